Context: an optimization exercise on an open-source flow, tuned for small area, a short achievable clock period and few clock cycles. The choices shown serve that exercise and are no tape-out recipe. RTL that was checked went through simulation tests only; none was proved equivalent to the original. The runs stand in the order in which they began. Some may have run side by side, so a run need not build on the results above it, and the first need not be the original design. Some runs may be left out. An edit can pass the tests and still lose a function that they never use. Only the layout flow was run in runs 4, 5, 8 to 12 and 16 to 19; the RTL was not checked for function there.

### design/flow/constraint.sdc
create_clock -name core_clock -period 7.0 [get_ports {clk}]
set_input_delay 1.4000 -clock core_clock [delete_from_list [all_inputs] [get_ports {clk}]]
set_output_delay 1.4000 -clock core_clock [all_outputs]
set_load 0.01 [all_outputs]
### design/flow/config.mk
export PLATFORM = sky130hd
export DESIGN_NAME = wnaf_expander
export DESIGN_NICKNAME = wnaf_expander
export VERILOG_FILES = /design/flow/design.v
export SDC_FILE = /design/flow/constraint.sdc
export NUM_CORES = 4
export LEC_CHECK = 0
export CAP_MARGIN = 20
export CORE_MARGIN = 2
export CORE_UTILIZATION = 35
export PLACE_DENSITY = 0.55
export SETUP_SLACK_MARGIN = 1.0
export SLEW_MARGIN = 20
### design/flow/design.v
module wnaf_expander (
    input  wire       clk,
    input  wire       rst,           
    input  wire       req_valid,
    output wire       req_ready,
    input  wire       req_we,
    input  wire [8:0] req_addr,
    input  wire [7:0] req_wdata,
    output reg        rsp_valid,
    output reg        rsp_err,
    output reg  [7:0] rsp_rdata
);
    localparam [1:0] PH_IDLE  = 2'd0,
                     PH_BUSY  = 2'd1,
                     PH_DONE  = 2'd2,
                     PH_FAULT = 2'd3;
    reg [7:0]   scalar [0:31];   
    reg [31:0]  svalid;
    reg [7:0]   w;
    reg [1:0]   phase;
    reg [1:0]   fcause;
    reg         cout;
    reg [7:0]   ring [0:31];     
    reg         rp;              
    reg [1:0]   ws;              
    reg [4:0]   q;               
    reg [2:0]   r;
    reg [5:0]   bm;              
    reg         stall;           
    reg         ld;              
    reg [7:0]   tgt;             
    assign req_ready = ~(stall | ld);
    wire accept = req_valid & ~(stall | ld);
    wire sel_digit  = req_addr[8];
    wire sel_scalar = (req_addr[8:5] == 4'b0000);
    wire sel_w      = (req_addr == 9'h020);
    wire sel_cmd    = (req_addr == 9'h021);
    wire sel_status = (req_addr == 9'h022);
    wire sel_fcause = (req_addr == 9'h023);
    wire ph_idle  = (phase == PH_IDLE);
    wire ph_busy  = (phase == PH_BUSY);
    wire ph_done  = (phase == PH_DONE);
    wire ph_fault = (phase == PH_FAULT);
    wire srdy = &svalid;
    wire [7:0] status = {3'b000, srdy, ph_done & cout, ph_fault, ph_done, ph_busy};
    wire host_can_write = ph_idle | ph_done;
    wire is_expand = (req_wdata == 8'h01);
    wire is_srst   = (req_wdata == 8'h02);
    wire wr_scalar = accept & req_we & sel_scalar & host_can_write;
    wire wr_w      = accept & req_we & sel_w & host_can_write;
    wire do_expand = accept & req_we & sel_cmd & is_expand & host_can_write;
    wire do_srst   = accept & req_we & sel_cmd & is_srst & ~ph_busy;
    wire badw  = (w[7:2] != 6'b000001);
    wire short = ~srdy;
    wire start = do_expand & ~badw & ~short;
    wire [7:0] pos = {q, r};
    wire [7:0] b0  = rp ? ring[1] : ring[0];             
    wire [7:0] b1  = rp ? ring[2] : ring[1];             
    wire       bm1 = rp ? ring[0][7] : ring[31][7];      
    wire [16:0] v = {(q == 5'd31) ? 8'h00 : b1, b0, (q == 5'd0) ? 1'b0 : bm1};
    wire [7:0]  u = v[r +: 8];                    
    wire [5:0] wfill = {ws == 2'd3, ws >= 2'd2, ws != 2'd0, 3'b111};   
    wire       s_start = ~bm[0] & (u[1] ^ u[0]);
    wire [5:0] s_bm    = s_start ? wfill : {1'b0, bm[5:1]};
    reg  [7:0] s_digit;
    always @(*) begin
        case (ws)
            2'd0: s_digit = {{5{u[4]}}, u[4:2], 1'b1};
            2'd1: s_digit = {{4{u[5]}}, u[5:2], 1'b1};
            2'd2: s_digit = {{3{u[6]}}, u[6:2], 1'b1};
            default: s_digit = {{2{u[7]}}, u[7:2], 1'b1};
        endcase
        if (!s_start) s_digit = 8'h00;
    end
    reg [7:0] c_in;        
    reg [7:0] c_st;        
    reg [5:0] c_bm;        
    integer ci, cj;
    always @(*) begin
        for (ci = 0; ci < 8; ci = ci + 1) begin
            c_in[ci] = 1'b0;
            for (cj = 0; cj < 6; cj = cj + 1)
                if (ci - cj >= 0)
                    c_in[ci] = c_in[ci] | ((r == ci - cj) & bm[cj]);
        end
        for (ci = 0; ci < 8; ci = ci + 1) begin
            c_st[ci] = (ci >= r) & (v[ci + 1] ^ v[ci]) & ~c_in[ci];
            for (cj = 1; cj <= 6; cj = cj + 1)
                if (ci - cj >= 0 && (cj <= 3 || (cj == 4 && ws != 2'd0) ||
                                     (cj == 5 && ws[1]) || (cj == 6 && ws == 2'd3)))
                    c_st[ci] = c_st[ci] & ~c_st[ci - cj];
        end
        for (ci = 0; ci < 6; ci = ci + 1) begin
            c_bm[ci] = 1'b0;
            for (cj = 0; cj < 6; cj = cj + 1)
                if (cj >= ci + 1)
                    c_bm[ci] = c_bm[ci] | ((r == 8 + ci - cj) & bm[cj]);
            for (cj = 0; cj < 8; cj = cj + 1)
                if (8 + ci - cj <= 3)
                    c_bm[ci] = c_bm[ci] | c_st[cj];
                else if (8 + ci - cj <= 6)
                    c_bm[ci] = c_bm[ci] | (c_st[cj] & (ws >= (8 + ci - cj - 3)));
        end
    end
    wire rd_digit = accept & ~req_we & sel_digit & ph_done;
    wire [7:0] ra = stall ? tgt : req_addr[7:0];
    wire hit = (ra == pos);
    wire dig_now  = (rd_digit | stall) & hit;       
    wire dig_wait = rd_digit & ~hit;                
    wire seek = stall & ~hit;
    wire seek_single = (tgt[7:3] == q) & (tgt[2:0] > r);
    reg       resp_err;
    reg [7:0] resp_data;
    always @(*) begin
        resp_err  = 1'b1;
        resp_data = 8'h80;
        if (req_we) begin
            if (wr_scalar | wr_w | do_expand | do_srst) begin
                resp_err  = 1'b0;
                resp_data = 8'h00;
            end
        end else begin
            if (sel_digit) begin
                if (ph_done) begin
                    resp_err  = 1'b0;
                    resp_data = s_digit;
                end
            end else if (sel_scalar) begin
                resp_err  = 1'b0;
                resp_data = svalid[req_addr[4:0]] ? scalar[req_addr[4:0]] : 8'h00;
            end else if (sel_w) begin
                resp_err  = 1'b0;
                resp_data = w;
            end else if (sel_status) begin
                resp_err  = 1'b0;
                resp_data = status;
            end else if (sel_fcause) begin
                resp_err  = 1'b0;
                resp_data = {6'b000000, fcause};
            end
        end
        if (stall) begin
            resp_err  = 1'b0;
            resp_data = s_digit;
        end
    end
    always @(posedge clk) begin
        if (rst) begin
            rsp_valid <= 1'b0;
            rsp_err   <= 1'b0;
            rsp_rdata <= 8'h00;
        end else begin
            rsp_valid <= (accept & ~dig_wait) | (stall & hit);
            if (accept | stall) begin
                rsp_err   <= resp_err;
                rsp_rdata <= resp_data;
            end
        end
    end
    always @(posedge clk) begin
        if (rst) begin
            phase  <= PH_IDLE;
            fcause <= 2'b00;
            stall  <= 1'b0;
        end else if (do_srst) begin
            phase  <= PH_IDLE;
            fcause <= 2'b00;
        end else if (do_expand) begin
            if (badw | short) begin
                phase  <= PH_FAULT;
                fcause <= {short, badw};
            end else begin
                phase <= scalar[31][7] ? PH_BUSY : PH_DONE;
            end
        end else if (ph_busy) begin
            if (~ld && q == 5'd31)
                phase <= PH_DONE;
        end else begin
            if (dig_wait)
                stall <= 1'b1;
            else if (stall & hit)
                stall <= 1'b0;
        end
    end
    wire scan      = ph_busy & ~ld;
    wire mv_byte   = scan | (seek & ~seek_single);
    wire mv_single = (seek & seek_single) | (~seek & dig_now);
    always @(posedge clk) begin
        if (start) begin
            q    <= 5'd0;
            r    <= 3'd0;
            bm   <= 6'd0;
            cout <= 1'b0;
        end else if (mv_byte) begin
            q  <= q + 5'd1;
            r  <= 3'd0;
            bm <= (q == 5'd31) ? 6'd0 : c_bm;
            if (scan && q == 5'd31)
                cout <= v[8] & ~c_bm[0];
        end else if (mv_single) begin
            if (r == 3'd7)
                q <= q + 5'd1;
            r  <= r + 3'd1;
            bm <= (pos == 8'd255) ? 6'd0 : s_bm;
        end
        if (dig_wait)
            tgt <= req_addr[7:0];
    end
    always @(posedge clk) begin
        if (rst) begin
            rp <= 1'b0;
            ld <= 1'b0;
        end else begin
            rp <= ~start & ~ld & (mv_byte | (mv_single & (r == 3'd7)));
            ld <= start;
        end
    end
    integer k;
    always @(posedge clk) begin
        if (ld) begin
            for (k = 0; k < 32; k = k + 1)
                ring[k] <= scalar[k];
            ws <= w[1:0];
        end else if (rp) begin
            for (k = 0; k < 32; k = k + 1)
                ring[k] <= ring[(k + 1) % 32];
        end
    end
    always @(posedge clk) begin
        if (rst || do_srst) begin
            svalid <= 32'h0;
            w      <= 8'h00;
        end else begin
            if (wr_scalar)
                svalid[req_addr[4:0]] <= 1'b1;
            if (wr_w)
                w <= req_wdata;
        end
    end
    always @(posedge clk) begin
        if (wr_scalar)
            scalar[req_addr[4:0]] <= req_wdata;
    end
endmodule
### design/flow/run.sh
#!/bin/bash
# synth_recipe.tcl (not shown) runs the flow's synth.tcl, then flattens the netlist and writes it again
# the make line also repeats each setting of config.mk as NAME=value (left out here)
make -C /OpenROAD-flow-scripts/flow DESIGN_CONFIG=/design/flow/config.mk WORK_HOME=/design/flow/orfs CLKGATE_MAP_FILE= SYNTH_SCRIPT=/design/flow/synth_recipe.tcl finish
==> results.yml, run 1 <==
critical_path:
  cp.arrival_ns: 5.12
  crit_cells: 8
  worst_path_most_repeated_cell: "and2_1"
  reg2reg_depth: 5
  crit_path_end_kind: "flop"
  critPathBufInv: 1
  max_stage_delay_ns: 0.98
  crit_path_start_kind: "primary input"
  worst-path-max-fanout: 20
  required_ns: 7.51
  reg2reg_slack_ns: 3.13
  crit_chain: "clkdlybuf4s50_1 -> nor4b_1 -> nand2_1 -> nor3_1 -> and2_1 -> and2_1 -> nor2_1 -> a221o_1"
  crit_family: "simple AND/OR/NAND/NOR gates"
  critPathKind: "primary input to flop"
  critPathSlowestCell: "clkdlybuf4s50_1"
floorplanning:
  die_w_um: 279
  core-area_um2: 74700
  die_height_um: 279
  fp-row-count: 100
  io_pins: 32
  initial_core_util: 0.355
  dieArea_um2: 77900
place:
  place_congestion: 0.854
  pre_cts_slack_ns: 1.82
  port_buffers: 31
  dpl.hpwl_mm: 44.1
finish:
  drive_gt1_frac: 0.275
  diodes: 0
  nets: 1761
  n_fill_cell: 6815
  syn2layout_area_growth_pct: 11.9
routing:
  m1WireLength_mm: 30.0
  wl_met3_mm: 3.87
  drt-total-wl_mm: 66.7
  dr.max_layer_used: "met4"
  wl_met2_mm: 31.2
  drc: 0
  wl_per_cell_um: 24.3
  vias: 15200
  vias_per_cell: 5.53
  first_iter_violations: 1479
  drt_pre_antenna_iters: 7
  drtAntennaViolNets: 0
sta:
  fin_crit_ns: 4.60
  fin_worst_skew_ns: 0.0181
  worstMarginPinSlew_ns: 1.37
  drv_slew: 0
  slew_headroom: 0.0857
  finalCritPeriodShare: 0.658
  setup_viol: 0
  finalHoldViolCount: 0
  rsz0062_at_grt: "false"
  finalSetupTns_ns: 0
  max_freq_mhz: 217
  setup_ws_ns: 2.40
synthesis:
  ys_seq_area_frac: 0.641
  synth_flop_cell: "edfxtp_1"
  ys_ff_latch: 594
  avgSynthCellArea_um2: 15.5
  ys_types: 89
  synth_edf_count: 508
  syn_inst: 1714
  syn-num-nets: 1749
  yosysWarnings: 23
  async_flop_share: 0
  syn-cell-area_um2: 26500
global_routing:
  grt_util_all_layers: 0.171
  grt_overflow: 0
  grt_pass1_wl_mm: 101
  antenna_found_initial: 0
  grt_pass1_vias: 15500
  grt_max_degree: 171
clock_tree:
  clk_latency_ns: 0.64
  cts-buffers-inserted: 59
  cts_tree: "built"
  cts_resized: 0
  clkTransAtPathRegs_ns: 0.07
  clock_tree.root_cell: "clkbuf_16"
  cts_hold_buffers: 0
  cts.path.max_buffers: 3
  cts.sinks: 594
  cts.htree.levels: 2
  cts_setup_buffers: 0
min_path:
  hold_depth: 2
  hp-class: "flop to flop"
job:
  drv_cap: 0
status:
  outcome: "finished clean"
==> cell usage in the layout, fill, tap and decap left out, drive strengths merged, types with 18 or more instances in the layout <==
cell / count
edfxtp: 508
mux2: 262
nor2: 133
dfxtp: 86
mux4: 80
clkbuf: 71
nand2: 66
a21oi: 66
mux2i: 42
a22oi: 41
buf: 29
clkdlybuf4s50: 28
clkinv: 27
o21ai: 23
nor3: 21
xnor2: 18
nand4: 18
inv: 18
==> per-stage QoR <==
stage	hold slack, ns	cell area (µm²)	cells	utilization
2_1_floorplan	0.428	26500	1714	-
3_3_place_gp	0.443	27800	2633	0.372
3_5_place_dp	0.449	27800	2633	0.372
4_1_cts	0.457	29600	2743	0.397
5_1_grt	0.484	29600	2744	0.397
6_report	0.459	29600	2744	0.397
==> layout make-up <==
cell class | count | area, µm² | area share
flip-flops and latches | 594 | 17000 | 0.573
multi-input cells | 1000 | 9010 | 0.304
clock buffers | 71 | 1520 | 0.0513
well taps | 969 | 1210 | 0.0409
repair buffers | 57 | 524 | 0.0177
clock inverters | 39 | 340 | 0.0115
inverters | 14 | 52.6 | 0.00177
==> path summary, 6_finish.rpt <==
path / from / end
worst max-delay path: req_addr[4] / bm[4]
worst min-delay path: fcause[0] / fcause[0]
worst min register to register: fcause[0] / fcause[0]
worst max register to register: ld / scalar[6][7]
==> registers in the layout, indices dropped and copies added, names as in the netlist, 3 cells and up, named ones only <==
name,count
bm,6
q,5
r,3
ring,254
rsp_rdata,8
scalar,256
svalid,32
tgt,8
w,8
==> cell families (layout without fill, tap and decap cells) <==
group           after synthesis  in the layout  share of synthesized area
buf+inv                     120            181                     0.0195
xor+xnor                     30             30                    0.00992
fa+ha+maj                    14             14                    0.00661
mux                         384            384                      0.196
compound gates              237            237                     0.0643
flops                       594            594                      0.641
simple gates                335            335                     0.0629
==> worst reg2reg max path: stages, from the launching register on <==
cell and delay [ns]:
dfxtp_4 0.39, inv_1 0.63, nand4_1 0.40, nor3_1 0.64
nand2_1 0.63, nor2_1 0.81
==> metal layers <==
metal,up-vias,track usage
met2,539,0.272
met4,0,0.0489
met5,-,0
met1,7755,0.242
li1,6778,-
met3,101,0.0272
==> cell usage after synthesis, types with 18 or more instances <==
cell type  number  area [µm²]
xnor2_1        18         158
buf_2          22         110
clkbuf_1       62         233
mux4_2         80        1800
nor2_1        133         499
nand2_1        65         244
nand4_1        18         113
mux2i_1        40         400
mux2_2        260        2930
a21oi_1        63         315
edfxtp_1      508       15300
o21ai_0        19        95.1
nor3_1         19        95.1
a22oi_1        40         300
dfxtp_1        86        1720
Testbench counts, summed over its fixed seeds: cycles 28,456.
Power of run 1 is not shown: the default activity estimate is doubtful for this run.
==> inputs of run 2 (changes only) <==
--- a/design/flow/config.mk
+++ b/design/flow/config.mk
@@ -11,3 +11,3 @@
 export PLACE_DENSITY = 0.55
-export SETUP_SLACK_MARGIN = 1.0
+export SETUP_SLACK_MARGIN = 2.5
 export SLEW_MARGIN = 20
==> run 2 against run 1 <==
Against the previous run: via count up 0.77%; worst setup slack better by 0.081 ns; first-iteration DRC count about the same; global-route usage up 0.073 points; register-to-register slack worse by 0.25 ns; flip-flop and latch count unchanged; design area up 0.14%; highest routed layer unchanged.
==> results.yml, run 2 <==
routing:
  drt-total-wl_mm: 67.4
  vias: 15300
  drc: 0
  drtAntennaViolNets: 0
  vias_per_cell: 5.58
  first_iter_violations: 1480
  drt_pre_antenna_iters: 5
  wl_per_cell_um: 24.6
sta:
  fin_crit_ns: 4.52
  finalCritPeriodShare: 0.646
  rsz0062_at_grt: "true"
  finalSetupTns_ns: 0
  max_freq_mhz: 221
  setup_viol: 0
  finalHoldViolCount: 0
  worstMarginPinSlew_ns: 0.972
  fin_worst_skew_ns: 0.0353
  drv_slew: 0
  slew_headroom: 0.343
synthesis:
  yosys-top-cells-count: "edfxtp_1, mux2_2, nor2_1, dfxtp_1, mux4_2"
  synthMuxAreaShare: 0.196
  avgSynthCellArea_um2: 15.5
  syn_inst: 1714
  yosysWarnings: 23
  ys_types: 89
  ys_seq_area_frac: 0.641
  synth_simple_gate_area_frac: 0.0629
  synth_area_leader_cell: "edfxtp_1"
  synth_comb_area_leader: "multiplexers"
  ys_top_cells_by_area: "edfxtp_1, mux2_2, mux4_2"
  ys_ff_latch: 594
  synthXorXnorAreaFrac: 0.00992
  syn-num-nets: 1749
  synth_most_common_cell: "edfxtp_1"
  async_flop_share: 0
  syn-cell-area_um2: 26500
  synth_compound_area_frac: 0.0643
  synth_edf_count: 508
  synth_flop_cell: "edfxtp_1"
  synthAdderAreaFrac: 0.00661
  synth_top_area_share: 0.576
floorplanning:
  io_pins: 32
  dieArea_um2: 77900
  die_w_um: 279
  initial_core_util: 0.355
  core-area_um2: 74700
  die_height_um: 279
  fp-row-count: 100
finish:
  syn2layout_area_growth_pct: 12.0
  largest_reg_flops: 256
  drive_gt1_frac: 0.287
  diodes: 0
  final_common_cell: "edfxtp_1"
  nets: 1760
  final_util: 0.397
  layout_common_cells: "edfxtp_1, mux2_2, nor2_1"
clock_tree:
  clkTransAtPathRegs_ns: 0.06
  cts.htree.levels: 2
  cts.sinks: 594
  clk_latency_ns: 0.63
  cts_tree: "built"
  cts-buffers-inserted: 60
  clock_tree.root_cell: "clkbuf_16"
  cts_setup_buffers: 0
  cts.path.max_buffers: 3
  cts_hold_buffers: 0
global_routing:
  grt_overflow: 0
  antenna_found_initial: 0
  grt_pass1_wl_mm: 101
  grt_pass1_vias: 15200
  grt_util_all_layers: 0.172
  grt_max_degree: 147
critical_path:
  cp.arrival_ns: 4.76
  crit_path_start_kind: "primary input"
  critPathKind: "primary input to flop"
  worst-path-max-fanout: 8
  crit_path_end_kind: "flop"
  required_ns: 7.24
place:
  dpl.hpwl_mm: 44.4
  port_buffers: 31
  place_congestion: 0.867
job:
  drv_cap: 0
status:
  outcome: "finished clean"
min_path:
  hp-class: "flop to flop"
[run 2: metal layers]
| layer | vias up | part of all wire | GRT usage |
|---|---|---|---|
| li1 | 6776 | - | - |
| met1 | 7954 | 0.45 | 0.244 |
| met2 | 488 | 0.48 | 0.279 |
| met3 | 72 | 0.051 | 0.0223 |
| met4 | 0 | 0.017 | 0.0415 |
| met5 | - | 0 | 0 |
[run 2: final timing paths]
kind	from	to	slack, ns	depth (start not counted)
setup / recovery	req_addr[6]	scalar[29][6]	2.48	6
hold / removal	fcause[0]	fcause[0]	0.46	2
setup reg to reg	ld	scalar[29][6]	2.88	5
hold reg to reg	fcause[0]	fcause[0]	0.46	2
[run 2: worst max-delay path, stage by stage]
cell             delay [ns]
clkdlybuf4s50_1        0.48
nor3_1                 0.60
nand2b_1               0.20
nor3_1                 0.63
nand2_1                0.66
nor2_1                 0.78
[run 2: cell type report]
type	instances	area, µm²
clock buffer	76	1580
sequential	594	17000
timing repair buffer	55	492
inverter	14	52.6
multi-input combinational	1000	9070
clock inverter	31	289
tap	969	1210
fill	6720	45000
[run 2: repair_timing]
item                                    CTS  global route
endpoints found under the setup margin    0           261
resized for setup                         0            26
endpoints found under the hold margin     0             0
[run 2: stage by stage]
step	hold slack (ns)	worst slack, ns	instance area, µm²	std cells
6_report	0.463	2.48	29700	2739
5_1_grt	0.483	2.28	29700	2739
4_1_cts	0.462	2.60	29600	2739
3_5_place_dp	0.452	1.94	27800	2632
3_3_place_gp	0.445	1.97	27700	2632
2_1_floorplan	0.428	2.75	26500	1714
[run 2: cell families (layout without fill, tap and decap cells)]
logic type,after synthesis,in the layout
and+or+nand+nor,335,335
adders and majority gates,14,14
muxes,384,384
buffers and inverters,120,176
AOI/OAI and AO/OA,237,237
DFF,594,594
xor gates and xnor gates,30,30
Power of run 2 is not shown: the default activity estimate is doubtful for this run.
==> inputs of run 3 (changes only) <==
--- a/design/flow/config.mk
+++ b/design/flow/config.mk
@@ -11,3 +11,3 @@
 export PLACE_DENSITY = 0.55
-export SETUP_SLACK_MARGIN = 2.5
+export SETUP_SLACK_MARGIN = 4.5
 export SLEW_MARGIN = 20
==> run 3 against run 2 <==
Against the previous run: still clean; count of clock-buffer cells in the layout fell by 1; first-iteration DRC count increased by 6.6%; non-clock buffer count up 162; synthesized cell count unchanged; die area unchanged; core utilization grew 5.0 points; design area rose by 13%; final cell count grew 6.2%; flip-flop and latch count unchanged; via count up 6.6%; routed wire length rose by 13%; largest cell class unchanged.
==> results.yml, run 3 <==
status:
  outcome: "finished clean"
synthesis:
  synth_area_leader_cell: "edfxtp_1"
  ys_seq_area_frac: 0.641
  synth_flop_cell: "edfxtp_1"
  syn-cell-area_um2: 26500
  yosys-top-cells-count: "edfxtp_1, mux2_2, nor2_1, dfxtp_1, mux4_2"
  synth_top_area_share: 0.576
  syn_inst: 1714
  ys_ff_latch: 594
  ys_top_cells_by_area: "edfxtp_1, mux2_2, mux4_2"
  ys_types: 89
  avgSynthCellArea_um2: 15.5
  syn-num-nets: 1749
  synth_most_common_cell: "edfxtp_1"
  async_flop_share: 0
  synth_edf_count: 508
  yosysWarnings: 23
sta:
  setup_ws_ns: 4.00
  rsz0062_at_grt: "true"
  slew_headroom: 0.328
  finalHoldViolCount: 0
  finalSetupTns_ns: 0
  max_freq_mhz: 334
  worstMarginPinSlew_ns: 1.01
  setup_viol: 0
  fin_crit_ns: 3.00
  fin_worst_skew_ns: 0.0395
  drv_slew: 0
  finalCritPeriodShare: 0.428
clock_tree:
  cts.htree.levels: 2
  cts.path.max_buffers: 3
  clk_latency_ns: 0.65
  cts_tree: "built"
  cts-buffers-inserted: 61
  clkTransAtPathRegs_ns: 0.07
  clock_tree.root_cell: "clkbuf_16"
  cts.sinks: 594
critical_path:
  crit_path_start_kind: "primary input"
  crit_path_end_kind: "flop"
  critPathBufInv: 2
  cp.arrival_ns: 3.47
  worst-path-max-fanout: 8
  critPathSlowestCell: "mux4_2"
  worst_path_most_repeated_cell: "buf_16"
  max_stage_delay_ns: 0.53
  required_ns: 7.47
  critPathKind: "primary input to flop"
  crit_family: "compound AO/OA/AOI/OAI gates"
  crit_chain: "buf_16 -> buf_16 -> mux4_2 -> a22oi_2 -> nand4_1 -> nand2_1 -> o2111ai_2 -> a32oi_1 -> nor2_1"
routing:
  drc: 0
  drt_pre_antenna_iters: 6
  drt-total-wl_mm: 75.9
  first_iter_violations: 1578
  wl_per_cell_um: 26.1
  vias: 16300
  drtAntennaViolNets: 0
  vias_per_cell: 5.60
finish:
  diodes: 0
  final_common_cell: "edfxtp_1"
  final_area_um2: 33400
  multi_input_comb_area_um2: 10600
  layout_common_cells: "edfxtp_1, mux2_2, buf_4"
  n_fill_cell: 6460
  drive_gt1_frac: 0.474
  largest_reg_flops: 256
  ff_latch_area_um2: 17000
  syn2layout_area_growth_pct: 26.2
  nets: 1924
global_routing:
  antenna_found_initial: 1
  grt_overflow: 0
  grt_pass1_wl_mm: 110
  grt_pass1_vias: 16200
  grt_max_degree: 111
  grt_util_all_layers: 0.189
floorplanning:
  die_w_um: 279
  dieArea_um2: 77900
  core-area_um2: 74700
  initial_core_util: 0.355
  io_pins: 32
  fp-row-count: 100
  die_height_um: 279
place:
  dpl_cell_area_um2: 28000
  dpl.hpwl_mm: 44.9
  place_congestion: 0.891
  port_buffers: 31
  pre_cts_slack_ns: 2.12
min_path:
  hp-class: "flop to flop"
job:
  drv_cap: 0
[run 3: cell counts after synthesis]
Identical to the previous run, type by type.
[run 3: tightest hold or removal path, delay by kind of cell, from the launching register on]
kind / cells / cell delay [ns]
AND/OR/NAND/NOR: 1 / 0.08
AO/OA/AOI/OAI: 1 / 0.05
flip-flops: 1 / 0.31
[run 3: per-stage QoR]
stage,hold slack (ns),std cells,utilization
finish,0.480,2910,0.448
global route,0.501,2910,0.448
detailed placement,0.451,2628,0.375
global placement,0.439,2627,0.374
CTS,0.455,2860,0.432
floorplan,0.426,1714,-
[run 3: area by class of cell]
type / instances / area share
inverter: 14 / 0.00251
tap: 969 / 0.0363
timing repair buffer: 217 / 0.0759
clock buffer: 75 / 0.0485
multi-input combinational: 1001 / 0.318
sequential: 594 / 0.509
clock inverter: 40 / 0.00984
[run 3: metal layers]
metal	routed length (µm)	global-route usage	share of wire
met1	33700	0.267	0.44
met2	36000	0.305	0.47
met3	4330	0.0309	0.057
met4	1810	0.0462	0.024
met5	0	0	0
[run 3: cell families after synthesis]
kind of cell	count (synthesis)	share of synthesized area
AND/OR/NAND/NOR	335	0.0629
XOR/XNOR	30	0.00992
multiplexers	384	0.196
flip-flops	594	0.641
adder cells (fa/ha/maj)	14	0.00661
buffers and inverters	120	0.0195
AO/OA/AOI/OAI	237	0.0643
[run 3: repair_timing]
item | in CTS | in global routing
hold buffers | 0 | 0
resized for setup | 317 | 170
setup endpoints to repair | 658 | 340
pin swaps | 96 | 84
gates cloned | 9 | 4
setup buffers | 108 | 46
[run 3: final timing paths]
check        slack [ns]  cells after the start         from      endpoint
max                4.00                      9  req_addr[0]  rsp_rdata[3]
min reg2reg        0.48                      2    fcause[0]     fcause[0]
max reg2reg        4.06                     11         r[1]         bm[1]
min                0.48                      2    fcause[0]     fcause[0]
Power of run 3 is not shown: the default activity estimate is doubtful for this run.
==> inputs of run 4 (changes only) <==
--- a/design/flow/design.v
+++ b/design/flow/design.v
@@ -29,12 +29,14 @@
     reg         stall;           
-    reg         ld;              
-    reg [7:0]   tgt;             
-    assign req_ready = ~(stall | ld);
-    wire accept = req_valid & ~(stall | ld);
-    wire sel_digit  = req_addr[8];
-    wire sel_scalar = (req_addr[8:5] == 4'b0000);
-    wire sel_w      = (req_addr == 9'h020);
-    wire sel_cmd    = (req_addr == 9'h021);
-    wire sel_status = (req_addr == 9'h022);
-    wire sel_fcause = (req_addr == 9'h023);
+    reg         rq_v;
+    reg         rq_we;
+    reg [8:0]   rq_addr;
+    reg [7:0]   rq_wdata;
+    assign req_ready = ~stall;
+    wire accept = req_valid & ~stall;
+    wire sel_digit  = rq_addr[8];
+    wire sel_scalar = (rq_addr[8:5] == 4'b0000);
+    wire sel_w      = (rq_addr == 9'h020);
+    wire sel_cmd    = (rq_addr == 9'h021);
+    wire sel_status = (rq_addr == 9'h022);
+    wire sel_fcause = (rq_addr == 9'h023);
     wire ph_idle  = (phase == PH_IDLE);
@@ -46,8 +48,8 @@
     wire host_can_write = ph_idle | ph_done;
-    wire is_expand = (req_wdata == 8'h01);
-    wire is_srst   = (req_wdata == 8'h02);
-    wire wr_scalar = accept & req_we & sel_scalar & host_can_write;
-    wire wr_w      = accept & req_we & sel_w & host_can_write;
-    wire do_expand = accept & req_we & sel_cmd & is_expand & host_can_write;
-    wire do_srst   = accept & req_we & sel_cmd & is_srst & ~ph_busy;
+    wire is_expand = (rq_wdata == 8'h01);
+    wire is_srst   = (rq_wdata == 8'h02);
+    wire wr_scalar = rq_v & rq_we & sel_scalar & host_can_write;
+    wire wr_w      = rq_v & rq_we & sel_w & host_can_write;
+    wire do_expand = rq_v & rq_we & sel_cmd & is_expand & host_can_write;
+    wire do_srst   = rq_v & rq_we & sel_cmd & is_srst & ~ph_busy;
     wire badw  = (w[7:2] != 6'b000001);
@@ -104,9 +106,9 @@
     end
-    wire rd_digit = accept & ~req_we & sel_digit & ph_done;
-    wire [7:0] ra = stall ? tgt : req_addr[7:0];
-    wire hit = (ra == pos);
-    wire dig_now  = (rd_digit | stall) & hit;       
-    wire dig_wait = rd_digit & ~hit;                
-    wire seek = stall & ~hit;
-    wire seek_single = (tgt[7:3] == q) & (tgt[2:0] > r);
+    wire rd_digit = rq_v & ~rq_we & sel_digit & ph_done;
+    wire hit = (rq_addr[7:0] == pos);
+    wire dig_now = rd_digit & hit;                  
+    wire seek    = rd_digit & ~hit;                 
+    wire seek_single = (rq_addr[7:3] == q) & (rq_addr[2:0] > r);
+    wire [7:0] pos_next = start ? 8'd0 : (dig_now ? pos + 8'd1 : pos);
+    wire pred_miss = ~req_we & req_addr[8] & (ph_busy | (req_addr[7:0] != pos_next));
     reg       resp_err;
@@ -116,3 +118,3 @@
         resp_data = 8'h80;
-        if (req_we) begin
+        if (rq_we) begin
             if (wr_scalar | wr_w | do_expand | do_srst) begin
@@ -129,3 +131,3 @@
                 resp_err  = 1'b0;
-                resp_data = svalid[req_addr[4:0]] ? scalar[req_addr[4:0]] : 8'h00;
+                resp_data = svalid[rq_addr[4:0]] ? scalar[rq_addr[4:0]] : 8'h00;
             end else if (sel_w) begin
@@ -140,6 +142,2 @@
             end
-        end
-        if (stall) begin
-            resp_err  = 1'b0;
-            resp_data = s_digit;
         end
@@ -152,4 +150,4 @@
         end else begin
-            rsp_valid <= (accept & ~dig_wait) | (stall & hit);
-            if (accept | stall) begin
+            rsp_valid <= rq_v & ~seek;
+            if (rq_v) begin
                 rsp_err   <= resp_err;
@@ -163,3 +161,2 @@
             fcause <= 2'b00;
-            stall  <= 1'b0;
         end else if (do_srst) begin
@@ -175,12 +172,23 @@
         end else if (ph_busy) begin
-            if (~ld && q == 5'd31)
+            if (q == 5'd31)
                 phase <= PH_DONE;
-        end else begin
-            if (dig_wait)
-                stall <= 1'b1;
-            else if (stall & hit)
-                stall <= 1'b0;
-        end
-    end
-    wire scan      = ph_busy & ~ld;
+        end
+    end
+    always @(posedge clk) begin
+        if (rst) begin
+            rq_v  <= 1'b0;
+            stall <= 1'b0;
+        end else begin
+            rq_v  <= seek | accept;
+            stall <= seek | (accept & pred_miss);
+        end
+    end
+    always @(posedge clk) begin
+        if (~stall) begin
+            rq_we    <= req_we;
+            rq_addr  <= req_addr;
+            rq_wdata <= req_wdata;
+        end
+    end
+    wire scan      = ph_busy;
     wire mv_byte   = scan | (seek & ~seek_single);
@@ -205,13 +213,8 @@
         end
-        if (dig_wait)
-            tgt <= req_addr[7:0];
-    end
-    always @(posedge clk) begin
-        if (rst) begin
+    end
+    always @(posedge clk) begin
+        if (rst)
             rp <= 1'b0;
-            ld <= 1'b0;
-        end else begin
-            rp <= ~start & ~ld & (mv_byte | (mv_single & (r == 3'd7)));
-            ld <= start;
-        end
+        else
+            rp <= ~start & (mv_byte | (mv_single & (r == 3'd7)));
     end
@@ -219,3 +222,3 @@
     always @(posedge clk) begin
-        if (ld) begin
+        if (start) begin
             for (k = 0; k < 32; k = k + 1)
@@ -234,5 +237,5 @@
             if (wr_scalar)
-                svalid[req_addr[4:0]] <= 1'b1;
+                svalid[rq_addr[4:0]] <= 1'b1;
             if (wr_w)
-                w <= req_wdata;
+                w <= rq_wdata;
         end
@@ -241,3 +244,3 @@
         if (wr_scalar)
-            scalar[req_addr[4:0]] <= req_wdata;
+            scalar[rq_addr[4:0]] <= rq_wdata;
     end
--- a/design/flow/config.mk
+++ b/design/flow/config.mk
@@ -11,3 +11,3 @@
 export PLACE_DENSITY = 0.55
-export SETUP_SLACK_MARGIN = 4.5
+export SETUP_SLACK_MARGIN = 4.0
 export SLEW_MARGIN = 20
==> run 4 against run 3 <==
Against the previous run: largest cell class unchanged; still clean on timing, DRC and antenna; sequential share of layout area up 3.7 points; clock skew down 0.016 ns; die area up 1.9%.
==> results.yml, run 4 <==
status:
  outcome: "finished clean"
synthesis:
  syn-cell-area_um2: 27000
  async_flop_share: 0
  syn_inst: 2243
  synth_top_area_share: 0.576
  synth_flop_cell: "edfxtp_1"
  ys_seq_area_frac: 0.643
  synth_area_leader_cell: "edfxtp_1"
  ys_top_cells_by_area: "edfxtp_1, nand2_1, mux4_2"
  synth_most_common_cell: "nand2_1"
  ys_types: 80
  yosysWarnings: 23
  synth_edf_count: 518
  ys_ff_latch: 609
  avgSynthCellArea_um2: 12.0
  yosys-top-cells-count: "nand2_1, edfxtp_1, nor2_1, clkbuf_1, mux4_2"
  syn-num-nets: 2278
clock_tree:
  cts_hold_buffers: 0
  cts.path.max_buffers: 3
  cts_tree: "built"
  cts.htree.levels: 3
  cts.sinks: 609
  clkTransAtPathRegs_ns: 0.06
  cts-buffers-inserted: 67
  clk_latency_ns: 0.61
  clock_tree.root_cell: "clkbuf_16"
global_routing:
  grt_util_all_layers: 0.203
  antenna_found_initial: 1
  grt_overflow: 0
  grt_max_degree: 98
  grt_pass1_wl_mm: 119
  grt_pass1_vias: 18100
critical_path:
  critPathKind: "flop to flop"
  crit_path_end_kind: "flop"
  reg2reg_slack_ns: 3.85
  reg2reg_to: "scalar[16][0]"
  r2r-start: "rq_v"
  reg2reg_depth: 5
  worst-path-max-fanout: 11
  cp.arrival_ns: 3.38
  crit_path_start_kind: "flop"
  required_ns: 7.22
sta:
  worstMarginPinSlew_ns: 1.14
  slew_headroom: 0.238
  rsz0062_at_grt: "true"
  finalHoldViolCount: 0
  setup_viol: 0
  fin_crit_ns: 3.15
  max_freq_mhz: 317
  fin_worst_skew_ns: 0.0233
  finalCritPeriodShare: 0.450
  finalSetupTns_ns: 0
  drv_slew: 0
routing:
  drc: 0
  vias: 18400
  vias_per_cell: 5.41
  drt_pre_antenna_iters: 5
  drt-total-wl_mm: 80.3
  first_iter_violations: 1919
  drtAntennaViolNets: 0
  wl_per_cell_um: 23.7
finish:
  largest_reg_flops: 256
  syn2layout_area_growth_pct: 17.9
  final_common_cell: "nand2_1"
  nets: 2344
  drive_gt1_frac: 0.182
  diodes: 0
  layout_common_cells: "nand2_1, edfxtp_1, nor2_1"
  n_fill_cell: 7078
place:
  place_congestion: 0.851
  dpl.hpwl_mm: 47.3
  port_buffers: 31
floorplanning:
  core-area_um2: 76200
  fp-row-count: 101
  die_w_um: 282
  die_height_um: 282
  initial_core_util: 0.354
  io_pins: 32
  dieArea_um2: 79400
job:
  drv_cap: 0
min_path:
  hold_depth: 2
  hp-class: "flop to flop"
  min_from: "fcause[0]"
  min_to: "fcause[0]"
[run 4: per-stage QoR]
stage               area, µm²  setup slack, ns  hold WS (ns)  utilization  cells
floorplan               27200             2.87         0.430            -   2243
global placement        28400             2.96         0.445        0.373   3197
detailed placement      28400             2.84         0.450        0.373   3197
CTS                     31600             3.90         0.457        0.414   3375
global route            31900             3.76         0.477        0.418   3391
finish                  31900             3.85         0.458        0.418   3391
[run 4: layout make-up]
cell class                 count  area, µm²  area share
multi-input combinational   1493       9650       0.303
clock buffer                  86       1800      0.0565
timing repair inverter         1       5.00    0.000157
clock inverter                35        279     0.00876
sequential                   609      17400       0.546
timing repair buffer         117       1320      0.0414
tap                         1030       1290      0.0405
inverter                      20        106     0.00334
[run 4: repair_timing]
action | in CTS | in global routing
pin swaps | 15 | 14
resized for setup | 114 | 38
setup buffers | 45 | 16
gates cloned | 12 | 0
setup endpoints to repair | 829 | 604
[run 4: metal layers]
metal,up-vias,part of all wire,GRT usage
li1,8236,-,-
met1,9249,0.42,0.274
met2,730,0.47,0.327
met3,139,0.069,0.0358
met4,0,0.035,0.0797
met5,-,0,0
[run 4: kinds of logic after synthesis]
kind of cell	share of synthesized area
compound gates	0.0550
xor+xnor	0.00940
fa+ha+maj	0.00649
buf+inv	0.0214
flops	0.643
mux	0.102
simple gates	0.163
[run 4: worst max-delay path by stage]
stage | from | endpoint | slack (ns) | depth (start not counted)
2_1_floorplan | rq_wdata[0] | flop | 2.87 | 6
3_3_place_gp | rq_addr[0] | ring[19][2] | 2.96 | 7
3_5_place_dp | rq_addr[0] | ring[19][2] | 2.84 | 7
4_1_cts | rq_v | scalar[5][5] | 3.90 | 5
5_1_grt | rq_v | scalar[16][1] | 3.76 | 5
6_report | rq_v | scalar[16][0] | 3.85 | 5
[run 4: worst max-delay path, stage by stage (launching register included)]
cell,delay [ns]
dfxtp_1,0.45
nand2_1,0.20
nor2_2,0.42
and2_1,0.43
nand2_1,0.41
nor2_1,0.87
Power of run 4 is not shown: the default activity estimate is doubtful for this run.
==> inputs of run 5 (changes only) <==
--- a/design/flow/config.mk
+++ b/design/flow/config.mk
@@ -11,3 +11,3 @@
 export PLACE_DENSITY = 0.55
-export SETUP_SLACK_MARGIN = 4.0
+export SETUP_SLACK_MARGIN = 4.6
 export SLEW_MARGIN = 20
==> run 5 against run 4 <==
Against the previous run: non-clock buffer count increased by 272; die area unchanged; count of clock-buffer cells in the layout is 5 higher; sequential share of layout area shrank 12 points; register-to-register slack better by 0.19 ns; fmax up 6.3%; final cell count increased by 8.3%; routed wire length grew 32%; global-route usage is 5.5 points higher; via count up 18%; synthesized area is the same; clock skew is 0.0065 ns higher; critical path type unchanged; critical endpoint is now bm[0]; largest cell class unchanged; highest routed layer is now met5.
==> results.yml, run 5 <==
synthesis:
  synth_flop_cell: "edfxtp_1"
  synth_edf_count: 518
  ys_top_cells_by_area: "edfxtp_1, nand2_1, mux4_2"
  ys_seq_area_frac: 0.643
  yosys-top-cells-count: "nand2_1, edfxtp_1, nor2_1, clkbuf_1, mux4_2"
  syn-num-nets: 2278
  synth_most_common_cell: "nand2_1"
  avgSynthCellArea_um2: 12.0
  synth_area_leader_cell: "edfxtp_1"
  async_flop_share: 0
  ys_types: 80
  yosysWarnings: 23
  syn_inst: 2243
  syn-cell-area_um2: 27000
  ys_ff_latch: 609
  synth_top_area_share: 0.576
global_routing:
  grt_pass1_vias: 21100
  grt_overflow: 0
  grt_pass1_wl_mm: 148
  antenna_found_initial: 3
  grt_util_all_layers: 0.259
  grt_max_degree: 37
job:
  drv_cap: 0
sta:
  holdWs_ns: 0.472
  finalSetupTns_ns: 0
  drv_slew: 0
  rsz0062_at_grt: "true"
  fin_worst_skew_ns: 0.0298
  setup_ws_ns: 4.03
  worstMarginPinSlew_ns: 1.16
  slew_headroom: 0.225
  fin_crit_ns: 2.97
  finalHoldViolCount: 0
  setup_viol: 0
  finalCritPeriodShare: 0.424
  max_freq_mhz: 337
floorplanning:
  core-area_um2: 76200
  fp-row-count: 101
  dieArea_um2: 79400
  io_pins: 32
  initial_core_util: 0.354
  die_height_um: 282
  die_w_um: 282
place:
  dpl.hpwl_mm: 45.7
  place_congestion: 0.869
  pre_cts_slack_ns: 2.56
  dp_cells: 3202
  port_buffers: 31
finish:
  instances_no_fill: 3672
  layout_common_cells: "edfxtp_1, nand2_1, nand2_2"
  nets: 2626
  final_common_cell: "edfxtp_1"
  syn2layout_area_growth_pct: 50.9
  n_fill_cell: 5842
  drive_gt1_frac: 0.478
  largest_reg_flops: 256
routing:
  wl_per_cell_um: 28.9
  drc: 0
  drt-total-wl_mm: 106
  first_iter_violations: 2763
  vias_per_cell: 5.89
  vias: 21600
  drtAntennaViolNets: 0
  drt_pre_antenna_iters: 5
status:
  outcome: "finished clean"
clock_tree:
  clock_tree.root_cell: "clkbuf_16"
  cts.htree.levels: 3
  cts-buffers-inserted: 68
  cts.sinks: 609
  cts.path.max_buffers: 3
  cts_hold_buffers: 0
  clk_latency_ns: 0.63
  clkTransAtPathRegs_ns: 0.06
  cts_tree: "built"
critical_path:
  worst-path-max-fanout: 6
  crit_path_end_kind: "flop"
  cp.arrival_ns: 3.47
  required_ns: 7.50
  critPathKind: "flop to flop"
  crit_path_start_kind: "flop"
min_path:
  hp-class: "flop to flop"
## run 5: cell counts after synthesis
Identical to the previous run, type by type.
## run 5: metal layers
layer  vias up  track usage  part of all wire
met3       388       0.0504             0.098
met2      1462        0.415              0.47
li1       8880            -                 -
met4         6        0.132             0.063
met5         -            0           0.00040
met1     10900        0.334              0.37
## run 5: final cells by class
type	count	area, µm²	share of cell area
Sequential cell	609	17400	0.427
Multi-Input combinational cell	1503	12600	0.309
Timing Repair Buffer	389	7200	0.177
Clock buffer	91	1890	0.0464
Tap cell	1030	1290	0.0316
Clock inverter	29	244	0.00599
Inverter	20	105	0.00258
Antenna cell	1	2.50	0.0000614
## run 5: stage by stage
step / util / cell area, µm²
2_1_floorplan: - / 27700
6_report: 0.535 / 40800
3_5_place_dp: 0.376 / 28700
3_3_place_gp: 0.376 / 28600
4_1_cts: 0.506 / 38600
5_1_grt: 0.535 / 40800
## run 5: timing repair
item | 4_1_cts | 5_1_grt
cloned | 128 | 10
endpoints found under the hold margin | 0 | 0
setup buffers | 181 | 30
resized for setup | 788 | 469
pin swaps | 421 | 185
endpoints found under the setup margin | 837 | 629
## run 5: cell families after synthesis
logic type	after synthesis	synth area share
fa+ha+maj	14	0.00649
xor+xnor	29	0.00940
flops	609	0.643
buf+inv	145	0.0214
compound gates	219	0.0550
mux	147	0.102
simple gates	1080	0.163
## run 5: final timing paths
check | startpoint | endpoint | slack, ns | cells past startpoint
setup / recovery | q[1] | bm[0] | 4.03 | 10
setup reg to reg | q[1] | bm[0] | 4.03 | 10
hold / removal | fcause[0] | fcause[0] | 0.47 | 2
hold reg to reg | fcause[0] | fcause[0] | 0.47 | 2
## run 5: critical path: stages, from the launching register on
cell and delay [ns]:
dfxtp_4 0.35, inv_4 0.06, ha_4 0.11, or4b_4 0.51
and3b_1 0.22, or3_4 0.39, and2_4 0.21, o21ai_4 0.20
a21oi_2 0.08, a2111o_1 0.48, a22o_1 0.24
Power of run 5 is not shown: the default activity estimate is doubtful for this run.
==> inputs of run 6 (changes only) <==
==> design/flow/design.v: back to that of run 1 <==
--- a/design/flow/config.mk
+++ b/design/flow/config.mk
@@ -11,3 +11,3 @@
 export PLACE_DENSITY = 0.55
-export SETUP_SLACK_MARGIN = 4.6
+export SETUP_SLACK_MARGIN = 3.5
 export SLEW_MARGIN = 20
==> run 6 against run 5 <==
Against the previous run: critical endpoint is now bm[1]; design area is 26% lower; flip-flop and latch count shrank 15; register-to-register slack lost 0.37 ns; clock skew shrank 0.014 ns; non-clock buffer count shrank 332.
==> results.yml, run 6 <==
status:
  outcome: "finished clean"
synthesis:
  syn-num-nets: 1749
  synth_top_area_share: 0.576
  ys_ff_latch: 594
  synth_area_leader_cell: "edfxtp_1"
  synth_edf_count: 508
  syn-cell-area_um2: 26500
  async_flop_share: 0
  ys_top_cells_by_area: "edfxtp_1, mux2_2, mux4_2"
  ys_types: 89
  ys_seq_area_frac: 0.641
  synth_most_common_cell: "edfxtp_1"
  yosysWarnings: 23
  yosys-top-cells-count: "edfxtp_1, mux2_2, nor2_1, dfxtp_1, mux4_2"
  synth_flop_cell: "edfxtp_1"
  avgSynthCellArea_um2: 15.5
  syn_inst: 1714
critical_path:
  reg2reg_to: "bm[1]"
  reg2reg_slack_ns: 3.66
  cp.arrival_ns: 3.96
  r2r-start: "r[1]"
  worst-path-max-fanout: 6
  required_ns: 7.56
  critPathKind: "primary input to flop"
  crit_path_end_kind: "flop"
  crit_path_start_kind: "primary input"
  reg2reg_depth: 10
min_path:
  hold_depth: 2
  min_to: "fcause[0]"
  hp-class: "flop to flop"
  min_from: "fcause[0]"
place:
  place_congestion: 0.859
  dpl_cell_area_um2: 27800
  port_buffers: 31
  dpl.hpwl_mm: 45.4
  dp_cells: 2632
global_routing:
  grt_overflow: 0
  grt_max_degree: 161
  grt_pass1_vias: 15600
  grt_util_all_layers: 0.175
  antenna_found_initial: 0
  grt_pass1_wl_mm: 103
finish:
  n_fill_cell: 6780
  nets: 1762
  instances_no_fill: 2747
  final_area_um2: 30100
  diodes: 0
  largest_reg_flops: 256
  drive_gt1_frac: 0.318
  layout_common_cells: "edfxtp_1, mux2_2, nor2_1"
  syn2layout_area_growth_pct: 13.6
  final_common_cell: "edfxtp_1"
floorplanning:
  initial_core_util: 0.355
  fp-row-count: 100
  core-area_um2: 74700
  die_height_um: 279
  dieArea_um2: 77900
  die_w_um: 279
  io_pins: 32
sta:
  fin_crit_ns: 3.39
  holdWs_ns: 0.457
  worstMarginPinSlew_ns: 1.09
  finalHoldViolCount: 0
  finalSetupTns_ns: 0
  max_freq_mhz: 295
  slew_headroom: 0.272
  fin_worst_skew_ns: 0.0160
  finalCritPeriodShare: 0.485
  setup_viol: 0
  drv_slew: 0
  rsz0062_at_grt: "false"
routing:
  first_iter_violations: 1640
  drtAntennaViolNets: 0
  wl_per_cell_um: 25.0
  vias: 15500
  drt_pre_antenna_iters: 6
  drt-total-wl_mm: 68.6
  vias_per_cell: 5.63
  drc: 0
clock_tree:
  clkTransAtPathRegs_ns: 0.07
  cts.htree.levels: 2
  cts.sinks: 594
  cts_hold_buffers: 0
  cts-buffers-inserted: 60
  cts.path.max_buffers: 3
  clk_latency_ns: 0.64
  cts_tree: "built"
  clock_tree.root_cell: "clkbuf_16"
job:
  drv_cap: 0
[run 6: cell types whose count changed after synthesis, moves of 19 or more]
cell      before  now
mux2i_1       19   40
nand2_1      795   65
clkbuf_1     104   62
a21oi_1       87   63
mux4_2        99   80
a22oi_1        6   40
mux2_2        29  260
[run 6: layer usage]
metal,global-route usage,vias to the layer above,part of all wire
met5,0,-,0
met4,0.0436,0,0.018
met3,0.0222,84,0.049
met2,0.281,493,0.47
met1,0.250,8094,0.46
li1,-,6781,-
[run 6: logic make-up (layout without fill, tap and decap cells)]
kind of cell    Yosys count  in the layout  share of synthesized area
mux                     384            384                      0.196
compound gates          237            237                     0.0643
xor+xnor                 30             30                    0.00992
buf+inv                 120            184                     0.0195
flops                   594            594                      0.641
fa+ha+maj                14             14                    0.00661
simple gates            335            335                     0.0629
[run 6: worst max path at each step]
stage | from | end | slack [ns]
final | req_addr[5] | bm[1] | 3.61
after global routing | req_addr[0] | rsp_rdata[2] | 3.50
after CTS | req_addr[5] | scalar[20][0] | 3.41
after detailed placement | req_addr[5] | scalar[26][1] | 1.82
after global placement | req_addr[5] | scalar[26][2] | 1.94
after floorplan | req_addr[0] | rsp_rdata[0] | 3.51
[run 6: final cells by class]
type | count | area, µm² | share of cell area
Timing Repair Buffer | 57 | 571 | 0.0189
Sequential cell | 594 | 17000 | 0.564
Clock buffer | 77 | 1590 | 0.0527
Inverter | 14 | 60.1 | 0.00199
Tap cell | 969 | 1210 | 0.0403
Multi-Input combinational cell | 1000 | 9400 | 0.312
Clock inverter | 36 | 298 | 0.00989
[run 6: what timing repair did]
item | CTS | global route
endpoints found under the setup margin | 335 | 256
gates resized for setup | 82 | 30
setup buffers | 0 | 2
pin swaps | 0 | 2
[run 6: stage by stage]
step,utilization,setup slack (ns)
4_1_cts,0.401,3.41
3_5_place_dp,0.372,1.82
6_report,0.403,3.61
5_1_grt,0.403,3.50
2_1_floorplan,-,3.51
3_3_place_gp,0.372,1.94
[run 6: critical path, stage by stage]
cell	delay [ns]
clkdlybuf4s50_1	0.48
mux2i_1	0.30
xnor2_1	0.17
nor4_4	0.41
a211oi_2	0.20
or3_1	0.43
o211ai_1	0.33
a2111oi_2	0.07
nor3_1	0.17
Testbench counts for the RTL of run 6, summed over its fixed seeds: cycles 28,456.
Power of run 6 is not shown: the default activity estimate is doubtful for this run.
==> inputs of run 7 (changes only) <==
--- a/design/flow/config.mk
+++ b/design/flow/config.mk
@@ -9,4 +9,5 @@
 export CORE_MARGIN = 2
-export CORE_UTILIZATION = 35
-export PLACE_DENSITY = 0.55
+export CORE_UTILIZATION = 55
+export CTS_BUF_LIST = sky130_fd_sc_hd__clkbuf_8
+export PLACE_DENSITY = 0.7
 export SETUP_SLACK_MARGIN = 3.5
==> run 7 against run 6 <==
Against the previous run: flip-flop and latch count unchanged; register-to-register slack improved by 0.02 ns; critical path depth unchanged; count of clock-buffer cells in the layout increased by 23; fmax decreased by 0.23%; synthesized cell count unchanged; design area decreased by 1.9%; global-route usage increased by 8.8 points; die area decreased by 36%; highest routed layer unchanged.
==> results.yml, run 7 <==
synthesis:
  synth_edf_count: 508
  avgSynthCellArea_um2: 15.5
  ys_seq_area_frac: 0.641
  syn-cell-area_um2: 26500
  ys_types: 89
  synth_most_common_cell: "edfxtp_1"
  async_flop_share: 0
  ys_top_cells_by_area: "edfxtp_1, mux2_2, mux4_2"
  synth_area_leader_cell: "edfxtp_1"
  yosysWarnings: 23
  ys_ff_latch: 594
  synth_flop_cell: "edfxtp_1"
  syn-num-nets: 1749
  synth_top_area_share: 0.576
  yosys-top-cells-count: "edfxtp_1, mux2_2, nor2_1, dfxtp_1, mux4_2"
  syn_inst: 1714
sta:
  fin_crit_ns: 3.40
  finalSetupTns_ns: 0
  max_freq_mhz: 294
  fin_worst_skew_ns: 0.0229
  drv_slew: 0
  worstMarginPinSlew_ns: 1.04
  holdWs_ns: 0.463
  finalHoldViolCount: 0
  finalCritPeriodShare: 0.486
  setup_viol: 0
  slew_headroom: 0.309
  rsz0062_at_grt: "true"
floorplanning:
  dieArea_um2: 49900
  initial_core_util: 0.556
  die_w_um: 223
  core-area_um2: 47600
  io_pins: 32
  fp-row-count: 80
  die_height_um: 223
routing:
  first_iter_violations: 1964
  drt_pre_antenna_iters: 6
  wl_per_cell_um: 26.5
  drt-total-wl_mm: 64.8
  drtAntennaViolNets: 0
  drc: 0
  vias: 15700
  vias_per_cell: 6.41
finish:
  multi_input_comb_area_um2: 9400
  ff_latch_area_um2: 17000
  final_util: 0.620
  drive_gt1_frac: 0.322
  nets: 1796
  final_common_cell: "edfxtp_1"
  layout_common_cells: "edfxtp_1, mux2_2, clkbuf_8"
  largest_reg_flops: 256
  syn2layout_area_growth_pct: 11.5
  n_fill_cell: 3534
critical_path:
  cp.arrival_ns: 3.96
  required_ns: 7.56
  crit_family: "compound AO/OA/AOI/OAI gates"
  critPathSlowestCell: "a211oi_2"
  worst-path-max-fanout: 36
  critPathKind: "primary input to flop"
  crit_path_start_kind: "primary input"
  crit_chain: "buf_4 -> mux2i_1 -> xnor2_1 -> nor4_4 -> a211oi_2 -> nor3_1 -> a31oi_1 -> nand2_1 -> o31a_1"
  critPathBufInv: 1
  crit_path_end_kind: "flop"
  max_stage_delay_ns: 0.57
global_routing:
  grt_max_degree: 170
  grt_overflow: 0
  antenna_found_initial: 1
  grt_pass1_wl_mm: 97.8
  grt_util_all_layers: 0.263
  grt_pass1_vias: 15600
min_path:
  hp-class: "flop to flop"
clock_tree:
  clkTransAtPathRegs_ns: 0.07
  clock_tree.root_cell: "clkbuf_8"
  cts.sinks: 594
  cts_hold_buffers: 0
  cts.htree.levels: 3
  cts-buffers-inserted: 94
  clk_latency_ns: 0.68
  cts.path.max_buffers: 3
  cts_tree: "built"
place:
  port_buffers: 31
  place_congestion: 0.884
  dpl.hpwl_mm: 41.7
status:
  outcome: "finished clean"
job:
  drv_cap: 0
[run 7: cell count changes in the layout (fill, tap and decap cells not counted), sizes merged]
cell and delta:
clkbuf +22, inv +22, clkinv +14, clkinvlp -2
buf -1, bufinv -1, clkdlybuf4s50 +1, diode +1
nor4b +1
[run 7: cell families (layout without fill, tap and decap cells)]
logic type               after synthesis  after routing  synth area share
AO/OA/AOI/OAI                        237            237            0.0643
XOR/XNOR                              30             30           0.00992
adder cells (fa/ha/maj)               14             14           0.00661
buffers and inverters                120            239            0.0195
flip-flops                           594            594             0.641
multiplexers                         384            384             0.196
other                                  0              1                 0
AND/OR/NAND/NOR                      335            336            0.0629
[run 7: worst register-to-register path, delay by kind of cell (launching register included)]
| kind | cells | cell delay [ns] |
|---|---|---|
| muxes | 1 | 0.45 |
| buffers and inverters | 2 | 0.39 |
| DFF | 1 | 0.34 |
| and+or+nand+nor | 2 | 0.45 |
| adders and majority gates | 1 | 0.28 |
| AOI/OAI and AO/OA | 5 | 1.30 |
[run 7: per-stage QoR]
step	cells	instance area (µm²)	setup slack, ns
4_1_cts	2445	29300	3.34
5_1_grt	2450	29500	3.46
3_3_place_gp	2274	27300	2.10
6_report	2450	29500	3.60
3_5_place_dp	2274	27300	1.91
2_1_floorplan	1714	26600	3.51
[run 7: routing by layer]
layer / vias up / share of wire / track usage
li1: 6876 / - / -
met2: 646 / 0.48 / 0.420
met3: 112 / 0.070 / 0.0528
met1: 8063 / 0.43 / 0.366
met5: - / 0 / 0
met4: 0 / 0.026 / 0.0830
[run 7: worst paths after layout]
kind                                   from        end  slack, ns  cells past startpoint
worst min-delay path              fcause[0]  fcause[0]       0.46                      2
worst max-delay path            req_addr[1]      bm[2]       3.60                      9
worst min register to register    fcause[0]  fcause[0]       0.46                      2
worst max register to register         r[1]      bm[0]       3.68                     11
[run 7: timing repair]
action,in CTS,in global routing
pin swaps,0,5
endpoints found under the hold margin,0,0
endpoints found under the setup margin,313,293
cloned,1,0
setup buffers,1,3
gates resized for setup,70,36
[run 7: final cells by class]
type | instances | area share
Inverter | 14 | 0.00199
Clock inverter | 69 | 0.0125
Clock buffer | 100 | 0.0466
Multi-Input combinational cell | 1001 | 0.318
Sequential cell | 594 | 0.575
Timing Repair Buffer | 56 | 0.0197
Antenna cell | 1 | 0.0000847
Tap cell | 615 | 0.0261
Power of run 7 is not shown: the default activity estimate is doubtful for this run.
==> inputs of run 8 (changes only) <==
==> design/flow/design.v (replaced) <==
module wnaf_expander (
    input  wire       clk,
    input  wire       rst,           
    input  wire       req_valid,
    output wire       req_ready,
    input  wire       req_we,
    input  wire [8:0] req_addr,
    input  wire [7:0] req_wdata,
    output reg        rsp_valid,
    output reg        rsp_err,
    output reg  [7:0] rsp_rdata
);
    localparam [1:0] PH_IDLE  = 2'd0,
                     PH_BUSY  = 2'd1,
                     PH_DONE  = 2'd2,
                     PH_FAULT = 2'd3;
    reg [7:0]   scalar [0:31];   
    reg [31:0]  svalid;
    reg [7:0]   w;
    reg [1:0]   phase;
    reg [1:0]   fcause;
    reg         cout;
    reg [7:0]   ring [0:31];     
    reg [15:0]  lk;              
    reg [1:0]   ws;              
    reg [4:0]   q;               
    reg [2:0]   r;
    reg [5:0]   bm;              
    reg         stall;           
    reg         hit;             
    reg         f_wsc, f_ww, f_exp, f_srst;           
    reg         f_rsc, f_rw, f_rst, f_rfc, f_rdig;    
    reg         f_v;                                  
    reg [7:0]   rq_addr;
    reg [7:0]   rq_wdata;
    assign req_ready = ~stall;
    wire accept = req_valid & ~stall;
    wire ph_idle  = (phase == PH_IDLE);
    wire ph_busy  = (phase == PH_BUSY);
    wire ph_done  = (phase == PH_DONE);
    wire ph_fault = (phase == PH_FAULT);
    wire srdy = &svalid;
    wire host_can_write = ph_idle | ph_done;
    wire wr_scalar = f_wsc & host_can_write;
    wire wr_w      = f_ww & host_can_write;
    wire do_expand = f_exp & host_can_write;
    wire do_srst   = f_srst & ~ph_busy;
    wire badw  = (w[7:2] != 6'b000001);
    wire short = ~srdy;
    wire start = do_expand & ~badw & ~short;
    wire rd_digit = f_rdig & ph_done;
    wire dig_now  = rd_digit & hit;                 
    wire seek     = rd_digit & ~hit;                
    wire [7:0] pos = {q, r};
    wire [5:0] wfill = {ws == 2'd3, ws >= 2'd2, ws != 2'd0, 3'b111};   
    wire       s_start = ~bm[0] & (lk[1] ^ lk[0]);
    wire [5:0] s_bm    = s_start ? wfill : {1'b0, bm[5:1]};
    reg  [7:0] s_digit;
    always @(*) begin
        case (ws)
            2'd0: s_digit = {{5{lk[4]}}, lk[4:2], 1'b1};
            2'd1: s_digit = {{4{lk[5]}}, lk[5:2], 1'b1};
            2'd2: s_digit = {{3{lk[6]}}, lk[6:2], 1'b1};
            default: s_digit = {{2{lk[7]}}, lk[7:2], 1'b1};
        endcase
        if (!s_start) s_digit = 8'h00;
    end
    reg [7:0] c_st;        
    reg [5:0] c_bm;        
    integer ci, cj;
    always @(*) begin
        for (ci = 0; ci < 8; ci = ci + 1) begin
            c_st[ci] = (lk[ci + 1] ^ lk[ci]);
            if (ci < 6)
                c_st[ci] = c_st[ci] & ~bm[ci];
            for (cj = 1; cj <= 6; cj = cj + 1)
                if (ci - cj >= 0 && (cj <= 3 || (cj == 4 && ws != 2'd0) ||
                                     (cj == 5 && ws[1]) || (cj == 6 && ws == 2'd3)))
                    c_st[ci] = c_st[ci] & ~c_st[ci - cj];
        end
        for (ci = 0; ci < 6; ci = ci + 1) begin
            c_bm[ci] = 1'b0;
            for (cj = 0; cj < 8; cj = cj + 1)
                if (8 + ci - cj <= 3)
                    c_bm[ci] = c_bm[ci] | c_st[cj];
                else if (8 + ci - cj <= 6)
                    c_bm[ci] = c_bm[ci] | (c_st[cj] & (ws >= (8 + ci - cj - 3)));
        end
    end
    wire seek_single = (r != 3'd0) | ((rq_addr[7:3] == q) & (rq_addr[2:0] > r));
    wire mv_byte   = ph_busy | (seek & ~seek_single);
    wire mv_single = dig_now | (seek & seek_single);
    wire xing     = mv_byte | (mv_single & (r == 3'd7));    
    wire [7:0] pos_next = start ? 8'd0 :
                          mv_byte ? {q + 5'd1, 3'b000} :
                          mv_single ? pos + 8'd1 : pos;
    wire [7:0] nb1 = ring[0];
    wire [7:0] nb2 = ring[1];
    wire       new_bit = (r == 3'd0) ? ((q == 5'd31) ? 1'b0 : nb1[7])
                                     : ((q[4:1] == 4'hf) ? 1'b0 : nb2[r - 3'd1]);
    always @(posedge clk) begin
        if (start) begin
            q    <= 5'd0;
            r    <= 3'd0;
            bm   <= 6'd0;
            cout <= 1'b0;
            lk   <= {scalar[1][6:0], scalar[0], 1'b0};
        end else if (mv_byte | mv_single) begin
            q  <= pos_next[7:3];
            r  <= pos_next[2:0];
            if (xing)
                lk <= {(q == 5'd30) ? 7'h00 : nb2[6:0], nb1,
                       (q == 5'd31) ? 1'b0 : (mv_byte ? lk[8] : lk[1])};   
            else
                lk <= {new_bit, lk[15:1]};
            if (q == 5'd31 && xing)
                bm <= 6'd0;
            else if (mv_byte)
                bm <= c_bm;
            else
                bm <= s_bm;
            if (ph_busy && q == 5'd31)
                cout <= lk[8] & ~c_bm[0];
        end
    end
    integer k;
    always @(posedge clk) begin
        if (start) begin
            for (k = 0; k < 32; k = k + 1)
                ring[k] <= scalar[(k + 1) % 32];
            ws <= w[1:0];
        end else if (xing) begin
            for (k = 0; k < 32; k = k + 1)
                ring[k] <= ring[(k + 1) % 32];
        end
    end
    wire i_rdig = ~req_we & req_addr[8];
    always @(posedge clk) begin
        if (rst) begin
            stall  <= 1'b0;
            hit    <= 1'b0;
            f_wsc  <= 1'b0;
            f_ww   <= 1'b0;
            f_exp  <= 1'b0;
            f_srst <= 1'b0;
            f_rsc  <= 1'b0;
            f_rw   <= 1'b0;
            f_rst  <= 1'b0;
            f_rfc  <= 1'b0;
            f_rdig <= 1'b0;
            f_v    <= 1'b0;
        end else if (seek) begin
            hit    <= (rq_addr == pos_next);
        end else begin
            stall  <= accept & i_rdig & (req_addr[7:0] != pos_next);
            hit    <= (req_addr[7:0] == pos_next);
            f_wsc  <= accept & req_we & (req_addr[8:5] == 4'b0000);
            f_ww   <= accept & req_we & (req_addr == 9'h020);
            f_exp  <= accept & req_we & (req_addr == 9'h021) & (req_wdata == 8'h01);
            f_srst <= accept & req_we & (req_addr == 9'h021) & (req_wdata == 8'h02);
            f_rsc  <= accept & ~req_we & (req_addr[8:5] == 4'b0000);
            f_rw   <= accept & ~req_we & (req_addr == 9'h020);
            f_rst  <= accept & ~req_we & (req_addr == 9'h022);
            f_rfc  <= accept & ~req_we & (req_addr == 9'h023);
            f_rdig <= accept & i_rdig;
            f_v    <= accept;
        end
    end
    always @(posedge clk) begin
        if (~stall) begin
            rq_addr  <= req_addr[7:0];
            rq_wdata <= req_wdata;
        end
    end
    wire ok = wr_scalar | wr_w | do_expand | do_srst | f_rsc | f_rw | f_rst | f_rfc | rd_digit;
    wire [7:0] status = {3'b000, srdy, ph_done & cout, ph_fault, ph_done, ph_busy};
    wire [7:0] rd_data =
        ({8{f_rsc & svalid[rq_addr[4:0]]}} & scalar[rq_addr[4:0]]) |
        ({8{f_rw}}   & w) |
        ({8{f_rst}}  & status) |
        ({8{f_rfc}}  & {6'b000000, fcause}) |
        ({8{rd_digit}} & s_digit);
    always @(posedge clk) begin
        if (rst) begin
            rsp_valid <= 1'b0;
            rsp_err   <= 1'b0;
            rsp_rdata <= 8'h00;
        end else begin
            rsp_valid <= f_v & ~seek;
            rsp_err   <= ~ok;
            rsp_rdata <= ok ? rd_data : 8'h80;
        end
    end
    always @(posedge clk) begin
        if (rst) begin
            phase  <= PH_IDLE;
            fcause <= 2'b00;
        end else if (do_srst) begin
            phase  <= PH_IDLE;
            fcause <= 2'b00;
        end else if (do_expand) begin
            if (badw | short) begin
                phase  <= PH_FAULT;
                fcause <= {short, badw};
            end else begin
                phase <= scalar[31][7] ? PH_BUSY : PH_DONE;
            end
        end else if (ph_busy) begin
            if (q == 5'd31)
                phase <= PH_DONE;
        end
    end
    always @(posedge clk) begin
        if (rst || do_srst) begin
            svalid <= 32'h0;
            w      <= 8'h00;
        end else begin
            if (wr_scalar)
                svalid[rq_addr[4:0]] <= 1'b1;
            if (wr_w)
                w <= rq_wdata;
        end
    end
    always @(posedge clk) begin
        if (wr_scalar)
            scalar[rq_addr[4:0]] <= rq_wdata;
    end
endmodule
--- a/design/flow/config.mk
+++ b/design/flow/config.mk
@@ -9,6 +9,5 @@
 export CORE_MARGIN = 2
-export CORE_UTILIZATION = 55
-export CTS_BUF_LIST = sky130_fd_sc_hd__clkbuf_8
-export PLACE_DENSITY = 0.7
-export SETUP_SLACK_MARGIN = 3.5
+export CORE_UTILIZATION = 35
+export PLACE_DENSITY = 0.55
+export SETUP_SLACK_MARGIN = 4.6
 export SLEW_MARGIN = 20
==> run 8 against run 7 <==
Against the previous run: still clean; critical path depth up 6; worst setup slack improved by 0.50 ns; routed wire length up 26%; core utilization is 17 points lower; fmax rose by 17%; non-clock buffer count rose by 173; count of clock-buffer cells in the layout shrank 9; die area is 58% higher; flip-flop and latch count rose by 38; sequential share of layout area decreased by 4.8 points; critical path type is now flop to flop; largest cell class unchanged.
==> results.yml, run 8 <==
floorplanning:
  core-area_um2: 75900
  io_pins: 32
  die_height_um: 281
  initial_core_util: 0.354
  dieArea_um2: 79100
  die_w_um: 281
  fp-row-count: 101
critical_path:
  required_ns: 7.34
  critPathKind: "flop to flop"
  worst-path-max-fanout: 6
  max_stage_delay_ns: 0.49
  crit_path_start_kind: "flop"
  critPathBufInv: 8
  crit_family: "buffers and inverters"
  critPathSlowestCell: "edfxtp_1"
  cp.arrival_ns: 3.23
  crit_path_end_kind: "flop"
  worst_path_most_repeated_cell: "buf_12"
  crit_chain: "ha_4 -> a21oi_2 -> o21a_1 -> o31ai_4 -> buf_6 -> buf_12 -> o21ai_4 -> nor2_4 -> o21ai_4 -> buf_8 -> buf_6 -> buf_12 -> buf_12 -> buf_12 -> buf_16"
synthesis:
  ys_top_cells_by_area: "edfxtp_1, nand2_1, mux4_2"
  synth_compound_area_frac: 0.0390
  ys_ff_latch: 632
  synth_most_common_cell: "nand2_1"
  synth_edf_count: 545
  yosys-top-cells-count: "nand2_1, edfxtp_1, nor2_1, mux4_2, dfxtp_1"
  synth_top_area_share: 0.609
  synthXorXnorAreaFrac: 0.0126
  syn-num-nets: 2218
  synth_area_leader_cell: "edfxtp_1"
  synth_simple_gate_area_frac: 0.161
  synthMuxAreaShare: 0.0880
  ys_seq_area_frac: 0.673
  synth_flop_cell: "edfxtp_1"
  async_flop_share: 0
  ys_types: 73
  synthAdderAreaFrac: 0.00698
  syn_inst: 2182
  synth_comb_area_leader: "simple AND/OR/NAND/NOR gates"
  yosysWarnings: 23
  syn-cell-area_um2: 26900
  avgSynthCellArea_um2: 12.3
place:
  dpl.hpwl_mm: 43.8
  place_congestion: 0.837
  port_buffers: 31
clock_tree:
  clk_latency_ns: 0.62
  cts.sinks: 632
  cts_hold_buffers: 0
  clkTransAtPathRegs_ns: 0.06
  clock_tree.root_cell: "clkbuf_16"
  cts.path.max_buffers: 3
  cts.htree.levels: 3
  cts_tree: "built"
  cts-buffers-inserted: 69
global_routing:
  antenna_found_initial: 0
  grt_util_all_layers: 0.207
  grt_pass1_wl_mm: 120
  grt_max_degree: 102
  grt_pass1_vias: 18100
  grt_overflow: 0
sta:
  fin_worst_skew_ns: 0.0197
  finalCritPeriodShare: 0.414
  finalHoldViolCount: 0
  setup_viol: 0
  rsz0062_at_grt: "true"
  drv_slew: 0
  finalSetupTns_ns: 0
  worstMarginPinSlew_ns: 1.02
  slew_headroom: 0.320
  max_freq_mhz: 345
  fin_crit_ns: 2.90
finish:
  diodes: 0
  nets: 2412
  syn2layout_area_growth_pct: 28.0
  final_common_cell: "nand2_1"
  drive_gt1_frac: 0.226
  layout_common_cells: "nand2_1, edfxtp_1, mux4_2"
routing:
  vias_per_cell: 5.34
  first_iter_violations: 2176
  wl_per_cell_um: 23.7
  vias: 18400
  drt-total-wl_mm: 81.9
  drtAntennaViolNets: 0
  drt_pre_antenna_iters: 5
  drc: 0
min_path:
  hp-class: "flop to flop"
job:
  drv_cap: 0
status:
  outcome: "finished clean"
-- run 8: area by class of cell --
type | count | area, µm²
Fill cell | 6683 | 41500
Inverter | 26 | 136
Clock buffer | 91 | 1830
Timing Repair Buffer | 229 | 3630
Timing Repair inverter | 1 | 8.76
Clock inverter | 29 | 185
Sequential cell | 632 | 18100
Tap cell | 1030 | 1290
Multi-Input combinational cell | 1417 | 9210
-- run 8: kinds of logic (layout without fill, tap and decap cells) --
| family | count (synthesis) | in the layout |
|---|---|---|
| xor+xnor | 37 | 37 |
| buf+inv | 136 | 376 |
| fa+ha+maj | 15 | 15 |
| flops | 632 | 632 |
| simple gates | 1075 | 1078 |
| compound gates | 164 | 164 |
| mux | 123 | 123 |
-- run 8: routing by layer --
metal | global-route usage | share of wire
met1 | 0.286 | 0.42
met2 | 0.338 | 0.48
met3 | 0.0318 | 0.075
met4 | 0.0621 | 0.023
met5 | 0 | 0
-- run 8: per-stage QoR --
stage	worst slack (ns)	hold WS [ns]	area (µm²)	util	cells
after floorplan	0.695	0.427	27100	-	2182
after global placement	2.88	0.438	28400	0.374	3152
after detailed placement	2.85	0.445	28400	0.374	3152
after CTS	4.17	0.454	34000	0.448	3436
after global routing	4.03	0.494	34400	0.453	3455
final	4.10	0.455	34400	0.453	3455
-- run 8: worst min-delay path: cells and delay by family, from the launching register on --
| family | cells | cell delay, ns |
|---|---|---|
| compound gates | 1 | 0.05 |
| simple gates | 1 | 0.05 |
| flops | 1 | 0.30 |
-- run 8: path summary, 6_finish.rpt --
kind | start | to | slack (ns) | depth (start not counted)
max | rq_addr[2] | ring[18][1] | 4.10 | 15
min | f_v | f_v | 0.46 | 2
max reg2reg | rq_addr[2] | ring[18][1] | 4.10 | 15
min reg2reg | f_v | f_v | 0.46 | 2
-- run 8: repair_timing --
item	CTS	global route
setup endpoints to repair	887	658
cloned	54	2
pin swaps	40	20
gates resized for setup	360	41
setup buffers	110	17
Power of run 8 is not shown: the default activity estimate is doubtful for this run.
==> inputs of run 9 (changes only) <==
--- a/design/flow/config.mk
+++ b/design/flow/config.mk
@@ -11,3 +11,3 @@
 export PLACE_DENSITY = 0.55
-export SETUP_SLACK_MARGIN = 4.6
+export SETUP_SLACK_MARGIN = 4.0
 export SLEW_MARGIN = 20
==> run 9 against run 8 <==
Against the previous run: hold slack worse by 0.0041 ns; clock skew increased by 0.0023 ns; via count decreased by 6.9%; register-to-register slack worse by 0.14 ns; design area is 9.9% lower; synthesized cell count is the same; die area unchanged; critical path type unchanged; largest cell class unchanged; highest routed layer unchanged.
==> results.yml, run 9 <==
critical_path:
  required_ns: 7.46
  worst-path-max-fanout: 9
  crit_path_end_kind: "flop"
  crit_path_start_kind: "flop"
  critPathSlowestCell: "edfxtp_1"
  crit_chain: "buf_6 -> ha_4 -> nand2_1 -> o21a_1 -> o31ai_4 -> o21a_4 -> mux2_2 -> a2111o_1 -> nor4b_1 -> o32ai_1"
  cp.arrival_ns: 3.50
  critPathKind: "flop to flop"
  max_stage_delay_ns: 0.41
routing:
  drt_pre_antenna_iters: 6
  vias: 17200
  vias_per_cell: 5.20
  drtAntennaViolNets: 0
  drc: 0
  drt-total-wl_mm: 71.7
  wl_per_cell_um: 21.7
  first_iter_violations: 1736
synthesis:
  yosys-top-cells-count: "nand2_1, edfxtp_1, nor2_1, mux4_2, dfxtp_1"
  ys_types: 73
  ys_seq_area_frac: 0.673
  synth_flop_cell: "edfxtp_1"
  ys_top_cells_by_area: "edfxtp_1, nand2_1, mux4_2"
  syn_inst: 2182
  ys_ff_latch: 632
  yosysWarnings: 23
  async_flop_share: 0
  synth_top_area_share: 0.609
  synth_area_leader_cell: "edfxtp_1"
  syn-cell-area_um2: 26900
  syn-num-nets: 2218
  synth_edf_count: 545
  avgSynthCellArea_um2: 12.3
  synth_most_common_cell: "nand2_1"
finish:
  drive_gt1_frac: 0.133
  final_util: 0.408
  final_common_cell: "nand2_1"
  n_fill_cell: 7141
  syn2layout_area_growth_pct: 15.3
  final_area_um2: 31000
  ff_latch_area_um2: 18100
  nets: 2258
  multi_input_comb_area_um2: 8520
  layout_common_cells: "nand2_1, edfxtp_1, nor2_1"
  instances_no_fill: 3304
sta:
  drv_slew: 0
  worstMarginPinSlew_ns: 1.03
  slew_headroom: 0.316
  finalHoldViolCount: 0
  rsz0062_at_grt: "true"
  fin_worst_skew_ns: 0.0220
  fin_crit_ns: 3.04
  finalSetupTns_ns: 0
  max_freq_mhz: 329
  setup_viol: 0
  finalCritPeriodShare: 0.434
status:
  outcome: "finished clean"
floorplanning:
  io_pins: 32
  core-area_um2: 75900
  fp-row-count: 101
  dieArea_um2: 79100
  die_w_um: 281
  die_height_um: 281
  initial_core_util: 0.354
global_routing:
  grt_max_degree: 100
  grt_pass1_wl_mm: 108
  grt_util_all_layers: 0.183
  grt_pass1_vias: 17100
  antenna_found_initial: 6
  grt_overflow: 0
clock_tree:
  cts.sinks: 632
  cts.htree.levels: 3
  clk_latency_ns: 0.61
  cts-buffers-inserted: 69
  clock_tree.root_cell: "clkbuf_16"
  cts_hold_buffers: 0
  clkTransAtPathRegs_ns: 0.06
  cts_tree: "built"
  cts.path.max_buffers: 3
place:
  dpl.hpwl_mm: 43.7
  dp_cells: 3155
  port_buffers: 31
  dpl_cell_area_um2: 28300
  place_congestion: 0.852
job:
  drv_cap: 0
min_path:
  hp-class: "flop to flop"
==> run 9: cells by family (layout without fill, tap and decap cells) <==
logic type	after synthesis	in the layout	synth area share
AOI/OAI and AO/OA	164	164	0.0390
buffers and inverters	136	227	0.0195
muxes	123	123	0.0880
other	0	1	0
and+or+nand+nor	1075	1075	0.161
adders and majority gates	15	15	0.00698
DFF	632	632	0.673
xor gates and xnor gates	37	37	0.0126
==> run 9: repair_timing <==
action,4_1_cts,5_1_grt
cloned,3,0
setup endpoints to repair,671,223
resized for setup,44,33
setup buffers,17,6
pin swaps,5,3
==> run 9: metal layers <==
metal  vias to the layer above  track usage  wire length [µm]  share of wire
li1                       7807            -                 -              -
met1                      8718        0.260             32000           0.45
met2                       553        0.288             33400           0.47
met3                        96       0.0297              4570          0.064
met4                         0       0.0591              1710          0.024
met5                         -            0                 0              0
==> run 9: layout make-up <==
type	instances	area share
sequential	632	0.584
multi-input combinational	1414	0.275
clock buffer	93	0.0606
tap	1030	0.0415
timing repair buffer	78	0.0276
clock inverter	29	0.00710
inverter	26	0.00395
timing repair inverter	1	0.000282
antenna	1	0.0000807
==> run 9: stage by stage <==
stage	setup WS (ns)	hold WS, ns
floorplan	0.695	0.427
global placement	3.11	0.437
detailed placement	3.03	0.450
CTS	4.00	0.458
global route	3.84	0.484
finish	3.96	0.451
==> run 9: worst paths after layout <==
path / startpoint / to / slack (ns) / cells after the start
worst max-delay path: rq_addr[1] / stall / 3.96 / 10
worst min-delay path: f_v / f_v / 0.45 / 2
worst min register to register: f_v / f_v / 0.45 / 2
worst max register to register: rq_addr[1] / stall / 3.96 / 10
==> run 9: critical path, delay by kind of cell, from the launching register on <==
kind	cells	cell delay [ns]
muxes	1	0.39
buffers and inverters	1	0.15
and+or+nand+nor	2	0.34
AOI/OAI and AO/OA	5	1.34
adders and majority gates	1	0.26
DFF	1	0.41
Power of run 9 is not shown: the default activity estimate is doubtful for this run.
==> inputs of run 10 (changes only) <==
--- a/design/flow/design.v
+++ b/design/flow/design.v
@@ -23,2 +23,3 @@
     reg [7:0]   ring [0:31];     
+    reg         rp;              
     reg [15:0]  lk;              
@@ -41,3 +42,4 @@
     wire ph_fault = (phase == PH_FAULT);
-    wire srdy = &svalid;
+    reg  srdy;                   
+    reg  badw;                   
     wire host_can_write = ph_idle | ph_done;
@@ -47,3 +49,2 @@
     wire do_srst   = f_srst & ~ph_busy;
-    wire badw  = (w[7:2] != 6'b000001);
     wire short = ~srdy;
@@ -96,4 +97,4 @@
                           mv_single ? pos + 8'd1 : pos;
-    wire [7:0] nb1 = ring[0];
-    wire [7:0] nb2 = ring[1];
+    wire [7:0] nb1 = rp ? ring[1] : ring[0];
+    wire [7:0] nb2 = rp ? ring[2] : ring[1];
     wire       new_bit = (r == 3'd0) ? ((q == 5'd31) ? 1'b0 : nb1[7])
@@ -131,3 +132,3 @@
             ws <= w[1:0];
-        end else if (xing) begin
+        end else if (rp) begin
             for (k = 0; k < 32; k = k + 1)
@@ -135,2 +136,8 @@
         end
+    end
+    always @(posedge clk) begin
+        if (rst)
+            rp <= 1'b0;
+        else
+            rp <= xing & ~start;
     end
@@ -212,12 +219,27 @@
     end
-    always @(posedge clk) begin
+    reg [31:0] svalid_next;
+    reg [7:0]  w_next;
+    always @(*) begin
+        svalid_next = svalid;
+        w_next      = w;
+        if (wr_scalar)
+            svalid_next[rq_addr[4:0]] = 1'b1;
+        if (wr_w)
+            w_next = rq_wdata;
         if (rst || do_srst) begin
-            svalid <= 32'h0;
-            w      <= 8'h00;
-        end else begin
-            if (wr_scalar)
-                svalid[rq_addr[4:0]] <= 1'b1;
-            if (wr_w)
-                w <= rq_wdata;
-        end
+            svalid_next = 32'h0;
+            w_next      = 8'h00;
+        end
+    end
+    reg [31:0] svalid_set;
+    always @(*) begin
+        svalid_set = svalid;
+        svalid_set[rq_addr[4:0]] = 1'b1;
+    end
+    wire clr = rst | do_srst;
+    always @(posedge clk) begin
+        svalid <= svalid_next;
+        w      <= w_next;
+        srdy   <= ~clr & (wr_scalar ? &svalid_set : &svalid);
+        badw   <= clr | (w_next[7:2] != 6'b000001);
     end
==> run 10 against run 9 <==
Against the previous run: first-iteration DRC count up 9.9%; still clean on timing, DRC and antenna; critical endpoint is now scalar[17][4]; final cell count is 5.0% higher; design area up 2.8%; largest cell class unchanged.
==> results.yml, run 10 <==
place:
  place_congestion: 0.852
  port_buffers: 31
  dpl.hpwl_mm: 48.6
status:
  outcome: "finished clean"
global_routing:
  use_met3: 0.0307
  use_met2: 0.296
  grt_busiest_layer: "met2"
  grt_pass1_vias: 17900
  grt_use_met1: 0.263
  grt_pass1_wl_mm: 115
  grt_max_degree: 161
  antenna_found_initial: 6
  grt_overflow: 0
  grt_util_all_layers: 0.188
clock_tree:
  cts.sinks: 635
  clock_tree.root_cell: "clkbuf_16"
  clk_latency_ns: 0.62
  cts-buffers-inserted: 69
  cts.path.max_buffers: 3
  clkTransAtPathRegs_ns: 0.06
  cts.htree.levels: 3
  cts_tree: "built"
  cts_hold_buffers: 0
synthesis:
  avgSynthCellArea_um2: 11.8
  synth_area_leader_cell: "edfxtp_1"
  ys_top_cells_by_area: "edfxtp_1, nand2_1, dfxtp_1"
  syn_inst: 2337
  yosysWarnings: 23
  syn-num-nets: 2372
  syn-cell-area_um2: 27700
  synth_flop_cell: "edfxtp_1"
  synth_most_common_cell: "nand2_1"
  ys_ff_latch: 635
  synth_edf_count: 529
  ys_types: 69
  yosys-top-cells-count: "nand2_1, edfxtp_1, nor2_1, a21oi_1, dfxtp_1"
  async_flop_share: 0
  ys_seq_area_frac: 0.651
  synth_top_area_share: 0.574
floorplanning:
  die_w_um: 285
  core-area_um2: 78600
  io_pins: 32
  dieArea_um2: 81400
  initial_core_util: 0.352
  die_height_um: 285
  fp-row-count: 103
routing:
  drt-total-wl_mm: 77.0
  drc: 0
  vias: 18300
  drtAntennaViolNets: 0
  first_iter_violations: 1908
  drt_pre_antenna_iters: 5
  vias_per_cell: 5.26
  wl_per_cell_um: 22.2
finish:
  nets: 2400
  layout_common_cells: "nand2_1, edfxtp_1, nor2_1"
  final_util: 0.406
  syn2layout_area_growth_pct: 15.2
  final_common_cell: "nand2_1"
  diodes: 0
  drive_gt1_frac: 0.131
sta:
  setup_viol: 0
  slew_headroom: 0.278
  max_freq_mhz: 333
  rsz0062_at_grt: "true"
  worstMarginPinSlew_ns: 1.07
  drv_slew: 0
  finalCritPeriodShare: 0.429
  finalHoldViolCount: 0
  fin_worst_skew_ns: 0.0174
  fin_crit_ns: 3.01
  finalSetupTns_ns: 0
min_path:
  hp-class: "flop to flop"
critical_path:
  cp.arrival_ns: 3.24
  required_ns: 7.23
  crit_path_end_kind: "flop"
  worst-path-max-fanout: 10
  critPathKind: "flop to flop"
  crit_path_start_kind: "flop"
job:
  drv_cap: 0
-- run 10: cells by family (layout without fill, tap and decap cells) --
| family | Yosys count | after routing | synth area share |
|---|---|---|---|
| DFF | 635 | 635 | 0.651 |
| AOI/OAI and AO/OA | 257 | 257 | 0.0559 |
| xor gates and xnor gates | 27 | 27 | 0.00881 |
| and+or+nand+nor | 1108 | 1108 | 0.165 |
| muxes | 136 | 136 | 0.0911 |
| adders and majority gates | 14 | 14 | 0.00633 |
| buffers and inverters | 160 | 243 | 0.0228 |
-- run 10: layer usage --
| layer | share of wire | vias up |
|---|---|---|
| li1 | - | 8422 |
| met1 | 0.44 | 9178 |
| met2 | 0.47 | 542 |
| met3 | 0.064 | 111 |
| met4 | 0.030 | 0 |
| met5 | 0 | - |
-- run 10: worst max-delay path, stage by stage (launching register included) --
cell and delay (ns):
edfxtp_1 0.43, buf_12 0.17, inv_1 0.08, ha_1 0.47
nand2_1 0.56, nor2_1 0.90
-- run 10: repair_timing --
action / in CTS / in global routing
hold endpoints to repair: 0 / 0
setup endpoints to repair: 78 / 87
pin swaps: 1 / 7
gates cloned: 0 / 1
setup buffers: 15 / 16
resized for setup: 36 / 42
-- run 10: path summary, 6_finish.rpt --
path	start	to	slack [ns]	cells past startpoint
setup reg to reg	rq_addr[1]	scalar[17][4]	3.99	5
hold reg to reg	f_v	f_v	0.46	2
hold / removal	f_v	f_v	0.46	2
setup / recovery	rq_addr[1]	scalar[17][4]	3.99	5
-- run 10: area by class of cell --
class | count | area, µm²
Fill cell | 7432 | 46700
Sequential cell | 635 | 18000
Multi-Input combinational cell | 1542 | 9270
Clock buffer | 92 | 1850
Tap cell | 1050 | 1310
Timing Repair Buffer | 91 | 947
Clock inverter | 34 | 365
Inverter | 26 | 116
-- run 10: stage by stage --
step | instances | hold WS, ns | worst slack, ns | area, µm²
finish | 3470 | 0.461 | 3.99 | 31900
global route | 3470 | 0.503 | 3.87 | 31900
CTS | 3453 | 0.463 | 3.97 | 31600
detailed placement | 3312 | 0.455 | 3.14 | 29100
global placement | 3311 | 0.439 | 3.01 | 29100
floorplan | 2337 | 0.427 | 3.91 | 27700
Power of run 10 is not shown: the default activity estimate is doubtful for this run.
==> inputs of run 11 (changes only) <==
--- a/design/flow/config.mk
+++ b/design/flow/config.mk
@@ -11,3 +11,3 @@
 export PLACE_DENSITY = 0.55
-export SETUP_SLACK_MARGIN = 4.0
+export SETUP_SLACK_MARGIN = 4.4
 export SLEW_MARGIN = 20
==> run 11 against run 10 <==
Against the previous run: clock skew up 0.013 ns; largest cell class unchanged; critical path type unchanged; critical path depth up 6; count of clock-buffer cells in the layout down 5; global-route usage up 0.79 points.
==> results.yml, run 11 <==
status:
  outcome: "finished clean"
synthesis:
  syn-cell-area_um2: 27700
  ys_top_cells_by_area: "edfxtp_1, nand2_1, dfxtp_1"
  ys_seq_area_frac: 0.651
  synth_edf_count: 529
  avgSynthCellArea_um2: 11.8
  synth_flop_cell: "edfxtp_1"
  yosys-top-cells-count: "nand2_1, edfxtp_1, nor2_1, a21oi_1, dfxtp_1"
  yosysWarnings: 23
  syn-num-nets: 2372
  ys_types: 69
  syn_inst: 2337
  async_flop_share: 0
  ys_ff_latch: 635
  synth_most_common_cell: "nand2_1"
  synth_top_area_share: 0.574
  synth_area_leader_cell: "edfxtp_1"
sta:
  fin_crit_ns: 2.71
  setup_viol: 0
  finalSetupTns_ns: 0
  finalHoldViolCount: 0
  rsz0062_at_grt: "true"
  setup_ws_ns: 4.29
  finalCritPeriodShare: 0.387
  fin_worst_skew_ns: 0.0303
  slew_headroom: 0.421
  drv_slew: 0
  worstMarginPinSlew_ns: 0.868
  max_freq_mhz: 369
critical_path:
  critPathSlowestCell: "a2111o_1"
  crit_path_end_kind: "flop"
  required_ns: 7.52
  critPathKind: "flop to flop"
  worst-path-max-fanout: 4
  critPathBufInv: 3
  crit_start: "rq_addr[2]"
  r2r-start: "rq_addr[2]"
  cp.arrival_ns: 3.23
  max_stage_delay_ns: 0.44
  worst_path_most_repeated_cell: "buf_4"
  crit_chain: "buf_6 -> ha_4 -> nand3b_1 -> a211oi_2 -> buf_4 -> a21oi_4 -> buf_4 -> o32ai_1 -> xnor2_1 -> a2111o_1 -> nor4_2"
  crit_family: "compound AO/OA/AOI/OAI gates"
  crit_path_start_kind: "flop"
clock_tree:
  cts_tree: "built"
  clkTransAtPathRegs_ns: 0.06
  clk_latency_ns: 0.63
  clock_tree.root_cell: "clkbuf_16"
  cts-buffers-inserted: 69
  cts.htree.levels: 3
  cts.path.max_buffers: 3
  cts.sinks: 635
  cts_hold_buffers: 0
min_path:
  min_from: "f_v"
  hp-class: "flop to flop"
routing:
  vias: 18900
  drtAntennaViolNets: 0
  drt-total-wl_mm: 81.0
  drc: 0
  vias_per_cell: 5.35
  wl_per_cell_um: 22.9
  drt_pre_antenna_iters: 5
  first_iter_violations: 2092
place:
  dpl.hpwl_mm: 48.7
  pre_cts_slack_ns: 3.14
  place_congestion: 0.885
  port_buffers: 31
  dp_cells: 3311
floorplanning:
  dieArea_um2: 81400
  die_height_um: 285
  die_w_um: 285
  initial_core_util: 0.352
  io_pins: 32
  core-area_um2: 78600
  fp-row-count: 103
global_routing:
  grt_pass1_wl_mm: 119
  grt_overflow: 0
  grt_util_all_layers: 0.196
  grt_max_degree: 89
  grt_pass1_vias: 18400
  antenna_found_initial: 2
job:
  drv_cap: 0
finish:
  instances_no_fill: 3532
  syn2layout_area_growth_pct: 19.2
  drive_gt1_frac: 0.200
  layout_common_cells: "nand2_1, edfxtp_1, a21oi_1"
  n_fill_cell: 7373
  final_common_cell: "nand2_1"
  diodes: 0
  nets: 2465
run 11: changes by cell type in the layout (fill, tap and decap cells not counted), sizes merged:
cell and delta:
clkdlybuf4s50 -9, nor3 +1, nand2b +2, clkinvlp -2, dlymetal6s2s -5, buf +66, clkbuf -1, clkinv +4
clkdlybuf4s15 +4, dlygate4sd2 +1, inv +3, bufinv -2
run 11: metrics by stage:
stage	cell area, µm²	utilization	hold WS (ns)
final	33000	0.420	0.468
after global routing	33000	0.420	0.483
after CTS	32300	0.411	0.451
after detailed placement	29100	0.370	0.442
after global placement	29100	0.370	0.442
after floorplan	27800	-	0.427
run 11: path summary, 6_finish.rpt:
kind / to / slack (ns) / cells past startpoint
min reg2reg: f_v / 0.47 / 2
min: f_v / 0.47 / 2
max: hit / 4.29 / 11
max reg2reg: hit / 4.29 / 11
run 11: what timing repair did:
| action | in CTS | in global routing |
|---|---|---|
| setup buffers | 57 | 33 |
| gates cloned | 5 | 3 |
| resized for setup | 178 | 111 |
| endpoints found under the setup margin | 767 | 460 |
| pin swaps | 22 | 39 |
run 11: routing by layer:
layer  GRT usage  routed length [µm]  vias to the layer above
li1            -                   -                     8564
met1       0.275               35500                     9571
met2       0.308               37800                      625
met3      0.0308                5100                      121
met4      0.0723                2590                        2
met5           0                  12                        -
run 11: layout make-up:
cell class	instances	area (µm²)	area share
clock inverter	36	352	0.0107
inverter	26	135	0.00410
timing repair inverter	1	8.76	0.000265
multi-input combinational	1545	9830	0.298
sequential	635	18000	0.547
timing repair buffer	152	1480	0.0447
clock buffer	87	1820	0.0553
tap	1050	1310	0.0398
run 11: worst min-delay path: cells and delay by family, from the launching register on:
family           cells  cell delay [ns]
AO/OA/AOI/OAI        1             0.05
flip-flops           1             0.31
AND/OR/NAND/NOR      1             0.06
run 11: kinds of logic (layout without fill, tap and decap cells):
kind of cell	Yosys count	count (layout)	share of synthesized area
AO/OA/AOI/OAI	257	257	0.0559
XOR/XNOR	27	27	0.00881
adder cells (fa/ha/maj)	14	14	0.00633
buffers and inverters	160	302	0.0228
flip-flops	635	635	0.651
multiplexers	136	136	0.0911
AND/OR/NAND/NOR	1108	1111	0.165
Power of run 11 is not shown: the default activity estimate is doubtful for this run.
==> inputs of run 12 (changes only) <==
--- a/design/flow/config.mk
+++ b/design/flow/config.mk
@@ -11,3 +11,3 @@
 export PLACE_DENSITY = 0.55
-export SETUP_SLACK_MARGIN = 4.4
+export SETUP_SLACK_MARGIN = 4.8
 export SLEW_MARGIN = 20
==> run 12 against run 11 <==
Against the previous run: worst setup slack worse by 0.0031 ns; still clean; synthesized area unchanged; via count is 2.4% higher; final cell count is 1.2% higher; first-iteration DRC count down 17%.
==> results.yml, run 12 <==
synthesis:
  syn-num-nets: 2372
  async_flop_share: 0
  synth_simple_gate_area_frac: 0.165
  synth_top_area_share: 0.574
  synth_flop_cell: "edfxtp_1"
  ys_ff_latch: 635
  yosysWarnings: 23
  synth_edf_count: 529
  ys_types: 69
  synth_area_leader_cell: "edfxtp_1"
  synth_most_common_cell: "nand2_1"
  ys_top_cells_by_area: "edfxtp_1, nand2_1, dfxtp_1"
  synthXorXnorAreaFrac: 0.00881
  syn-cell-area_um2: 27700
  syn_inst: 2337
  synth_compound_area_frac: 0.0559
  synthMuxAreaShare: 0.0911
  ys_seq_area_frac: 0.651
  synth_comb_area_leader: "simple AND/OR/NAND/NOR gates"
  synthAdderAreaFrac: 0.00633
  yosys-top-cells-count: "nand2_1, edfxtp_1, nor2_1, a21oi_1, dfxtp_1"
  avgSynthCellArea_um2: 11.8
finish:
  final_area_um2: 34300
  layout_common_cells: "nand2_1, edfxtp_1, buf_4"
  nets: 2505
  n_fill_cell: 7208
  drive_gt1_frac: 0.234
  syn2layout_area_growth_pct: 23.8
  final_common_cell: "nand2_1"
sta:
  max_freq_mhz: 369
  fin_crit_ns: 2.71
  finalSetupTns_ns: 0
  rsz0062_at_grt: "true"
  holdWs_ns: 0.458
  finalCritPeriodShare: 0.388
  drv_slew: 0
  fin_worst_skew_ns: 0.0352
  slew_headroom: 0.378
  setup_viol: 0
  finalHoldViolCount: 0
  worstMarginPinSlew_ns: 0.932
floorplanning:
  dieArea_um2: 81400
  die_w_um: 285
  fp-row-count: 103
  io_pins: 32
  core-area_um2: 78600
  initial_core_util: 0.352
  die_height_um: 285
routing:
  drt-total-wl_mm: 82.9
  vias: 19300
  drc: 0
  drt_pre_antenna_iters: 7
  drtAntennaViolNets: 0
  first_iter_violations: 1727
  wl_per_cell_um: 23.2
  vias_per_cell: 5.41
critical_path:
  r2r-start: "rq_addr[1]"
  crit_start: "rq_addr[1]"
  crit_path_end_kind: "flop"
  cp.arrival_ns: 3.23
  worst-path-max-fanout: 4
  critPathKind: "flop to flop"
  required_ns: 7.52
  crit_path_start_kind: "flop"
clock_tree:
  cts.htree.levels: 3
  clkTransAtPathRegs_ns: 0.06
  clock_tree.root_cell: "clkbuf_16"
  cts.path.max_buffers: 3
  clk_latency_ns: 0.62
  cts_tree: "built"
  cts_hold_buffers: 0
  cts-buffers-inserted: 69
  cts.sinks: 635
global_routing:
  grt_max_degree: 92
  antenna_found_initial: 1
  grt_util_all_layers: 0.201
  grt_overflow: 0
  grt_pass1_wl_mm: 124
  grt_pass1_vias: 19100
status:
  outcome: "finished clean"
place:
  place_congestion: 0.871
  port_buffers: 31
  dpl.hpwl_mm: 49.9
  dpl_cell_area_um2: 29200
job:
  drv_cap: 0
min_path:
  min_from: "f_v"
  hp-class: "flop to flop"
==> run 12: cell counts after synthesis <==
No cell type changed its count.
==> run 12: final cells by class <==
class | count | area (µm²) | share of cell area
sequential | 635 | 18100 | 0.527
clock buffer | 88 | 1830 | 0.0534
clock inverter | 36 | 399 | 0.0116
tap | 1050 | 1310 | 0.0383
inverter | 26 | 135 | 0.00394
multi-input combinational | 1547 | 10300 | 0.300
timing repair inverter | 1 | 8.76 | 0.000256
antenna | 1 | 2.50 | 0.0000730
timing repair buffer | 190 | 2240 | 0.0654
==> run 12: per-layer routing <==
metal  GRT usage  wire length [µm]
met5           0                13
met1       0.280             36300
met2       0.328             39800
met4      0.0554              1880
met3      0.0286              4990
==> run 12: cell families after synthesis <==
group,after synthesis
and+or+nand+nor,1108
DFF,635
AOI/OAI and AO/OA,257
buffers and inverters,160
muxes,136
xor gates and xnor gates,27
adders and majority gates,14
==> run 12: per-stage QoR <==
step	worst slack [ns]	instances	util
after global placement	3.15	3309	0.371
after floorplan	3.91	2337	-
after global routing	4.19	3573	0.436
final	4.29	3574	0.436
after detailed placement	3.09	3309	0.371
after CTS	4.22	3533	0.426
==> run 12: what timing repair did <==
item | 4_1_cts | 5_1_grt
setup endpoints to repair | 827 | 470
setup buffers | 88 | 38
gates resized for setup | 316 | 94
pin swaps | 63 | 70
cloned | 12 | 2
==> run 12: final timing paths <==
| check | to | depth (start not counted) | slack (ns) |
|---|---|---|---|
| worst max-delay path | hit | 10 | 4.29 |
| worst min-delay path | f_v | 2 | 0.46 |
| worst max register to register | hit | 10 | 4.29 |
| worst min register to register | f_v | 2 | 0.46 |
==> run 12: critical path: stages, from the launching register on <==
cell       delay (ns)
edfxtp_1         0.43
buf_12           0.16
ha_4             0.25
nand3b_1         0.13
a211oi_4         0.35
a21oi_4          0.12
a211oi_2         0.21
xor2_1           0.33
o2111ai_1        0.19
a2111o_1         0.33
nor4_2           0.13
Power of run 12 is not shown: the default activity estimate is doubtful for this run.
==> inputs of run 13 (changes only) <==
--- a/design/flow/design.v
+++ b/design/flow/design.v
@@ -31,2 +31,3 @@
     reg         hit;             
+    reg         sk1;             
     reg         f_wsc, f_ww, f_exp, f_srst;           
@@ -90,9 +91,23 @@
     end
-    wire seek_single = (r != 3'd0) | ((rq_addr[7:3] == q) & (rq_addr[2:0] > r));
-    wire mv_byte   = ph_busy | (seek & ~seek_single);
-    wire mv_single = dig_now | (seek & seek_single);
-    wire xing     = mv_byte | (mv_single & (r == 3'd7));    
+    wire mv_byte   = ph_busy | (seek & ~sk1);
+    wire mv_single = dig_now | (seek & sk1);
+    wire xing      = mv_byte | (mv_single & (r == 3'd7));    
+    wire [4:0] q_p1   = q + 5'd1;
+    wire [7:0] pos_p1 = pos + 8'd1;
     wire [7:0] pos_next = start ? 8'd0 :
-                          mv_byte ? {q + 5'd1, 3'b000} :
-                          mv_single ? pos + 8'd1 : pos;
+                          mv_byte ? {q_p1, 3'b000} :
+                          mv_single ? pos_p1 : pos;
+    wire [7:0] ta = req_addr[7:0];
+    wire [7:0] tr = rq_addr;
+    wire a_z = (ta == 8'd0),            r_b = (tr == {q_p1, 3'b000});
+    wire a_b = (ta == {q_p1, 3'b000}),  r_s = (tr == pos_p1);
+    wire a_s = (ta == pos_p1);
+    wire a_h = (ta == pos);
+    wire a_hit = start ? a_z : mv_byte ? a_b : mv_single ? a_s : a_h;
+    wire r_hit = mv_byte ? r_b : r_s;
+    wire a_q0 = (ta[7:3] == 5'd0), a_q1 = (ta[7:3] == q_p1), a_q = (ta[7:3] == q);
+    wire r_q1 = (tr[7:3] == q_p1), r_q = (tr[7:3] == q);
+    wire a_sk = start ? a_q0 : mv_byte ? a_q1 :
+                mv_single ? ((r == 3'd7) ? a_q1 : 1'b1) : ((r != 3'd0) | a_q);
+    wire r_sk = mv_byte ? r_q1 : ((r == 3'd7) ? r_q1 : 1'b1);
     wire [7:0] nb1 = rp ? ring[1] : ring[0];
@@ -148,2 +163,3 @@
             hit    <= 1'b0;
+            sk1    <= 1'b0;
             f_wsc  <= 1'b0;
@@ -159,6 +175,8 @@
         end else if (seek) begin
-            hit    <= (rq_addr == pos_next);
+            hit    <= r_hit;
+            sk1    <= r_sk;
         end else begin
-            stall  <= accept & i_rdig & (req_addr[7:0] != pos_next);
-            hit    <= (req_addr[7:0] == pos_next);
+            stall  <= accept & i_rdig & ~a_hit;
+            hit    <= a_hit;
+            sk1    <= a_sk;
             f_wsc  <= accept & req_we & (req_addr[8:5] == 4'b0000);
--- a/design/flow/config.mk
+++ b/design/flow/config.mk
@@ -11,3 +11,3 @@
 export PLACE_DENSITY = 0.55
-export SETUP_SLACK_MARGIN = 4.8
+export SETUP_SLACK_MARGIN = 4.4
 export SLEW_MARGIN = 20
==> run 13 against run 12 <==
Against the previous run: flip-flop and latch count grew 1; global-route usage fell by 0.51 points; hold slack worse by 0.0035 ns; clock skew decreased by 0.0057 ns; core utilization down 2.2 points; die area grew 1.6%; sequential share of layout area grew 2.4 points; routed wire length is 1.4% lower; register-to-register slack better by 0.12 ns; synthesized cell count rose by 1.8%; largest cell class unchanged; highest routed layer is now met4.
==> results.yml, run 13 <==
synthesis:
  ys_ff_latch: 636
  syn-num-nets: 2411
  ys_top_cells_by_area: "edfxtp_1, nand2_1, dfxtp_1"
  synth_flop_cell: "edfxtp_1"
  yosys-top-cells-count: "nand2_1, edfxtp_1, nor2_1, a21oi_1, dfxtp_1"
  async_flop_share: 0
  ys_types: 84
  synth_area_leader_cell: "edfxtp_1"
  syn-cell-area_um2: 28100
  ys_seq_area_frac: 0.641
  synth_edf_count: 529
  synth_top_area_share: 0.565
  yosysWarnings: 23
  syn_inst: 2379
  synth_most_common_cell: "nand2_1"
  avgSynthCellArea_um2: 11.8
critical_path:
  crit_path_end_kind: "output port"
  worst-path-max-fanout: 6
  required_ns: 5.60
  reg2reg_depth: 5
  crit_start: "stall"
  critPathKind: "flop to output port"
  crit_path_start_kind: "flop"
  reg2reg_to: "rsp_rdata[4]"
  r2r-start: "ws[1]"
  cp.arrival_ns: 1.27
  reg2reg_slack_ns: 4.41
place:
  place_congestion: 0.881
  dpl_cell_area_um2: 29400
  pre_cts_slack_ns: 3.19
  port_buffers: 31
  dpl.hpwl_mm: 51.8
sta:
  finalCritPeriodShare: 0.381
  max_freq_mhz: 375
  setup_ws_ns: 4.33
  drv_slew: 0
  worstMarginPinSlew_ns: 1.16
  setup_viol: 0
  rsz0062_at_grt: "true"
  slew_headroom: 0.228
  finalHoldViolCount: 0
  fin_crit_ns: 2.67
  fin_worst_skew_ns: 0.0294
  finalSetupTns_ns: 0
min_path:
  min_to: "f_v"
  hp-class: "flop to flop"
  min_from: "f_v"
  hold_depth: 2
status:
  outcome: "finished clean"
floorplanning:
  core-area_um2: 79300
  die_w_um: 287
  dieArea_um2: 82700
  io_pins: 32
  fp-row-count: 103
  die_height_um: 287
  initial_core_util: 0.355
finish:
  multi_input_comb_area_um2: 9920
  layout_common_cells: "nand2_1, edfxtp_1, nor2_1"
  syn2layout_area_growth_pct: 16.6
  drive_gt1_frac: 0.166
  ff_latch_area_um2: 18100
  final_area_um2: 32800
  final_common_cell: "nand2_1"
  diodes: 0
  n_fill_cell: 7437
  nets: 2459
global_routing:
  grt_pass1_wl_mm: 121
  grt_max_degree: 103
  grt_pass1_vias: 18600
  grt_util_all_layers: 0.196
  antenna_found_initial: 6
  grt_overflow: 0
routing:
  vias: 19100
  drc: 0
  drt-total-wl_mm: 81.8
  drt_pre_antenna_iters: 8
  drtAntennaViolNets: 0
  first_iter_violations: 1864
  vias_per_cell: 5.40
  wl_per_cell_um: 23.1
job:
  drv_cap: 0
clock_tree:
  clkTransAtPathRegs_ns: 0.06
  cts.htree.levels: 3
  cts.path.max_buffers: 3
  cts_tree: "built"
  cts.sinks: 636
  clock_tree.root_cell: "clkbuf_16"
  cts_hold_buffers: 0
  clk_latency_ns: 0.62
  cts-buffers-inserted: 70
run 13: cell types whose count changed after synthesis, sizes merged, moves of 6 or more:
cell    delta
buf       +16
inv        -7
xnor2     +15
nand2b     +6
o21ai      -8
a211oi     -8
nor3       -7
a31oi      +6
run 13: what timing repair did:
item | 4_1_cts | 5_1_grt
gates resized for setup | 145 | 56
setup endpoints to repair | 686 | 442
cloned | 3 | 1
endpoints found under the hold margin | 0 | 0
pin swaps | 5 | 19
setup buffers | 30 | 31
run 13: layout make-up:
| class | count | area share |
|---|---|---|
| Sequential cell | 636 | 0.551 |
| Multi-Input combinational cell | 1580 | 0.303 |
| Clock buffer | 95 | 0.0591 |
| Tap cell | 1050 | 0.0401 |
| Timing Repair Buffer | 120 | 0.0338 |
| Clock inverter | 34 | 0.00996 |
| Inverter | 18 | 0.00298 |
| Timing Repair inverter | 1 | 0.000267 |
run 13: cells by family (layout without fill, tap and decap cells):
logic type	after synthesis	in the layout	share of synthesized area
AO/OA/AOI/OAI	277	277	0.0636
XOR/XNOR	44	44	0.0137
adder cells (fa/ha/maj)	11	11	0.00489
buffers and inverters	165	268	0.0237
flip-flops	636	636	0.641
multiplexers	134	134	0.0903
AND/OR/NAND/NOR	1112	1114	0.163
run 13: how the worst max path moves through the flow:
stage	slack, ns	cells after the start	to
final	4.33	2	req_ready
after global routing	4.30	2	req_ready
after floorplan	4.09	5	ring[10][0]
after detailed placement	3.19	7	srdy
after CTS	4.13	2	req_ready
after global placement	3.22	7	srdy
run 13: worst max-delay path: stages, from the launching register on:
cell        delay, ns
dfxtp_4          0.40
clkinvlp_4       0.12
clkbuf_2         0.14
run 13: stage by stage:
step | hold slack [ns] | cells | util
6_report | 0.454 | 3534 | 0.414
5_1_grt | 0.491 | 3534 | 0.414
4_1_cts | 0.456 | 3502 | 0.408
3_5_place_dp | 0.447 | 3340 | 0.371
3_3_place_gp | 0.440 | 3340 | 0.371
2_1_floorplan | 0.427 | 2379 | -
run 13: routing by layer:
layer,GRT usage,share of wire
met1,0.273,0.44
met3,0.0308,0.063
met4,0.0566,0.022
met2,0.316,0.47
met5,0,0
Testbench counts for the RTL of run 13, summed over its fixed seeds: cycles 28,474.
Power of run 13 is not shown: the default activity estimate is doubtful for this run.
==> inputs of run 14 (changes only) <==
--- a/design/flow/config.mk
+++ b/design/flow/config.mk
@@ -10,2 +10,4 @@
 export CORE_UTILIZATION = 35
+export CTS_CLUSTER_DIAMETER = 80
+export CTS_CLUSTER_SIZE = 20
 export PLACE_DENSITY = 0.55
==> run 14 against run 13 <==
Against the previous run: via count shrank 2.1%; highest routed layer unchanged; core utilization shrank 1.5 points; register-to-register slack gained 0.08 ns; critical path depth is the same; flip-flop and latch count did not move; non-clock buffer count decreased by 7; count of clock-buffer cells in the layout fell by 45; synthesized area did not move; sequential share of layout area grew 2.0 points; final cell count shrank 2.1%; hold slack better by 0.00055 ns; still clean on timing, DRC and antenna; fmax shrank 0.51%.
==> results.yml, run 14 <==
synthesis:
  ys_ff_latch: 636
  avgSynthCellArea_um2: 11.8
  syn-cell-area_um2: 28100
  synth_most_common_cell: "nand2_1"
  yosysWarnings: 23
  async_flop_share: 0
  ys_types: 84
  synth_flop_cell: "edfxtp_1"
  synth_area_leader_cell: "edfxtp_1"
  ys_seq_area_frac: 0.641
  yosys-top-cells-count: "nand2_1, edfxtp_1, nor2_1, a21oi_1, dfxtp_1"
  syn_inst: 2379
  synth_top_area_share: 0.565
  ys_top_cells_by_area: "edfxtp_1, nand2_1, dfxtp_1"
  syn-num-nets: 2411
  synth_edf_count: 529
place:
  place_congestion: 0.881
  port_buffers: 31
  dpl.hpwl_mm: 51.8
  dpl_cell_area_um2: 29400
floorplanning:
  die_w_um: 287
  core-area_um2: 79300
  fp-row-count: 103
  io_pins: 32
  initial_core_util: 0.355
  die_height_um: 287
  dieArea_um2: 82700
critical_path:
  critPathKind: "flop to output port"
  cp.arrival_ns: 1.28
  crit_start: "stall"
  crit_path_start_kind: "flop"
  reg2reg_slack_ns: 4.49
  crit_path_end_kind: "output port"
  required_ns: 5.60
  worst-path-max-fanout: 6
  r2r-start: "rq_addr[0]"
  reg2reg_to: "rsp_rdata[7]"
  reg2reg_depth: 9
sta:
  max_freq_mhz: 373
  finalHoldViolCount: 0
  finalCritPeriodShare: 0.383
  slew_headroom: 0.320
  drv_slew: 0
  worstMarginPinSlew_ns: 1.02
  finalSetupTns_ns: 0
  fin_crit_ns: 2.68
  rsz0062_at_grt: "true"
  fin_worst_skew_ns: 0.0217
  setup_viol: 0
status:
  outcome: "finished clean"
global_routing:
  antenna_found_initial: 4
  grt_overflow: 0
  grt_pass1_vias: 18400
  grt_max_degree: 103
  grt_util_all_layers: 0.195
  grt_pass1_wl_mm: 121
routing:
  vias_per_cell: 5.40
  first_iter_violations: 1850
  drt_pre_antenna_iters: 5
  drt-total-wl_mm: 80.8
  vias: 18700
  drc: 0
  drtAntennaViolNets: 0
  wl_per_cell_um: 23.4
clock_tree:
  cts-buffers-inserted: 39
  clock_tree.root_cell: "clkbuf_16"
  clkTransAtPathRegs_ns: 0.08
  cts_tree: "built"
  cts_hold_buffers: 0
  clk_latency_ns: 0.61
  cts.sinks: 636
  cts.htree.levels: 2
  cts.path.max_buffers: 3
finish:
  final_area_um2: 31600
  n_fill_cell: 7549
  final_util: 0.399
  final_common_cell: "nand2_1"
  nets: 2421
  layout_common_cells: "nand2_1, edfxtp_1, nor2_1"
  syn2layout_area_growth_pct: 12.4
  drive_gt1_frac: 0.146
min_path:
  hold_depth: 2
  min_from: "f_v"
  min_to: "f_v"
  hp-class: "flop to flop"
job:
  drv_cap: 0
==> run 14: logic make-up (layout without fill, tap and decap cells) <==
kind of cell,count (synthesis),in the layout,share of synthesized area
AOI/OAI and AO/OA,277,277,0.0636
muxes,134,134,0.0903
xor gates and xnor gates,44,44,0.0137
and+or+nand+nor,1112,1114,0.163
other,0,1,0
adders and majority gates,11,11,0.00489
buffers and inverters,165,193,0.0237
DFF,636,636,0.641
==> run 14: metrics by stage <==
step / cells / hold WS [ns] / setup WS [ns]
global route: 3459 / 0.495 / 4.28
finish: 3460 / 0.455 / 4.32
detailed placement: 3340 / 0.447 / 3.19
floorplan: 2379 / 0.427 / 4.09
global placement: 3340 / 0.440 / 3.22
CTS: 3435 / 0.459 / 4.13
==> run 14: how the worst max path moves through the flow <==
stage                             end  slack [ns]  cells after the start
after floorplan           ring[10][0]        4.09                      5
after global placement           srdy        3.22                      7
after detailed placement         srdy        3.19                      7
after CTS                   req_ready        4.13                      2
after global routing        req_ready        4.28                      2
final                       req_ready        4.32                      2
==> run 14: final cells by class <==
type,count,area [µm²],area share
Tap cell,1050,1310,0.0415
Clock inverter,11,135,0.00427
Inverter,18,87.6,0.00277
Timing Repair inverter,1,8.76,0.000277
Antenna cell,1,2.50,0.0000791
Multi-Input combinational cell,1580,9930,0.314
Clock buffer,50,1020,0.0322
Timing Repair Buffer,113,1050,0.0333
Sequential cell,636,18100,0.572
==> run 14: routing by layer <==
metal  up-vias  part of all wire  track usage
li1       8519                 -            -
met1      9548              0.45        0.275
met2       528              0.48        0.319
met3        91             0.053       0.0278
met4         0             0.019       0.0408
met5         -                 0            0
==> run 14: repair_timing <==
item | 4_1_cts | 5_1_grt
pin swaps | 5 | 17
setup endpoints to repair | 692 | 42
gates cloned | 4 | 0
setup buffers | 30 | 24
gates resized for setup | 151 | 48
==> run 14: critical path, cell delays in order, from the launching register on <==
cell        delay, ns
dfxtp_4          0.42
clkinvlp_4       0.13
clkbuf_2         0.14
Power of run 14 is not shown: the default activity estimate is doubtful for this run.
==> inputs of run 15 (changes only) <==
--- a/design/flow/config.mk
+++ b/design/flow/config.mk
@@ -10,4 +10,4 @@
 export CORE_UTILIZATION = 35
-export CTS_CLUSTER_DIAMETER = 80
-export CTS_CLUSTER_SIZE = 20
+export CTS_CLUSTER_DIAMETER = 100
+export CTS_CLUSTER_SIZE = 28
 export PLACE_DENSITY = 0.55
==> run 15 against run 14 <==
Against the previous run: worst setup slack gained 0.052 ns; core utilization shrank 0.37 points; final cell count shrank 0.23%.
==> results.yml, run 15 <==
status:
  outcome: "finished clean"
routing:
  drc: 0
  first_iter_violations: 1819
  vias: 18700
  drt_pre_antenna_iters: 7
  drt-total-wl_mm: 80.6
  vias_per_cell: 5.42
  wl_per_cell_um: 23.3
  drtAntennaViolNets: 0
sta:
  rsz0062_at_grt: "true"
  drv_slew: 0
  max_freq_mhz: 381
  finalHoldViolCount: 0
  finalSetupTns_ns: 0
  worstMarginPinSlew_ns: 1.09
  fin_worst_skew_ns: 0.0279
  slew_headroom: 0.276
  finalCritPeriodShare: 0.375
  fin_crit_ns: 2.63
  setup_ws_ns: 4.37
  setup_viol: 0
job:
  drv_cap: 0
synthesis:
  synth_area_leader_cell: "edfxtp_1"
  ys_ff_latch: 636
  syn_inst: 2379
  synth_top_area_share: 0.565
  yosysWarnings: 23
  avgSynthCellArea_um2: 11.8
  yosys-top-cells-count: "nand2_1, edfxtp_1, nor2_1, a21oi_1, dfxtp_1"
  synth_most_common_cell: "nand2_1"
  synth_flop_cell: "edfxtp_1"
  ys_types: 84
  syn-num-nets: 2411
  ys_top_cells_by_area: "edfxtp_1, nand2_1, dfxtp_1"
  async_flop_share: 0
  synth_edf_count: 529
  syn-cell-area_um2: 28100
  ys_seq_area_frac: 0.641
finish:
  layout_common_cells: "nand2_1, edfxtp_1, nor2_1"
  final_common_cell: "nand2_1"
  diodes: 0
  instances_no_fill: 3452
  syn2layout_area_growth_pct: 11.4
  nets: 2413
  drive_gt1_frac: 0.145
  n_fill_cell: 7583
  multi_input_comb_area_um2: 9940
  final_util: 0.395
  ff_latch_area_um2: 18100
clock_tree:
  cts_hold_buffers: 0
  clock_tree.root_cell: "clkbuf_16"
  cts-buffers-inserted: 27
  clkTransAtPathRegs_ns: 0.10
  cts.path.max_buffers: 3
  cts.htree.levels: 1
  cts_tree: "built"
  clk_latency_ns: 0.63
  cts.sinks: 636
global_routing:
  antenna_found_initial: 6
  grt_overflow: 0
  grt_pass1_vias: 18100
  grt_max_degree: 103
  grt_util_all_layers: 0.191
  grt_pass1_wl_mm: 120
floorplanning:
  io_pins: 32
  die_w_um: 287
  fp-row-count: 103
  core-area_um2: 79300
  die_height_um: 287
  dieArea_um2: 82700
  initial_core_util: 0.355
place:
  dp_cells: 3340
  place_congestion: 0.881
  pre_cts_slack_ns: 3.19
  port_buffers: 31
  dpl.hpwl_mm: 51.8
critical_path:
  critPathKind: "flop to output port"
  cp.arrival_ns: 1.23
  crit_path_end_kind: "output port"
  crit_path_start_kind: "flop"
  required_ns: 5.60
  worst-path-max-fanout: 2
min_path:
  hp-class: "flop to flop"
[run 15: area by class of cell]
class / count / area share
inverter: 18 / 0.00312
timing repair inverter: 1 / 0.000280
multi-input combinational: 1580 / 0.317
timing repair buffer: 117 / 0.0348
sequential: 636 / 0.577
clock inverter: 4 / 0.00160
tap: 1050 / 0.0419
clock buffer: 46 / 0.0238
[run 15: logic make-up after synthesis]
kind of cell    Yosys count  synth area share
flops                   636             0.641
simple gates           1112             0.163
xor+xnor                 44            0.0137
buf+inv                 165            0.0237
mux                     134            0.0903
fa+ha+maj                11           0.00489
compound gates          277            0.0636
[run 15: stage by stage]
| stage | area [µm²] | hold WS, ns |
|---|---|---|
| after floorplan | 28200 | 0.427 |
| after global placement | 29400 | 0.440 |
| after detailed placement | 29400 | 0.447 |
| after CTS | 30900 | 0.462 |
| after global routing | 31300 | 0.498 |
| final | 31300 | 0.459 |
[run 15: timing repair]
action	CTS	global route
gates resized for setup	153	60
setup buffers	32	26
pin swaps	4	19
gates cloned	3	1
endpoints found under the setup margin	687	427
[run 15: metal layers]
metal | vias up | routed length, µm | track usage
li1 | 8490 | - | -
met1 | 9587 | 36100 | 0.275
met2 | 577 | 38900 | 0.319
met3 | 64 | 4420 | 0.0177
met4 | 2 | 1110 | 0.0301
met5 | - | 39 | 0
[run 15: path summary, 6_finish.rpt]
kind                            slack, ns  cells past startpoint      endpoint  startpoint
worst max-delay path                 4.37                      2     req_ready       stall
worst min-delay path                 0.46                      2           f_v         f_v
worst max register to register       4.38                      3  scalar[4][6]    phase[0]
worst min register to register       0.46                      2           f_v         f_v
[run 15: worst max-delay path, stage by stage (launching register included)]
cell	delay (ns)
dfxtp_4	0.38
clkinvlp_4	0.10
clkbuf_2	0.14
Power of run 15 is not shown: the default activity estimate is doubtful for this run.
==> inputs of run 16 (changes only) <==
--- a/design/flow/design.v
+++ b/design/flow/design.v
@@ -30,2 +30,3 @@
     reg         stall;           
+    reg         rdy;             
     reg         hit;             
@@ -37,3 +38,3 @@
     reg [7:0]   rq_wdata;
-    assign req_ready = ~stall;
+    assign req_ready = rdy;
     wire accept = req_valid & ~stall;
@@ -101,13 +102,10 @@
     wire [7:0] tr = rq_addr;
-    wire a_z = (ta == 8'd0),            r_b = (tr == {q_p1, 3'b000});
-    wire a_b = (ta == {q_p1, 3'b000}),  r_s = (tr == pos_p1);
     wire a_s = (ta == pos_p1);
     wire a_h = (ta == pos);
-    wire a_hit = start ? a_z : mv_byte ? a_b : mv_single ? a_s : a_h;
+    wire a_hit = ~start & ~mv_byte & (mv_single ? a_s : a_h);
+    wire r_q1 = (tr[7:3] == q_p1), r_q = (tr[7:3] == q);
+    wire r_b = r_q1 & (tr[2:0] == 3'd0);
+    wire r_s = (r == 3'd7) ? r_b : (r_q & (tr[2:0] == r + 3'd1));
     wire r_hit = mv_byte ? r_b : r_s;
-    wire a_q0 = (ta[7:3] == 5'd0), a_q1 = (ta[7:3] == q_p1), a_q = (ta[7:3] == q);
-    wire r_q1 = (tr[7:3] == q_p1), r_q = (tr[7:3] == q);
-    wire a_sk = start ? a_q0 : mv_byte ? a_q1 :
-                mv_single ? ((r == 3'd7) ? a_q1 : 1'b1) : ((r != 3'd0) | a_q);
-    wire r_sk = mv_byte ? r_q1 : ((r == 3'd7) ? r_q1 : 1'b1);
+    wire r_sk = (mv_byte | (r == 3'd7)) ? r_q1 : 1'b1;
     wire [7:0] nb1 = rp ? ring[1] : ring[0];
@@ -162,2 +160,3 @@
             stall  <= 1'b0;
+            rdy    <= 1'b1;
             hit    <= 1'b0;
@@ -179,4 +178,5 @@
             stall  <= accept & i_rdig & ~a_hit;
+            rdy    <= ~(accept & i_rdig & ~a_hit);
             hit    <= a_hit;
-            sk1    <= a_sk;
+            sk1    <= 1'b1;
             f_wsc  <= accept & req_we & (req_addr[8:5] == 4'b0000);
--- a/design/flow/config.mk
+++ b/design/flow/config.mk
@@ -10,4 +10,4 @@
 export CORE_UTILIZATION = 35
-export CTS_CLUSTER_DIAMETER = 100
-export CTS_CLUSTER_SIZE = 28
+export CTS_CLUSTER_DIAMETER = 80
+export CTS_CLUSTER_SIZE = 20
 export PLACE_DENSITY = 0.55
==> run 16 against run 15 <==
Against the previous run: global-route usage decreased by 0.41 points; clock skew increased by 0.0049 ns; die area decreased by 2.2%; highest routed layer is now met4; first-iteration DRC count increased by 9.1%; worst setup slack got worse by 0.26 ns; synthesized cell count decreased by 5.1%; still clean.
==> results.yml, run 16 <==
global_routing:
  grt_pass1_wl_mm: 115
  grt_util_all_layers: 0.187
  grt_max_degree: 114
  antenna_found_initial: 1
  grt_overflow: 0
  grt_pass1_vias: 17900
critical_path:
  max_stage_delay_ns: 0.55
  critPathSlowestCell: "or4_4"
  critPathKind: "flop to flop"
  crit_path_end_kind: "flop"
  crit_chain: "buf_6 -> buf_16 -> or4_4 -> o22ai_4 -> a21oi_1 -> or4_1 -> or4_1 -> o31ai_2"
  required_ns: 7.52
  cp.arrival_ns: 3.41
  worst_path_most_repeated_cell: "or4_1"
  reg2reg_slack_ns: 4.11
  crit_family: "simple AND/OR/NAND/NOR gates"
  critPathBufInv: 2
  worst-path-max-fanout: 10
  crit_path_start_kind: "flop"
floorplanning:
  fp-row-count: 102
  io_pins: 32
  die_w_um: 284
  dieArea_um2: 80900
  core-area_um2: 77600
  initial_core_util: 0.355
  die_height_um: 284
routing:
  drt-total-wl_mm: 76.9
  drtAntennaViolNets: 0
  first_iter_violations: 1985
  drt_pre_antenna_iters: 8
  vias: 18000
  vias_per_cell: 5.36
  wl_per_cell_um: 22.9
  drc: 0
sta:
  setup_viol: 0
  fin_crit_ns: 2.89
  worstMarginPinSlew_ns: 1.13
  slew_headroom: 0.247
  finalHoldViolCount: 0
  max_freq_mhz: 346
  finalCritPeriodShare: 0.412
  holdWs_ns: 0.460
  drv_slew: 0
  rsz0062_at_grt: "true"
  fin_worst_skew_ns: 0.0328
  finalSetupTns_ns: 0
synthesis:
  syn-cell-area_um2: 27500
  syn-num-nets: 2291
  avgSynthCellArea_um2: 12.2
  yosys-top-cells-count: "nand2_1, edfxtp_1, nor2_1, dfxtp_1, clkbuf_1"
  synth_top_area_share: 0.577
  ys_top_cells_by_area: "edfxtp_1, nand2_1, dfxtp_1"
  yosysWarnings: 23
  ys_types: 76
  ys_seq_area_frac: 0.656
  synth_edf_count: 529
  synth_flop_cell: "edfxtp_1"
  synth_most_common_cell: "nand2_1"
  async_flop_share: 0
  syn_inst: 2258
  ys_ff_latch: 637
  synth_area_leader_cell: "edfxtp_1"
place:
  dpl.hpwl_mm: 47.3
  port_buffers: 31
  dp_cells: 3229
  place_congestion: 0.827
clock_tree:
  cts.path.max_buffers: 3
  cts_hold_buffers: 0
  cts.htree.levels: 2
  clk_latency_ns: 0.60
  cts_tree: "built"
  cts.sinks: 637
  cts-buffers-inserted: 42
  clock_tree.root_cell: "clkbuf_16"
  clkTransAtPathRegs_ns: 0.08
finish:
  nets: 2331
  final_common_cell: "nand2_1"
  syn2layout_area_growth_pct: 14.3
  instances_no_fill: 3361
  drive_gt1_frac: 0.166
  layout_common_cells: "nand2_1, edfxtp_1, dfxtp_1"
  diodes: 0
min_path:
  hp-class: "flop to flop"
job:
  drv_cap: 0
status:
  outcome: "finished clean"
[run 16: tightest hold or removal path: cells and delay by family, from the launching register on]
kind	cells	cell delay, ns
DFF	1	0.31
and+or+nand+nor	1	0.05
AOI/OAI and AO/OA	1	0.05
[run 16: final timing paths]
path | start | endpoint | cells past startpoint
max | rq_addr[0] | srdy | 8
min | f_v | f_v | 2
max reg2reg | rq_addr[0] | srdy | 8
min reg2reg | f_v | f_v | 2
[run 16: cell type report]
| cell class | count | area (µm²) |
|---|---|---|
| clock buffers | 52 | 1150 |
| fillers | 7325 | 46200 |
| repair inverters | 1 | 8.76 |
| inverters | 29 | 131 |
| clock inverters | 15 | 163 |
| repair buffers | 116 | 1210 |
| multi-input cells | 1471 | 9400 |
| flip-flops and latches | 637 | 18100 |
| well taps | 1040 | 1300 |
[run 16: per-stage QoR]
| stage | setup WS (ns) | area (µm²) | util |
|---|---|---|---|
| detailed placement | 3.14 | 28900 | 0.372 |
| floorplan | 4.02 | 27600 | - |
| CTS | 4.15 | 31100 | 0.400 |
| finish | 4.11 | 31400 | 0.405 |
| global route | 4.06 | 31400 | 0.405 |
| global placement | 3.15 | 28900 | 0.372 |
[run 16: cells by family (layout without fill, tap and decap cells)]
group | count (synthesis) | count (layout) | synth area share
simple gates | 1052 | 1054 | 0.157
flops | 637 | 637 | 0.656
compound gates | 232 | 232 | 0.0541
buf+inv | 152 | 213 | 0.0227
mux | 132 | 132 | 0.0919
xor+xnor | 41 | 41 | 0.0131
fa+ha+maj | 12 | 12 | 0.00546
[run 16: routing by layer]
layer / global-route usage / wire, µm
met2: 0.307 / 36600
met5: 0 / 0
met3: 0.0225 / 4040
met1: 0.263 / 34500
met4: 0.0476 / 1720
[run 16: repair_timing]
| item | CTS | global route |
|---|---|---|
| setup buffers | 48 | 9 |
| cloned | 6 | 1 |
| endpoints found under the hold margin | 0 | 0 |
| gates resized for setup | 130 | 84 |
| endpoints found under the setup margin | 708 | 269 |
| pin swaps | 9 | 20 |
Power of run 16 is not shown: the default activity estimate is doubtful for this run.
==> inputs of run 17 (changes only) <==
--- a/design/flow/config.mk
+++ b/design/flow/config.mk
@@ -15 +15,2 @@
 export SLEW_MARGIN = 20
+export TNS_END_PERCENT = 5
==> run 17 against run 16 <==
Against the previous run: core utilization fell by 0.86 points; worst setup slack improved by 0.087 ns; largest cell class unchanged; final cell count fell by 0.77%; flip-flop and latch count did not move; first-iteration DRC count fell by 8.9%; still clean on timing, DRC and antenna; fmax rose by 3.1%; synthesized area did not move; register-to-register slack improved by 0.09 ns; routed wire length fell by 3.4%; hold slack improved by 0.0069 ns.
==> results.yml, run 17 <==
sta:
  fin_crit_ns: 2.80
  setup_viol: 0
  max_freq_mhz: 357
  finalHoldViolCount: 0
  worstMarginPinSlew_ns: 1.04
  finalSetupTns_ns: 0
  slew_headroom: 0.307
  setup_ws_ns: 4.20
  fin_worst_skew_ns: 0.0219
  rsz0062_at_grt: "true"
  holdWs_ns: 0.466
  finalCritPeriodShare: 0.400
  drv_slew: 0
critical_path:
  reg2reg_slack_ns: 4.20
  crit_path_end_kind: "flop"
  worst-path-max-fanout: 18
  cp.arrival_ns: 3.30
  reg2reg_to: "srdy"
  crit_path_start_kind: "primary input"
  reg2reg_depth: 10
  required_ns: 7.51
  critPathKind: "primary input to flop"
  r2r-start: "rq_addr[0]"
global_routing:
  antenna_found_initial: 2
  grt_max_degree: 126
  grt_util_all_layers: 0.181
  grt_overflow: 0
  grt_pass1_wl_mm: 112
  grt_pass1_vias: 17400
floorplanning:
  initial_core_util: 0.355
  die_w_um: 284
  io_pins: 32
  fp-row-count: 102
  die_height_um: 284
  core-area_um2: 77600
  dieArea_um2: 80900
synthesis:
  syn_inst: 2258
  synth_top_area_share: 0.577
  synth_edf_count: 529
  ys_ff_latch: 637
  synth_most_common_cell: "nand2_1"
  async_flop_share: 0
  synth_area_leader_cell: "edfxtp_1"
  avgSynthCellArea_um2: 12.2
  syn-num-nets: 2291
  syn-cell-area_um2: 27500
  ys_top_cells_by_area: "edfxtp_1, nand2_1, dfxtp_1"
  yosysWarnings: 23
  yosys-top-cells-count: "nand2_1, edfxtp_1, nor2_1, dfxtp_1, clkbuf_1"
  ys_seq_area_frac: 0.656
  ys_types: 76
  synth_flop_cell: "edfxtp_1"
place:
  dpl_cell_area_um2: 28900
  dpl.hpwl_mm: 47.0
  port_buffers: 31
  pre_cts_slack_ns: 3.07
  place_congestion: 0.868
finish:
  diodes: 0
  drive_gt1_frac: 0.133
  layout_common_cells: "nand2_1, edfxtp_1, nor2_1"
  n_fill_cell: 7482
  nets: 2314
  syn2layout_area_growth_pct: 11.9
  final_area_um2: 30800
  ff_latch_area_um2: 18100
  final_common_cell: "nand2_1"
  multi_input_comb_area_um2: 9150
clock_tree:
  cts_tree: "built"
  cts_hold_buffers: 0
  clkTransAtPathRegs_ns: 0.08
  cts.path.max_buffers: 3
  cts-buffers-inserted: 39
  cts.htree.levels: 2
  cts.sinks: 637
  clk_latency_ns: 0.60
  clock_tree.root_cell: "clkbuf_16"
routing:
  vias_per_cell: 5.33
  drtAntennaViolNets: 0
  first_iter_violations: 1809
  vias: 17800
  drt-total-wl_mm: 74.3
  drt_pre_antenna_iters: 5
  wl_per_cell_um: 22.3
  drc: 0
job:
  drv_cap: 0
status:
  outcome: "finished clean"
min_path:
  min_from: "f_v"
  hold_depth: 2
  hp-class: "flop to flop"
  min_to: "f_v"
## run 17: final cells by class
cell class	count	area share
flip-flops and latches	637	0.587
multi-input cells	1471	0.297
well taps	1040	0.0423
clock buffers	48	0.0342
repair buffers	103	0.0325
inverters	29	0.00439
clock inverters	7	0.00256
## run 17: cells by family (layout without fill, tap and decap cells)
family          count (synthesis)  after routing  synth area share
compound gates                232            232            0.0541
xor+xnor                       41             41            0.0131
fa+ha+maj                      12             12           0.00546
buf+inv                       152            187            0.0227
flops                         637            637             0.656
mux                           132            132            0.0919
simple gates                 1052           1054             0.157
## run 17: worst max-delay path, cell delays in order
cell	delay [ns]
clkbuf_4	0.22
a21o_1	0.24
nor3_2	0.16
o21ai_1	0.09
or4_1	0.48
or4_4	0.44
o31ai_4	0.25
## run 17: per-layer routing
layer	GRT usage	vias to the layer above	routed length, µm	share of wire
met3	0.0213	68	3460	0.047
met4	0.0345	0	1170	0.016
met1	0.256	9183	33600	0.45
li1	-	8077	-	-
met5	0	-	0	0
met2	0.301	454	36000	0.49
## run 17: what timing repair did
action / CTS / global route
endpoints found under the setup margin: 671 / 560
cloned: 2 / 1
pin swaps: 2 / 12
resized for setup: 43 / 54
setup buffers: 24 / 23
## run 17: how the worst max path moves through the flow
stage	from	end	cells after the start
CTS	req_addr[6]	f_srst	7
finish	rst	srdy	7
floorplan	rst	srdy	8
global route	rq_addr[0]	srdy	10
global placement	rst	srdy	7
detailed placement	rst	srdy	7
## run 17: stage by stage
step,cells,utilization
finish,3335,0.397
global placement,3230,0.372
detailed placement,3230,0.372
global route,3335,0.397
floorplan,2258,-
CTS,3311,0.392
Power of run 17 is not shown: the default activity estimate is doubtful for this run.
==> inputs of run 18 (changes only) <==
--- a/design/flow/design.v
+++ b/design/flow/design.v
@@ -22,5 +22,5 @@
     reg         cout;
-    reg [7:0]   ring [0:31];     
-    reg         rp;              
-    reg [15:0]  lk;              
+    reg [255:0] snap;            
+    reg [16:0]  lk;              
+    reg [7:0]   nb;              
     reg [1:0]   ws;              
@@ -53,2 +53,9 @@
     wire start = do_expand & ~badw & ~short;
+    wire [255:0] x;
+    genvar gi;
+    generate
+        for (gi = 0; gi < 32; gi = gi + 1) begin : g_x
+            assign x[8*gi +: 8] = scalar[gi];
+        end
+    endgenerate
     wire rd_digit = f_rdig & ph_done;
@@ -110,6 +117,5 @@
     wire r_sk = (mv_byte | (r == 3'd7)) ? r_q1 : 1'b1;
-    wire [7:0] nb1 = rp ? ring[1] : ring[0];
-    wire [7:0] nb2 = rp ? ring[2] : ring[1];
-    wire       new_bit = (r == 3'd0) ? ((q == 5'd31) ? 1'b0 : nb1[7])
-                                     : ((q[4:1] == 4'hf) ? 1'b0 : nb2[r - 3'd1]);
+    wire [4:0] q_p3 = q + 5'd3;
+    wire [7:0] nb_next = (q > 5'd28) ? 8'h00 : snap[{q_p3, 3'b000} +: 8];
+    wire       wrap = xing & (q == 5'd31);
     always @(posedge clk) begin
@@ -120,3 +126,4 @@
             cout <= 1'b0;
-            lk   <= {scalar[1][6:0], scalar[0], 1'b0};
+            lk   <= {scalar[1], scalar[0], 1'b0};
+            nb   <= scalar[2];
         end else if (mv_byte | mv_single) begin
@@ -124,8 +131,14 @@
             r  <= pos_next[2:0];
-            if (xing)
-                lk <= {(q == 5'd30) ? 7'h00 : nb2[6:0], nb1,
-                       (q == 5'd31) ? 1'b0 : (mv_byte ? lk[8] : lk[1])};   
-            else
-                lk <= {new_bit, lk[15:1]};
-            if (q == 5'd31 && xing)
+            if (wrap) begin
+                lk <= {snap[15:0], 1'b0};
+                nb <= snap[23:16];
+            end else begin
+                if (mv_byte)
+                    lk <= {nb, lk[16:8]};
+                else
+                    lk <= {nb[r], lk[16:1]};
+                if (xing)
+                    nb <= nb_next;
+            end
+            if (wrap)
                 bm <= 6'd0;
@@ -139,18 +152,7 @@
     end
-    integer k;
     always @(posedge clk) begin
         if (start) begin
-            for (k = 0; k < 32; k = k + 1)
-                ring[k] <= scalar[(k + 1) % 32];
-            ws <= w[1:0];
-        end else if (rp) begin
-            for (k = 0; k < 32; k = k + 1)
-                ring[k] <= ring[(k + 1) % 32];
-        end
-    end
-    always @(posedge clk) begin
-        if (rst)
-            rp <= 1'b0;
-        else
-            rp <= xing & ~start;
+            snap <= x;
+            ws   <= w[1:0];
+        end
     end
@@ -194,6 +196,5 @@
     always @(posedge clk) begin
-        if (~stall) begin
-            rq_addr  <= req_addr[7:0];
-            rq_wdata <= req_wdata;
-        end
+        if (~stall)
+            rq_addr <= req_addr[7:0];
+        rq_wdata <= req_wdata;
     end
==> run 18 against run 17 <==
Against the previous run: hold slack got worse by 0.024 ns; still clean on timing, DRC and antenna; critical path depth decreased by 1; first-iteration DRC count fell by 14%; critical path type unchanged.
==> results.yml, run 18 <==
routing:
  drt-total-wl_mm: 74.8
  drtAntennaViolNets: 0
  first_iter_violations: 1547
  drc: 0
  drt_pre_antenna_iters: 5
  vias_per_cell: 5.52
  vias: 15100
  wl_per_cell_um: 27.2
synthesis:
  synth_compound_area_frac: 0.0622
  ys_ff_latch: 645
  synthXorXnorAreaFrac: 0.0146
  syn_inst: 1620
  avgSynthCellArea_um2: 16.6
  synth_most_common_cell: "edfxtp_1"
  synth_comb_area_leader: "multiplexers"
  yosys-top-cells-count: "edfxtp_1, mux4_2, nand2_1, a21oi_1, nor2_1"
  syn-num-nets: 1653
  synthMuxAreaShare: 0.153
  synth_edf_count: 546
  yosysWarnings: 22
  synth_area_leader_cell: "edfxtp_1"
  ys_seq_area_frac: 0.684
  synth_flop_cell: "edfxtp_1"
  ys_top_cells_by_area: "edfxtp_1, mux4_2, dfxtp_1"
  async_flop_share: 0
  synth_top_area_share: 0.611
  synthAdderAreaFrac: 0.00559
  synth_simple_gate_area_frac: 0.0624
  syn-cell-area_um2: 26900
  ys_types: 76
global_routing:
  grt_max_degree: 80
  antenna_found_initial: 1
  grt_pass1_vias: 15200
  grt_pass1_wl_mm: 109
  grt_util_all_layers: 0.191
  grt_overflow: 0
min_path:
  hp-class: "flop to flop"
finish:
  ff_latch_area_um2: 18400
  final_common_cell: "edfxtp_1"
  multi_input_comb_area_um2: 8280
  layout_common_cells: "edfxtp_1, mux4_2, a21oi_1"
  diodes: 0
  syn2layout_area_growth_pct: 14.0
  nets: 1731
  n_fill_cell: 6820
  drive_gt1_frac: 0.229
clock_tree:
  cts.sinks: 645
  clock_tree.root_cell: "clkbuf_16"
  cts_hold_buffers: 0
  clkTransAtPathRegs_ns: 0.08
  clk_latency_ns: 0.59
  cts.htree.levels: 2
  cts.path.max_buffers: 3
  cts-buffers-inserted: 39
  cts_tree: "built"
critical_path:
  crit_path_end_kind: "flop"
  worst_path_most_repeated_cell: "or3_1"
  worst-path-max-fanout: 3
  max_stage_delay_ns: 0.56
  crit_path_start_kind: "primary input"
  cp.arrival_ns: 3.37
  required_ns: 7.52
  critPathKind: "primary input to flop"
  critPathSlowestCell: "clkdlybuf4s50_1"
  crit_chain: "clkdlybuf4s50_1 -> or3_1 -> or3_1 -> nor3_1 -> a32oi_1 -> nor2_1"
sta:
  setup_viol: 0
  drv_slew: 0
  rsz0062_at_grt: "true"
  finalCritPeriodShare: 0.408
  fin_crit_ns: 2.85
  finalSetupTns_ns: 0
  finalHoldViolCount: 0
  fin_worst_skew_ns: 0.0144
  slew_headroom: 0.290
  worstMarginPinSlew_ns: 1.06
  max_freq_mhz: 350
floorplanning:
  fp-row-count: 101
  die_height_um: 281
  initial_core_util: 0.354
  dieArea_um2: 79000
  io_pins: 32
  die_w_um: 281
  core-area_um2: 75900
place:
  dpl.hpwl_mm: 46.0
  place_congestion: 0.873
  port_buffers: 31
job:
  drv_cap: 0
status:
  outcome: "finished clean"
## run 18: per-stage QoR
stage / setup slack, ns / hold WS (ns) / instances / utilization / area [µm²]
finish: 4.15 / 0.442 / 2745 / 0.403 / 30600
global route: 4.13 / 0.454 / 2745 / 0.403 / 30600
detailed placement: 2.99 / 0.428 / 2634 / 0.375 / 28500
CTS: 4.13 / 0.446 / 2730 / 0.401 / 30400
floorplan: 3.92 / 0.421 / 1620 / - / 26900
global placement: 2.90 / 0.425 / 2633 / 0.375 / 28500
## run 18: logic make-up after synthesis
logic type,after synthesis
fa+ha+maj,12
buf+inv,109
mux,198
simple gates,354
compound gates,258
xor+xnor,44
flops,645
## run 18: what timing repair did
action | 4_1_cts | 5_1_grt
pin swaps | 3 | 3
gates cloned | 9 | 0
gates resized for setup | 75 | 11
setup endpoints to repair | 375 | 244
setup buffers | 29 | 15
## run 18: area by class of cell
type,instances,share of cell area
Multi-Input combinational cell,866,0.270
Timing Repair Buffer,125,0.0467
Tap cell,1030,0.0421
Sequential cell,645,0.601
Timing Repair inverter,1,0.000286
Inverter,20,0.00351
Clock inverter,8,0.00221
Clock buffer,50,0.0339
## run 18: final timing paths
path                               startpoint   endpoint  slack, ns  cells after the start
worst max-delay path              req_addr[7]     f_srst       4.15                      6
worst min-delay path            scalar[20][7]  snap[167]       0.44                      0
worst max register to register     rq_addr[1]       srdy       4.26                     10
worst min register to register  scalar[20][7]  snap[167]       0.44                      0
## run 18: critical path: cells and delay by family
kind | cells | cell delay (ns)
AND/OR/NAND/NOR | 4 | 1.26
AO/OA/AOI/OAI | 1 | 0.15
buffers and inverters | 1 | 0.56
## run 18: routing by layer
| metal | up-vias | wire [µm] | global-route usage |
|---|---|---|---|
| met3 | 90 | 4120 | 0.0269 |
| met1 | 7949 | 32000 | 0.260 |
| met2 | 514 | 36900 | 0.321 |
| li1 | 6587 | - | - |
| met5 | - | 0 | 0 |
| met4 | 0 | 1720 | 0.0466 |
Power of run 18 is not shown: the default activity estimate is doubtful for this run.
==> inputs of run 19 (changes only) <==
--- a/design/flow/config.mk
+++ b/design/flow/config.mk
@@ -15,2 +15 @@
 export SLEW_MARGIN = 20
-export TNS_END_PERCENT = 5
==> run 19 against run 18 <==
Against the previous run: global-route usage fell by 0.33 points; register-to-register slack improved by 0.11 ns; routed wire length fell by 1.9%; hold slack barely moved; synthesized cell count did not move; core utilization rose by 0.24 points; flip-flop and latch count did not move; worst setup slack improved by 0.22 ns; die area did not move; design area rose by 0.60%; clock skew rose by 0.00058 ns; critical path depth rose by 3; critical path type is now flop to flop.
==> results.yml, run 19 <==
status:
  outcome: "finished clean"
finish:
  syn2layout_area_growth_pct: 14.7
  diodes: 0
  layout_common_cells: "edfxtp_1, mux4_2, a21oi_1"
  nets: 1742
  final_common_cell: "edfxtp_1"
  drive_gt1_frac: 0.246
  n_fill_cell: 6843
sta:
  fin_worst_skew_ns: 0.0150
  finalCritPeriodShare: 0.376
  slew_headroom: 0.314
  worstMarginPinSlew_ns: 1.02
  max_freq_mhz: 380
  setup_viol: 0
  fin_crit_ns: 2.63
  rsz0062_at_grt: "true"
  finalHoldViolCount: 0
  finalSetupTns_ns: 0
  drv_slew: 0
synthesis:
  async_flop_share: 0
  synth_most_common_cell: "edfxtp_1"
  ys_types: 76
  syn-num-nets: 1653
  syn_inst: 1620
  yosysWarnings: 22
  yosys-top-cells-count: "edfxtp_1, mux4_2, nand2_1, a21oi_1, nor2_1"
  avgSynthCellArea_um2: 16.6
  ys_ff_latch: 645
  synth_flop_cell: "edfxtp_1"
  synth_top_area_share: 0.611
  synth_area_leader_cell: "edfxtp_1"
  syn-cell-area_um2: 26900
  ys_seq_area_frac: 0.684
  synth_edf_count: 546
  ys_top_cells_by_area: "edfxtp_1, mux4_2, dfxtp_1"
critical_path:
  crit_path_end_kind: "flop"
  cp.arrival_ns: 3.16
  worst-path-max-fanout: 10
  required_ns: 7.53
  r2r-start: "rq_addr[0]"
  crit_start: "rq_addr[0]"
  reg2reg_depth: 9
  critPathKind: "flop to flop"
  crit_path_start_kind: "flop"
clock_tree:
  cts_hold_buffers: 0
  clock_tree.root_cell: "clkbuf_16"
  cts.htree.levels: 2
  clk_latency_ns: 0.60
  cts.path.max_buffers: 3
  cts_tree: "built"
  clkTransAtPathRegs_ns: 0.08
  cts-buffers-inserted: 38
  cts.sinks: 645
routing:
  drc: 0
  drt_pre_antenna_iters: 5
  vias_per_cell: 5.51
  drt-total-wl_mm: 73.4
  vias: 15300
  wl_per_cell_um: 26.5
  drtAntennaViolNets: 0
  first_iter_violations: 1548
global_routing:
  antenna_found_initial: 0
  grt_pass1_wl_mm: 107
  grt_max_degree: 79
  grt_util_all_layers: 0.187
  grt_overflow: 0
  grt_pass1_vias: 15300
min_path:
  min_from: "scalar[29][1]"
  hp-class: "flop to flop"
  hold_depth: 0
job:
  drv_cap: 0
floorplanning:
  core-area_um2: 75900
  io_pins: 32
  fp-row-count: 101
  dieArea_um2: 79000
  die_w_um: 281
  die_height_um: 281
  initial_core_util: 0.354
place:
  port_buffers: 31
  dpl.hpwl_mm: 45.7
  place_congestion: 0.846
run 19: changes by cell type in the layout (fill, tap and decap cells not counted), sizes merged:
cell	change
dlygate4sd2	-3
buf	+14
clkinv	+1
clkbuf	+15
inv	-4
dlymetal6s2s	-1
clkdlybuf4s15	+7
clkdlybuf4s50	-9
bufbuf	+3
run 19: critical path: stages (launching register included):
cell	delay (ns)
edfxtp_1	0.44
buf_4	0.18
bufbuf_16	0.29
or4_4	0.46
o22ai_4	0.31
buf_4	0.18
nand3_1	0.07
a32oi_1	0.29
nand4_1	0.19
o21ai_1	0.15
run 19: per-stage QoR:
step / hold WS (ns) / instances / worst slack [ns] / cell area (µm²) / utilization
after floorplan: 0.421 / 1620 / 4.31 / 27000 / -
after global placement: 0.426 / 2634 / 3.07 / 28500 / 0.375
after detailed placement: 0.430 / 2635 / 3.18 / 28600 / 0.376
after CTS: 0.446 / 2755 / 4.37 / 30600 / 0.403
after global routing: 0.455 / 2768 / 4.26 / 30800 / 0.406
final: 0.442 / 2768 / 4.37 / 30800 / 0.406
run 19: cell families after synthesis:
logic type / after synthesis / synth area share
AOI/OAI and AO/OA: 258 / 0.0622
buffers and inverters: 109 / 0.0174
DFF: 645 / 0.684
muxes: 198 / 0.153
and+or+nand+nor: 354 / 0.0624
xor gates and xnor gates: 44 / 0.0146
adders and majority gates: 12 / 0.00559
run 19: worst paths after layout:
kind,endpoint,slack (ns)
worst min register to register,snap[233],0.44
worst max register to register,srdy,4.37
worst max-delay path,srdy,4.37
worst min-delay path,snap[233],0.44
run 19: layer usage:
metal	wire, µm	share of wire	GRT usage	up-vias
met3	4130	0.056	0.0267	95
li1	-	-	-	6605
met2	36400	0.50	0.318	517
met5	0	0	0	-
met1	30400	0.41	0.246	8042
met4	2470	0.034	0.0654	0
run 19: layout make-up:
type | count | area, µm² | share of cell area
Clock inverter | 5 | 76.3 | 0.00248
Timing Repair inverter | 1 | 8.76 | 0.000284
Inverter | 20 | 109 | 0.00353
Tap cell | 1030 | 1290 | 0.0418
Clock buffer | 64 | 1070 | 0.0347
Sequential cell | 645 | 18400 | 0.598
Multi-Input combinational cell | 866 | 8360 | 0.272
Timing Repair Buffer | 137 | 1480 | 0.0479
run 19: repair_timing:
item | in CTS | in global routing
cloned | 6 | 0
pin swaps | 12 | 6
gates resized for setup | 112 | 31
setup endpoints to repair | 389 | 135
setup buffers | 45 | 13
Power of run 19 is not shown: the default activity estimate is doubtful for this run.
==> inputs of run 20 (changes only) <==
--- a/design/flow/design.v
+++ b/design/flow/design.v
@@ -33,3 +33,5 @@
     reg         sk1;             
-    reg         f_wsc, f_ww, f_exp, f_srst;           
+    reg [7:0]   f_whi;           
+    reg [3:0]   f_wlo;           
+    reg         f_ww, f_exp, f_srst;                  
     reg         f_rsc, f_rw, f_rst, f_rfc, f_rdig;    
@@ -39,2 +41,3 @@
     assign req_ready = rdy;
+    integer k;
     wire accept = req_valid & ~stall;
@@ -47,3 +50,11 @@
     wire host_can_write = ph_idle | ph_done;
+    wire f_wsc     = |f_whi;
     wire wr_scalar = f_wsc & host_can_write;
+    wire [31:0] wr_byte;         
+    genvar gb;
+    generate
+        for (gb = 0; gb < 32; gb = gb + 1) begin : g_wb
+            assign wr_byte[gb] = f_whi[gb / 4] & f_wlo[gb % 4] & host_can_write;
+        end
+    endgenerate
     wire wr_w      = f_ww & host_can_write;
@@ -165,3 +176,3 @@
             sk1    <= 1'b0;
-            f_wsc  <= 1'b0;
+            f_whi  <= 8'h00;
             f_ww   <= 1'b0;
@@ -183,3 +194,4 @@
             sk1    <= 1'b1;
-            f_wsc  <= accept & req_we & (req_addr[8:5] == 4'b0000);
+            for (k = 0; k < 8; k = k + 1)
+                f_whi[k] <= accept & req_we & (req_addr[8:2] == k);
             f_ww   <= accept & req_we & (req_addr == 9'h020);
@@ -199,2 +211,4 @@
         rq_wdata <= req_wdata;
+        for (k = 0; k < 4; k = k + 1)
+            f_wlo[k] <= (req_addr[1:0] == k);
     end
@@ -243,4 +257,3 @@
         w_next      = w;
-        if (wr_scalar)
-            svalid_next[rq_addr[4:0]] = 1'b1;
+        svalid_next = svalid_next | wr_byte;
         if (wr_w)
@@ -252,7 +265,2 @@
     end
-    reg [31:0] svalid_set;
-    always @(*) begin
-        svalid_set = svalid;
-        svalid_set[rq_addr[4:0]] = 1'b1;
-    end
     wire clr = rst | do_srst;
@@ -261,8 +269,10 @@
         w      <= w_next;
-        srdy   <= ~clr & (wr_scalar ? &svalid_set : &svalid);
+        srdy   <= ~clr & (&(svalid | wr_byte));
         badw   <= clr | (w_next[7:2] != 6'b000001);
     end
-    always @(posedge clk) begin
-        if (wr_scalar)
-            scalar[rq_addr[4:0]] <= rq_wdata;
+    integer b;
+    always @(posedge clk) begin
+        for (b = 0; b < 32; b = b + 1)
+            if (wr_byte[b])
+                scalar[b] <= rq_wdata;
     end
--- a/design/flow/config.mk
+++ b/design/flow/config.mk
@@ -10,4 +10,5 @@
 export CORE_UTILIZATION = 35
-export CTS_CLUSTER_DIAMETER = 80
-export CTS_CLUSTER_SIZE = 20
+export CTS_BUF_LIST = sky130_fd_sc_hd__clkbuf_8
+export CTS_CLUSTER_DIAMETER = 60
+export CTS_CLUSTER_SIZE = 14
 export PLACE_DENSITY = 0.55
==> run 20 against run 19 <==
Against the previous run: design area down 1.0%; final cell count up 6.7%; first-iteration DRC count up 55%.
==> results.yml, run 20 <==
sta:
  finalHoldViolCount: 0
  max_freq_mhz: 376
  finalSetupTns_ns: 0
  setup_ws_ns: 4.34
  slew_headroom: 0.129
  fin_crit_ns: 2.66
  drv_slew: 0
  setup_viol: 0
  finalCritPeriodShare: 0.380
  worstMarginPinSlew_ns: 1.31
  rsz0062_at_grt: "true"
  fin_worst_skew_ns: 0.0645
global_routing:
  grt_overflow: 0
  use_met3: 0.0569
  grt_util_all_layers: 0.237
  grt_max_degree: 114
  grt_busiest_layer: "met2"
  antenna_found_initial: 2
  grt_pass1_wl_mm: 131
  grt_pass1_vias: 17100
  grt_use_met1: 0.317
  use_met2: 0.370
synthesis:
  syn_inst: 1798
  yosys-top-cells-count: "edfxtp_1, nor2_1, nand2_1, dfxtp_1, a21oi_1"
  synth_edf_count: 546
  synth_flop_cell: "edfxtp_1"
  avgSynthCellArea_um2: 14.9
  synth_most_common_cell: "edfxtp_1"
  ys_ff_latch: 651
  async_flop_share: 0
  ys_types: 94
  yosysWarnings: 23
  syn-num-nets: 1825
  syn-cell-area_um2: 26800
  synth_top_area_share: 0.611
  synth_area_leader_cell: "edfxtp_1"
  ys_top_cells_by_area: "edfxtp_1, dfxtp_1, mux4_2"
  ys_seq_area_frac: 0.689
critical_path:
  crit_chain: "buf_6"
  worst-path-max-fanout: 1
  crit_start: "rsp_rdata[4]"
  crit_family: "flip-flops"
  required_ns: 5.60
  cp.arrival_ns: 1.26
  critPathKind: "flop to output port"
  critPathBufInv: 1
  r2r-start: "rq_addr[2]"
  crit_path_start_kind: "flop"
  critPathSlowestCell: "dfxtp_4"
  max_stage_delay_ns: 0.43
  crit_path_end_kind: "output port"
place:
  dpl_cell_area_um2: 28300
  port_buffers: 31
  dp_cells: 2809
  dpl.hpwl_mm: 63.1
  pre_cts_slack_ns: 3.14
  place_congestion: 1.03
floorplanning:
  io_pins: 32
  dieArea_um2: 78900
  die_w_um: 281
  core-area_um2: 75900
  initial_core_util: 0.353
  die_height_um: 281
  fp-row-count: 101
clock_tree:
  cts.sinks: 651
  clkTransAtPathRegs_ns: 0.09
  cts.htree.levels: 2
  cts-buffers-inserted: 56
  clk_latency_ns: 0.72
  cts_hold_buffers: 0
  cts.path.max_buffers: 3
  clock_tree.root_cell: "clkbuf_8"
  cts_tree: "built"
finish:
  final_area_um2: 30500
  drive_gt1_frac: 0.199
  syn2layout_area_growth_pct: 13.6
  ff_latch_area_um2: 18500
  nets: 1918
  multi_input_comb_area_um2: 8150
  layout_common_cells: "edfxtp_1, nand2_1, nor2_1"
  n_fill_cell: 6978
  final_common_cell: "edfxtp_1"
  instances_no_fill: 2953
routing:
  first_iter_violations: 2396
  vias_per_cell: 6.03
  drt-total-wl_mm: 95.7
  wl_per_cell_um: 32.4
  drt_pre_antenna_iters: 6
  vias: 17800
  drc: 0
  drtAntennaViolNets: 0
min_path:
  hp-class: "flop to flop"
  min_from: "scalar[4][0]"
status:
  outcome: "finished clean"
job:
  drv_cap: 0
==> run 20: final cells by class <==
cell class	count	share of cell area
Antenna cell	2	0.000164
Clock buffer	60	0.0271
Clock inverter	28	0.00566
Inverter	16	0.00259
Multi-Input combinational cell	1042	0.267
Sequential cell	651	0.608
Tap cell	1030	0.0423
Timing Repair Buffer	124	0.0470
==> run 20: through the flow <==
step | utilization | hold WS, ns
2_1_floorplan | - | 0.417
3_3_place_gp | 0.373 | 0.423
3_5_place_dp | 0.373 | 0.433
4_1_cts | 0.394 | 0.450
5_1_grt | 0.401 | 0.461
6_report | 0.401 | 0.451
==> run 20: repair_timing <==
item                       in CTS  in global routing
gates cloned                    3                  8
setup buffers                  15                 28
setup endpoints to repair     311                131
pin swaps                       4                 15
gates resized for setup       168                 65
==> run 20: metal layers <==
layer  vias up  wire [µm]
met3       294      10700
met4         2       4930
met2      1235      43100
li1       7230          -
met1      9060      36900
met5         -         18
==> run 20: logic make-up after synthesis <==
kind of cell	synth area share
AND/OR/NAND/NOR	0.0963
multiplexers	0.0884
XOR/XNOR	0.0146
adder cells (fa/ha/maj)	0.00280
AO/OA/AOI/OAI	0.0888
flip-flops	0.689
buffers and inverters	0.0198
==> run 20: path summary, 6_finish.rpt <==
check                                    end  slack, ns  depth (start not counted)
worst max-delay path            rsp_rdata[4]       4.34                          1
worst min-delay path                snap[32]       0.45                          0
worst max register to register  rsp_rdata[0]       4.35                          9
worst min register to register      snap[32]       0.45                          0
Testbench counts for the RTL of run 20, summed over its fixed seeds: cycles 28,474.
Power of run 20 is not shown: the default activity estimate is doubtful for this run.
==> inputs of run 21 (changes only) <==
--- a/design/flow/config.mk
+++ b/design/flow/config.mk
@@ -10,5 +10,4 @@
 export CORE_UTILIZATION = 35
-export CTS_BUF_LIST = sky130_fd_sc_hd__clkbuf_8
-export CTS_CLUSTER_DIAMETER = 60
-export CTS_CLUSTER_SIZE = 14
+export CTS_CLUSTER_DIAMETER = 80
+export CTS_CLUSTER_SIZE = 20
 export PLACE_DENSITY = 0.55
==> run 21 against run 20 <==
Against the previous run: still clean on timing, DRC and antenna; clock skew down 0.047 ns; synthesized cell count unchanged; sequential share of layout area down 0.61 points; non-clock buffer count unchanged; critical endpoint is now nb[7]; highest routed layer unchanged.
==> results.yml, run 21 <==
status:
  outcome: "finished clean"
sta:
  rsz0062_at_grt: "true"
  finalCritPeriodShare: 0.373
  slew_headroom: 0.160
  fin_worst_skew_ns: 0.0175
  setup_viol: 0
  drv_slew: 0
  fin_crit_ns: 2.61
  max_freq_mhz: 383
  worstMarginPinSlew_ns: 1.26
  finalSetupTns_ns: 0
  finalHoldViolCount: 0
critical_path:
  worst-path-max-fanout: 9
  max_stage_delay_ns: 0.53
  critPathBufInv: 4
  required_ns: 7.37
  reg2reg_slack_ns: 4.39
  crit_family: "multiplexers"
  r2r-start: "q[0]"
  crit_start: "q[0]"
  crit_path_end_kind: "flop"
  critPathKind: "flop to flop"
  critPathSlowestCell: "mux4_2"
  crit_path_start_kind: "flop"
  worst_path_most_repeated_cell: "mux4_2"
  cp.arrival_ns: 2.97
  crit_chain: "inv_4 -> ha_4 -> buf_4 -> buf_6 -> buf_12 -> mux4_2 -> mux4_2 -> mux2i_1 -> o21ai_1 -> o21a_1"
clock_tree:
  cts_tree: "built"
  clk_latency_ns: 0.61
  cts_hold_buffers: 0
  cts.sinks: 651
  cts.htree.levels: 2
  cts-buffers-inserted: 41
  clkTransAtPathRegs_ns: 0.09
  cts.path.max_buffers: 3
  clock_tree.root_cell: "clkbuf_16"
synthesis:
  avgSynthCellArea_um2: 14.9
  ys_top_cells_by_area: "edfxtp_1, dfxtp_1, mux4_2"
  ys_ff_latch: 651
  synth_most_common_cell: "edfxtp_1"
  async_flop_share: 0
  syn-cell-area_um2: 26800
  ys_seq_area_frac: 0.689
  yosysWarnings: 23
  syn-num-nets: 1825
  synth_area_leader_cell: "edfxtp_1"
  synth_flop_cell: "edfxtp_1"
  synth_top_area_share: 0.611
  yosys-top-cells-count: "edfxtp_1, nor2_1, nand2_1, dfxtp_1, a21oi_1"
  synth_edf_count: 546
  syn_inst: 1798
  ys_types: 94
global_routing:
  grt_max_degree: 114
  grt_overflow: 0
  grt_pass1_wl_mm: 130
  antenna_found_initial: 1
  grt_pass1_vias: 16900
  grt_util_all_layers: 0.236
finish:
  drive_gt1_frac: 0.191
  nets: 1903
  final_common_cell: "edfxtp_1"
  syn2layout_area_growth_pct: 14.7
  layout_common_cells: "edfxtp_1, nand2_1, nor2_1"
floorplanning:
  core-area_um2: 75900
  die_height_um: 281
  die_w_um: 281
  dieArea_um2: 78900
  fp-row-count: 101
  initial_core_util: 0.353
  io_pins: 32
routing:
  vias: 17700
  drt_pre_antenna_iters: 8
  drc: 0
  vias_per_cell: 6.01
  drtAntennaViolNets: 0
  wl_per_cell_um: 32.2
  drt-total-wl_mm: 94.8
  first_iter_violations: 2626
place:
  dpl.hpwl_mm: 63.1
  port_buffers: 31
  place_congestion: 1.03
job:
  drv_cap: 0
min_path:
  min_from: "scalar[4][0]"
  hp-class: "flop to flop"
==> run 21: stage by stage <==
step | hold WS (ns) | instance area (µm²) | instances | setup WS, ns | utilization
4_1_cts | 0.441 | 30200 | 2902 | 4.35 | 0.398
3_3_place_gp | 0.423 | 28300 | 2808 | 3.13 | 0.373
5_1_grt | 0.457 | 30800 | 2937 | 4.34 | 0.405
2_1_floorplan | 0.417 | 26900 | 1798 | 4.37 | -
3_5_place_dp | 0.433 | 28300 | 2809 | 3.14 | 0.373
6_report | 0.430 | 30800 | 2939 | 4.39 | 0.405
==> run 21: area by class of cell <==
cell class | count | area [µm²]
antenna | 2 | 5.00
multi-input combinational | 1042 | 8180
inverter | 16 | 78.8
fill | 6910 | 45200
clock buffer | 64 | 1210
timing repair buffer | 124 | 1390
sequential | 651 | 18500
clock inverter | 10 | 109
tap | 1030 | 1290
==> run 21: final timing paths <==
path,depth (start not counted),to
setup / recovery,10,nb[7]
hold / removal,0,snap[32]
setup reg to reg,10,nb[7]
hold reg to reg,0,snap[32]
==> run 21: worst register-to-register path, stage by stage (launching register included) <==
cell	delay (ns)
dfxtp_4	0.39
inv_4	0.05
ha_4	0.35
buf_4	0.14
buf_6	0.09
buf_12	0.14
mux4_2	0.32
mux4_2	0.53
mux2i_1	0.18
o21ai_1	0.08
o21a_1	0.11
==> run 21: what timing repair did <==
| item | CTS | global route |
|---|---|---|
| gates resized for setup | 147 | 73 |
| setup buffers | 17 | 29 |
| setup endpoints to repair | 316 | 143 |
| pin swaps | 4 | 12 |
| gates cloned | 2 | 6 |
==> run 21: kinds of logic (layout without fill, tap and decap cells) <==
| kind of cell | count (synthesis) | count (layout) | share of synthesized area |
|---|---|---|---|
| AOI/OAI and AO/OA | 350 | 350 | 0.0888 |
| xor gates and xnor gates | 44 | 44 | 0.0146 |
| adders and majority gates | 6 | 6 | 0.00280 |
| buffers and inverters | 105 | 214 | 0.0198 |
| DFF | 651 | 651 | 0.689 |
| muxes | 122 | 122 | 0.0884 |
| other | 0 | 2 | 0 |
| and+or+nand+nor | 520 | 520 | 0.0963 |
==> run 21: per-layer routing <==
metal	GRT usage	up-vias	part of all wire
li1	-	7212	-
met1	0.318	8959	0.39
met2	0.365	1232	0.45
met3	0.0566	264	0.11
met4	0.103	2	0.053
met5	0	-	0.000095
Power of run 21 is not shown: the default activity estimate is doubtful for this run.
==> inputs of run 22 (changes only) <==
--- a/design/flow/config.mk
+++ b/design/flow/config.mk
@@ -13,3 +13,3 @@
 export PLACE_DENSITY = 0.55
-export SETUP_SLACK_MARGIN = 4.4
+export SETUP_SLACK_MARGIN = 4.6
 export SLEW_MARGIN = 20
==> run 22 against run 21 <==
Against the previous run: final cell count rose by 0.65%; core utilization is 0.95 points higher; hold slack gained 0.017 ns; fmax shrank 3.7%; still clean on timing, DRC and antenna; critical path type unchanged; synthesized area did not move; critical endpoint is now nb[2]; clock skew is 0.012 ns higher; first-iteration DRC count increased by 1.8%; largest cell class unchanged; count of clock-buffer cells in the layout down 5.
==> results.yml, run 22 <==
status:
  outcome: "finished clean"
clock_tree:
  cts.sinks: 651
  cts_hold_buffers: 0
  clock_tree.root_cell: "clkbuf_16"
  cts.path.max_buffers: 3
  cts_tree: "built"
  clkTransAtPathRegs_ns: 0.09
  clk_latency_ns: 0.60
  cts.htree.levels: 2
  cts-buffers-inserted: 40
critical_path:
  worst-path-max-fanout: 7
  required_ns: 7.36
  crit_path_start_kind: "flop"
  critPathKind: "flop to flop"
  cp.arrival_ns: 3.07
  crit_path_end_kind: "flop"
synthesis:
  synth_flop_cell: "edfxtp_1"
  synth_edf_count: 546
  async_flop_share: 0
  ys_ff_latch: 651
  ys_types: 94
  syn-cell-area_um2: 26800
  synth_most_common_cell: "edfxtp_1"
  synth_area_leader_cell: "edfxtp_1"
  yosys-top-cells-count: "edfxtp_1, nor2_1, nand2_1, dfxtp_1, a21oi_1"
  ys_seq_area_frac: 0.689
  yosysWarnings: 23
  syn_inst: 1798
  avgSynthCellArea_um2: 14.9
  syn-num-nets: 1825
  synth_top_area_share: 0.611
  ys_top_cells_by_area: "edfxtp_1, dfxtp_1, mux4_2"
global_routing:
  grt_max_degree: 108
  grt_util_all_layers: 0.231
  antenna_found_initial: 2
  grt_pass1_wl_mm: 129
  grt_overflow: 0
  grt_pass1_vias: 17100
finish:
  n_fill_cell: 6858
  drive_gt1_frac: 0.233
  diodes: 0
  syn2layout_area_growth_pct: 17.4
  final_util: 0.415
  final_common_cell: "edfxtp_1"
  layout_common_cells: "edfxtp_1, nand2_1, nor2_1"
  nets: 1930
job:
  drv_cap: 0
sta:
  finalSetupTns_ns: 0
  worstMarginPinSlew_ns: 1.08
  holdWs_ns: 0.447
  drv_slew: 0
  max_freq_mhz: 369
  fin_crit_ns: 2.71
  fin_worst_skew_ns: 0.0291
  setup_viol: 0
  slew_headroom: 0.277
  finalHoldViolCount: 0
  rsz0062_at_grt: "true"
  finalCritPeriodShare: 0.387
routing:
  wl_per_cell_um: 32.1
  drc: 0
  first_iter_violations: 2672
  drt_pre_antenna_iters: 11
  drtAntennaViolNets: 0
  vias: 18000
  drt-total-wl_mm: 94.9
  vias_per_cell: 6.10
place:
  port_buffers: 31
  place_congestion: 1.10
  dpl.hpwl_mm: 62.7
floorplanning:
  die_height_um: 281
  initial_core_util: 0.353
  fp-row-count: 101
  die_w_um: 281
  core-area_um2: 75900
  dieArea_um2: 78900
  io_pins: 32
min_path:
  hp-class: "flop to flop"
run 22: cell counts after synthesis:
No cell type changed its count.
run 22: final timing paths:
path / start / to / slack, ns / cells after the start
worst min-delay path: scalar[20][1] / snap[161] / 0.45 / 0
worst max register to register: q[0] / nb[2] / 4.29 / 9
worst max-delay path: q[0] / nb[2] / 4.29 / 9
worst min register to register: scalar[20][1] / snap[161] / 0.45 / 0
run 22: metrics by stage:
stage	std cells	cell area, µm²	setup slack (ns)
2_1_floorplan	1798	27000	4.37
3_3_place_gp	2803	28300	3.10
3_5_place_dp	2804	28300	3.09
4_1_cts	2904	30400	4.36
5_1_grt	2958	31500	4.27
6_report	2958	31500	4.29
run 22: cells by family after synthesis:
group                      share of synthesized area
AOI/OAI and AO/OA                             0.0888
and+or+nand+nor                               0.0963
xor gates and xnor gates                      0.0146
muxes                                         0.0884
DFF                                            0.689
buffers and inverters                         0.0198
adders and majority gates                    0.00280
run 22: timing repair:
item / CTS / global route
setup endpoints to repair: 297 / 243
gates resized for setup: 203 / 122
gates cloned: 4 / 11
endpoints found under the hold margin: 0 / 0
pin swaps: 13 / 45
setup buffers: 29 / 43
run 22: cell type report:
class,instances,area (µm²),area share
Inverter,16,97.6,0.00310
Tap cell,1030,1290,0.0409
Timing Repair Buffer,150,1830,0.0579
Sequential cell,651,18500,0.589
Timing Repair inverter,2,22.5,0.000715
Clock buffer,59,1090,0.0347
Multi-Input combinational cell,1042,8540,0.271
Clock inverter,8,88.8,0.00282
run 22: metal layers:
layer,track usage,up-vias,routed length (µm),part of all wire
li1,-,7263,-,-
met1,0.305,9210,35700,0.38
met2,0.370,1262,43700,0.46
met3,0.0415,310,9530,0.10
met4,0.108,2,5960,0.063
met5,0,-,12,0.00013
run 22: worst max-delay path, cell delays in order (launching register included):
cell	delay, ns
dfxtp_4	0.41
inv_8	0.05
ha_4	0.28
buf_12	0.19
clkbuf_16	0.21
mux4_2	0.30
mux4_2	0.56
mux2i_2	0.24
o21ai_1	0.09
o21a_1	0.13
Power of run 22 is not shown: the default activity estimate is doubtful for this run.
==> inputs of run 23 (changes only) <==
--- a/design/flow/design.v
+++ b/design/flow/design.v
@@ -23,3 +23,3 @@
     reg [255:0] snap;            
-    reg [16:0]  lk;              
+    reg [8:0]   lk;              
     reg [7:0]   nb;              
@@ -128,4 +128,4 @@
     wire r_sk = (mv_byte | (r == 3'd7)) ? r_q1 : 1'b1;
-    wire [4:0] q_p3 = q + 5'd3;
-    wire [7:0] nb_next = (q > 5'd28) ? 8'h00 : snap[{q_p3, 3'b000} +: 8];
+    wire [4:0] q_p2 = q + 5'd2;
+    wire [7:0] nb_next = (q > 5'd29) ? 8'h00 : snap[{q_p2, 3'b000} +: 8];
     wire       wrap = xing & (q == 5'd31);
@@ -137,4 +137,4 @@
             cout <= 1'b0;
-            lk   <= {scalar[1], scalar[0], 1'b0};
-            nb   <= scalar[2];
+            lk   <= {scalar[0], 1'b0};
+            nb   <= scalar[1];
         end else if (mv_byte | mv_single) begin
@@ -143,9 +143,9 @@
             if (wrap) begin
-                lk <= {snap[15:0], 1'b0};
-                nb <= snap[23:16];
+                lk <= {snap[7:0], 1'b0};
+                nb <= snap[15:8];
             end else begin
                 if (mv_byte)
-                    lk <= {nb, lk[16:8]};
+                    lk <= {nb, lk[8]};
                 else
-                    lk <= {nb[r], lk[16:1]};
+                    lk <= {nb[r], lk[8:1]};
                 if (xing)
--- a/design/flow/config.mk
+++ b/design/flow/config.mk
@@ -13,3 +13,3 @@
 export PLACE_DENSITY = 0.55
-export SETUP_SLACK_MARGIN = 4.6
+export SETUP_SLACK_MARGIN = 4.4
 export SLEW_MARGIN = 20
==> run 23 against run 22 <==
Against the previous run: still clean on timing, DRC and antenna; flip-flop and latch count decreased by 8; final cell count is 3.7% lower; first-iteration DRC count increased by 4.3%; synthesized cell count decreased by 2.7%; via count fell by 2.9%; critical endpoint is now rsp_rdata[3]; highest routed layer is now met4.
==> results.yml, run 23 <==
critical_path:
  reg2reg_depth: 9
  crit_family: "simple AND/OR/NAND/NOR gates"
  crit_path_start_kind: "flop"
  critPathSlowestCell: "or4_4"
  worst-path-max-fanout: 6
  critPathBufInv: 2
  reg2reg_slack_ns: 4.23
  reg2reg_to: "rsp_rdata[3]"
  crit_path_end_kind: "flop"
  worst_path_most_repeated_cell: "or4_4"
  cp.arrival_ns: 3.23
  max_stage_delay_ns: 0.49
  r2r-start: "rq_addr[1]"
  critPathKind: "flop to flop"
  required_ns: 7.46
  crit_chain: "buf_12 -> buf_8 -> and3_4 -> and2_4 -> a221o_1 -> or4_4 -> or4_4 -> o211ai_2 -> a21oi_2"
job:
  drv_cap: 0
finish:
  layout_common_cells: "edfxtp_1, nor2_1, dfxtp_1"
  final_common_cell: "edfxtp_1"
  drive_gt1_frac: 0.220
  nets: 1894
  final_area_um2: 31000
  syn2layout_area_growth_pct: 17.9
  diodes: 0
  n_fill_cell: 6579
place:
  port_buffers: 31
  dpl.hpwl_mm: 54.6
  dpl_cell_area_um2: 27800
  place_congestion: 0.894
synthesis:
  yosysWarnings: 23
  ys_seq_area_frac: 0.694
  synth_area_leader_cell: "edfxtp_1"
  ys_top_cells_by_area: "edfxtp_1, dfxtp_1, mux4_2"
  ys_ff_latch: 643
  ys_types: 71
  syn-cell-area_um2: 26300
  syn_inst: 1750
  syn-num-nets: 1778
  synth_top_area_share: 0.614
  yosys-top-cells-count: "edfxtp_1, nor2_1, dfxtp_1, mux4_2, nand3_1"
  synth_most_common_cell: "edfxtp_1"
  avgSynthCellArea_um2: 15.0
  synth_flop_cell: "edfxtp_1"
  synth_edf_count: 538
  async_flop_share: 0
routing:
  first_iter_violations: 2787
  wl_per_cell_um: 32.6
  drt-total-wl_mm: 92.7
  drc: 0
  drt_pre_antenna_iters: 6
  drtAntennaViolNets: 0
  vias: 17500
  vias_per_cell: 6.15
sta:
  setup_viol: 0
  slew_headroom: 0.145
  worstMarginPinSlew_ns: 1.28
  finalSetupTns_ns: 0
  rsz0062_at_grt: "true"
  fin_worst_skew_ns: 0.0392
  drv_slew: 0
  finalCritPeriodShare: 0.396
  max_freq_mhz: 361
  finalHoldViolCount: 0
  fin_crit_ns: 2.77
global_routing:
  grt_max_degree: 120
  grt_pass1_wl_mm: 128
  grt_pass1_vias: 16900
  antenna_found_initial: 1
  grt_util_all_layers: 0.232
  grt_overflow: 0
clock_tree:
  clk_latency_ns: 0.61
  cts.path.max_buffers: 3
  cts.htree.levels: 2
  cts_tree: "built"
  clkTransAtPathRegs_ns: 0.09
  cts.sinks: 643
  cts-buffers-inserted: 39
  cts_hold_buffers: 0
  clock_tree.root_cell: "clkbuf_16"
min_path:
  hold_depth: 0
  hp-class: "flop to flop"
  min_to: "snap[135]"
  min_from: "scalar[16][7]"
status:
  outcome: "finished clean"
floorplanning:
  core-area_um2: 74400
  die_w_um: 278
  die_height_um: 278
  fp-row-count: 100
  initial_core_util: 0.353
  dieArea_um2: 77400
  io_pins: 32
## run 23: worst max-delay path by stage
| stage | start | to | cells after the start |
|---|---|---|---|
| after floorplan | req_addr[3] | stall | 7 |
| after global placement | phase[0] | bm[4] | 8 |
| after detailed placement | phase[0] | bm[4] | 8 |
| after CTS | rq_addr[1] | rsp_rdata[3] | 9 |
| after global routing | lk[4] | cout | 7 |
| final | rq_addr[1] | rsp_rdata[3] | 9 |
## run 23: logic make-up after synthesis
group / after synthesis / synth area share
AOI/OAI and AO/OA: 283 / 0.0763
xor gates and xnor gates: 42 / 0.0140
adders and majority gates: 7 / 0.00333
buffers and inverters: 121 / 0.0200
DFF: 643 / 0.694
muxes: 111 / 0.0862
and+or+nand+nor: 543 / 0.106
## run 23: cell type report
class	instances	area, µm²	area share
Clock buffer	47	1010	0.0324
Clock inverter	8	105	0.00339
Inverter	13	65.1	0.00210
Multi-Input combinational cell	988	8060	0.260
Sequential cell	643	18300	0.589
Tap cell	969	1210	0.0391
Timing Repair Buffer	181	2280	0.0736
## run 23: stage by stage
stage	setup WS, ns	utilization	hold slack [ns]	cells
global placement	3.19	0.373	0.423	2686
global route	4.14	0.417	0.456	2849
detailed placement	3.09	0.373	0.426	2687
floorplan	4.38	-	0.417	1750
finish	4.23	0.417	0.441	2849
CTS	4.17	0.408	0.434	2817
## run 23: layer usage
metal,vias to the layer above,share of wire,track usage,wire [µm]
met5,-,0,0,0
met4,0,0.052,0.109,4810
met3,212,0.10,0.0442,9580
met2,1164,0.46,0.367,42900
met1,9018,0.38,0.309,35500
li1,7137,-,-,-
## run 23: timing repair
item                                    in CTS  in global routing
endpoints found under the setup margin     338                194
resized for setup                          181                 60
gates cloned                                10                  8
setup buffers                               65                 23
pin swaps                                   33                 19
Testbench counts for the RTL of run 23, summed over its fixed seeds: cycles 28,474.
Power of run 23 is not shown: the default activity estimate is doubtful for this run.
==> inputs of run 24 (changes only) <==
--- a/design/flow/config.mk
+++ b/design/flow/config.mk
@@ -13,3 +13,3 @@
 export PLACE_DENSITY = 0.55
-export SETUP_SLACK_MARGIN = 4.4
+export SETUP_SLACK_MARGIN = 4.5
 export SLEW_MARGIN = 20
==> run 24 against run 23 <==
Against the previous run: final cell count barely moved; core utilization fell by 0.28 points; first-iteration DRC count fell by 12%; synthesized area did not move; via count rose by 0.60%; worst setup slack improved by 0.078 ns; still clean; fmax rose by 2.9%; synthesized cell count did not move.
==> results.yml, run 24 <==
sta:
  drv_slew: 0
  max_freq_mhz: 372
  fin_worst_skew_ns: 0.0249
  setup_viol: 0
  finalCritPeriodShare: 0.385
  rsz0062_at_grt: "true"
  fin_crit_ns: 2.69
  finalHoldViolCount: 0
  worstMarginPinSlew_ns: 1.27
  slew_headroom: 0.151
  finalSetupTns_ns: 0
  setup_ws_ns: 4.31
global_routing:
  grt_pass1_vias: 16900
  antenna_found_initial: 1
  grt_max_degree: 147
  grt_overflow: 0
  grt_pass1_wl_mm: 132
  grt_util_all_layers: 0.243
critical_path:
  worst-path-max-fanout: 8
  crit_family: "simple AND/OR/NAND/NOR gates"
  crit_chain: "buf_4 -> buf_12 -> buf_4 -> and3_4 -> and2_4 -> a221o_1 -> or4_1 -> or4_4 -> o211ai_2 -> a21oi_2"
  crit_start: "rq_addr[1]"
  critPathBufInv: 3
  critPathSlowestCell: "or4_1"
  worst_path_most_repeated_cell: "buf_4"
  critPathKind: "flop to flop"
  crit_path_start_kind: "flop"
  max_stage_delay_ns: 0.46
  required_ns: 7.45
  r2r-start: "rq_addr[1]"
  cp.arrival_ns: 3.14
  crit_path_end_kind: "flop"
floorplanning:
  die_height_um: 278
  die_w_um: 278
  dieArea_um2: 77400
  initial_core_util: 0.353
  core-area_um2: 74400
  io_pins: 32
  fp-row-count: 100
finish:
  instances_no_fill: 2847
  final_common_cell: "edfxtp_1"
  syn2layout_area_growth_pct: 17.1
  nets: 1879
  diodes: 0
  drive_gt1_frac: 0.223
  layout_common_cells: "edfxtp_1, nor2_1, dfxtp_1"
  n_fill_cell: 6667
synthesis:
  synth_most_common_cell: "edfxtp_1"
  synth_top_area_share: 0.614
  syn-num-nets: 1778
  ys_top_cells_by_area: "edfxtp_1, dfxtp_1, mux4_2"
  yosysWarnings: 23
  ys_seq_area_frac: 0.694
  ys_ff_latch: 643
  async_flop_share: 0
  yosys-top-cells-count: "edfxtp_1, nor2_1, dfxtp_1, mux4_2, nand3_1"
  synth_area_leader_cell: "edfxtp_1"
  syn_inst: 1750
  ys_types: 71
  avgSynthCellArea_um2: 15.0
  synth_edf_count: 538
  syn-cell-area_um2: 26300
  synth_flop_cell: "edfxtp_1"
clock_tree:
  clkTransAtPathRegs_ns: 0.09
  cts.path.max_buffers: 3
  cts_tree: "built"
  cts.sinks: 643
  clk_latency_ns: 0.61
  clock_tree.root_cell: "clkbuf_16"
  cts-buffers-inserted: 38
  cts.htree.levels: 2
place:
  port_buffers: 31
  place_congestion: 0.916
  pre_cts_slack_ns: 2.99
  dpl.hpwl_mm: 58.0
  dp_cells: 2685
routing:
  vias_per_cell: 6.19
  wl_per_cell_um: 33.5
  drc: 0
  first_iter_violations: 2439
  drt_pre_antenna_iters: 6
  drt-total-wl_mm: 95.4
  drtAntennaViolNets: 0
  vias: 17600
job:
  drv_cap: 0
min_path:
  hp-class: "flop to flop"
  min_from: "scalar[14][5]"
status:
  outcome: "finished clean"
run 24: cell count changes in the layout (fill, tap and decap cells not counted), sizes merged, moves of 2 or more:
cell	before	now
clkdlybuf4s50	15	12
dlygate4sd2	7	4
clkdlybuf4s15	6	0
clkbuf	55	64
buf	138	143
clkinv	2	0
run 24: stage by stage:
stage | hold WS, ns | util | area (µm²)
floorplan | 0.417 | - | 26400
CTS | 0.444 | 0.409 | 30400
finish | 0.446 | 0.414 | 30800
detailed placement | 0.426 | 0.373 | 27800
global placement | 0.432 | 0.373 | 27800
global route | 0.464 | 0.414 | 30800
run 24: worst paths after layout:
| kind | end | slack (ns) | cells past startpoint |
|---|---|---|---|
| setup / recovery | rsp_rdata[3] | 4.31 | 10 |
| hold / removal | snap[117] | 0.45 | 0 |
| setup reg to reg | rsp_rdata[3] | 4.31 | 10 |
| hold reg to reg | snap[117] | 0.45 | 0 |
run 24: cell type report:
| cell class | count | area (µm²) | share of cell area |
|---|---|---|---|
| timing repair inverter | 1 | 8.76 | 0.000284 |
| tap | 969 | 1210 | 0.0394 |
| clock buffer | 64 | 1070 | 0.0347 |
| inverter | 13 | 65.1 | 0.00211 |
| clock inverter | 3 | 26.3 | 0.000853 |
| sequential | 643 | 18300 | 0.594 |
| timing repair buffer | 167 | 2040 | 0.0663 |
| multi-input combinational | 987 | 8090 | 0.263 |
run 24: layer usage:
layer / global-route usage / up-vias / part of all wire
met5: 0 / - / 0.00014
met4: 0.141 / 2 / 0.068
met3: 0.0496 / 303 / 0.10
met2: 0.379 / 1169 / 0.46
met1: 0.314 / 9033 / 0.37
li1: - / 7129 / -
run 24: timing repair:
item | in CTS | in global routing
setup endpoints to repair | 260 | 203
gates cloned | 16 | 1
setup buffers | 69 | 9
resized for setup | 211 | 71
pin swaps | 32 | 24
hold buffers | 0 | 0
run 24: kinds of logic (layout without fill, tap and decap cells):
group / after synthesis / in the layout / synth area share
AOI/OAI and AO/OA: 283 / 283 / 0.0763
and+or+nand+nor: 543 / 544 / 0.106
xor gates and xnor gates: 42 / 42 / 0.0140
muxes: 111 / 111 / 0.0862
adders and majority gates: 7 / 7 / 0.00333
buffers and inverters: 121 / 248 / 0.0200
DFF: 643 / 643 / 0.694
run 24: worst reg2reg max path: cells and delay by family (launching register included):
kind / cells / cell delay (ns)
flip-flops: 1 / 0.41
buffers and inverters: 3 / 0.46
AND/OR/NAND/NOR: 4 / 1.24
AO/OA/AOI/OAI: 3 / 0.44
Power of run 24 is not shown: the default activity estimate is doubtful for this run.
==> inputs of run 25 (changes only) <==
--- a/design/flow/config.mk
+++ b/design/flow/config.mk
@@ -7,2 +7,3 @@
 export LEC_CHECK = 0
+export ABC_AREA = 1
 export CAP_MARGIN = 20
@@ -13,3 +14,3 @@
 export PLACE_DENSITY = 0.55
-export SETUP_SLACK_MARGIN = 4.5
+export SETUP_SLACK_MARGIN = 4.4
 export SLEW_MARGIN = 20
==> run 25 against run 24 <==
Against the previous run: register-to-register slack improved by 0.13 ns; design area is 1.5% lower; global-route usage is 3.7 points lower; highest routed layer is now met4; first-iteration DRC count shrank 12%; synthesized area grew 1.5%; fmax increased by 5.1%; via count up 7.3%; core utilization is 1.3 points lower; count of clock-buffer cells in the layout is 1 higher; flip-flop and latch count did not move; largest cell class unchanged; final cell count up 26%; still clean.
==> results.yml, run 25 <==
global_routing:
  grt_overflow: 0
  grt_pass1_vias: 18400
  use_met2: 0.346
  grt_max_degree: 97
  grt_pass1_wl_mm: 119
  grt_use_met1: 0.272
  use_met3: 0.0208
  grt_busiest_layer: "met2"
  grt_util_all_layers: 0.205
  antenna_found_initial: 0
sta:
  finalCritPeriodShare: 0.366
  max_freq_mhz: 391
  slew_headroom: 0.280
  drv_slew: 0
  rsz0062_at_grt: "true"
  finalSetupTns_ns: 0
  fin_crit_ns: 2.56
  worstMarginPinSlew_ns: 1.08
  setup_viol: 0
  fin_worst_skew_ns: 0.0434
  finalHoldViolCount: 0
routing:
  drt_pre_antenna_iters: 5
  drt-total-wl_mm: 81.8
  drtAntennaViolNets: 0
  wl_per_cell_um: 22.9
  drc: 0
  first_iter_violations: 2155
  vias: 18900
  vias_per_cell: 5.29
finish:
  nets: 2594
  diodes: 0
  n_fill_cell: 7161
  layout_common_cells: "edfxtp_1, nand2_1, nor2_1"
  final_util: 0.401
  syn2layout_area_growth_pct: 13.6
  drive_gt1_frac: 0.0946
  final_common_cell: "edfxtp_1"
place:
  port_buffers: 31
  dpl.hpwl_mm: 52.8
  place_congestion: 0.912
floorplanning:
  io_pins: 32
  die_height_um: 280
  die_w_um: 280
  fp-row-count: 101
  core-area_um2: 75700
  dieArea_um2: 78500
  initial_core_util: 0.353
synthesis:
  ys_top_cells_by_area: "edfxtp_1, dfxtp_1, nand2_1"
  ys_seq_area_frac: 0.684
  yosysWarnings: 23
  synth_flop_cell: "edfxtp_1"
  yosys-top-cells-count: "edfxtp_1, nand2_1, nor2_1, inv_1, o21ai_0"
  ys_ff_latch: 643
  synth_area_leader_cell: "edfxtp_1"
  ys_types: 45
  avgSynthCellArea_um2: 10.6
  synth_top_area_share: 0.605
  syn-num-nets: 2536
  syn_inst: 2508
  synth_most_common_cell: "edfxtp_1"
  synth_edf_count: 538
  async_flop_share: 0
  syn-cell-area_um2: 26700
critical_path:
  crit_path_start_kind: "flop"
  worst-path-max-fanout: 9
  critPathKind: "flop to flop"
  cp.arrival_ns: 3.02
  required_ns: 7.46
  crit_path_end_kind: "flop"
clock_tree:
  cts.path.max_buffers: 3
  cts.htree.levels: 2
  clk_latency_ns: 0.63
  clock_tree.root_cell: "clkbuf_16"
  clkTransAtPathRegs_ns: 0.08
  cts.sinks: 643
  cts-buffers-inserted: 42
  cts_tree: "built"
min_path:
  hp-class: "flop to flop"
job:
  drv_cap: 0
status:
  outcome: "finished clean"
[run 25: cell count changes after synthesis, moves of 61 or more]
cell	before	now
nand2_1	87	534
nor2_1	136	434
mux4_2	89	0
o21ai_0	26	167
o211ai_1	8	69
inv_1	13	195
[run 25: per-stage QoR]
stage | hold slack [ns] | worst slack, ns | instance area (µm²) | cells
CTS | 0.428 | 4.39 | 30100 | 3572
global placement | 0.429 | 3.03 | 28100 | 3462
floorplan | 0.424 | 4.52 | 26700 | 2508
finish | 0.427 | 4.44 | 30300 | 3578
detailed placement | 0.432 | 2.95 | 28100 | 3465
global route | 0.430 | 4.37 | 30300 | 3578
[run 25: cell type report]
| type | instances | area, µm² | area share |
|---|---|---|---|
| inverters | 208 | 808 | 0.0266 |
| flip-flops and latches | 643 | 18300 | 0.602 |
| repair buffers | 96 | 996 | 0.0328 |
| clock inverters | 13 | 195 | 0.00643 |
| well taps | 978 | 1220 | 0.0403 |
| clock buffers | 65 | 1140 | 0.0375 |
| multi-input cells | 1575 | 7710 | 0.254 |
[run 25: critical path: stages, from the launching register on]
cell      delay (ns)
edfxtp_1        0.53
buf_4           0.23
nand2_4         0.16
nor2_4          0.10
nand2_1         0.22
inv_2           0.14
nand2_1         0.08
nand2_1         0.06
nor2_1          0.19
nand2_1         0.14
nor2_2          0.23
nand3_1         0.11
nand2_1         0.12
a21oi_1         0.09
[run 25: cell families after synthesis]
kind of cell | Yosys count | synth area share
AND/OR/NAND/NOR | 1174 | 0.180
flip-flops | 643 | 0.684
AO/OA/AOI/OAI | 376 | 0.0844
buffers and inverters | 290 | 0.0427
XOR/XNOR | 17 | 0.00558
adder cells (fa/ha/maj) | 7 | 0.00328
multiplexers | 1 | 0.000375
[run 25: final timing paths]
kind	cells after the start	slack (ns)	start	to
hold / removal	0	0.43	scalar[20][1]	snap[161]
hold reg to reg	0	0.43	scalar[20][1]	snap[161]
setup reg to reg	13	4.44	rq_addr[1]	rsp_rdata[1]
setup / recovery	13	4.44	rq_addr[1]	rsp_rdata[1]
[run 25: timing repair]
item | CTS | global route
cloned | 3 | 1
hold buffers | 0 | 0
resized for setup | 111 | 52
setup endpoints to repair | 205 | 47
endpoints found under the hold margin | 0 | 0
pin swaps | 6 | 5
setup buffers | 26 | 5
[run 25: routing by layer]
layer / up-vias / wire length [µm]
met5: - / 0
met2: 717 / 39800
li1: 8754 / -
met4: 0 / 3350
met3: 136 / 5010
met1: 9319 / 33700
Power of run 25 is not shown: the default activity estimate is doubtful for this run.
==> inputs of run 26 (changes only) <==
--- a/design/flow/config.mk
+++ b/design/flow/config.mk
@@ -14,3 +14,3 @@
 export PLACE_DENSITY = 0.55
-export SETUP_SLACK_MARGIN = 4.4
+export SETUP_SLACK_MARGIN = 4.6
 export SLEW_MARGIN = 20
==> run 26 against run 25 <==
Against the previous run: count of clock-buffer cells in the layout increased by 1; flip-flop and latch count is the same; core utilization rose by 0.85 points; global-route usage fell by 0.055 points; first-iteration DRC count increased by 2.0%; routed wire length rose by 1.1%; synthesized cell count stayed put; non-clock buffer count is 28 higher; critical path depth decreased by 12; hold slack worse by 0.00085 ns; register-to-register slack better by 0.13 ns; critical endpoint is now rsp_rdata[7].
==> results.yml, run 26 <==
status:
  outcome: "finished clean"
critical_path:
  critPathBufInv: 1
  crit_family: "flip-flops"
  crit_path_start_kind: "flop"
  reg2reg_depth: 8
  crit_chain: "buf_6"
  worst-path-max-fanout: 1
  cp.arrival_ns: 1.04
  critPathKind: "flop to output port"
  reg2reg_to: "nb[4]"
  critPathSlowestCell: "dfxtp_2"
  crit_path_end_kind: "output port"
  required_ns: 5.60
  reg2reg_slack_ns: 4.57
  r2r-start: "q[0]"
  max_stage_delay_ns: 0.36
routing:
  first_iter_violations: 2199
  vias: 19200
  drt-total-wl_mm: 82.7
  wl_per_cell_um: 22.9
  drc: 0
  vias_per_cell: 5.32
  drtAntennaViolNets: 0
  drt_pre_antenna_iters: 6
synthesis:
  synth_area_leader_cell: "edfxtp_1"
  yosysWarnings: 23
  syn-cell-area_um2: 26700
  ys_ff_latch: 643
  synth_flop_cell: "edfxtp_1"
  syn_inst: 2508
  ys_seq_area_frac: 0.684
  avgSynthCellArea_um2: 10.6
  syn-num-nets: 2536
  ys_types: 45
  synth_most_common_cell: "edfxtp_1"
  ys_top_cells_by_area: "edfxtp_1, dfxtp_1, nand2_1"
  synth_edf_count: 538
  yosys-top-cells-count: "edfxtp_1, nand2_1, nor2_1, inv_1, o21ai_0"
  synth_top_area_share: 0.605
  async_flop_share: 0
sta:
  finalCritPeriodShare: 0.349
  finalSetupTns_ns: 0
  drv_slew: 0
  fin_crit_ns: 2.44
  slew_headroom: 0.263
  worstMarginPinSlew_ns: 1.10
  rsz0062_at_grt: "true"
  finalHoldViolCount: 0
  setup_viol: 0
  max_freq_mhz: 409
  fin_worst_skew_ns: 0.0371
finish:
  nets: 2622
  drive_gt1_frac: 0.123
  final_common_cell: "edfxtp_1"
  syn2layout_area_growth_pct: 16.1
  layout_common_cells: "edfxtp_1, nand2_1, nor2_1"
job:
  drv_cap: 0
floorplanning:
  core-area_um2: 75700
  initial_core_util: 0.353
  dieArea_um2: 78500
  die_height_um: 280
  fp-row-count: 101
  io_pins: 32
  die_w_um: 280
clock_tree:
  clock_tree.root_cell: "clkbuf_16"
  cts.sinks: 643
  cts.path.max_buffers: 3
  clkTransAtPathRegs_ns: 0.09
  cts_tree: "built"
  clk_latency_ns: 0.61
  cts-buffers-inserted: 40
  cts.htree.levels: 2
min_path:
  min_from: "scalar[9][2]"
  hp-class: "flop to flop"
  min_to: "snap[74]"
  hold_depth: 0
global_routing:
  grt_pass1_wl_mm: 119
  grt_pass1_vias: 18300
  grt_util_all_layers: 0.205
  antenna_found_initial: 1
  grt_max_degree: 98
  grt_overflow: 0
place:
  dpl.hpwl_mm: 51.8
  place_congestion: 0.952
  port_buffers: 31
==> run 26: kinds of logic (layout without fill, tap and decap cells) <==
| family | Yosys count | in the layout | share of synthesized area |
|---|---|---|---|
| AND/OR/NAND/NOR | 1174 | 1176 | 0.180 |
| flip-flops | 643 | 643 | 0.684 |
| AO/OA/AOI/OAI | 376 | 376 | 0.0844 |
| buffers and inverters | 290 | 406 | 0.0427 |
| XOR/XNOR | 17 | 17 | 0.00558 |
| adder cells (fa/ha/maj) | 7 | 7 | 0.00328 |
| multiplexers | 1 | 1 | 0.000375 |
| other | 0 | 2 | 0 |
==> run 26: metal layers <==
metal  part of all wire  vias to the layer above  wire length (µm)  global-route usage
li1                   -                     8832                 -                   -
met1               0.41                     9428             33900               0.275
met2               0.47                      778             39100               0.341
met3              0.079                      144              6550              0.0313
met4              0.037                        0              3100              0.0665
met5                  0                        -                 0                   0
==> run 26: repair_timing <==
item                       in CTS  in global routing
hold buffers                    0                  0
gates resized for setup       187                 87
setup buffers                  20                 36
pin swaps                       7                 22
setup endpoints to repair     218                123
gates cloned                    5                  6
==> run 26: area by class of cell <==
| class | count | area (µm²) |
|---|---|---|
| antenna | 2 | 5.00 |
| clock buffer | 66 | 1180 |
| clock inverter | 8 | 81.3 |
| fill | 7105 | 44700 |
| inverter | 208 | 847 |
| multi-input combinational | 1577 | 7900 |
| sequential | 643 | 18300 |
| tap | 978 | 1220 |
| timing repair buffer | 124 | 1470 |
==> run 26: per-stage QoR <==
step | hold slack, ns | utilization | instance area (µm²) | worst slack (ns) | cells
2_1_floorplan | 0.424 | - | 26700 | 4.60 | 2508
3_3_place_gp | 0.427 | 0.371 | 28100 | 3.22 | 3463
3_5_place_dp | 0.432 | 0.372 | 28100 | 3.19 | 3463
4_1_cts | 0.436 | 0.398 | 30100 | 4.53 | 3562
5_1_grt | 0.450 | 0.409 | 31000 | 4.52 | 3604
6_report | 0.426 | 0.409 | 31000 | 4.56 | 3606
==> run 26: worst max-delay path by stage <==
stage	startpoint	endpoint	slack (ns)	depth (start not counted)
global placement	rst	badw	3.22	7
floorplan	q[1]	nb[4]	4.60	12
CTS	rsp_rdata[2]	rsp_rdata[2]	4.53	1
detailed placement	rst	badw	3.19	7
global route	q[0]	hit	4.52	10
finish	rsp_rdata[7]	rsp_rdata[7]	4.56	1
Power of run 26 is not shown: the default activity estimate is doubtful for this run.
==> inputs of run 27 (changes only) <==
--- a/design/flow/config.mk
+++ b/design/flow/config.mk
@@ -14,3 +14,3 @@
 export PLACE_DENSITY = 0.55
-export SETUP_SLACK_MARGIN = 4.6
+export SETUP_SLACK_MARGIN = 4.8
 export SLEW_MARGIN = 20
==> run 27 against run 26 <==
Against the previous run: still clean on timing, DRC and antenna; fmax shrank 0.11%; synthesized cell count did not move; core utilization grew 2.2 points; register-to-register slack gained 0.19 ns; final cell count up 1.9%; highest routed layer unchanged.
==> results.yml, run 27 <==
finish:
  nets: 2696
  syn2layout_area_growth_pct: 22.3
  drive_gt1_frac: 0.194
  diodes: 0
  final_common_cell: "edfxtp_1"
  layout_common_cells: "edfxtp_1, nand2_1, nor2_1"
critical_path:
  crit_path_end_kind: "output port"
  r2r-start: "rq_addr[2]"
  reg2reg_to: "rsp_rdata[6]"
  crit_family: "flip-flops"
  crit_chain: "buf_6"
  reg2reg_slack_ns: 4.76
  reg2reg_depth: 11
  critPathKind: "flop to output port"
  worst-path-max-fanout: 1
  crit_cells: 1
  critPathSlowestCell: "dfxtp_2"
  max_stage_delay_ns: 0.36
  critPathBufInv: 1
  cp.arrival_ns: 1.04
  crit_path_start_kind: "flop"
  required_ns: 5.60
sta:
  setup_viol: 0
  fin_crit_ns: 2.44
  rsz0062_at_grt: "true"
  worstMarginPinSlew_ns: 1.02
  drv_slew: 0
  max_freq_mhz: 409
  finalSetupTns_ns: 0
  slew_headroom: 0.322
  finalHoldViolCount: 0
  fin_worst_skew_ns: 0.0249
  finalCritPeriodShare: 0.349
global_routing:
  grt_overflow: 0
  grt_pass1_vias: 18800
  antenna_found_initial: 1
  grt_max_degree: 67
  grt_util_all_layers: 0.214
  grt_pass1_wl_mm: 123
floorplanning:
  die_height_um: 280
  core-area_um2: 75700
  fp-row-count: 101
  io_pins: 32
  initial_core_util: 0.353
  dieArea_um2: 78500
  die_w_um: 280
synthesis:
  syn-cell-area_um2: 26700
  yosysWarnings: 23
  synth_most_common_cell: "edfxtp_1"
  syn-num-nets: 2536
  ys_seq_area_frac: 0.684
  synth_flop_cell: "edfxtp_1"
  yosys-top-cells-count: "edfxtp_1, nand2_1, nor2_1, inv_1, o21ai_0"
  ys_top_cells_by_area: "edfxtp_1, dfxtp_1, nand2_1"
  ys_ff_latch: 643
  synth_area_leader_cell: "edfxtp_1"
  syn_inst: 2508
  async_flop_share: 0
  ys_types: 45
  synth_edf_count: 538
  avgSynthCellArea_um2: 10.6
  synth_top_area_share: 0.605
place:
  port_buffers: 31
  dpl.hpwl_mm: 52.9
  place_congestion: 0.888
routing:
  drtAntennaViolNets: 0
  vias_per_cell: 5.41
  wl_per_cell_um: 23.9
  vias: 19900
  drc: 0
  first_iter_violations: 2527
  drt-total-wl_mm: 87.8
  drt_pre_antenna_iters: 6
min_path:
  hp-class: "flop to flop"
  min_from: "scalar[13][4]"
  hold_depth: 0
  min_to: "snap[108]"
clock_tree:
  clkTransAtPathRegs_ns: 0.09
  cts_tree: "built"
  cts.path.max_buffers: 3
  cts_hold_buffers: 0
  cts.sinks: 643
  cts.htree.levels: 2
  clock_tree.root_cell: "clkbuf_16"
  clk_latency_ns: 0.59
  cts-buffers-inserted: 39
job:
  drv_cap: 0
status:
  outcome: "finished clean"
## run 27: cell count changes in the layout (fill, tap and decap cells not counted), sizes merged
cell / change
clkinvlp: +2
buf: +71
nand2: +2
clkinv: -2
dlygate4sd2: +4
diode: -2
nor2: -1
dlymetal6s2s: -4
bufbuf: +1
clkdlybuf4s50: -2
## run 27: per-stage QoR
stage	cell area (µm²)	cells	setup slack, ns	hold slack (ns)	util
4_1_cts	31300	3612	4.52	0.447	0.414
3_3_place_gp	28100	3466	3.03	0.428	0.372
5_1_grt	32700	3675	4.52	0.455	0.431
6_report	32700	3675	4.56	0.445	0.431
2_1_floorplan	26800	2508	4.78	0.424	-
3_5_place_dp	28200	3467	3.02	0.432	0.372
## run 27: worst reg2reg max path: stages, from the launching register on
cell      delay [ns]
edfxtp_1        0.57
buf_6           0.23
nor2_4          0.25
buf_4           0.20
nand3_4         0.16
o22ai_2         0.19
nor2_1          0.08
nand2_1         0.11
nor2_4          0.07
nand3_2         0.10
nand2_4         0.07
a21oi_4         0.16
## run 27: worst max-delay path by stage
stage / start / to / slack [ns]
final: rsp_rdata[3] / rsp_rdata[3] / 4.56
after floorplan: req_addr[6] / f_whi[7] / 4.78
after CTS: rsp_rdata[5] / rsp_rdata[5] / 4.52
after global placement: rst / badw / 3.03
after detailed placement: rst / badw / 3.02
after global routing: rsp_rdata[5] / rsp_rdata[5] / 4.52
## run 27: kinds of logic after synthesis
family | count (synthesis) | share of synthesized area
compound gates | 376 | 0.0844
fa+ha+maj | 7 | 0.00328
buf+inv | 290 | 0.0427
simple gates | 1174 | 0.180
mux | 1 | 0.000375
flops | 643 | 0.684
xor+xnor | 17 | 0.00558
## run 27: what timing repair did
action	4_1_cts	5_1_grt
endpoints found under the setup margin	371	127
pin swaps	33	93
setup buffers	64	54
gates cloned	11	9
gates resized for setup	356	197
## run 27: layout make-up
type | count | area (µm²)
Timing Repair inverter | 3 | 31.3
Timing Repair Buffer | 195 | 2300
Fill cell | 6961 | 43000
Clock inverter | 5 | 37.5
Multi-Input combinational cell | 1578 | 8780
Clock buffer | 65 | 1120
Tap cell | 978 | 1220
Inverter | 208 | 868
Sequential cell | 643 | 18300
## run 27: layer usage
layer	part of all wire	track usage	vias to the layer above
met1	0.41	0.284	9899
li1	-	-	8980
met5	0	0	-
met3	0.072	0.0261	154
met2	0.48	0.363	859
met4	0.038	0.0723	0
Power of run 27 is not shown: the default activity estimate is doubtful for this run.
==> inputs of run 28 (changes only) <==
--- a/design/flow/config.mk
+++ b/design/flow/config.mk
@@ -14,3 +14,3 @@
 export PLACE_DENSITY = 0.55
-export SETUP_SLACK_MARGIN = 4.8
+export SETUP_SLACK_MARGIN = 4.7
 export SLEW_MARGIN = 20
==> run 28 against run 27 <==
Against the previous run: still clean; synthesized area unchanged; clock skew decreased by 0.0011 ns; first-iteration DRC count decreased by 5.5%; final cell count decreased by 1.5%; worst setup slack got worse by 0.014 ns; non-clock buffer count decreased by 55; fmax decreased by 0.58%; flip-flop and latch count unchanged; sequential share of layout area increased by 2.1 points; hold slack improved by 0.0016 ns; critical path type unchanged; critical endpoint is now rsp_rdata[1]; largest cell class unchanged.
==> results.yml, run 28 <==
status:
  outcome: "finished clean"
clock_tree:
  cts.path.max_buffers: 3
  cts.htree.levels: 2
  cts_tree: "built"
  cts-buffers-inserted: 40
  clkTransAtPathRegs_ns: 0.08
  clock_tree.root_cell: "clkbuf_16"
  cts.sinks: 643
  clk_latency_ns: 0.60
min_path:
  min_from: "scalar[9][2]"
  hp-class: "flop to flop"
  hold_depth: 0
  min_to: "snap[74]"
sta:
  max_freq_mhz: 407
  rsz0062_at_grt: "true"
  fin_worst_skew_ns: 0.0238
  worstMarginPinSlew_ns: 1.02
  drv_slew: 0
  fin_crit_ns: 2.46
  finalHoldViolCount: 0
  finalCritPeriodShare: 0.351
  setup_viol: 0
  slew_headroom: 0.318
  finalSetupTns_ns: 0
floorplanning:
  io_pins: 32
  die_w_um: 280
  fp-row-count: 101
  core-area_um2: 75700
  dieArea_um2: 78500
  die_height_um: 280
  initial_core_util: 0.353
synthesis:
  syn-cell-area_um2: 26700
  yosys-top-cells-count: "edfxtp_1, nand2_1, nor2_1, inv_1, o21ai_0"
  synth_top_area_share: 0.605
  ys_top_cells_by_area: "edfxtp_1, dfxtp_1, nand2_1"
  ys_types: 45
  synth_most_common_cell: "edfxtp_1"
  async_flop_share: 0
  syn-num-nets: 2536
  synth_flop_cell: "edfxtp_1"
  yosysWarnings: 23
  ys_seq_area_frac: 0.684
  synth_edf_count: 538
  synth_area_leader_cell: "edfxtp_1"
  ys_ff_latch: 643
  avgSynthCellArea_um2: 10.6
  syn_inst: 2508
critical_path:
  required_ns: 5.60
  reg2reg_depth: 6
  crit_chain: "buf_6"
  max_stage_delay_ns: 0.37
  critPathSlowestCell: "dfxtp_2"
  crit_path_end_kind: "output port"
  reg2reg_to: "srdy"
  critPathBufInv: 1
  cp.arrival_ns: 1.06
  critPathKind: "flop to output port"
  reg2reg_slack_ns: 4.64
  r2r-start: "f_wlo[0]"
  crit_path_start_kind: "flop"
  worst-path-max-fanout: 1
  crit_family: "flip-flops"
global_routing:
  grt_pass1_wl_mm: 121
  grt_overflow: 0
  grt_util_all_layers: 0.210
  grt_pass1_vias: 18700
  grt_max_degree: 73
  antenna_found_initial: 3
place:
  dpl.hpwl_mm: 52.0
  place_congestion: 0.888
  port_buffers: 31
routing:
  drt-total-wl_mm: 85.3
  vias_per_cell: 5.37
  first_iter_violations: 2388
  drtAntennaViolNets: 0
  vias: 19500
  drt_pre_antenna_iters: 7
  drc: 0
  wl_per_cell_um: 23.6
finish:
  n_fill_cell: 7036
  diodes: 0
  drive_gt1_frac: 0.146
  syn2layout_area_growth_pct: 17.9
  final_common_cell: "edfxtp_1"
  layout_common_cells: "edfxtp_1, nand2_1, nor2_1"
  nets: 2641
job:
  drv_cap: 0
[run 28: changes by cell type in the layout (fill, tap and decap cells not counted), moves of 11 or more]
cell / previous run / this run
o21ai_1: 33 / 17
nor2_4: 77 / 58
o21ai_0: 134 / 158
o22ai_2: 15 / 4
nand3_2: 29 / 15
o22ai_1: 12 / 23
nor2_1: 336 / 358
nand2_1: 487 / 505
nand3_1: 99 / 116
buf_4: 96 / 61
[run 28: cell type report]
class	instances	area [µm²]	share of cell area
well taps	978	1220	0.0389
flip-flops and latches	643	18300	0.581
clock buffers	65	1140	0.0362
repair buffers	140	1650	0.0524
multi-input cells	1577	8220	0.261
clock inverters	7	88.8	0.00282
inverters	208	843	0.0268
repair inverters	3	31.3	0.000994
[run 28: worst max-delay path by stage]
stage | startpoint | to | slack [ns] | depth (start not counted)
5_1_grt | rsp_valid | rsp_valid | 4.52 | 1
6_report | rsp_rdata[1] | rsp_rdata[1] | 4.54 | 1
4_1_cts | rsp_rdata[0] | rsp_rdata[0] | 4.52 | 1
3_3_place_gp | rst | srdy | 3.02 | 7
2_1_floorplan | req_addr[2] | f_exp | 4.70 | 5
3_5_place_dp | rst | srdy | 2.92 | 7
[run 28: logic make-up (layout without fill, tap and decap cells)]
| logic type | count (synthesis) | in the layout | share of synthesized area |
|---|---|---|---|
| and+or+nand+nor | 1174 | 1176 | 0.180 |
| adders and majority gates | 7 | 7 | 0.00328 |
| AOI/OAI and AO/OA | 376 | 376 | 0.0844 |
| muxes | 1 | 1 | 0.000375 |
| buffers and inverters | 290 | 423 | 0.0427 |
| DFF | 643 | 643 | 0.684 |
| xor gates and xnor gates | 17 | 17 | 0.00558 |
[run 28: metal layers]
| layer | GRT usage | part of all wire |
|---|---|---|
| met2 | 0.342 | 0.47 |
| met1 | 0.286 | 0.41 |
| met4 | 0.0797 | 0.037 |
| met3 | 0.0255 | 0.080 |
| met5 | 0 | 0 |
[run 28: what timing repair did]
item,in CTS,in global routing
setup endpoints to repair,402,184
resized for setup,257,111
hold buffers,0,0
pin swaps,32,42
gates cloned,5,7
setup buffers,57,18
[run 28: stage by stage]
step	area [µm²]	setup slack, ns	hold WS, ns	cells	utilization
global route	31500	4.52	0.456	3621	0.416
floorplan	26700	4.70	0.424	2508	-
global placement	28100	3.02	0.428	3462	0.372
finish	31500	4.54	0.446	3621	0.416
CTS	30700	4.52	0.449	3596	0.406
detailed placement	28100	2.92	0.432	3462	0.372
Power of run 28 is not shown: the default activity estimate is doubtful for this run.
==> inputs of run 29 (changes only) <==
--- a/design/flow/config.mk
+++ b/design/flow/config.mk
@@ -14,3 +14,3 @@
 export PLACE_DENSITY = 0.55
-export SETUP_SLACK_MARGIN = 4.7
+export SETUP_SLACK_MARGIN = 4.5
 export SLEW_MARGIN = 20
==> run 29 against run 28 <==
Against the previous run: register-to-register slack got worse by 0.11 ns; synthesized area did not move; critical path type is now flop to flop; die area unchanged; design area down 3.2%; critical path depth is 11 higher; global-route usage is 0.34 points lower; still clean; first-iteration DRC count is 9.8% lower.
==> results.yml, run 29 <==
finish:
  multi_input_comb_area_um2: 7760
  drive_gt1_frac: 0.101
  layout_common_cells: "edfxtp_1, nand2_1, nor2_1"
  final_common_cell: "edfxtp_1"
  diodes: 0
  ff_latch_area_um2: 18300
  final_util: 0.402
  n_fill_cell: 7163
  nets: 2597
  syn2layout_area_growth_pct: 14.1
routing:
  dr.max_layer_used: "met4"
  first_iter_violations: 2153
  drtAntennaViolNets: 0
  wl_met2_mm: 40.1
  m1WireLength_mm: 33.4
  drc: 0
  wl_per_cell_um: 23.1
  drt-total-wl_mm: 82.7
  drt_pre_antenna_iters: 6
  vias: 19000
  wl_met3_mm: 5.65
  vias_per_cell: 5.31
global_routing:
  grt_pass1_vias: 18400
  grt_pass1_wl_mm: 120
  grt_util_all_layers: 0.206
  grt_overflow: 0
  grt_max_degree: 97
  antenna_found_initial: 0
min_path:
  hp-class: "flop to flop"
  min_from: "scalar[20][1]"
critical_path:
  required_ns: 7.36
  critPathSlowestCell: "dfxtp_4"
  cp.arrival_ns: 2.83
  worst-path-max-fanout: 33
  crit_chain: "buf_16 -> inv_1 -> buf_6 -> nor2_1 -> o21ai_0 -> o211ai_1 -> nand3_1 -> nand3_1 -> nand3_1 -> nand2_1 -> nand2_1 -> nand2_1"
  crit_path_end_kind: "flop"
  critPathKind: "flop to flop"
  max_stage_delay_ns: 0.38
  r2r-start: "q[1]"
  crit_path_start_kind: "flop"
  crit_start: "q[1]"
synthesis:
  ys_top_cells_by_area: "edfxtp_1, dfxtp_1, nand2_1"
  ys_types: 45
  async_flop_share: 0
  ys_seq_area_frac: 0.684
  avgSynthCellArea_um2: 10.6
  synth_flop_cell: "edfxtp_1"
  synth_comb_area_leader: "simple AND/OR/NAND/NOR gates"
  ys_ff_latch: 643
  syn-cell-area_um2: 26700
  synth_most_common_cell: "edfxtp_1"
  synthXorXnorAreaFrac: 0.00558
  syn_inst: 2508
  synth_compound_area_frac: 0.0844
  synth_edf_count: 538
  synth_simple_gate_area_frac: 0.180
  syn-num-nets: 2536
  synth_top_area_share: 0.605
  synthMuxAreaShare: 0.000375
  synth_area_leader_cell: "edfxtp_1"
  yosys-top-cells-count: "edfxtp_1, nand2_1, nor2_1, inv_1, o21ai_0"
  yosysWarnings: 23
  synthAdderAreaFrac: 0.00328
place:
  dpl.hpwl_mm: 52.8
  place_congestion: 0.912
  port_buffers: 31
floorplanning:
  core-area_um2: 75700
  dieArea_um2: 78500
  io_pins: 32
  die_height_um: 280
  die_w_um: 280
  fp-row-count: 101
  initial_core_util: 0.353
sta:
  finalSetupTns_ns: 0
  slew_headroom: 0.309
  finalCritPeriodShare: 0.353
  max_freq_mhz: 405
  finalHoldViolCount: 0
  drv_slew: 0
  setup_viol: 0
  holdWs_ns: 0.426
  fin_crit_ns: 2.47
  fin_worst_skew_ns: 0.0436
  rsz0062_at_grt: "true"
  worstMarginPinSlew_ns: 1.03
clock_tree:
  cts-buffers-inserted: 42
  cts_hold_buffers: 0
  cts_tree: "built"
  cts.sinks: 643
  cts.htree.levels: 2
  clk_latency_ns: 0.63
  clkTransAtPathRegs_ns: 0.08
  cts.path.max_buffers: 3
  clock_tree.root_cell: "clkbuf_16"
job:
  drv_cap: 0
status:
  outcome: "finished clean"
[run 29: cell types whose count changed in the layout (fill, tap and decap cells not counted), sizes merged]
cell           previous run  this run
buf                     116        73
bufbuf                    1         4
clkbuf                   70        66
clkdlybuf4s15             0         1
clkdlybuf4s50            11        15
dlygate4sd2               5         1
dlymetal6s2s              2         3
inv                     211       214
nand2                   540       539
[run 29: cell families (layout without fill, tap and decap cells)]
| kind of cell | after synthesis | after routing |
|---|---|---|
| flip-flops | 643 | 643 |
| multiplexers | 1 | 1 |
| adder cells (fa/ha/maj) | 7 | 7 |
| XOR/XNOR | 17 | 17 |
| buffers and inverters | 290 | 384 |
| AND/OR/NAND/NOR | 1174 | 1175 |
| AO/OA/AOI/OAI | 376 | 376 |
[run 29: metal layers]
metal,global-route usage,vias up
li1,-,8764
met1,0.273,9375
met2,0.347,757
met3,0.0217,136
met4,0.0828,0
met5,0,-
[run 29: area by class of cell]
cell class | count | share of cell area
clock inverter | 13 | 0.00641
timing repair buffer | 98 | 0.0345
tap | 978 | 0.0402
inverter | 208 | 0.0271
multi-input combinational | 1576 | 0.255
sequential | 643 | 0.600
clock buffer | 65 | 0.0374
[run 29: critical path: cells and delay by family (launching register included)]
| kind | cells | cell delay [ns] |
|---|---|---|
| AO/OA/AOI/OAI | 2 | 0.42 |
| flip-flops | 1 | 0.38 |
| buffers and inverters | 3 | 0.64 |
| AND/OR/NAND/NOR | 7 | 0.76 |
[run 29: path summary, 6_finish.rpt]
check / depth (start not counted) / end / slack [ns]
worst max-delay path: 12 / nb[7] / 4.53
worst max register to register: 12 / nb[7] / 4.53
worst min-delay path: 0 / snap[161] / 0.43
worst min register to register: 0 / snap[161] / 0.43
[run 29: what timing repair did]
action,in CTS,in global routing
hold endpoints to repair,0,0
gates resized for setup,162,43
setup endpoints to repair,207,73
pin swaps,3,6
setup buffers,19,13
gates cloned,4,2
[run 29: through the flow]
| step | cells | setup WS (ns) | instance area [µm²] |
|---|---|---|---|
| floorplan | 2508 | 4.52 | 26700 |
| global placement | 3462 | 3.03 | 28100 |
| detailed placement | 3465 | 2.95 | 28100 |
| CTS | 3566 | 4.50 | 30100 |
| global route | 3581 | 4.43 | 30500 |
| finish | 3581 | 4.53 | 30500 |
Power of run 29 is not shown: the default activity estimate is doubtful for this run.

==> what the ideal ports hide <==
The results above use ideal ports. As a check the final layouts listed here were re-extracted and re-timed, cells and wires unchanged.
Step 1: set_driving_cell puts a clkbuf_16 on clk and a buf_2 on each other input, an assumption about the parent block.
Step 2 moves the port delays by t, midway between the first and last clock arrival at a register: inputs arrive t later, outputs are due t later. That takes back most of the time a late clock gives input paths.
Slacks: ideal ports / drivers / drivers and shift; pairs: ideal ports / drivers.
run	t, ns	setup WS [ns]	slew at the worst register clock pin (ns)
run 1	0.691	2.395 / 2.429 / 1.738	0.07 / 0.07
run 2	0.671	2.477 / 2.516 / 1.845	0.06 / 0.06
run 3	0.691	4.003 / 3.701 / 3.011	0.07 / 0.07
run 4	0.656	3.848 / 3.848 / 3.508	0.06 / 0.06
run 5	0.686	4.035 / 4.035 / 3.885	0.07 / 0.07
run 6	0.693	3.608 / 3.613 / 2.947	0.07 / 0.07
run 7	0.718	3.600 / 3.628 / 2.910	0.07 / 0.07
run 8	0.670	4.104 / 4.104 / 3.555	0.06 / 0.06
run 9	0.659	3.962 / 3.962 / 3.549	0.06 / 0.06
run 10	0.672	3.995 / 3.993 / 3.546	0.06 / 0.06
run 11	0.676	4.289 / 4.289 / 3.780	0.06 / 0.06
run 12	0.663	4.286 / 4.286 / 3.722	0.07 / 0.07
run 13	0.674	4.333 / 4.269 / 3.826	0.07 / 0.07
run 14	0.660	4.320 / 4.254 / 3.804	0.09 / 0.09
run 15	0.679	4.372 / 4.308 / 3.861	0.12 / 0.12
run 16	0.650	4.114 / 4.114 / 3.703	0.09 / 0.09
run 17	0.643	4.201 / 4.205 / 3.597	0.09 / 0.09
run 18	0.637	4.146 / 4.123 / 3.538	0.09 / 0.09
run 19	0.655	4.366 / 4.366 / 3.891	0.09 / 0.09
run 20	0.756	4.340 / 4.275 / 3.769	0.11 / 0.11
run 21	0.669	4.392 / 4.353 / 3.886	0.09 / 0.09
run 22	0.649	4.291 / 4.291 / 3.961	0.09 / 0.09
run 23	0.651	4.230 / 4.230 / 3.862	0.09 / 0.09
run 24	0.659	4.308 / 4.308 / 3.970	0.09 / 0.09
run 25	0.664	4.440 / 4.389 / 3.879	0.09 / 0.09
run 26	0.657	4.558 / 4.495 / 4.083	0.09 / 0.09
run 27	0.637	4.555 / 4.494 / 4.211	0.09 / 0.09
run 28	0.649	4.541 / 4.479 / 4.145	0.09 / 0.09
run 29	0.662	4.532 / 4.486 / 3.953	0.09 / 0.09
After both steps every run listed still meets setup and hold. For run 3, which loses most, drivers alone change the setup slack by -0.302 ns; drivers and shift together by -0.992 ns.
